Source: an optimization exercise on an open RTL-to-GDS flow (aim: small area, a short achievable clock period and few clock cycles per item). Production flows keep margins and buffers that such runs may drop. In this exercise RTL edits were held to simulation tests only and were not proved equivalent to the original. Runs are listed by start time; runs that overlapped did not see each other's results, and the first one shown may already differ from the original design. The series may have gaps, and a smaller design here may also do less where the tests do not look. No activity file was given, so power comes from the tool's default toggle rates.

==> flow/design.v <==
module cmix_mixer (
    input  wire        clk,
    input  wire        reset,
    input  wire [63:0] cmd,
    input  wire        cmd_valid,
    output wire        cmd_ready,
    output wire [31:0] rsp,
    output reg         rsp_valid
);
    localparam integer N  = 16;    
    localparam integer M  = 8;     
    localparam integer S  = 6;     
    localparam integer N2 = 8;     
    localparam [7:0] OP_SETY   = 8'h01;
    localparam [7:0] OP_ADD    = 8'h40;
    localparam [7:0] OP_SET    = 8'h42;
    localparam [7:0] OP_P      = 8'h43;
    localparam [7:0] OP_UPDATE = 8'h44;
    localparam [7:0] OP_SQUASH = 8'h50;
    localparam [2:0] ST_IDLE   = 3'd0;
    localparam [2:0] ST_UPD2   = 3'd1;   
    localparam [2:0] ST_DOT    = 3'd2;   
    localparam [2:0] ST_L2DOT  = 3'd3;   
    localparam [2:0] ST_L2BASE = 3'd4;   
    localparam [2:0] ST_L2OUT  = 3'd5;   
    localparam [2:0] ST_TRAIN  = 3'd6;   
    function [11:0] sq_knot(input [5:0] j);
        case (j)
            6'd0:  sq_knot = 12'd1;
            6'd1:  sq_knot = 12'd2;
            6'd2:  sq_knot = 12'd3;
            6'd3:  sq_knot = 12'd6;
            6'd4:  sq_knot = 12'd10;
            6'd5:  sq_knot = 12'd16;
            6'd6:  sq_knot = 12'd27;
            6'd7:  sq_knot = 12'd45;
            6'd8:  sq_knot = 12'd73;
            6'd9:  sq_knot = 12'd120;
            6'd10: sq_knot = 12'd194;
            6'd11: sq_knot = 12'd310;
            6'd12: sq_knot = 12'd488;
            6'd13: sq_knot = 12'd747;
            6'd14: sq_knot = 12'd1101;
            6'd15: sq_knot = 12'd1546;
            6'd16: sq_knot = 12'd2047;
            6'd17: sq_knot = 12'd2549;
            6'd18: sq_knot = 12'd2994;
            6'd19: sq_knot = 12'd3348;
            6'd20: sq_knot = 12'd3607;
            6'd21: sq_knot = 12'd3785;
            6'd22: sq_knot = 12'd3901;
            6'd23: sq_knot = 12'd3975;
            6'd24: sq_knot = 12'd4022;
            6'd25: sq_knot = 12'd4050;
            6'd26: sq_knot = 12'd4068;
            6'd27: sq_knot = 12'd4079;
            6'd28: sq_knot = 12'd4085;
            6'd29: sq_knot = 12'd4089;
            6'd30: sq_knot = 12'd4092;
            6'd31: sq_knot = 12'd4093;
            default: sq_knot = 12'd4094;
        endcase
    endfunction
    function signed [15:0] sat16(input signed [31:0] v);
        if (v > 32'sd32767)
            sat16 = 16'sh7fff;
        else if (v < -32'sd32768)
            sat16 = 16'sh8000;
        else
            sat16 = v[15:0];
    endfunction
    reg  signed [31:0] sq_in;
    reg         [11:0] sq_out;
    reg          [6:0] sq_w;
    reg          [5:0] sq_i;
    reg         [19:0] sq_acc;
    always @(*) begin
        sq_w   = sq_in[6:0];
        sq_i   = sq_in[12:7] + 6'd16;
        sq_acc = sq_knot(sq_i) * (8'd128 - {1'b0, sq_w}) + sq_knot(sq_i + 6'd1) * sq_w + 20'd64;
        if (sq_in >= 32'sd2047)
            sq_out = 12'd4095;
        else if (sq_in <= -32'sd2047)
            sq_out = 12'd0;
        else
            sq_out = sq_acc[18:7];
    end
    reg                y;
    reg         [31:0] res;
    reg  signed [15:0] wx  [0:M*N-1];
    reg  signed [15:0] tx  [0:N-1];
    reg          [2:0] cxt [0:S-1];
    reg         [11:0] pr  [0:S-1];
    reg          [4:0] nx;
    reg         [23:0] base;
    reg          [2:0] ncxt;
    reg  signed [15:0] wx2 [0:N2-1];
    reg  signed [15:0] tx2 [0:N2-1];
    reg          [3:0] nx2;
    reg         [11:0] base2;
    reg          [2:0] state;
    reg          [2:0] sel;        
    reg          [4:0] idx;        
    reg  signed [31:0] acc;        
    assign cmd_ready = (state == ST_IDLE);
    wire        [7:0] op = cmd[63:56];
    wire       [15:0] f_p = cmd[39:24];
    wire       [23:0] f_c = cmd[23:0];
    wire              accept = cmd_valid && cmd_ready;
    wire       [24:0] set_index = {1'b0, base} + {1'b0, f_c};
    wire        [4:0] nx_padded = (nx + 5'd7) & 5'b11000;
    wire signed [31:0] err1 = ($signed({19'd0, y, 12'd0}) - $signed({20'd0, pr[sel]})) * 32'sd7;
    wire signed [31:0] err2_x3 = ($signed({19'd0, y, 12'd0}) - $signed({20'd0, base2})) * 32'sd3;
    wire signed [31:0] err2 = (err2_x3 + {31'd0, err2_x3[31]}) >>> 1;
    wire signed [15:0] w_rd = wx[{cxt[sel], idx[3:0]}];
    reg  signed [15:0] tr_t;
    reg  signed [15:0] tr_w;
    reg  signed [31:0] tr_err;
    reg  signed [31:0] tr_prod;
    reg  signed [31:0] tr_h;
    reg  signed [31:0] tr_step;
    reg  signed [15:0] tr_new;
    always @(*) begin
        if (state == ST_UPD2) begin
            tr_t   = tx2[idx[2:0]];
            tr_w   = wx2[idx[2:0]];
            tr_err = err2;
        end else begin
            tr_t   = tx[idx[3:0]];
            tr_w   = w_rd;
            tr_err = err1;
        end
        tr_prod = tr_t * tr_err;
        tr_h    = (tr_prod <<< 1) >>> 16;
        tr_step = (tr_h + 32'sd1) >>> 1;
        tr_new  = sat16(tr_step + tr_w);
    end
    reg  signed [15:0] mul_a;
    reg  signed [15:0] mul_b;
    reg  signed [31:0] mul_p;
    reg  signed [31:0] pair_lo;
    wire signed [31:0] pair_sum = pair_lo + mul_p;
    always @(*) begin
        if (state == ST_L2DOT) begin
            mul_a = tx2[idx[2:0]];
            mul_b = wx2[idx[2:0]];
        end else begin
            mul_a = tx[idx[3:0]];
            mul_b = w_rd;
        end
        mul_p = mul_a * mul_b;
    end
    wire signed [31:0] dp = (acc * 32'sd9) >>> 9;
    always @(*) begin
        case (state)
            ST_DOT:    sq_in = dp;
            ST_L2BASE: sq_in = (acc * 32'sd15) >>> 13;
            ST_L2OUT:  sq_in = acc >>> 9;
            default:   sq_in = {{8{f_c[23]}}, f_c};
        endcase
    end
    integer k;
    always @(posedge clk) begin
        if (reset) begin
            y         <= 1'b0;
            res       <= 32'd0;
            nx        <= 5'd0;
            base      <= 24'd0;
            ncxt      <= 3'd0;
            nx2       <= 4'd0;
            base2     <= 12'd0;
            state     <= ST_IDLE;
            sel       <= 3'd0;
            idx       <= 5'd0;
            acc       <= 32'sd0;
            pair_lo   <= 32'sd0;
            rsp_valid <= 1'b0;
            for (k = 0; k < M*N; k = k + 1)
                wx[k] <= 16'sd512;
            for (k = 0; k < N2; k = k + 1)
                wx2[k] <= 16'sh7fff;
            for (k = 0; k < S; k = k + 1) begin
                pr[k]  <= 12'd0;
                cxt[k] <= 3'd0;
            end
        end else begin
            rsp_valid <= 1'b0;
            case (state)
                ST_IDLE: begin
                    if (accept) begin
                        case (op)
                            OP_SETY: begin
                                y         <= f_c[0];
                                rsp_valid <= 1'b1;
                            end
                            OP_ADD: begin
                                if (nx != N[4:0]) begin
                                    tx[nx[3:0]] <= f_p;
                                    nx          <= nx + 5'd1;
                                end
                                rsp_valid <= 1'b1;
                            end
                            OP_SET: begin
                                if (ncxt != S[2:0] && set_index < M) begin
                                    cxt[ncxt] <= set_index[2:0];
                                    ncxt      <= ncxt + 3'd1;
                                    base      <= base + {8'd0, f_p};
                                end
                                rsp_valid <= 1'b1;
                            end
                            OP_P: begin
                                for (k = 0; k < N; k = k + 1)
                                    if (k >= nx && k < nx_padded)
                                        tx[k] <= 16'sd0;
                                nx  <= nx_padded;
                                sel <= 3'd0;
                                idx <= 5'd0;
                                acc <= 32'sd0;
                                if (nx2 != 4'd0)
                                    state <= ST_UPD2;
                                else
                                    state <= ST_DOT;
                            end
                            OP_UPDATE: begin
                                sel <= 3'd0;
                                idx <= 5'd0;
                                if (ncxt == 3'd0 || nx == 5'd0) begin
                                    nx        <= 5'd0;
                                    base      <= 24'd0;
                                    ncxt      <= 3'd0;
                                    rsp_valid <= 1'b1;
                                end else begin
                                    state <= ST_TRAIN;
                                end
                            end
                            OP_SQUASH: begin
                                res       <= {20'd0, sq_out};
                                rsp_valid <= 1'b1;
                            end
                            default: begin
                                rsp_valid <= 1'b1;
                            end
                        endcase
                    end
                end
                ST_UPD2: begin
                    wx2[idx[2:0]] <= tr_new;
                    if (idx == {1'b0, nx2} - 5'd1) begin
                        nx2   <= 4'd0;
                        idx   <= 5'd0;
                        state <= ST_DOT;
                    end else begin
                        idx <= idx + 5'd1;
                    end
                end
                ST_DOT: begin
                    if (sel == ncxt) begin
                        for (k = 0; k < N2; k = k + 1)
                            if (k >= nx2)
                                tx2[k] <= 16'sd0;
                        nx2   <= N2[3:0];
                        idx   <= 5'd0;
                        acc   <= 32'sd0;
                        state <= ST_L2DOT;
                    end else if (idx < nx) begin
                        if (idx[0] == 1'b0)
                            pair_lo <= mul_p;
                        else
                            acc <= acc + (pair_sum >>> 8);
                        idx <= idx + 5'd1;
                    end else begin
                        pr[sel]          <= sq_out;
                        tx2[nx2[2:0]]    <= sat16(dp);
                        nx2              <= nx2 + 4'd1;
                        sel              <= sel + 3'd1;
                        idx              <= 5'd0;
                        acc              <= 32'sd0;
                    end
                end
                ST_L2DOT: begin
                    if (idx[0] == 1'b0)
                        pair_lo <= mul_p;
                    else
                        acc <= acc + (pair_sum >>> 8);
                    if (idx == N2 - 1)
                        state <= ST_L2BASE;
                    else
                        idx <= idx + 5'd1;
                end
                ST_L2BASE: begin
                    base2 <= sq_out;
                    state <= ST_L2OUT;
                end
                ST_L2OUT: begin
                    res       <= {20'd0, sq_out};
                    rsp_valid <= 1'b1;
                    state     <= ST_IDLE;
                end
                ST_TRAIN: begin
                    wx[{cxt[sel], idx[3:0]}] <= tr_new;
                    if (idx == nx - 5'd1) begin
                        idx <= 5'd0;
                        if (sel == ncxt - 3'd1) begin
                            nx        <= 5'd0;
                            base      <= 24'd0;
                            ncxt      <= 3'd0;
                            rsp_valid <= 1'b1;
                            state     <= ST_IDLE;
                        end else begin
                            sel <= sel + 3'd1;
                        end
                    end else begin
                        idx <= idx + 5'd1;
                    end
                end
                default: state <= ST_IDLE;
            endcase
        end
    end
    assign rsp = res;
endmodule
==> flow/run.sh <==
#!/bin/bash
# synth_recipe.tcl (not shown) runs the flow's synth.tcl, then flattens the netlist and writes it again
# the make line also repeats each setting of config.mk as NAME=value (left out here)
make -C /OpenROAD-flow-scripts/flow DESIGN_CONFIG=/design/flow/config.mk WORK_HOME=/design/flow/orfs CLKGATE_MAP_FILE= SYNTH_SCRIPT=/design/flow/synth_recipe.tcl finish
==> flow/config.mk <==
export PLATFORM = sky130hd
export DESIGN_NAME = cmix_mixer
export DESIGN_NICKNAME = cmix_mixer
export VERILOG_FILES = /design/flow/design.v
export SDC_FILE = /design/flow/constraint.sdc
export NUM_CORES = 4
export LEC_CHECK = 0
export CAP_MARGIN = 20
export CORE_MARGIN = 2
export CORE_UTILIZATION = 30
export PLACE_DENSITY = 0.5
export SLEW_MARGIN = 20
==> flow/constraint.sdc <==
create_clock -name core_clock -period 17.0 [get_ports {clk}]
set_input_delay 3.4000 -clock core_clock [delete_from_list [all_inputs] [get_ports {clk}]]
set_output_delay 3.4000 -clock core_clock [all_outputs]
set_load 0.01 [all_outputs]
==> summary.md, run 1 <==
| Metric | Value |
|---|---|
| Status | `timing/DRC/antenna clean` |
| Syn avg cell area | `~11 sq um` |
| TritonRoute pass-1 iters | `6` |
| DR WL/cell | `26.3 microns` |
| Die height | `731 microns` |
| Via density | `5.30` |
| P_leak | `0.0661 uW` |
| DR iter-0 viols | `13.1k` |
| Root Buffer | `clkbuf_16` |
| DR vias | `~120k` |
| Type of the most critical hold path | `reg -> reg` |
| Portion of netlist area occupied by mux cells | `about 3.2%` |
| Gate Count Post-Synth | `14.8k` |
| Simple-gate share of the synthesized area | `~14%` |
| Post-synthesis sequential area ratio | `50.7%` |
| CTS tree | `built` |
| CP endpoint kind | `flop` |
| Max-slew headroom | `12.2%` |
| Main combinational cell family by area after synthesis | `simple AND/OR/NAND/NOR gates` |
| Die outline area | `535000 sq um` |
| Placed wire-length estimate | `387 mm` |
| Max-Cap Viols | `0` |
| Peak supply drop | `0.392 mV` |
| Grt total ovfl | `0` |
| Worst-case reg-to-reg path depth | `58` |
| CTS Hold Bufs | `0` |
| Die Width | `~730 microns` |
| Critical path type | `reg -> reg` |
| GP Congestion | `between 0.8 and 0.9` |
| Clock Sinks | `2818` |
| Setup violators final | `0` |
| Slew at the pin with the worst max-slew slack | `1310 ps` |
| Hold Vio Cnt, Final | `0` |
| Antenna violations before repair | `18` |
| Num CTS Buffers | `314` |
| Total core area | `about 530000 sq um` |
| Flops & latches, synth | `2818` |
| Num ports | `between 100 and 150` |
| Post-synthesis cell type count | `105` |
| FP Rows | `267` |
| Post-Route WL | `a little under 600 mm` |
| Cell Area, Placed | `169000 sq um` |
| Final worst path period need | `16090 ps` |
| Dpl cells | `21.4k` |
| Final core occ | `about a third` |
| Syn. warnings | `2` |
| RSZ-0062 raised after global routing | `false` |
| Clock Tree Buf Depth | `4` |
| Routed Antenna Nets | `0` |
| Finished Cell Area | `180000 sq um` |
| Worst path required time | `~18000 ps` |
| Number of synthesized flops with an enable pin | `about 2.4k` |
| Fin nets | `16.1k` |
| Initial core utilization | `30.1%` |
| Tcrit/Tclk final | `94.6%` |
| First-pass GRT wire length | `828 mm` |
| Cell Count, Final, Fillers Out | `22.0k` |
| Critical Path Slowest Stage Cell | `a21oi_2` |
| Post-synth ARST share | `0%` |
| Most frequent cell on the critical path | `buf_4` |
| PD cells | `129 nW/um^2` |
| H-Tree Depth | `5` |
| Setup TNS | `0 ps` |
| Worst clock skew | `111 ps` |
| Compound-Gate Fraction of Synth Area | `around 11%` |
| XOR/XNOR Fraction of Synth Area | `1.67%` |
| Share of cells above drive strength 1 | `under 10%` |
| Synthesis-to-finish area growth | `13.1%` |
| Hold path cells | `2` |
| CP peak stage delay | `880 ps` |
| Clock Pin Slew Worst Setup and Hold Paths | `80 ps` |
| Arrival time of the worst setup path | `16950 ps` |
| DR DRC count | `0` |
| Largest net degree at the start of global routing | `185` |
| Skew-Pair Late Insertion Delay | `~990 ps` |
| Setup crit start kind | `flop` |
| Max Freq | `0.0622 GHz` |
| GRT Overall Usage | `21.1%` |
| Synthesized cell area | `159000 sq um` |
| Input/output buffers | `64` |
| Vias in the first global route | `about 110k` |
| Adder-Cell Fraction of Synth Area | `between 10 and 15%` |
| Primary FF master, synth | `edfxtp_1` |
| CP max FO | `15` |
| Final Max Tran Viols | `0` |
==> registers in the layout, indices dropped and copies added (netlist names), named ones only <==
name	count
pr	96
ncxt	3
tx2	128
y	1
acc	32
cxt	18
nx	5
rsp_valid	1
base	24
state	3
wx	2048
base2	12
wx2	128
tx	256
nx2	4
res	12
pair_lo	32
sel	3
idx	5
==> path summary, 6_finish.rpt <==
path	start	end	slack (ps)
max	sel[1]	acc[31]	910
min	tx[12][0]	tx[12][0]	450
max reg2reg	sel[1]	acc[31]	910
min reg2reg	tx[12][0]	tx[12][0]	450
==> metal layers <==
metal | vias up | share of wire [%] | GRT usage [%]
li1 | 51509 | - | -
met5 | - | 0.012 | 0
met3 | 941 | 8.0 | 3.25
met2 | 4845 | 46 | 34.2
met1 | 59106 | 41 | 28.1
met4 | 10 | 5.0 | 8.75
==> cells in the mapped netlist, types with 180 or more instances <==
cell type | count | area (sq um)
nor2_1 | 2856 | 10700
edfxtp_1 | 2400 | 72100
nand2_1 | 1685 | 6320
inv_1 | 1042 | 3910
clkbuf_1 | 847 | 3180
fa_1 | 737 | 14800
a22oi_1 | 653 | 4900
a21oi_1 | 632 | 3160
ha_1 | 582 | 7280
dfxtp_1 | 418 | 8370
a31oi_1 | 216 | 1350
nand2b_1 | 215 | 1350
xnor2_1 | 204 | 1790
a221oi_1 | 198 | 1730
a22o_1 | 191 | 1670
o21ai_0 | 185 | 926
mux4_2 | 180 | 4050
==> stage by stage <==
| step | hold WS (ps) | setup slack [ps] | power, uW |
|---|---|---|---|
| after CTS | 449 | 618 | 23200 |
| after global routing | 456 | 10.6 | 24300 |
| after floorplan | 429 | 2750 | 12900 |
| after detailed placement | 442 | 619 | 16400 |
| final | 447 | 914 | 23200 |
| after global placement | 434 | 394 | 16400 |
==> layout by cell type (no fill, tap or decap), types with 176 or more instances in the layout <==
| master | instances |
|---|---|
| xnor2_1 | 204 |
| nand2_1 | 1675 |
| a21oi_1 | 610 |
| a22oi_1 | 653 |
| nor2_1 | 2828 |
| fa_1 | 737 |
| edfxtp_1 | 2400 |
| mux4_2 | 180 |
| dfxtp_1 | 411 |
| ha_1 | 582 |
| a31oi_1 | 212 |
| buf_4 | 406 |
| nand2b_1 | 193 |
| o21ai_0 | 176 |
| a221oi_1 | 198 |
| a22o_1 | 191 |
| inv_1 | 1041 |
| clkbuf_16 | 316 |
==> repair_timing <==
item	4_1_cts	5_1_grt
endpoints found under the setup margin	0	933
resized for setup	0	7
setup buffers	0	22
hold endpoints to repair	0	0
==> cells by family (layout without fill, tap and decap cells) <==
logic type | Yosys count | in the layout
simple gates | 5468 | 5468
flops | 2818 | 2818
compound gates | 2579 | 2579
buf+inv | 2078 | 2171
fa+ha+maj | 1319 | 1319
xor+xnor | 301 | 301
mux | 284 | 284
other cells | 1 | 29
==> worst max-delay path, delay by kind of cell, from the launching register on <==
| family | cells | cell delay [ps] |
|---|---|---|
| and+or+nand+nor | 15 | 3580 |
| muxes | 1 | 390 |
| adders and majority gates | 10 | 4120 |
| buffers and inverters | 13 | 2040 |
| xor gates and xnor gates | 3 | 750 |
| AOI/OAI and AO/OA | 16 | 4750 |
| DFF | 1 | 300 |
==> where the power goes <==
part,internal (uW),switching [uW]
clock,3710,3030
combinational,2610,6060
sequential,7730,73.6
==> final cells by class <==
cell class	count	area, sq um
Clock inverter	165	1500
Clock buffer	402	8330
Sequential cell	2818	80500
Inverter	1047	3930
Timing Repair Buffer	557	5370
Tap cell	6994	8750
Antenna cell	9	22.5
Multi-Input combinational cell	9971	71100
Fill cell	53059	348000
Testbench counts, summed over its fixed seeds: cycles 583,144, bits 2,400.
==> inputs of run 2 (changes only) <==
==> flow/design.v (replaced) <==
module cmix_mixer (
    input  wire        clk,
    input  wire        reset,
    input  wire [63:0] cmd,
    input  wire        cmd_valid,
    output wire        cmd_ready,
    output wire [31:0] rsp,
    output reg         rsp_valid
);
    function [20:0] sq_tab(input [4:0] i);
        case (i)
            5'd0:  sq_tab = {12'd1,    9'd1};
            5'd1:  sq_tab = {12'd2,    9'd1};
            5'd2:  sq_tab = {12'd3,    9'd3};
            5'd3:  sq_tab = {12'd6,    9'd4};
            5'd4:  sq_tab = {12'd10,   9'd6};
            5'd5:  sq_tab = {12'd16,   9'd11};
            5'd6:  sq_tab = {12'd27,   9'd18};
            5'd7:  sq_tab = {12'd45,   9'd28};
            5'd8:  sq_tab = {12'd73,   9'd47};
            5'd9:  sq_tab = {12'd120,  9'd74};
            5'd10: sq_tab = {12'd194,  9'd116};
            5'd11: sq_tab = {12'd310,  9'd178};
            5'd12: sq_tab = {12'd488,  9'd259};
            5'd13: sq_tab = {12'd747,  9'd354};
            5'd14: sq_tab = {12'd1101, 9'd445};
            5'd15: sq_tab = {12'd1546, 9'd501};
            5'd16: sq_tab = {12'd2047, 9'd502};
            5'd17: sq_tab = {12'd2549, 9'd445};
            5'd18: sq_tab = {12'd2994, 9'd354};
            5'd19: sq_tab = {12'd3348, 9'd259};
            5'd20: sq_tab = {12'd3607, 9'd178};
            5'd21: sq_tab = {12'd3785, 9'd116};
            5'd22: sq_tab = {12'd3901, 9'd74};
            5'd23: sq_tab = {12'd3975, 9'd47};
            5'd24: sq_tab = {12'd4022, 9'd28};
            5'd25: sq_tab = {12'd4050, 9'd18};
            5'd26: sq_tab = {12'd4068, 9'd11};
            5'd27: sq_tab = {12'd4079, 9'd6};
            5'd28: sq_tab = {12'd4085, 9'd4};
            5'd29: sq_tab = {12'd4089, 9'd3};
            5'd30: sq_tab = {12'd4092, 9'd1};
            default: sq_tab = {12'd4093, 9'd1};
        endcase
    endfunction
    function [11:0] squash(input [14:0] q);
        reg [20:0] t;
        reg [15:0] m;
        begin
            t = sq_tab({~q[11], q[10:7]});
            m = t[8:0] * q[6:0] + 16'd64;
            if (q[14])
                squash = 12'd4095;
            else if (q[13])
                squash = 12'd0;
            else
                squash = t[20:9] + {3'd0, m[15:7]};
        end
    endfunction
    function signed [15:0] sat16_17(input signed [16:0] v);
        if (v[16] != v[15])
            sat16_17 = v[16] ? 16'sh8000 : 16'sh7fff;
        else
            sat16_17 = v[15:0];
    endfunction
    localparam integer CW = 6 + 16 + 24;
    wire [7:0]    i_op = cmd[63:56];
    wire [CW-1:0] i_f  = {i_op == 8'h01, i_op == 8'h40, i_op == 8'h42,
                          i_op == 8'h43, i_op == 8'h44, i_op == 8'h50,
                          cmd[39:24], cmd[23:0]};
    reg          s_v;
    reg [CW-1:0] s_f;
    reg          e_v;
    reg [CW-1:0] e_f;
    wire        e_sety = e_f[45];
    wire        e_add  = e_f[44];
    wire        e_set  = e_f[43];
    wire        e_p    = e_f[42];
    wire        e_upd  = e_f[41];
    wire        e_sq   = e_f[40];
    wire [15:0] e_pp   = e_f[39:24];
    wire [23:0] e_c    = e_f[23:0];
    assign cmd_ready = !s_v;
    reg         y;
    reg  [11:0] res;
    reg   [4:0] nx;
    reg   [3:0] base4;           
    reg   [2:0] ncxt;
    reg   [2:0] cxt [0:5];
    reg  [11:0] pr  [0:5];
    reg         nx2f;            
    reg  [11:0] base2;
    reg  signed [15:0] wx2 [0:5];
    reg  signed [15:0] tx2 [0:5];
    reg [127:0] wcol [0:15];
    reg  [15:0] tcol [0:15];
    reg  [15:0] vflag;           
    reg         ph_rot, ph_inpl, ph_pend, ph_dot, ph_first, ph_even;
    reg   [1:0] ph_src;          
    reg   [2:0] ph_j;
    reg  [15:0] ph_t;
    reg   [3:0] head;
    reg         tr_active;
    reg   [4:0] tr_n;
    reg   [2:0] tr_ncxt;
    reg   [2:0] tr_j;
    reg   [2:0] maxocc;
    reg   [2:0] occ [0:5];
    reg  signed [15:0] la_r [0:5];
    reg  signed [15:0] lb_r [0:5];
    reg         [31:0] lr   [0:5];    
    reg         da_v, da_first, da_even, db_v, db_first, db_even;
    reg  signed [31:0] dprod [0:7];
    reg          [7:0] dneg_r;
    reg  signed [35:0] racc  [0:7];
    reg          [7:0] wflag;
    reg         [30:0] dp8   [0:7];   
    reg         pf1, pf2, pf3, pf4, pf5, pf6;
    reg         p_nx0, p_tr;
    reg  signed [25:0] z;
    reg         [14:0] zbq, zoq;
    reg   [5:0] tk_v, tk_p;
    reg         t1_sq;
    reg  [14:0] t1_q;
    reg  [11:0] tk_val [2:6];
    reg   [6:2] tk_sq;
    integer s, v, k;
    wire p_busy    = pf1 | pf2 | pf3 | pf4 | pf5 | pf6;
    wire aligned   = (head == nx[3:0]);
    wire head_pend = tr_active && ({1'b0, head} < tr_n);
    wire last_sub  = (tr_j == maxocc);
    wire need_idle = e_v && (e_p || e_upd || e_set);
    wire want_add  = e_v && e_add && !nx[4] && aligned;
    wire want_pad  = e_v && e_p && aligned && !tr_active && (nx[2:0] != 3'd0);
    wire auto_rot  = !aligned || (tr_active && need_idle);
    wire rot_req   = want_add || want_pad || auto_rot;
    wire inplace   = rot_req && head_pend && !last_sub;
    wire rot       = rot_req && !inplace;
    wire add_go    = want_add && !inplace;
    wire pad_go    = want_pad && !inplace;
    wire p_go   = e_v && e_p && aligned && !tr_active && (nx[2:0] == 3'd0) &&
                  !ph_dot && !da_v && !db_v && !p_busy;
    wire upd_go = e_v && e_upd && aligned && !tr_active && !pf1 && !pf2;
    wire set_go = e_v && e_set && !tr_active && !pf1;
    wire e_done = e_v && ((e_add && (nx[4] || add_go)) || p_go || upd_go || set_go ||
                          !(e_add || e_p || e_upd || e_set));
    wire e_free = !e_v || e_done;
    wire ynext = (e_v && e_sety) ? e_c[0] : y;
    reg  signed [15:0] err_n [0:5];
    wire signed [13:0] e2v  = $signed({1'b0, ynext, 12'd0}) - $signed({2'b00, base2});
    wire        [15:0] e2x3 = {{2{e2v[13]}}, e2v} + {{1{e2v[13]}}, e2v, 1'b0};
    wire        [15:0] e2r  = e2x3 + {15'd0, e2x3[15]};
    wire signed [15:0] err2_n = {e2r[15], e2r[15:1]};
    always @(*) begin
        for (s = 0; s < 6; s = s + 1)
            err_n[s] = ({2'b00, ynext, 12'd0} - {3'd0, pr[s]}) * 16'sd7;
    end
    reg [15:0] t_next;
    always @(*) begin
        case ({ph_rot, rot})
            2'b00:          t_next = tcol[0];
            2'b01, 2'b10:   t_next = tcol[1];
            default:        t_next = tcol[2];
        endcase
    end
    reg signed [15:0] wx2_n [0:5];
    always @(*) begin
        for (s = 0; s < 6; s = s + 1)
            wx2_n[s] = p_tr ? sat16_17({wx2[s][15], wx2[s]} + {lr[s][31], lr[s][31:16]})
                            : wx2[s];
    end
    reg  [15:0] stepv [0:7];
    reg  [15:0] win   [0:7];
    reg [127:0] wtr;
    reg  [16:0] wsum;
    always @(*) begin
        for (v = 0; v < 8; v = v + 1) begin
            stepv[v] = 16'd0;
            for (s = 0; s < 6; s = s + 1)
                if (ph_pend && s < tr_ncxt && cxt[s] == v && occ[s] == ph_j)
                    stepv[v] = stepv[v] | lr[s][31:16];
            win[v] = vflag[0] ? 16'd512 : wcol[0][16*v +: 16];
            wsum   = {win[v][15], win[v]} + {stepv[v][15], stepv[v]};
            wtr[16*v +: 16] = sat16_17(wsum);
        end
    end
    wire signed [15:0] t15 = tcol[15];
    reg  signed [35:0] dbase [0:7];
    reg  signed [35:0] dnext [0:7];
    always @(*) begin
        for (v = 0; v < 8; v = v + 1) begin
            if (db_first)
                dbase[v] = 36'sd0;
            else if (db_even)
                dbase[v] = {racc[v][35:8], 8'd0};
            else
                dbase[v] = racc[v];
            dnext[v] = dbase[v] + {{4{dprod[v][31]}}, dprod[v]}
                       - ((!db_even && wflag[v] && dneg_r[v]) ? 36'sh100000000 : 36'sd0);
        end
    end
    reg  signed [27:0] dpa;
    reg  signed [31:0] dp9;
    reg  signed [22:0] dpv;
    reg         [30:0] dp8_n [0:7];
    always @(*) begin
        for (v = 0; v < 8; v = v + 1) begin
            dpa = racc[v][35:8];
            dp9 = {{4{dpa[27]}}, dpa} + {{1{dpa[27]}}, dpa, 3'd0};
            dpv = dp9[31:9];
            dp8_n[v][14]    = (dpv >= 23'sd2047);
            dp8_n[v][13]    = (dpv <= -23'sd2047);
            dp8_n[v][12:0]  = dpv[12:0];
            dp8_n[v][30:15] = (dpv > 23'sd32767) ? 16'h7fff :
                              (dpv < -23'sd32768) ? 16'h8000 : dpv[15:0];
        end
    end
    reg [30:0] psel [0:5];
    always @(*) begin
        for (s = 0; s < 6; s = s + 1)
            psel[s] = p_nx0 ? 31'd0 : dp8[cxt[s]];
    end
    wire [11:0] u0 = squash(pf6 ? zbq : pf2 ? psel[3][14:0] : psel[0][14:0]);
    wire [11:0] u1 = squash(pf6 ? zoq : pf2 ? psel[4][14:0] : psel[1][14:0]);
    wire [11:0] u2 = squash(pf2 ? psel[5][14:0] : psel[2][14:0]);
    wire [11:0] usq = squash(t1_q);
    wire [31:0] q0 = lr[0] + lr[1] - 32'h10000;
    wire [31:0] q1 = lr[2] + lr[3] - 32'h10000;
    wire [31:0] q2 = lr[4] + lr[5] - 32'h10000;
    wire signed [25:0] zsum = $signed(q0[31:8]) + $signed(q1[31:8]) + $signed(q2[31:8]);
    wire signed [31:0] z15  = {{6{z[25]}}, z} * 32'sd15;
    wire signed [18:0] zb   = z15[31:13];
    wire signed [16:0] zo   = z[25:9];
    wire [14:0] zbq_n = {zb >= 19'sd2047, zb <= -19'sd2047, zb[12:0]};
    wire [14:0] zoq_n = {zo >= 17'sd2047, zo <= -17'sd2047, zo[12:0]};
    wire signed [23:0] e_d = e_c;
    wire [14:0] e_q = {e_d >= 24'sd2047, e_d <= -24'sd2047, e_c[12:0]};
    reg [2:0] occ_n [0:5];
    reg [2:0] maxocc_n;
    always @(*) begin
        maxocc_n = 3'd0;
        for (s = 0; s < 6; s = s + 1) begin
            occ_n[s] = 3'd0;
            for (k = 0; k < 6; k = k + 1)
                if (k < s && cxt[k] == cxt[s])
                    occ_n[s] = occ_n[s] + 3'd1;
            if (s < ncxt && occ_n[s] > maxocc_n)
                maxocc_n = occ_n[s];
        end
    end
    wire [3:0] set_idx  = {1'b0, base4[2:0]} + {1'b0, e_c[2:0]};
    wire       set_ok   = (ncxt != 3'd6) && !base4[3] && !(|e_c[23:3]) && !set_idx[3];
    wire [4:0] base_sum = {1'b0, base4} + {1'b0, e_pp[3:0]};
    wire [3:0] base_new = ((|e_pp[15:3]) || base_sum[4] || base_sum[3]) ? 4'd8 : base_sum[3:0];
    always @(posedge clk) begin
        if (s_v) begin
            if (e_free) e_f <= s_f;
        end else if (cmd_valid) begin
            if (e_free) e_f <= i_f;
            else        s_f <= i_f;
        end
        ph_pend  <= head_pend;
        ph_j     <= tr_j;
        ph_src   <= add_go ? 2'd1 : (pad_go ? 2'd2 : 2'd0);
        ph_t     <= e_pp;
        ph_first <= (nx == 5'd0);
        ph_even  <= !nx[0];
        if (ph_rot) begin
            for (k = 0; k < 15; k = k + 1) begin
                wcol[k] <= wcol[k+1];
                tcol[k] <= tcol[k+1];
            end
            wcol[15] <= wtr;
            tcol[15] <= (ph_src == 2'd1) ? ph_t : (ph_src == 2'd2) ? 16'd0 : tcol[0];
        end else if (ph_inpl) begin
            wcol[0] <= wtr;
        end
        for (s = 0; s < 6; s = s + 1) begin
            lr[s] <= la_r[s] * lb_r[s] + 32'sh8000;
            if (p_go || pf2)
                la_r[s] <= tx2[s];
            else
                la_r[s] <= t_next;
            if (p_go)
                lb_r[s] <= err2_n;
            else if (pf2)
                lb_r[s] <= wx2_n[s];
            else if (!tr_active)
                lb_r[s] <= err_n[s];
        end
        da_first <= ph_first;
        da_even  <= ph_even;
        db_first <= da_first;
        db_even  <= da_even;
        for (v = 0; v < 8; v = v + 1) begin
            dprod[v]  <= t15 * $signed(wcol[15][16*v +: 16]);
            dneg_r[v] <= (t15 == 16'sh8000) && (wcol[15][16*v +: 16] == 16'h8000);
            dp8[v]    <= dp8_n[v];
        end
        if (db_v) begin
            for (v = 0; v < 8; v = v + 1)
                racc[v] <= dnext[v];
            wflag <= dneg_r;
        end
        if (p_go) begin
            p_nx0 <= (nx == 5'd0);
            p_tr  <= nx2f;
        end
        if (pf4)
            z <= zsum;
        zbq <= zbq_n;
        zoq <= zoq_n;
        if (upd_go) begin
            for (s = 0; s < 6; s = s + 1)
                occ[s] <= occ_n[s];
            maxocc  <= maxocc_n;
            tr_n    <= nx;
            tr_ncxt <= ncxt;
        end
        tk_p   <= {tk_p[4:0], e_p};
        t1_sq  <= e_sq;
        t1_q   <= e_q;
        tk_sq[2] <= t1_sq;
        tk_val[2] <= usq;
        for (k = 3; k <= 6; k = k + 1) begin
            tk_sq[k]  <= tk_sq[k-1];
            tk_val[k] <= tk_val[k-1];
        end
        if (reset) begin
            s_v       <= 1'b0;
            e_v       <= 1'b0;
            y         <= 1'b0;
            res       <= 12'd0;
            nx        <= 5'd0;
            base4     <= 4'd0;
            ncxt      <= 3'd0;
            nx2f      <= 1'b0;
            base2     <= 12'd0;
            vflag     <= 16'hffff;
            head      <= 4'd0;
            ph_rot    <= 1'b0;
            ph_inpl   <= 1'b0;
            ph_dot    <= 1'b0;
            tr_active <= 1'b0;
            tr_j      <= 3'd0;
            da_v      <= 1'b0;
            db_v      <= 1'b0;
            pf1       <= 1'b0;
            pf2       <= 1'b0;
            pf3       <= 1'b0;
            pf4       <= 1'b0;
            pf5       <= 1'b0;
            pf6       <= 1'b0;
            tk_v      <= 6'd0;
            rsp_valid <= 1'b0;
            for (s = 0; s < 6; s = s + 1) begin
                wx2[s] <= 16'sh7fff;
                pr[s]  <= 12'd0;
                cxt[s] <= 3'd0;
            end
        end else begin
            if (s_v) begin
                if (e_free) begin
                    s_v <= 1'b0;
                    e_v <= 1'b1;
                end
            end else if (cmd_valid) begin
                if (e_free) e_v <= 1'b1;
                else        s_v <= 1'b1;
            end else if (e_done) begin
                e_v <= 1'b0;
            end
            tk_v      <= {tk_v[4:0], e_done};
            rsp_valid <= tk_v[5];
            if (tk_v[5]) begin
                if (tk_p[5])
                    res <= u1;
                else if (tk_sq[6])
                    res <= tk_val[6];
            end
            ph_rot  <= rot;
            ph_inpl <= inplace;
            ph_dot  <= add_go;
            if (rot) begin
                head <= head + 4'd1;
                tr_j <= 3'd0;
                if (head_pend && {1'b0, head} == tr_n - 5'd1)
                    tr_active <= 1'b0;
            end else if (inplace) begin
                tr_j <= tr_j + 3'd1;
            end
            if (add_go || pad_go)
                nx <= nx + 5'd1;
            if (ph_rot)
                vflag <= {1'b0, vflag[15:1]};
            else if (ph_inpl)
                vflag[0] <= 1'b0;
            da_v <= ph_dot;
            db_v <= da_v;
            if (e_v && e_sety)
                y <= e_c[0];
            if (set_go && set_ok) begin
                cxt[ncxt] <= set_idx[2:0];
                ncxt      <= ncxt + 3'd1;
                base4     <= base_new;
            end
            if (upd_go) begin
                if (ncxt != 3'd0 && nx != 5'd0)
                    tr_active <= 1'b1;
                nx    <= 5'd0;
                base4 <= 4'd0;
                ncxt  <= 3'd0;
            end
            pf1 <= p_go;
            pf2 <= pf1;
            pf3 <= pf2;
            pf4 <= pf3;
            pf5 <= pf4;
            pf6 <= pf5;
            if (p_go)
                nx2f <= 1'b1;
            if (pf1) begin
                for (s = 0; s < 6; s = s + 1)
                    tx2[s] <= (s < ncxt) ? $signed(psel[s][30:15]) : 16'sd0;
                if (ncxt > 3'd0) pr[0] <= u0;
                if (ncxt > 3'd1) pr[1] <= u1;
                if (ncxt > 3'd2) pr[2] <= u2;
            end
            if (pf2) begin
                for (s = 0; s < 6; s = s + 1)
                    wx2[s] <= wx2_n[s];
                if (ncxt > 3'd3) pr[3] <= u0;
                if (ncxt > 3'd4) pr[4] <= u1;
                if (ncxt > 3'd5) pr[5] <= u2;
            end
            if (pf6)
                base2 <= u0;
        end
    end
    assign rsp = {20'd0, res};
endmodule
--- a/flow/config.mk
+++ b/flow/config.mk
@@ -8,5 +8,6 @@
 export CAP_MARGIN = 20
 export CORE_MARGIN = 2
-export CORE_UTILIZATION = 30
-export PLACE_DENSITY = 0.5
+export CORE_UTILIZATION = 40
+export PLACE_DENSITY = 0.6
+export SETUP_SLACK_MARGIN = 5
 export SLEW_MARGIN = 20
==> run 2 against run 1 <==
Net effect:
- register-to-register slack gained 4600 ps
- critical endpoint is now pr[2][9]
- die area grew 63%
- maximum frequency grew 40%
- first-iteration DRC count grew 67%
- highest routed layer unchanged
- worst setup slack gained 4600 ps
==> summary.md, run 2 <==
| Metric | Value |
|---|---|
| Status | `timing/DRC/antenna clean` |
| Leading cell type in the layout, fill and taps excluded | `inv_1` |
| Num ports | `101 (unchanged)` |
| Most area-hungry cell type in the Yosys netlist | `edfxtp_1` |
| CP delay by family, top | `compound AO/OA/AOI/OAI gates` |
| Initial core utilization | `40.2% (+10 points)` |
| CP peak stage delay | `830 ps (-50 ps)` |
| Root Buffer | `clkbuf_16` |
| Post-synthesis sequential area ratio | `32.4% (-18 points)` |
| First-pass GRT wire length | `1590 mm (+92%)` |
| Setup violators final | `0 (unchanged)` |
| Vias in the first global route | `249k (+120%)` |
| Postcts setup bufs | `0 (unchanged)` |
| Fin nets | `39.9k (+150%)` |
| Worst clock skew | `185 ps (+74.2 ps)` |
| Cell Area, Placed | `361000 sq um (+110%)` |
| Flops & latches, synth | `4137 (+47%)` |
| Routed Antenna Nets | `0 (unchanged)` |
| DR vias | `243k (+110%)` |
| Finished Cell Area | `377000 sq um (+110%)` |
| DR iter-0 viols | `21.8k (+67%)` |
| Post-Route WL | `1060 mm (+84%)` |
| Critical path type | `reg -> reg` |
| Syn avg cell area | `10.4 sq um (-2.9%)` |
| Post-synth top cells | `5832 x inv_1, 3973 x fa_1, 2953 x edfxtp_1` |
| Input/output buffers | `64 (unchanged)` |
| Resize count post-CTS | `0 (unchanged)` |
| Largest net degree at the start of global routing | `206 (+11%)` |
| Max Freq | `0.0871 GHz (+40%)` |
| Clock Tree Buf Depth | `4 (unchanged)` |
| Setup TNS | `0 ps (unchanged)` |
| Max-Cap Viols | `0 (unchanged)` |
| Share of cells above drive strength 1 | `5.69% (-3.3 points)` |
| RSZ-0062 raised after global routing | `false` |
| Total core area | `863000 sq um (+63%)` |
| Tcrit/Tclk final | `67.5% (-27 points)` |
| Most frequent cell on the critical path | `a21oi_1` |
| Synthesis-to-finish area growth | `8.68%` |
| Dominant cells by area after synthesis | `edfxtp_1 26%, fa_1 23%, ha_1 9.9%, dfxtp_1 6.8%, inv_1 6.3%` |
| Grt total ovfl | `0 (unchanged)` |
| Clock Pin Slew Worst Setup and Hold Paths | `60 ps (-20 ps)` |
| Primary FF master, synth | `edfxtp_1` |
| Final worst path period need | `11480 ps (-4610 ps)` |
| Die Width | `935 microns (+28%)` |
| Top cell type's share of synthesized area | `25.6% (-20 points)` |
| Type of the most critical hold path | `reg -> reg` |
| Gate Count Post-Synth | `33.4k (+120%)` |
| CP max FO | `21 (+6)` |
| GRT Overall Usage | `24.1% (+3.0 points)` |
| Via density | `5.40 (+1.8%)` |
| Filler instances | `81.3k (+53%)` |
| Reg with most FFs | `wcol` |
| Largest register FFs | `2048 (unchanged)` |
| GP Congestion | `0.991 (+11%)` |
| DR DRC count | `0 (unchanged)` |
| Slew at the pin with the worst max-slew slack | `1390 ps (+80.6 ps)` |
| TritonRoute pass-1 iters | `10 (+4)` |
| Worst path required time | `17910 ps (+50 ps)` |
| Die outline area | `874000 sq um (+63%)` |
| Post-synthesis cell type count | `128 (+22%)` |
| CP endpoint kind | `flop` |
| Synthesized cell area | `347000 sq um (+120%)` |
| Worst-case reg-to-reg path depth | `38 (-34%)` |
| Die height | `935 microns (+28%)` |
| Cell count along the critical path | `38 (-34%)` |
| Syn. warnings | `23 (+21)` |
| Number of synthesized flops with an enable pin | `2953 (+23%)` |
| Final Max Tran Viols | `0 (unchanged)` |
| Post-synth ARST share | `0% (unchanged)` |
| Critical Path Slowest Stage Cell | `a21oi_1` |
| Arrival time of the worst setup path | `12390 ps (-4560 ps)` |
| H-Tree Depth | `5 (unchanged)` |
| Placed wire-length estimate | `801 mm (+110%)` |
| Num CTS Buffers | `451 (+44%)` |
| CTS tree | `built` |
| Most frequent cells in the layout | `5829 x inv_1, 3973 x fa_1, 2953 x edfxtp_1` |
| Reg2Reg Setup Slack | `5520 ps (+4610 ps)` |
| Skew-Pair Late Insertion Delay | `1190 ps (+200 ps)` |
| Critical path buffers and inverters | `7 (-6)` |
| Hold Vio Cnt, Final | `0 (unchanged)` |
| Largest regs | `wcol: 2048 flops, racc: 288 flops` |
| Setup crit start kind | `flop` |
| FP Rows | `341 (+28%)` |
| CTS Hold Bufs | `0 (unchanged)` |
| Max-slew headroom | `7.27% (-5.0 points)` |
| Most common cell in the netlist | `inv_1` |
| Hold path cells | `0 (-2)` |
| DR WL/cell | `23.6 microns (-10%)` |
| Clock Sinks | `4137 (+47%)` |
| Antenna violations before repair | `156 (+138)` |
-- run 2: cell count changes in the layout (fill, tap and decap cells not counted), sizes merged, moves of 401 or more --
cell / delta
nand2: +1156
dfxtp: +766
nor2: -1303
edfxtp: +553
xnor2: +770
nand2b: +401
a21oi: +645
and2: +1404
o21ai: +755
inv: +4818
ha: +2173
fa: +3236
-- run 2: final timing paths --
path,startpoint,to
setup / recovery,cxt[5][0],pr[2][9]
hold reg to reg,wcol[14][67],wcol[13][67]
hold / removal,wcol[14][67],wcol[13][67]
setup reg to reg,cxt[5][0],pr[2][9]
-- run 2: cell families after synthesis --
| logic type | Yosys count | share of synthesized area, % |
|---|---|---|
| xor gates and xnor gates | 1456 | 3.68 |
| AOI/OAI and AO/OA | 4997 | 9.57 |
| DFF | 4137 | 32.4 |
| buffers and inverters | 7205 | 7.91 |
| and+or+nand+nor | 8354 | 11.7 |
| muxes | 494 | 1.77 |
| other | 1 | 0.00108 |
| adders and majority gates | 6735 | 32.9 |
-- run 2: area by class of cell --
type	count	area (sq um)	share of cell area, %
Sequential cell	4137	112000	29.8
Tap cell	11490	14400	3.82
Inverter	5842	21900	5.83
Antenna cell	81	203	0.0538
Multi-Input combinational cell	22056	207000	55.1
Timing Repair Buffer	588	4870	1.29
Clock buffer	548	12200	3.25
Clock inverter	297	3200	0.850
-- run 2: through the flow --
stage,setup WS [ps],std cells,utilization [%],hold WS [ps]
2_1_floorplan,-228,33398,-,310
3_3_place_gp,5660,44106,41.8,310
4_1_cts,5690,44956,43.6,298
5_1_grt,5080,44965,43.6,305
3_5_place_dp,5700,44111,41.8,312
6_report,5520,45039,43.7,304
-- run 2: worst register-to-register path: cells and delay by family, from the launching register on --
kind / cells / cell delay, ps
xor+xnor: 2 / 520
buf+inv: 7 / 1630
flops: 1 / 360
fa+ha+maj: 7 / 2570
mux: 2 / 570
simple gates: 5 / 1660
compound gates: 15 / 3940
-- run 2: routing by layer --
| metal | GRT usage, % | share of wire (%) | vias to the layer above |
|---|---|---|---|
| met5 | 0.114 | 0.042 | - |
| met4 | 12.6 | 6.5 | 68 |
| met3 | 5.12 | 8.2 | 2392 |
| met2 | 37.6 | 44 | 9176 |
| met1 | 31.6 | 41 | 122583 |
| li1 | - | - | 108823 |
Testbench counts for the RTL of run 2, summed over its fixed seeds: cycles 62,464, bits 2,400.
Power of run 2 is not shown: default switching activity piles up to over one toggle a cycle in this logic, so the estimate is an artifact.
## Run 3: large edit since run 2, in outline
flow/design.v: 441 -> 2184 lines; modules unchanged: 0
  cmix_mixer: edited, 441 -> 496 lines
  mul16_cs36: new, 844 lines, not shown
  mul16_rcs: new, 844 lines, shown in part
==> module cmix_mixer as of run 3 <==
module cmix_mixer (
    input  wire        clk,
    input  wire        reset,
    input  wire [63:0] cmd,
    input  wire        cmd_valid,
    output wire        cmd_ready,
    output wire [31:0] rsp,
    output reg         rsp_valid
);
    function [20:0] sq_tab(input [4:0] i);
        case (i)
            5'd0:  sq_tab = {12'd1,    9'd1};
            5'd1:  sq_tab = {12'd2,    9'd1};
            5'd2:  sq_tab = {12'd3,    9'd3};
            5'd3:  sq_tab = {12'd6,    9'd4};
            5'd4:  sq_tab = {12'd10,   9'd6};
            5'd5:  sq_tab = {12'd16,   9'd11};
            5'd6:  sq_tab = {12'd27,   9'd18};
            5'd7:  sq_tab = {12'd45,   9'd28};
            5'd8:  sq_tab = {12'd73,   9'd47};
            5'd9:  sq_tab = {12'd120,  9'd74};
            5'd10: sq_tab = {12'd194,  9'd116};
            5'd11: sq_tab = {12'd310,  9'd178};
            5'd12: sq_tab = {12'd488,  9'd259};
            5'd13: sq_tab = {12'd747,  9'd354};
            5'd14: sq_tab = {12'd1101, 9'd445};
            5'd15: sq_tab = {12'd1546, 9'd501};
            5'd16: sq_tab = {12'd2047, 9'd502};
            5'd17: sq_tab = {12'd2549, 9'd445};
            5'd18: sq_tab = {12'd2994, 9'd354};
            5'd19: sq_tab = {12'd3348, 9'd259};
            5'd20: sq_tab = {12'd3607, 9'd178};
            5'd21: sq_tab = {12'd3785, 9'd116};
            5'd22: sq_tab = {12'd3901, 9'd74};
            5'd23: sq_tab = {12'd3975, 9'd47};
            5'd24: sq_tab = {12'd4022, 9'd28};
            5'd25: sq_tab = {12'd4050, 9'd18};
            5'd26: sq_tab = {12'd4068, 9'd11};
            5'd27: sq_tab = {12'd4079, 9'd6};
            5'd28: sq_tab = {12'd4085, 9'd4};
            5'd29: sq_tab = {12'd4089, 9'd3};
            5'd30: sq_tab = {12'd4092, 9'd1};
            default: sq_tab = {12'd4093, 9'd1};
        endcase
    endfunction
    function [11:0] squash(input [17:0] q);
        reg [20:0] t;
        reg [19:0] m;
        begin
            t = sq_tab({~q[11], q[10:7]});
            m = {1'b0, t[20:9], 7'd64} + t[8:0] * q[6:0];
            if (q[17])
                squash = 12'd4095;
            else if (q[16])
                squash = 12'd0;
            else
                squash = m[18:7];
        end
    endfunction
    function signed [15:0] sat16_17(input signed [16:0] v);
        if (v[16] != v[15])
            sat16_17 = v[16] ? 16'sh8000 : 16'sh7fff;
        else
            sat16_17 = v[15:0];
    endfunction
    localparam integer CW = 6 + 16 + 24;
    wire [7:0]    i_op = cmd[63:56];
    wire [CW-1:0] i_f  = {i_op == 8'h01, i_op == 8'h40, i_op == 8'h42,
                          i_op == 8'h43, i_op == 8'h44, i_op == 8'h50,
                          cmd[39:24], cmd[23:0]};
    reg          s_v;
    reg [CW-1:0] s_f;
    reg          e_v;
    reg [CW-1:0] e_f;
    wire        e_sety = e_f[45];
    wire        e_add  = e_f[44];
    wire        e_set  = e_f[43];
    wire        e_p    = e_f[42];
    wire        e_upd  = e_f[41];
    wire        e_sq   = e_f[40];
    wire [15:0] e_pp   = e_f[39:24];
    wire [23:0] e_c    = e_f[23:0];
    assign cmd_ready = !s_v;
    reg         y;
    reg  [11:0] res;
    reg   [4:0] nx;
    reg   [3:0] base4;           
    reg   [2:0] ncxt;
    reg   [2:0] cxt [0:5];
    reg  [11:0] pr  [0:5];
    reg         nx2f;            
    reg  [11:0] base2;
    reg  signed [15:0] wx2 [0:5];
    reg  signed [15:0] tx2 [0:5];
    reg [127:0] wcol [0:15];
    reg  [15:0] tcol [0:15];
    reg  [15:0] vflag;           
    reg         ph1_rot, ph1_inpl, ph1_dot, ph1_first, ph1_even;
    reg   [1:0] ph1_src;         
    reg         ph1_pend;        
    reg   [2:0] ph1_j;           
    reg  [15:0] ph1_t;
    reg         ph2_rot, ph2_inpl, ph2_dot, ph2_first, ph2_even;
    reg   [1:0] ph2_src;
    reg   [5:0] ph2_lsel [0:7];  
    reg  [15:0] ph2_t;
    reg   [3:0] head;
    reg         tr_active;
    reg   [4:0] tr_n;
    reg   [2:0] tr_ncxt;
    reg   [2:0] tr_j;
    reg   [2:0] maxocc;
    reg   [2:0] occ [0:5];
    reg  signed [15:0] la_r [0:5];
    reg  signed [15:0] lb_r [0:5];
    reg         [31:0] lrow0 [0:5];   
    reg         [31:0] lrow1 [0:5];
    reg         [15:0] lr    [0:5];   
    reg         da_v, da_first, da_even, db_v, db_first, db_even;
    reg         [35:0] dps [0:7];      
    reg         [35:0] dpc [0:7];
    reg          [7:0] dneg_r;
    reg  signed [35:0] racc  [0:7];
    reg          [7:0] wflag;
    reg         [17:0] dp8   [0:7];   
    reg                dc_v;
    reg         pf1, pf2, pf3, pf4, pf5, pf6, pf7, pf8;
    reg  [23:0] q0, q1, q2;
    reg         p_tr;
    reg   [2:0] p_ncxt;
    reg  [17:0] psel_r [0:5];
    reg  signed [25:0] z;
    reg         [17:0] zbq, zoq;
    reg   [7:0] tk_v, tk_p;
    reg         t1_sq;
    reg  [17:0] t1_q;
    reg  [11:0] tk_val [2:8];
    reg   [8:2] tk_sq;
    integer s, v, k;
    wire p_busy    = pf1 | pf2 | pf3 | pf4 | pf5 | pf6 | pf7 | pf8;
    wire aligned   = (head == nx[3:0]);
    wire head_pend = tr_active && ({1'b0, head} < tr_n);
    wire last_sub  = (tr_j == maxocc);
    wire need_idle = e_v && (e_p || e_upd || e_set);
    wire want_add  = e_v && e_add && !nx[4] && aligned && !pf1;
    wire want_pad  = e_v && e_p && aligned && !tr_active && (nx[2:0] != 3'd0);
    wire auto_rot  = !aligned || (tr_active && need_idle);
    wire rot_req   = want_add || want_pad || auto_rot;
    wire inplace   = rot_req && head_pend && !last_sub;
    wire rot       = rot_req && !inplace;
    wire add_go    = want_add && !inplace;
    wire pad_go    = want_pad && !inplace;
    wire p_go   = e_v && e_p && aligned && !tr_active && (nx[2:0] == 3'd0) &&
                  !ph1_dot && !ph2_dot && !da_v && !db_v && !dc_v && !p_busy;
    wire upd_go = e_v && e_upd && aligned && !tr_active && !pf1 && !pf2;
    wire set_go = e_v && e_set && !tr_active;
    wire e_done = e_v && ((e_add && (nx[4] || add_go)) || p_go || upd_go || set_go ||
                          !(e_add || e_p || e_upd || e_set));
    wire e_free = !e_v || e_done;
    wire ynext = (e_v && e_sety) ? e_c[0] : y;
    reg  signed [15:0] err_n [0:5];
    wire signed [13:0] e2v  = $signed({1'b0, ynext, 12'd0}) - $signed({2'b00, base2});
    wire        [15:0] e2x3 = {{2{e2v[13]}}, e2v} + {{1{e2v[13]}}, e2v, 1'b0};
    wire        [15:0] e2r  = e2x3 + {15'd0, e2x3[15]};
    wire signed [15:0] err2_n = {e2r[15], e2r[15:1]};
    always @(*) begin
        for (s = 0; s < 6; s = s + 1)
            err_n[s] = ({2'b00, ynext, 12'd0} - {3'd0, pr[s]}) * 16'sd7;
    end
    reg [15:0] t_next;
    always @(*) begin
        case ({1'b0, ph2_rot} + {1'b0, ph1_rot} + {1'b0, rot})
            2'd0:    t_next = tcol[0];
            2'd1:    t_next = tcol[1];
            2'd2:    t_next = tcol[2];
            default: t_next = tcol[3];
        endcase
    end
    reg signed [15:0] wx2_n [0:5];
    always @(*) begin
        for (s = 0; s < 6; s = s + 1)
            wx2_n[s] = p_tr ? sat16_17({wx2[s][15], wx2[s]} + {lr[s][15], lr[s]})
                            : wx2[s];
    end
    reg  [15:0] stepv [0:7];
    reg  [15:0] win   [0:7];
    reg [127:0] wtr;
    reg  [16:0] wsum;
    always @(*) begin
        for (v = 0; v < 8; v = v + 1) begin
            stepv[v] = 16'd0;
            for (s = 0; s < 6; s = s + 1)
                if (ph2_lsel[v][s])
                    stepv[v] = stepv[v] | lr[s];
            win[v] = vflag[0] ? 16'd512 : wcol[0][16*v +: 16];
            wsum   = {win[v][15], win[v]} + {stepv[v][15], stepv[v]};
            wtr[16*v +: 16] = sat16_17(wsum);
        end
    end
    wire signed [15:0] t15 = tcol[15];
    reg  signed [35:0] dbase [0:7];
    reg  signed [35:0] dnext [0:7];
    always @(*) begin
        for (v = 0; v < 8; v = v + 1) begin
            if (db_first)
                dbase[v] = 36'sd0;
            else if (db_even)
                dbase[v] = {racc[v][35:8], 8'd0};
            else
                dbase[v] = racc[v];
            dnext[v] = dbase[v] + dps[v] + dpc[v]
                       - ((!db_even && wflag[v] && dneg_r[v]) ? 36'sh100000000 : 36'sd0);
        end
    end
    reg  signed [27:0] dpa;
    reg  signed [31:0] dp9;
    reg  signed [22:0] dpv;
    reg         [17:0] dp8_n [0:7];
    always @(*) begin
        for (v = 0; v < 8; v = v + 1) begin
            dpa = racc[v][35:8];
            dp9 = {{4{dpa[27]}}, dpa} + {{1{dpa[27]}}, dpa, 3'd0};
            dpv = dp9[31:9];
            dp8_n[v][17]   = (dpv >= 23'sd2047);
            dp8_n[v][16]   = (dpv <= -23'sd2047);
            dp8_n[v][15:0] = (dpv > 23'sd32767) ? 16'h7fff :
                             (dpv < -23'sd32768) ? 16'h8000 : dpv[15:0];
        end
    end
    wire [11:0] u0 = squash(pf8 ? zbq : pf2 ? psel_r[3] : psel_r[0]);
    wire [11:0] u1 = squash(pf8 ? zoq : pf2 ? psel_r[4] : psel_r[1]);
    wire [11:0] u2 = squash(pf2 ? psel_r[5] : psel_r[2]);
    wire [11:0] usq = squash(t1_q);
    wire [31:0] q0_n = dps[0][31:0] + dpc[0][31:0] + dps[1][31:0] + dpc[1][31:0];
    wire [31:0] q1_n = dps[2][31:0] + dpc[2][31:0] + dps[3][31:0] + dpc[3][31:0];
    wire [31:0] q2_n = dps[4][31:0] + dpc[4][31:0] + dps[5][31:0] + dpc[5][31:0];
    wire signed [25:0] zsum = $signed(q0) + $signed(q1) + $signed(q2);
    wire signed [31:0] z15  = {{6{z[25]}}, z} * 32'sd15;
    wire signed [18:0] zb   = z15[31:13];
    wire signed [16:0] zo   = z[25:9];
    wire [17:0] zbq_n = {zb >= 19'sd2047, zb <= -19'sd2047, zb[15:0]};
    wire [17:0] zoq_n = {zo >= 17'sd2047, zo <= -17'sd2047, zo[15:0]};
    wire signed [23:0] e_d = e_c;
    wire [17:0] e_q = {e_d >= 24'sd2047, e_d <= -24'sd2047, e_c[15:0]};
    reg [2:0] occ_n [0:5];
    reg [2:0] maxocc_n;
    always @(*) begin
        maxocc_n = 3'd0;
        for (s = 0; s < 6; s = s + 1) begin
            occ_n[s] = 3'd0;
            for (k = 0; k < 6; k = k + 1)
                if (k < s && cxt[k] == cxt[s])
                    occ_n[s] = occ_n[s] + 3'd1;
            if (s < ncxt && occ_n[s] > maxocc_n)
                maxocc_n = occ_n[s];
        end
    end
    wire [3:0] set_idx  = {1'b0, base4[2:0]} + {1'b0, e_c[2:0]};
    wire       set_ok   = (ncxt != 3'd6) && !base4[3] && !(|e_c[23:3]) && !set_idx[3];
    wire [4:0] base_sum = {1'b0, base4} + {1'b0, e_pp[3:0]};
    wire [3:0] base_new = ((|e_pp[15:3]) || base_sum[4] || base_sum[3]) ? 4'd8 : base_sum[3:0];
    wire [31:0] lr0_n [0:5];
    wire [31:0] lr1_n [0:5];
    wire [35:0] dps_n [0:7];
    wire [35:0] dpc_n [0:7];
    wire [15:0] dma   [0:7];
    wire [15:0] dmb   [0:7];
    genvar g;
    generate
        for (g = 0; g < 6; g = g + 1) begin : g_lane
            mul16_rcs u_mul (.a(la_r[g]), .b(lb_r[g]), .r0(lr0_n[g]), .r1(lr1_n[g]));
        end
        for (g = 0; g < 8; g = g + 1) begin : g_dot
            if (g < 6) begin : g_l2
                assign dma[g] = pf4 ? tx2[g] : tcol[15];
                assign dmb[g] = pf4 ? wx2[g] : wcol[15][16*g +: 16];
            end else begin : g_l1
                assign dma[g] = tcol[15];
                assign dmb[g] = wcol[15][16*g +: 16];
            end
            mul16_cs36 u_mul (.a(dma[g]), .b(dmb[g]), .r0(dps_n[g]), .r1(dpc_n[g]));
        end
    endgenerate
    always @(posedge clk) begin
        if (s_v) begin
            if (e_free) e_f <= s_f;
        end else if (cmd_valid) begin
            if (e_free) e_f <= i_f;
            else        s_f <= i_f;
        end
        ph1_pend  <= head_pend;
        ph1_j     <= tr_j;
        ph1_src   <= add_go ? 2'd1 : (pad_go ? 2'd2 : 2'd0);
        ph1_t     <= e_pp;
        ph1_first <= (nx == 5'd0);
        ph1_even  <= !nx[0];
        for (v = 0; v < 8; v = v + 1)
            for (s = 0; s < 6; s = s + 1)
                ph2_lsel[v][s] <= ph1_pend && s < tr_ncxt && cxt[s] == v && occ[s] == ph1_j;
        ph2_src   <= ph1_src;
        ph2_t     <= ph1_t;
        ph2_first <= ph1_first;
        ph2_even  <= ph1_even;
        if (ph2_rot) begin
            for (k = 0; k < 15; k = k + 1) begin
                wcol[k] <= wcol[k+1];
                tcol[k] <= tcol[k+1];
            end
            wcol[15] <= wtr;
            tcol[15] <= (ph2_src == 2'd1) ? ph2_t : (ph2_src == 2'd2) ? 16'd0 : tcol[0];
        end else if (ph2_inpl) begin
            wcol[0] <= wtr;
        end
        for (s = 0; s < 6; s = s + 1) begin
            lrow0[s] <= lr0_n[s];
            lrow1[s] <= lr1_n[s];
            lr[s]    <= lrow0[s][31:16] + lrow1[s][31:16] +
                        {15'd0, ({1'b0, lrow0[s][15:0]} + {1'b0, lrow1[s][15:0]}) >> 16};
            if (p_go)
                la_r[s] <= tx2[s];
            else
                la_r[s] <= t_next;
            if (p_go)
                lb_r[s] <= err2_n;
            else if (!tr_active)
                lb_r[s] <= err_n[s];
        end
        da_first <= ph2_first;
        da_even  <= ph2_even;
        db_first <= da_first;
        db_even  <= da_even;
        for (v = 0; v < 8; v = v + 1) begin
            dps[v]    <= dps_n[v];
            dpc[v]    <= dpc_n[v];
            dneg_r[v] <= (t15 == 16'sh8000) && (wcol[15][16*v +: 16] == 16'h8000);
            dp8[v]    <= dp8_n[v];
        end
        if (db_v) begin
            for (v = 0; v < 8; v = v + 1)
                racc[v] <= dnext[v];
            wflag <= dneg_r;
        end
        if (p_go) begin
            p_tr   <= nx2f;
            p_ncxt <= ncxt;
            for (s = 0; s < 6; s = s + 1)
                psel_r[s] <= (nx == 5'd0) ? 18'd0 : dp8[cxt[s]];
        end
        q0 <= q0_n[31:8];
        q1 <= q1_n[31:8];
        q2 <= q2_n[31:8];
        z  <= zsum;
        zbq <= zbq_n;
        zoq <= zoq_n;
        if (upd_go) begin
            for (s = 0; s < 6; s = s + 1)
                occ[s] <= occ_n[s];
            maxocc  <= maxocc_n;
            tr_n    <= nx;
            tr_ncxt <= ncxt;
        end
        tk_p   <= {tk_p[6:0], e_p};
        t1_sq  <= e_sq;
        t1_q   <= e_q;
        tk_sq[2] <= t1_sq;
        tk_val[2] <= usq;
        for (k = 3; k <= 8; k = k + 1) begin
            tk_sq[k]  <= tk_sq[k-1];
            tk_val[k] <= tk_val[k-1];
        end
        if (reset) begin
            s_v       <= 1'b0;
            e_v       <= 1'b0;
            y         <= 1'b0;
            res       <= 12'd0;
            nx        <= 5'd0;
            base4     <= 4'd0;
            ncxt      <= 3'd0;
            nx2f      <= 1'b0;
            base2     <= 12'd0;
            vflag     <= 16'hffff;
            head      <= 4'd0;
            ph1_rot   <= 1'b0;
            ph1_inpl  <= 1'b0;
            ph1_dot   <= 1'b0;
            ph2_rot   <= 1'b0;
            ph2_inpl  <= 1'b0;
            ph2_dot   <= 1'b0;
            tr_active <= 1'b0;
            tr_j      <= 3'd0;
            da_v      <= 1'b0;
            db_v      <= 1'b0;
            dc_v      <= 1'b0;
            pf1       <= 1'b0;
            pf2       <= 1'b0;
            pf3       <= 1'b0;
            pf4       <= 1'b0;
            pf5       <= 1'b0;
            pf6       <= 1'b0;
            pf7       <= 1'b0;
            pf8       <= 1'b0;
            tk_v      <= 8'd0;
            rsp_valid <= 1'b0;
            for (s = 0; s < 6; s = s + 1) begin
                wx2[s] <= 16'sh7fff;
                pr[s]  <= 12'd0;
                cxt[s] <= 3'd0;
            end
        end else begin
            if (s_v) begin
                if (e_free) begin
                    s_v <= 1'b0;
                    e_v <= 1'b1;
                end
            end else if (cmd_valid) begin
                if (e_free) e_v <= 1'b1;
                else        s_v <= 1'b1;
            end else if (e_done) begin
                e_v <= 1'b0;
            end
            tk_v      <= {tk_v[6:0], e_done};
            rsp_valid <= tk_v[7];
            if (tk_v[7]) begin
                if (tk_p[7])
                    res <= u1;
                else if (tk_sq[8])
                    res <= tk_val[8];
            end
            ph1_rot  <= rot;
            ph1_inpl <= inplace;
            ph1_dot  <= add_go;
            ph2_rot  <= ph1_rot;
            ph2_inpl <= ph1_inpl;
            ph2_dot  <= ph1_dot;
            if (rot) begin
                head <= head + 4'd1;
                tr_j <= 3'd0;
                if (head_pend && {1'b0, head} == tr_n - 5'd1)
                    tr_active <= 1'b0;
            end else if (inplace) begin
                tr_j <= tr_j + 3'd1;
            end
            if (add_go || pad_go)
                nx <= nx + 5'd1;
            if (ph2_rot)
                vflag <= {1'b0, vflag[15:1]};
            else if (ph2_inpl)
                vflag[0] <= 1'b0;
            da_v <= ph2_dot;
            db_v <= da_v;
            dc_v <= db_v;
            if (e_v && e_sety)
                y <= e_c[0];
            if (set_go && set_ok) begin
                cxt[ncxt] <= set_idx[2:0];
                ncxt      <= ncxt + 3'd1;
                base4     <= base_new;
            end
            if (upd_go) begin
                if (ncxt != 3'd0 && nx != 5'd0)
                    tr_active <= 1'b1;
                nx    <= 5'd0;
                base4 <= 4'd0;
                ncxt  <= 3'd0;
            end
            pf1 <= p_go;
            pf2 <= pf1;
            pf3 <= pf2;
            pf4 <= pf3;
            pf5 <= pf4;
            pf6 <= pf5;
            pf7 <= pf6;
            pf8 <= pf7;
            if (p_go)
                nx2f <= 1'b1;
            if (pf1) begin
                for (s = 0; s < 6; s = s + 1)
                    tx2[s] <= (s < p_ncxt) ? $signed(psel_r[s][15:0]) : 16'sd0;
                if (p_ncxt > 3'd0) pr[0] <= u0;
                if (p_ncxt > 3'd1) pr[1] <= u1;
                if (p_ncxt > 3'd2) pr[2] <= u2;
            end
            if (pf3)
                for (s = 0; s < 6; s = s + 1)
                    wx2[s] <= wx2_n[s];
            if (pf2) begin
                if (p_ncxt > 3'd3) pr[3] <= u0;
                if (p_ncxt > 3'd4) pr[4] <= u1;
                if (p_ncxt > 3'd5) pr[5] <= u2;
            end
            if (pf8)
                base2 <= u0;
        end
    end
    assign rsp = {20'd0, res};
endmodule
==> module mul16_rcs as of run 3, first 106 of 844 lines <==
module mul16_rcs (input wire [15:0] a, input wire [15:0] b, output wire [31:0] r0, output wire [31:0] r1);
    wire n_n1;
    wire n_n2;
    wire n_n3;
    wire n_n4;
    wire n_n5;
    wire n_n6;
    wire n_n7;
    wire n_n8;
    wire n_n9;
    wire n_n10;
    wire n_n11;
    wire n_n12;
    wire n_n13;
    wire n_n14;
    wire n_n15;
    wire n_n16;
    wire n_n17;
    wire n_n18;
    wire n_n19;
    wire n_n20;
    wire n_n21;
    wire n_n22;
    wire n_n23;
    wire n_n24;
    wire n_n25;
    wire n_n26;
    wire n_n27;
    wire n_n28;
    wire n_n29;
    wire n_n30;
    wire n_n31;
    wire n_n32;
    wire n_n33;
    wire n_n34;
    wire n_n35;
    wire n_n36;
    wire n_n37;
    wire n_n38;
    wire n_n39;
    wire n_n40;
    wire n_n41;
    wire n_n42;
    wire n_n43;
    wire n_n44;
    wire n_n45;
    wire n_n46;
    wire n_n47;
    wire n_n48;
    wire n_n49;
    wire n_n50;
    wire n_n51;
    wire n_n52;
    wire n_n53;
    wire n_n54;
    wire n_n55;
    wire n_n56;
    wire n_n57;
    wire n_n58;
    wire n_n59;
    wire n_n60;
    wire n_n61;
    wire n_n62;
    wire n_n63;
    wire n_n64;
    wire n_n65;
    wire n_n66;
    wire n_n67;
    wire n_n68;
    wire n_n69;
    wire n_n70;
    wire n_n71;
    wire n_n72;
    wire n_n73;
    wire n_n74;
    wire n_n75;
    wire n_n76;
    wire n_n77;
    wire n_n78;
    wire n_n79;
    wire n_n80;
    wire n_n81;
    wire n_n82;
    wire n_n83;
    wire n_n84;
    wire n_n85;
    wire n_n86;
    wire n_n87;
    wire n_n88;
    wire n_n89;
    wire n_n90;
    wire n_n91;
    wire n_n92;
    wire n_n93;
    wire n_n94;
    wire n_n95;
    wire n_n96;
    wire n_n97;
    wire n_n98;
    wire n_n99;
    wire n_n100;
    wire n_n101;
    wire n_n102;
    wire n_n103;
    wire n_n104;
    wire n_n105;
==> run 3 against run 2 <==
Net effect:
- still clean
- worst hold slack improved by 7.4 ps
- design area fell by 5.6%
- clock skew fell by 95 ps
- critical path type unchanged
==> summary.md, run 3 <==
| Metric | Value |
|---|---|
| Final Max Tran Viols | `0 (unchanged)` |
| TritonRoute pass-1 iters | `11 (+1)` |
| Largest net degree at the start of global routing | `184 (-11%)` |
| Clock Pin Slew Worst Setup and Hold Paths | `60 ps (about the same)` |
| Gate Count Post-Synth | `29.3k (-12%)` |
| Skew-Pair Late Insertion Delay | `1170 ps (-20 ps)` |
| Worst path required time | `17970 ps (+60 ps)` |
| DR WL/cell | `25.8 microns (+9.1%)` |
| Share of cells above drive strength 1 | `7.10% (+1.4 points)` |
| Max-slew headroom | `12.7% (+5.4 points)` |
| CP max FO | `45 (+110%)` |
| Initial core utilization | `40.1% (-0.060 points)` |
| Slew at the pin with the worst max-slew slack | `1310 ps (-81.5 ps)` |
| RSZ-0062 raised after global routing | `false` |
| Num ports | `101 (unchanged)` |
| Antenna violations before repair | `157 (+0.64%)` |
| CP delay by family, top | `compound AO/OA/AOI/OAI gates` |
| H-Tree Depth | `6 (+1)` |
| Worst-case reg-to-reg path depth | `28 (-26%)` |
| R2R Path End | `pr[3][8]` |
| Total core area | `802000 sq um (-7.0%)` |
| Resize count post-CTS | `0 (unchanged)` |
| Leading cell type in the layout, fill and taps excluded | `inv_1` |
| Fin nets | `34.7k (-13%)` |
| Largest register FFs | `2048 (unchanged)` |
| Most area-hungry cell type in the Yosys netlist | `edfxtp_1` |
| Final worst path period need | `8980 ps (-2490 ps)` |
| Clock Tree Buf Depth | `4 (unchanged)` |
| Status | `timing/DRC/antenna clean` |
| First-pass GRT wire length | `1510 mm (-4.8%)` |
| Type of the most critical hold path | `reg -> reg` |
| Via density | `5.36 (-0.68%)` |
| DR top layer | `met5` |
| Arrival time of the worst setup path | `9950 ps (-2440 ps)` |
| CTS tree | `built` |
| CP peak stage delay | `670 ps (-160 ps)` |
| Syn avg cell area | `11.0 sq um (+5.8%)` |
| Cell Area, Placed | `336000 sq um (-6.9%)` |
| Die Width | `901 microns (-3.6%)` |
| Clock Sinks | `4823 (+17%)` |
| GP Congestion | `0.999 (+0.79%)` |
| Root Buffer | `clkbuf_16` |
| Met1 WL | `433 mm (-0.85%)` |
| Die height | `901 microns (-3.6%)` |
| Critical Path Slowest Stage Cell | `buf_4` |
| Primary FF master, synth | `edfxtp_1` |
| Finished Cell Area | `356000 sq um (-5.6%)` |
| Setup crit start kind | `flop` |
| Reg2Reg Setup Slack | `8020 ps (+2490 ps)` |
| Post-Route WL | `1040 mm (-1.8%)` |
| Input/output buffers | `64 (unchanged)` |
| DR iter-0 viols | `20.6k (-5.7%)` |
| Postcts setup bufs | `0 (unchanged)` |
| Top cell type's share of synthesized area | `28.3% (+2.8 points)` |
| Register Area | `127000 sq um (+13%)` |
| Post-synthesis sequential area ratio | `39.4% (+7.0 points)` |
| Most frequent cells in the layout | `4575 x inv_1, 3486 x fa_1, 3037 x edfxtp_1` |
| DR DRC count | `0 (unchanged)` |
| DR vias | `217k (-11%)` |
| Critical path buffers and inverters | `6 (-1)` |
| RR Startpoint | `pf2` |
| Reg with most FFs | `wcol` |
| Final core occ | `44.3% (+0.68 points)` |
| CTS Hold Bufs | `0 (unchanged)` |
| WL met2 | `442 mm (-5.9%)` |
| Setup violators final | `0 (unchanged)` |
| Post-synth ARST share | `0% (unchanged)` |
| Flops & latches, synth | `4823 (+17%)` |
| Cell count along the critical path | `28 (-26%)` |
| GRT Overall Usage | `25.4% (+1.3 points)` |
| Max-Cap Viols | `0 (unchanged)` |
| Most common cell in the netlist | `inv_1` |
| Max Freq | `0.111 GHz (+28%)` |
| Grt total ovfl | `0 (unchanged)` |
| Post-synthesis cell type count | `111 (-13%)` |
| Die outline area | `812000 sq um (-7.1%)` |
| Routed Antenna Nets | `0 (unchanged)` |
| Crit path from | `pf2` |
| CP endpoint | `pr[3][8]` |
| Setup TNS | `0 ps (unchanged)` |
| Filler instances | `74.3k (-8.6%)` |
| Num CTS Buffers | `554 (+23%)` |
| Largest regs | `wcol: 2048 flops, racc: 288 flops, tcol: 256 flops` |
| Hold Vio Cnt, Final | `0 (unchanged)` |
| CP endpoint kind | `flop` |
| Placed wire-length estimate | `803 mm (+0.33%)` |
| FP Rows | `329 (-3.5%)` |
| Tcrit/Tclk final | `52.8% (-15 points)` |
| Worst clock skew | `90.1 ps (-95.3 ps)` |
| Number of synthesized flops with an enable pin | `3037 (+2.8%)` |
| Synthesized cell area | `322000 sq um (-7.1%)` |
| Met3 WL post-DR | `98.9 mm (+14%)` |
| Critical path type | `reg -> reg` |
| Synthesis-to-finish area growth | `10.5%` |
| Syn. warnings | `53 (+130%)` |
| Dominant cells by area after synthesis | `edfxtp_1 28%, fa_1 22%, dfxtp_1 11%, ha_1 7.3%, inv_1 5.3%` |
| Vias in the first global route | `220k (-12%)` |
| Post-synth top cells | `4577 x inv_1, 3487 x fa_1, 3037 x edfxtp_1` |
| Area of the multi-input gates | `174000 sq um (-16%)` |
## run 3: cell types whose count changed in the layout (fill, tap and decap cells not counted), sizes merged, moves of 117 or more
cell and delta:
xor2 -117, o21ai -245, ha -886, inv -1246
fa -486, clkbuf +159, nand2b -214, nor2 +582
nand2 -993, xnor2 -333, dfxtp +602
## run 3: per-layer routing
metal / global-route usage, % / vias up
li1: - / 96095
met3: 6.88 / 2079
met1: 34.1 / 110111
met2: 37.3 / 8754
met4: 14.0 / 70
met5: 0.140 / -
## run 3: worst min-delay path by stage
stage | start | cells after the start | to | slack (ps)
after global routing | tk_val[5][8] | 0 | tk_val[6][8] | 320
final | t1_sq | 0 | tk_sq[2] | 310
after CTS | t1_sq | 0 | tk_sq[2] | 310
after global placement | ph1_t[3] | 0 | ph2_t[3] | 310
after detailed placement | da_first | 0 | db_first | 310
after floorplan | ph2_even | 0 | da_even | 310
## run 3: cell families after synthesis
logic type,share of synthesized area [%]
XOR/XNOR,2.74
flip-flops,39.4
AND/OR/NAND/NOR,11.6
multiplexers,2.32
buffers and inverters,6.75
AO/OA/AOI/OAI,8.12
adder cells (fa/ha/maj),29.0
other,0.00117
## run 3: area by class of cell
cell class,count,area share [%]
timing repair buffer,609,1.34
inverter,4586,4.84
tap,10592,3.73
multi-input combinational,18733,48.9
antenna,144,0.101
clock inverter,315,1.18
clock buffer,708,4.26
sequential,4823,35.7
## run 3: through the flow
step           setup slack, ps  std cells  hold WS, ps
5_1_grt                   7370      40441          322
4_1_cts                   7910      40365          313
2_1_floorplan             -235      29306          310
6_report                  8020      40510          312
3_3_place_gp              7970      39341          311
3_5_place_dp              7970      39342          312
Testbench counts for the RTL of run 3, summed over its fixed seeds: cycles 62,480, bits 2,400.
Power of run 3 is not shown: the default activity estimate is doubtful for this run.
==> inputs of run 4 (changes only) <==
--- a/flow/design.v
+++ b/flow/design.v
@@ -44,18 +44,53 @@
         endcase
     endfunction
-    function [11:0] squash(input [17:0] q);
-        reg [20:0] t;
-        reg [19:0] m;
+    function [29:0] sq_pre(input [17:0] q);
+        sq_pre = {q[17], q[16], sq_tab({~q[11], q[10:7]}), q[6:0]};
+    endfunction
+    function [11:0] sq_post(input [29:0] p);
+        reg [39:0] r0, r1, r2, r3, r4, r5, r6, r7;
+        reg [79:0] t1, t2, t3, t4, t5, t6;
+        reg [39:0] m;
         begin
-            t = sq_tab({~q[11], q[10:7]});
-            m = {1'b0, t[20:9], 7'd64} + t[8:0] * q[6:0];
-            if (q[17])
-                squash = 12'd4095;
-            else if (q[16])
-                squash = 12'd0;
+            r0 = p[0] ? {31'd0, p[15:7]}       : 40'd0;
+            r1 = p[1] ? {30'd0, p[15:7], 1'd0} : 40'd0;
+            r2 = p[2] ? {29'd0, p[15:7], 2'd0} : 40'd0;
+            r3 = p[3] ? {28'd0, p[15:7], 3'd0} : 40'd0;
+            r4 = p[4] ? {27'd0, p[15:7], 4'd0} : 40'd0;
+            r5 = p[5] ? {26'd0, p[15:7], 5'd0} : 40'd0;
+            r6 = p[6] ? {25'd0, p[15:7], 6'd0} : 40'd0;
+            r7 = {21'd0, p[27:16], 7'd64};
+            t1 = csa40(r0, r1, r2);
+            t2 = csa40(r3, r4, r5);
+            t3 = csa40(r6, r7, t1[39:0]);
+            t4 = csa40(t1[79:40], t2[39:0], t2[79:40]);
+            t5 = csa40(t3[39:0], t3[79:40], t4[39:0]);
+            t6 = csa40(t5[39:0], t5[79:40], t4[79:40]);
+            m  = ks40(t6[39:0], t6[79:40]);
+            if (p[29])
+                sq_post = 12'd4095;
+            else if (p[28])
+                sq_post = 12'd0;
             else
-                squash = m[18:7];
+                sq_post = m[18:7];
         end
     endfunction
+    function [39:0] ks40(input [39:0] a, input [39:0] b);
+        reg [39:0] g, p, x;
+        integer i, d;
+        begin
+            g = a & b;
+            p = a ^ b;
+            x = p;
+            for (d = 1; d < 40; d = d * 2)
+                for (i = 39; i >= d; i = i - 1) begin
+                    g[i] = g[i] | (p[i] & g[i-d]);
+                    p[i] = p[i] & p[i-d];
+                end
+            ks40 = x ^ {g[38:0], 1'b0};
+        end
+    endfunction
+    function [79:0] csa40(input [39:0] a, input [39:0] b, input [39:0] c);
+        csa40 = {((a & b) | (a & c) | (b & c)) << 1, a ^ b ^ c};
+    endfunction
     function signed [15:0] sat16_17(input signed [16:0] v);
         if (v[16] != v[15])
@@ -81,5 +116,8 @@
     wire [15:0] e_pp   = e_f[39:24];
     wire [23:0] e_c    = e_f[23:0];
-    assign cmd_ready = !s_v;
+    reg rst_r;
+    reg rsp_v_r;
+    assign cmd_ready = !s_v && !rst_r;
+    always @(*) rsp_valid = rsp_v_r && !rst_r;
     reg         y;
     reg  [11:0] res;
@@ -103,5 +141,4 @@
     reg         ph2_rot, ph2_inpl, ph2_dot, ph2_first, ph2_even;
     reg   [1:0] ph2_src;
-    reg   [5:0] ph2_lsel [0:7];  
     reg  [15:0] ph2_t;
     reg   [3:0] head;
@@ -112,10 +149,15 @@
     reg   [2:0] maxocc;
     reg   [2:0] occ [0:5];
+    reg   [2:0] occ_p [0:5];     
+    reg   [2:0] maxocc_p;
+    reg         set_last;        
     reg  signed [15:0] la_r [0:5];
     reg  signed [15:0] lb_r [0:5];
     reg         [31:0] lrow0 [0:5];   
     reg         [31:0] lrow1 [0:5];
-    reg         [15:0] lr    [0:5];   
-    reg         da_v, da_first, da_even, db_v, db_first, db_even;
+    reg         [15:0] stepv_r [0:7];  
+    reg         da_v, da_first, da_even, db_v, db_even;
+    reg         ph1_mask, ph2_mask, da_mask, db_mask;
+    reg         part;            
     reg         [35:0] dps [0:7];      
     reg         [35:0] dpc [0:7];
@@ -126,16 +168,31 @@
     reg                dc_v;
     reg         pf1, pf2, pf3, pf4, pf5, pf6, pf7, pf8;
+    reg         pf4b;            
+    reg         pf8b;            
     reg  [23:0] q0, q1, q2;
     reg         p_tr;
     reg   [2:0] p_ncxt;
-    reg  [17:0] psel_r [0:5];
+    reg  [29:0] psel_r [0:5];    
+    reg  [15:0] ptx2_r [0:5];    
     reg  signed [25:0] z;
-    reg         [17:0] zbq, zoq;
+    reg         [29:0] zbp, zop;
     reg   [7:0] tk_v, tk_p;
     reg         t1_sq;
-    reg  [17:0] t1_q;
+    reg  [29:0] t1_q;
     reg  [11:0] tk_val [2:8];
     reg   [8:2] tk_sq;
     integer s, v, k;
+    reg  [15:0] lr_n    [0:5];
+    reg  [15:0] stepv_n [0:7];
+    always @(*) begin
+        for (s = 0; s < 6; s = s + 1)
+            lr_n[s] = ks40({8'd0, lrow0[s]}, {8'd0, lrow1[s]}) >> 16;
+        for (v = 0; v < 8; v = v + 1) begin
+            stepv_n[v] = 16'd0;
+            for (s = 0; s < 6; s = s + 1)
+                if (pf2 ? (s == v) : (ph1_pend && s < tr_ncxt && cxt[s] == v && occ[s] == ph1_j))
+                    stepv_n[v] = stepv_n[v] | lr_n[s];
+        end
+    end
     wire p_busy    = pf1 | pf2 | pf3 | pf4 | pf5 | pf6 | pf7 | pf8;
     wire aligned   = (head == nx[3:0]);
@@ -153,5 +210,5 @@
     wire p_go   = e_v && e_p && aligned && !tr_active && (nx[2:0] == 3'd0) &&
                   !ph1_dot && !ph2_dot && !da_v && !db_v && !dc_v && !p_busy;
-    wire upd_go = e_v && e_upd && aligned && !tr_active && !pf1 && !pf2;
+    wire upd_go = e_v && e_upd && aligned && !tr_active && !pf1 && !set_last;
     wire set_go = e_v && e_set && !tr_active;
     wire e_done = e_v && ((e_add && (nx[4] || add_go)) || p_go || upd_go || set_go ||
@@ -180,8 +237,8 @@
     always @(*) begin
         for (s = 0; s < 6; s = s + 1)
-            wx2_n[s] = p_tr ? sat16_17({wx2[s][15], wx2[s]} + {lr[s][15], lr[s]})
+            wx2_n[s] = p_tr ? sat16_17(ks40({{24{wx2[s][15]}}, wx2[s]},
+                                            {{24{stepv_r[s][15]}}, stepv_r[s]}))
                             : wx2[s];
     end
-    reg  [15:0] stepv [0:7];
     reg  [15:0] win   [0:7];
     reg [127:0] wtr;
@@ -189,10 +246,6 @@
     always @(*) begin
         for (v = 0; v < 8; v = v + 1) begin
-            stepv[v] = 16'd0;
-            for (s = 0; s < 6; s = s + 1)
-                if (ph2_lsel[v][s])
-                    stepv[v] = stepv[v] | lr[s];
             win[v] = vflag[0] ? 16'd512 : wcol[0][16*v +: 16];
-            wsum   = {win[v][15], win[v]} + {stepv[v][15], stepv[v]};
+            wsum   = ks40({{24{win[v][15]}}, win[v]}, {{24{stepv_r[v][15]}}, stepv_r[v]});
             wtr[16*v +: 16] = sat16_17(wsum);
         end
@@ -201,18 +254,19 @@
     reg  signed [35:0] dbase [0:7];
     reg  signed [35:0] dnext [0:7];
+    reg         [79:0] acs1, acs2;
+    reg         [39:0] dsum;
     always @(*) begin
         for (v = 0; v < 8; v = v + 1) begin
-            if (db_first)
-                dbase[v] = 36'sd0;
-            else if (db_even)
-                dbase[v] = {racc[v][35:8], 8'd0};
-            else
-                dbase[v] = racc[v];
-            dnext[v] = dbase[v] + dps[v] + dpc[v]
-                       - ((!db_even && wflag[v] && dneg_r[v]) ? 36'sh100000000 : 36'sd0);
+            dbase[v] = {racc[v][35:8], db_mask ? 8'd0 : racc[v][7:0]};
+            acs1 = csa40({4'd0, dbase[v]}, {4'd0, dps[v]}, {4'd0, dpc[v]});
+            acs2 = csa40(acs1[39:0], acs1[79:40],
+                         (!db_even && wflag[v] && dneg_r[v]) ? 40'h0F00000000 : 40'd0);
+            dsum     = ks40(acs2[39:0], acs2[79:40]);
+            dnext[v] = dsum[35:0];
         end
     end
     reg  signed [27:0] dpa;
     reg  signed [31:0] dp9;
+    reg         [39:0] dp9x;
     reg  signed [22:0] dpv;
     reg         [17:0] dp8_n [0:7];
@@ -220,27 +274,43 @@
         for (v = 0; v < 8; v = v + 1) begin
             dpa = racc[v][35:8];
-            dp9 = {{4{dpa[27]}}, dpa} + {{1{dpa[27]}}, dpa, 3'd0};
-            dpv = dp9[31:9];
-            dp8_n[v][17]   = (dpv >= 23'sd2047);
-            dp8_n[v][16]   = (dpv <= -23'sd2047);
-            dp8_n[v][15:0] = (dpv > 23'sd32767) ? 16'h7fff :
-                             (dpv < -23'sd32768) ? 16'h8000 : dpv[15:0];
+            dp9x = ks40({{12{dpa[27]}}, dpa}, {{9{dpa[27]}}, dpa, 3'd0});
+            dpv = dp9x[31:9];
+            dp8_n[v][17]   = !dpv[22] && ((|dpv[21:11]) || (&dpv[10:0]));
+            dp8_n[v][16]   = dpv[22] && (!(&dpv[21:11]) || (dpv[10:1] == 10'd0));
+            dp8_n[v][15:0] = (!dpv[22] && (|dpv[21:15])) ? 16'h7fff :
+                             (dpv[22] && !(&dpv[21:15])) ? 16'h8000 : dpv[15:0];
         end
     end
-    wire [11:0] u0 = squash(pf8 ? zbq : pf2 ? psel_r[3] : psel_r[0]);
-    wire [11:0] u1 = squash(pf8 ? zoq : pf2 ? psel_r[4] : psel_r[1]);
-    wire [11:0] u2 = squash(pf2 ? psel_r[5] : psel_r[2]);
-    wire [11:0] usq = squash(t1_q);
-    wire [31:0] q0_n = dps[0][31:0] + dpc[0][31:0] + dps[1][31:0] + dpc[1][31:0];
-    wire [31:0] q1_n = dps[2][31:0] + dpc[2][31:0] + dps[3][31:0] + dpc[3][31:0];
-    wire [31:0] q2_n = dps[4][31:0] + dpc[4][31:0] + dps[5][31:0] + dpc[5][31:0];
-    wire signed [25:0] zsum = $signed(q0) + $signed(q1) + $signed(q2);
-    wire signed [31:0] z15  = {{6{z[25]}}, z} * 32'sd15;
-    wire signed [18:0] zb   = z15[31:13];
-    wire signed [16:0] zo   = z[25:9];
-    wire [17:0] zbq_n = {zb >= 19'sd2047, zb <= -19'sd2047, zb[15:0]};
-    wire [17:0] zoq_n = {zo >= 17'sd2047, zo <= -17'sd2047, zo[15:0]};
-    wire signed [23:0] e_d = e_c;
-    wire [17:0] e_q = {e_d >= 24'sd2047, e_d <= -24'sd2047, e_c[15:0]};
+    wire [11:0] u0 = sq_post(pf8 ? zbp : psel_r[0]);
+    wire [11:0] u1 = sq_post(pf8b ? zop : psel_r[1]);
+    wire [11:0] u2 = sq_post(psel_r[2]);
+    wire [11:0] u3 = sq_post(psel_r[3]);
+    wire [11:0] u4 = sq_post(psel_r[4]);
+    wire [11:0] u5 = sq_post(psel_r[5]);
+    wire [11:0] usq = sq_post(t1_q);
+    function [31:0] add4(input [31:0] a, input [31:0] b, input [31:0] c, input [31:0] d);
+        reg [79:0] t1, t2;
+        reg [39:0] m;
+        begin
+            t1 = csa40({8'd0, a}, {8'd0, b}, {8'd0, c});
+            t2 = csa40(t1[39:0], t1[79:40], {8'd0, d});
+            m  = ks40(t2[39:0], t2[79:40]);
+            add4 = m[31:0];
+        end
+    endfunction
+    wire [31:0] q0_n = add4(dps[0][31:0], dpc[0][31:0], dps[1][31:0], dpc[1][31:0]);
+    wire [31:0] q1_n = add4(dps[2][31:0], dpc[2][31:0], dps[3][31:0], dpc[3][31:0]);
+    wire [31:0] q2_n = add4(dps[4][31:0], dpc[4][31:0], dps[5][31:0], dpc[5][31:0]);
+    wire [31:0] zsum32 = add4({{8{q0[23]}}, q0}, {{8{q1[23]}}, q1}, {{8{q2[23]}}, q2}, 32'd0);
+    wire signed [25:0] zsum = zsum32[25:0];
+    wire [31:0] z15  = add4({{2{z[25]}}, z, 4'd0}, ~{{6{z[25]}}, z}, 32'd1, 32'd0);
+    wire [18:0] zb   = z15[31:13];
+    wire [16:0] zo   = z[25:9];
+    wire [17:0] zbq_n = {!zb[18] && ((|zb[17:11]) || (&zb[10:0])),
+                         zb[18] && (!(&zb[17:11]) || (zb[10:1] == 10'd0)), zb[15:0]};
+    wire [17:0] zoq_n = {!zo[16] && ((|zo[15:11]) || (&zo[10:0])),
+                         zo[16] && (!(&zo[15:11]) || (zo[10:1] == 10'd0)), zo[15:0]};
+    wire [17:0] e_q = {!e_c[23] && ((|e_c[22:11]) || (&e_c[10:0])),
+                       e_c[23] && (!(&e_c[22:11]) || (e_c[10:1] == 10'd0)), e_c[15:0]};
     reg [2:0] occ_n [0:5];
     reg [2:0] maxocc_n;
@@ -274,5 +344,5 @@
             if (g < 6) begin : g_l2
                 assign dma[g] = pf4 ? tx2[g] : tcol[15];
-                assign dmb[g] = pf4 ? wx2[g] : wcol[15][16*g +: 16];
+                assign dmb[g] = pf4b ? wx2[g] : wcol[15][16*g +: 16];
             end else begin : g_l1
                 assign dma[g] = tcol[15];
@@ -285,5 +355,5 @@
         if (s_v) begin
             if (e_free) e_f <= s_f;
-        end else if (cmd_valid) begin
+        end else if (cmd_valid && cmd_ready) begin
             if (e_free) e_f <= i_f;
             else        s_f <= i_f;
@@ -295,7 +365,4 @@
         ph1_first <= (nx == 5'd0);
         ph1_even  <= !nx[0];
-        for (v = 0; v < 8; v = v + 1)
-            for (s = 0; s < 6; s = s + 1)
-                ph2_lsel[v][s] <= ph1_pend && s < tr_ncxt && cxt[s] == v && occ[s] == ph1_j;
         ph2_src   <= ph1_src;
         ph2_t     <= ph1_t;
@@ -315,6 +382,4 @@
             lrow0[s] <= lr0_n[s];
             lrow1[s] <= lr1_n[s];
-            lr[s]    <= lrow0[s][31:16] + lrow1[s][31:16] +
-                        {15'd0, ({1'b0, lrow0[s][15:0]} + {1'b0, lrow1[s][15:0]}) >> 16};
             if (p_go)
                 la_r[s] <= tx2[s];
@@ -326,7 +391,12 @@
                 lb_r[s] <= err_n[s];
         end
+        for (v = 0; v < 8; v = v + 1)
+            stepv_r[v] <= stepv_n[v];
         da_first <= ph2_first;
         da_even  <= ph2_even;
-        db_first <= da_first;
+        ph1_mask <= !nx[0] && part && (nx != 5'd0);
+        ph2_mask <= ph1_mask;
+        da_mask  <= ph2_mask;
+        db_mask  <= da_mask;
         db_even  <= da_even;
         for (v = 0; v < 8; v = v + 1) begin
@@ -338,23 +408,33 @@
         if (db_v) begin
             for (v = 0; v < 8; v = v + 1)
-                racc[v] <= dnext[v];
+                racc[v] <= db_even ? dnext[v] : {dnext[v][35:8], 8'd0};
             wflag <= dneg_r;
+        end else if (da_v && da_first) begin
+            for (v = 0; v < 8; v = v + 1)
+                racc[v] <= 36'sd0;
         end
         if (p_go) begin
             p_tr   <= nx2f;
             p_ncxt <= ncxt;
-            for (s = 0; s < 6; s = s + 1)
-                psel_r[s] <= (nx == 5'd0) ? 18'd0 : dp8[cxt[s]];
+            for (s = 0; s < 6; s = s + 1) begin
+                psel_r[s] <= sq_pre((nx == 5'd0) ? 18'd0 : dp8[cxt[s]]);
+                ptx2_r[s] <= (nx == 5'd0 || s >= ncxt) ? 16'd0 : dp8[cxt[s]][15:0];
+            end
         end
+        pf4b <= pf3;
+        pf8b <= pf7;
         q0 <= q0_n[31:8];
         q1 <= q1_n[31:8];
         q2 <= q2_n[31:8];
         z  <= zsum;
-        zbq <= zbq_n;
-        zoq <= zoq_n;
+        zbp <= sq_pre(zbq_n);
+        zop <= sq_pre(zoq_n);
+        for (s = 0; s < 6; s = s + 1)
+            occ_p[s] <= occ_n[s];
+        maxocc_p <= maxocc_n;
         if (upd_go) begin
             for (s = 0; s < 6; s = s + 1)
-                occ[s] <= occ_n[s];
-            maxocc  <= maxocc_n;
+                occ[s] <= occ_p[s];
+            maxocc  <= maxocc_p;
             tr_n    <= nx;
             tr_ncxt <= ncxt;
@@ -362,5 +442,5 @@
         tk_p   <= {tk_p[6:0], e_p};
         t1_sq  <= e_sq;
-        t1_q   <= e_q;
+        t1_q   <= sq_pre(e_q);
         tk_sq[2] <= t1_sq;
         tk_val[2] <= usq;
@@ -369,5 +449,6 @@
             tk_val[k] <= tk_val[k-1];
         end
-        if (reset) begin
+        rst_r <= reset;
+        if (rst_r) begin
             s_v       <= 1'b0;
             e_v       <= 1'b0;
@@ -392,4 +473,6 @@
             db_v      <= 1'b0;
             dc_v      <= 1'b0;
+            set_last  <= 1'b0;
+            part      <= 1'b0;
             pf1       <= 1'b0;
             pf2       <= 1'b0;
@@ -401,5 +484,5 @@
             pf8       <= 1'b0;
             tk_v      <= 8'd0;
-            rsp_valid <= 1'b0;
+            rsp_v_r <= 1'b0;
             for (s = 0; s < 6; s = s + 1) begin
                 wx2[s] <= 16'sh7fff;
@@ -413,5 +496,5 @@
                     e_v <= 1'b1;
                 end
-            end else if (cmd_valid) begin
+            end else if (cmd_valid && cmd_ready) begin
                 if (e_free) e_v <= 1'b1;
                 else        s_v <= 1'b1;
@@ -420,5 +503,5 @@
             end
             tk_v      <= {tk_v[6:0], e_done};
-            rsp_valid <= tk_v[7];
+            rsp_v_r <= tk_v[7];
             if (tk_v[7]) begin
                 if (tk_p[7])
@@ -443,4 +526,6 @@
             if (add_go || pad_go)
                 nx <= nx + 5'd1;
+            if (add_go)
+                part <= !nx[0];
             if (ph2_rot)
                 vflag <= {1'b0, vflag[15:1]};
@@ -452,4 +537,5 @@
             if (e_v && e_sety)
                 y <= e_c[0];
+            set_last <= set_go;
             if (set_go && set_ok) begin
                 cxt[ncxt] <= set_idx[2:0];
@@ -476,17 +562,15 @@
             if (pf1) begin
                 for (s = 0; s < 6; s = s + 1)
-                    tx2[s] <= (s < p_ncxt) ? $signed(psel_r[s][15:0]) : 16'sd0;
+                    tx2[s] <= ptx2_r[s];
                 if (p_ncxt > 3'd0) pr[0] <= u0;
                 if (p_ncxt > 3'd1) pr[1] <= u1;
                 if (p_ncxt > 3'd2) pr[2] <= u2;
+                if (p_ncxt > 3'd3) pr[3] <= u3;
+                if (p_ncxt > 3'd4) pr[4] <= u4;
+                if (p_ncxt > 3'd5) pr[5] <= u5;
             end
             if (pf3)
                 for (s = 0; s < 6; s = s + 1)
                     wx2[s] <= wx2_n[s];
-            if (pf2) begin
-                if (p_ncxt > 3'd3) pr[3] <= u0;
-                if (p_ncxt > 3'd4) pr[4] <= u1;
-                if (p_ncxt > 3'd5) pr[5] <= u2;
-            end
             if (pf8)
                 base2 <= u0;
==> run 4 against run 3 <==
Net effect:
- still clean
- synthesized cell count increased by 2.3%
- synthesized area increased by 3.8%
- cell count increased by 4.3%
- maximum frequency increased by 24%
- non-clock buffer count increased by 87
- worst setup slack improved by 1700 ps
- worst hold slack got worse by 3.2 ps
- utilization increased by 0.26 points
- global-route usage increased by 0.91 points
- clock skew decreased by 16 ps
- wire length increased by 7.8%
- count of clock-buffer cells in the layout increased by 45
==> summary.md, run 4 <==
| Metric | Value |
|---|---|
| Leading cell type in the layout, fill and taps excluded | `inv_1` |
| Largest regs | `wcol: 2048 flops, racc: 288 flops, tcol: 256 flops` |
| DR WL/cell | `26.6 microns (+3.4%)` |
| Final core occ | `44.6% (+0.26 points)` |
| Dominant cells by area after synthesis | `edfxtp_1 29%, fa_1 21%, dfxtp_1 11%, ha_1 7.4%, inv_1 4.4%` |
| Total core area | `832000 sq um (+3.7%)` |
| Syn. warnings | `57 (+7.5%)` |
| R2R Path End | `zbp[28]` |
| Die Width | `918 microns (+1.9%)` |
| Final Max Tran Viols | `0 (unchanged)` |
| Met3 usage | `6.83% (-0.051 points)` |
| WHS Endpoint | `db_even` |
| Hold path cells | `0 (unchanged)` |
| Post-synthesis sequential area ratio | `39.9% (+0.41 points)` |
| CP max FO | `14 (-69%)` |
| Gate Count Post-Synth | `30.0k (+2.3%)` |
| Post-synth top cells | `3884 x inv_1, 3583 x fa_1, 3205 x edfxtp_1` |
| Flops & latches, synth | `5046 (+4.6%)` |
| Resize count post-CTS | `0 (unchanged)` |
| Syn avg cell area | `11.1 sq um (+1.4%)` |
| Via density | `5.44 (+1.4%)` |
| Worst-case reg-to-reg path depth | `19 (-32%)` |
| Reg2Reg Setup Slack | `9750 ps (+1730 ps)` |
| Fin nets | `35.8k (+3.0%)` |
| Root Buffer | `clkbuf_16` |
| Die height | `918 microns (+1.9%)` |
| Most frequent cells in the layout | `3882 x inv_1, 3583 x fa_1, 3205 x edfxtp_1` |
| First-pass GRT wire length | `1620 mm (+6.8%)` |
| Largest register FFs | `2048 (unchanged)` |
| Initial core utilization | `40.1% (about the same)` |
| Largest net degree at the start of global routing | `193 (+4.9%)` |
| Skew-Pair Late Insertion Delay | `1170 ps (about the same)` |
| Worst clock skew | `74.0 ps (-16.1 ps)` |
| Type of the most critical hold path | `reg -> reg` |
| Vias in the first global route | `231k (+5.0%)` |
| Post-synth ARST share | `0% (unchanged)` |
| GP Congestion | `1.04 (+4.6%)` |
| Number of synthesized flops with an enable pin | `3205 (+5.5%)` |
| Clock Sinks | `5046 (+4.6%)` |
| Critical path buffers and inverters | `3 (-3)` |
| Most area-hungry cell type in the Yosys netlist | `edfxtp_1` |
| Max-slew headroom | `4.37% (-8.3 points)` |
| GRT Overall Usage | `26.3% (+0.91 points)` |
| Antenna violations before repair | `210 (+34%)` |
| RSZ-0062 raised after global routing | `false` |
| Num ports | `101 (unchanged)` |
| Worst-path cell chain | `ha_1 -> ha_1 -> ha_1 -> inv_1 -> a2111oi_1 -> a221oi_4 -> o21ai_2 -> o21a_1 -> nor2_1 -> xnor2_1 -> buf_4 -> inv_1 -> ha_1 -> or3b_2 -> nor4_1 -> nand3_1 -> nand3_1 -> nor3_1 -> nor3_1` |
| Max-Cap Viols | `0 (unchanged)` |
| Synthesis-to-finish area growth | `11.1%` |
| Post-Route WL | `1130 mm (+7.8%)` |
| Tcrit/Tclk final | `42.7% (-10 points)` |
| Placed wire-length estimate | `864 mm (+7.5%)` |
| Critical Path Slowest Stage Cell | `a221oi_4` |
| Num CTS Buffers | `574 (+3.6%)` |
| CP endpoint kind | `flop` |
| RR Startpoint | `z[9]` |
| Synthesized cell area | `334000 sq um (+3.8%)` |
| Slew at the pin with the worst max-slew slack | `1430 ps (+125 ps)` |
| Min-Delay Startpoint | `da_even` |
| Routed Antenna Nets | `0 (unchanged)` |
| Clock Pin Slew Worst Setup and Hold Paths | `60 ps (about the same)` |
| TritonRoute pass-1 iters | `8 (-3)` |
| CP peak stage delay | `1170 ps (+500 ps)` |
| Postcts setup bufs | `0 (unchanged)` |
| Most common cell in the netlist | `inv_1` |
| Primary FF master, synth | `edfxtp_1` |
| H-Tree Depth | `6 (unchanged)` |
| Arrival time of the worst setup path | `8240 ps (-1710 ps)` |
| Grt total ovfl | `0 (unchanged)` |
| Met2 Resource Use GR | `38.9% (+1.6 points)` |
| Max Freq | `0.138 GHz (+24%)` |
| Critical path type | `reg -> reg` |
| Setup crit start kind | `flop` |
| Setup TNS | `0 ps (unchanged)` |
| CTS Hold Bufs | `0 (unchanged)` |
| Status | `timing/DRC/antenna clean` |
| FP Rows | `335 (+1.8%)` |
| Final worst path period need | `7250 ps (-1730 ps)` |
| Input/output buffers | `64 (unchanged)` |
| CTS tree | `built` |
| Worst path required time | `17980 ps (about the same)` |
| Die outline area | `842000 sq um (+3.7%)` |
| Share of cells above drive strength 1 | `7.77% (+0.68 points)` |
| DR DRC count | `0 (unchanged)` |
| DR iter-0 viols | `22.6k (+9.8%)` |
| Top cell type's share of synthesized area | `28.8% (+0.48 points)` |
| DR vias | `230k (+5.8%)` |
| Gr busiest metal | `met2` |
| CP delay by family, top | `adder cells` |
| Setup violators final | `0 (unchanged)` |
| Clock Tree Buf Depth | `4 (unchanged)` |
| Reg with most FFs | `wcol` |
| Post-synthesis cell type count | `109 (-1.8%)` |
| Routing usage on met1 | `35.0% (+0.92 points)` |
| Hold Vio Cnt, Final | `0 (unchanged)` |
| Most frequent cell on the critical path | `ha_1` |
[run 4: changes by cell type after synthesis, moves of 96 or more]
cell,previous run,this run
nor2_1,2135,2564
fa_1,3487,3583
and2_1,1611,1762
inv_1,4577,3884
edfxtp_1,3037,3205
ha_1,1869,1967
nand3_1,398,293
nand2_1,1847,2031
nand2b_1,402,251
a22oi_1,472,82
[run 4: worst max path at each step]
stage | slack [ps] | start | cells after the start | end
floorplan | -260 | ph2_rot | 11 | la_r[0][1]
global placement | 9840 | db_mask | 18 | racc[1][34]
detailed placement | 9960 | pf8 | 24 | base2[11]
CTS | 9870 | pf8 | 24 | base2[11]
global route | 9330 | pf8 | 24 | base2[11]
finish | 9750 | z[9] | 19 | zbp[28]
[run 4: logic make-up (layout without fill, tap and decap cells)]
family          count (synthesis)  after routing  synth area share [%]
buf+inv                      4991           5652                  5.64
flops                        5046           5046                  39.9
simple gates                 8410           8410                  12.2
compound gates               4300           4300                  8.48
mux                           615            615                  2.23
other cells                     1            496               0.00112
fa+ha+maj                    5571           5571                  28.9
xor+xnor                     1032           1032                  2.71
[run 4: final cells by class]
type | count | area (sq um)
diodes | 476 | 1190
clock buffers | 753 | 16100
clock inverters | 311 | 3220
fillers | 77010 | 461000
inverters | 3892 | 14600
multi-input cells | 19948 | 183000
flip-flops and latches | 5046 | 133000
well taps | 11121 | 13900
repair buffers | 696 | 5580
[run 4: metal layers]
metal / vias to the layer above / wire (microns)
met5: - / 574
met4: 76 / 78900
met3: 2211 / 103000
met2: 9469 / 479000
met1: 117017 / 463000
li1: 100860 / -
[run 4: per-stage QoR]
| step | worst slack [ps] | instance area (sq um) | cells | hold slack [ps] |
|---|---|---|---|---|
| floorplan | -261 | 334000 | 29985 | 310 |
| global placement | 9840 | 350000 | 40691 | 310 |
| detailed placement | 9960 | 350000 | 40697 | 312 |
| CTS | 9870 | 370000 | 41761 | 312 |
| global route | 9330 | 371000 | 42161 | 312 |
| finish | 9750 | 371000 | 42243 | 308 |
Testbench counts for the RTL of run 4, summed over its fixed seeds: cycles 62,488, bits 2,400.
Power of run 4 is not shown: the default activity estimate is doubtful for this run.
==> inputs of run 5 (changes only) <==
--- a/flow/design.v
+++ b/flow/design.v
@@ -150,6 +150,7 @@
     reg   [2:0] occ [0:5];
     reg   [2:0] occ_p [0:5];     
-    reg   [2:0] maxocc_p;
+    reg   [2:0] maxocc_p;        
     reg         set_last;        
+    reg         set_last2;       
     reg  signed [15:0] la_r [0:5];
     reg  signed [15:0] lb_r [0:5];
@@ -210,5 +211,5 @@
     wire p_go   = e_v && e_p && aligned && !tr_active && (nx[2:0] == 3'd0) &&
                   !ph1_dot && !ph2_dot && !da_v && !db_v && !dc_v && !p_busy;
-    wire upd_go = e_v && e_upd && aligned && !tr_active && !pf1 && !set_last;
+    wire upd_go = e_v && e_upd && aligned && !tr_active && !pf1 && !set_last && !set_last2;
     wire set_go = e_v && e_set && !tr_active;
     wire e_done = e_v && ((e_add && (nx[4] || add_go)) || p_go || upd_go || set_go ||
@@ -322,6 +323,6 @@
                 if (k < s && cxt[k] == cxt[s])
                     occ_n[s] = occ_n[s] + 3'd1;
-            if (s < ncxt && occ_n[s] > maxocc_n)
-                maxocc_n = occ_n[s];
+            if (s < ncxt && occ_p[s] > maxocc_n)
+                maxocc_n = occ_p[s];
         end
     end
@@ -474,4 +475,5 @@
             dc_v      <= 1'b0;
             set_last  <= 1'b0;
+            set_last2 <= 1'b0;
             part      <= 1'b0;
             pf1       <= 1'b0;
@@ -537,5 +539,6 @@
             if (e_v && e_sety)
                 y <= e_c[0];
-            set_last <= set_go;
+            set_last  <= set_go;
+            set_last2 <= set_last;
             if (set_go && set_ok) begin
                 cxt[ncxt] <= set_idx[2:0];
--- a/flow/config.mk
+++ b/flow/config.mk
@@ -6,8 +6,8 @@
 export NUM_CORES = 4
 export LEC_CHECK = 0
-export CAP_MARGIN = 20
+export CAP_MARGIN = 50
 export CORE_MARGIN = 2
 export CORE_UTILIZATION = 40
 export PLACE_DENSITY = 0.6
 export SETUP_SLACK_MARGIN = 5
-export SLEW_MARGIN = 20
+export SLEW_MARGIN = 70
==> run 5 against run 4 <==
Net effect:
- worst setup slack better by 720 ps
- utilization rose by 1.5 points
- largest cell class unchanged
- design area up 3.2%
- first-iteration DRC count is 0.84% higher
- via count increased by 1.1%
- synthesized area decreased by 0.19%
- die area fell by 0.19%
- synthesized cell count shrank 0.28%
- critical path depth stayed put
- clock skew up 52 ps
- global-route usage is 0.30 points higher
==> summary.md, run 5 <==
| Metric | Value |
|---|---|
| Largest regs | `wcol: 2048 flops, racc: 288 flops, tcol: 256 flops` |
| Num ports | `101 (unchanged)` |
| Total core area | `831000 sq um (-0.10%)` |
| CTS Hold Bufs | `0 (unchanged)` |
| Post-synthesis sequential area ratio | `39.9% (+0.082 points)` |
| Final worst path period need | `6530 ps (-721 ps)` |
| Clock Tree Buf Depth | `4 (unchanged)` |
| Syn. warnings | `57 (unchanged)` |
| Post-synthesis cell type count | `104 (-4.6%)` |
| Fin nets | `36.5k (+2.0%)` |
| FP Rows | `335 (unchanged)` |
| CP peak stage delay | `570 ps (-600 ps)` |
| Status | `timing/DRC/antenna clean` |
| RR Startpoint | `db_mask` |
| DR DRC count | `0 (unchanged)` |
| Worst-case reg-to-reg path depth | `19 (unchanged)` |
| Skew-Pair Late Insertion Delay | `1170 ps (about the same)` |
| DR iter-0 viols | `22.8k (+0.84%)` |
| Clock Pin Slew Worst Setup and Hold Paths | `60 ps (about the same)` |
| Critical Path Slowest Stage Cell | `dfxtp_4` |
| CP endpoint kind | `flop` |
| Placed wire-length estimate | `883 mm (+2.3%)` |
| DR vias | `232k (+1.1%)` |
| Max-Cap Viols | `0 (unchanged)` |
| TritonRoute pass-1 iters | `8 (unchanged)` |
| Arrival time of the worst setup path | `7390 ps (-850 ps)` |
| Resize count post-CTS | `0 (unchanged)` |
| Filler instances | `75.5k (-1.9%)` |
| Via density | `5.44 (+0.13%)` |
| Flops & latches, synth | `5047 (+0.020%)` |
| Primary FF master, synth | `edfxtp_1` |
| GP Congestion | `1.01 (-3.3%)` |
| Area of the multi-input gates | `188000 sq um (+2.4%)` |
| Leading cell type in the layout, fill and taps excluded | `inv_1` |
| Final Max Tran Viols | `0 (unchanged)` |
| Synthesized cell area | `333000 sq um (-0.19%)` |
| Final core occ | `46.1% (+1.5 points)` |
| CP max FO | `24 (+10)` |
| Post-synth top cells | `3945 x inv_1, 3584 x fa_1, 3205 x edfxtp_1` |
| Root Buffer | `clkbuf_16` |
| Hold path cells | `0 (unchanged)` |
| Input/output buffers | `64 (unchanged)` |
| Largest net degree at the start of global routing | `59 (-69%)` |
| Register Area | `133000 sq um (+0.25%)` |
| Num CTS Buffers | `575 (+0.17%)` |
| Routed Antenna Nets | `0 (unchanged)` |
| Worst path required time | `17860 ps (-120 ps)` |
| Most common cell in the netlist | `inv_1` |
| Slew at the pin with the worst max-slew slack | `547 ps (-888 ps)` |
| Vias in the first global route | `235k (+1.8%)` |
| WHS Endpoint | `tk_val[4][0]` |
| Share of cells above drive strength 1 | `12.7% (+4.9 points)` |
| Dominant cells by area after synthesis | `edfxtp_1 29%, fa_1 22%, dfxtp_1 11%, ha_1 7.4%, inv_1 4.4%` |
| Min-Delay Startpoint | `tk_val[3][0]` |
| Syn avg cell area | `11.2 sq um (about the same)` |
| Top cell type's share of synthesized area | `28.9% (+0.055 points)` |
| Grt total ovfl | `0 (unchanged)` |
| Most frequent cells in the layout | `3938 x inv_1, 3583 x fa_1, 3205 x edfxtp_1` |
| GRT Overall Usage | `26.6% (+0.30 points)` |
| Die height | `917 microns (about the same)` |
| Initial core utilization | `40.1% (about the same)` |
| PnR worst setup slack | `10470 ps (+721 ps)` |
| Most area-hungry cell type in the Yosys netlist | `edfxtp_1` |
| Pre-CTS setup slack | `10480 ps (+526 ps)` |
| Crit path from | `db_mask` |
| CTS tree | `built` |
| Max Freq | `0.153 GHz (+11%)` |
| R2R Path End | `racc[1][32]` |
| Largest register FFs | `2048 (unchanged)` |
| Number of synthesized flops with an enable pin | `3205 (unchanged)` |
| Clock Sinks | `5047 (+0.020%)` |
| Hold Vio Cnt, Final | `0 (unchanged)` |
| Post-synth ARST share | `0% (unchanged)` |
| First-pass GRT wire length | `1640 mm (+1.4%)` |
| Postcts setup bufs | `0 (unchanged)` |
| Post-Route WL | `1130 mm (+0.77%)` |
| Die Width | `917 microns (about the same)` |
| Critical path type | `reg -> reg` |
| Worst-path cell chain | `buf_4 -> buf_6 -> nor2b_1 -> fa_1 -> ha_1 -> ha_1 -> fa_1 -> a21o_1 -> a21oi_1 -> o21bai_1 -> a41oi_1 -> o21ai_1 -> a2111oi_2 -> o31a_1 -> o31ai_1 -> o41a_1 -> a311o_1 -> o21ai_0 -> a21oi_1` |
| Gate Count Post-Synth | `29.9k (-0.28%)` |
| DR WL/cell | `26.6 microns (-0.19%)` |
| RSZ-0062 raised after global routing | `false` |
| Reg2Reg Setup Slack | `10470 ps (+720 ps)` |
| Antenna violations before repair | `172 (-18%)` |
| Worst clock skew | `126 ps (+51.9 ps)` |
| Max-slew headroom | `63.6% (+59 points)` |
| Tcrit/Tclk final | `38.4% (-4.2 points)` |
| Die outline area | `841000 sq um (-0.19%)` |
| Setup TNS | `0 ps (unchanged)` |
| Synthesis-to-finish area growth | `14.9%` |
| Setup violators final | `0 (unchanged)` |
| Reg with most FFs | `wcol` |
| Type of the most critical hold path | `reg -> reg` |
| H-Tree Depth | `6 (unchanged)` |
| Setup crit start kind | `flop` |
-- run 5: cell types whose count changed after synthesis, sizes merged, moves of 35 or more --
cell / before / now
clkbuf: 976 / 936
inv: 3887 / 3945
xor2: 457 / 419
a221oi: 142 / 104
nor2: 2565 / 2530
o211ai: 126 / 90
mux2: 253 / 308
a21o: 475 / 428
o21ai: 836 / 1045
a31oi: 158 / 116
a21oi: 1193 / 1292
o22ai: 161 / 103
nand2: 2031 / 1918
-- run 5: metal layers --
layer / GRT usage, % / routed length [microns] / share of wire [%] / vias up
met5: 0.0396 / 589 / 0.052 / -
met4: 14.3 / 74700 / 6.6 / 84
met3: 6.70 / 103000 / 9.1 / 2321
met2: 39.2 / 479000 / 42 / 9557
met1: 36.2 / 476000 / 42 / 118629
li1: - / - / - / 101526
-- run 5: worst max-delay path by stage --
| stage | cells past startpoint | to |
|---|---|---|
| after floorplan | 9 | la_r[0][10] |
| after global placement | 19 | racc[1][32] |
| after detailed placement | 19 | racc[1][32] |
| after CTS | 19 | racc[1][32] |
| after global routing | 19 | racc[1][32] |
| final | 19 | racc[1][32] |
-- run 5: kinds of logic after synthesis --
family	Yosys count	share of synthesized area, %
flip-flops	5047	39.9
multiplexers	674	2.45
XOR/XNOR	1006	2.65
AO/OA/AOI/OAI	4367	8.39
AND/OR/NAND/NOR	8167	11.8
other	1	0.00113
adder cells (fa/ha/maj)	5594	29.0
buffers and inverters	5025	5.69
-- run 5: per-stage QoR --
step                      instances  hold WS, ps  instance area, sq um
after floorplan               29900          310                334000
after detailed placement      41372          312                362000
after global routing          42575          303                383000
final                         42646          299                383000
after CTS                     42436          299                381000
after global placement        40657          310                350000
-- run 5: final cells by class --
| cell class | count | area share (%) |
|---|---|---|
| timing repair buffer | 1455 | 3.37 |
| antenna | 177 | 0.116 |
| multi-input combinational | 19828 | 49.0 |
| clock buffer | 723 | 4.12 |
| sequential | 5047 | 34.9 |
| tap | 11121 | 3.63 |
| inverter | 3954 | 3.88 |
| clock inverter | 341 | 1.01 |
-- run 5: critical path: cells and delay by family, from the launching register on --
family / cells / cell delay [ps]
DFF: 1 / 570
and+or+nand+nor: 1 / 130
adders and majority gates: 4 / 1430
buffers and inverters: 2 / 750
AOI/OAI and AO/OA: 12 / 3270
Testbench counts for the RTL of run 5, summed over its fixed seeds: cycles 62,488, bits 2,400.
Power of run 5 is not shown: the default activity estimate is doubtful for this run.
==> inputs of run 6 (changes only) <==
--- a/flow/design.v
+++ b/flow/design.v
@@ -118,5 +118,5 @@
     reg rst_r;
     reg rsp_v_r;
-    assign cmd_ready = !s_v && !rst_r;
+    assign cmd_ready = !s_v && !rst_r && !initing;
     always @(*) rsp_valid = rsp_v_r && !rst_r;
     reg         y;
@@ -133,5 +133,6 @@
     reg [127:0] wcol [0:15];
     reg  [15:0] tcol [0:15];
-    reg  [15:0] vflag;           
+    reg         initing;         
+    reg   [3:0] icnt;
     reg         ph1_rot, ph1_inpl, ph1_dot, ph1_first, ph1_even;
     reg   [1:0] ph1_src;         
@@ -159,6 +160,6 @@
     reg         [15:0] stepv_r [0:7];  
     reg         da_v, da_first, da_even, db_v, db_even;
-    reg         ph1_mask, ph2_mask, da_mask, db_mask;
     reg         part;            
+    reg         p_part;
     reg         [35:0] dps [0:7];      
     reg         [35:0] dpc [0:7];
@@ -169,6 +170,5 @@
     reg                dc_v;
     reg         pf1, pf2, pf3, pf4, pf5, pf6, pf7, pf8;
-    reg         pf4b;            
-    reg         pf8b;            
+    reg         pf4b, pf3b, pf4c, pf4d;  
     reg  [23:0] q0, q1, q2;
     reg         p_tr;
@@ -177,4 +177,5 @@
     reg  [15:0] ptx2_r [0:5];    
     reg  signed [25:0] z;
+    reg         [31:0] z15r;
     reg         [29:0] zbp, zop;
     reg   [7:0] tk_v, tk_p;
@@ -247,5 +248,5 @@
     always @(*) begin
         for (v = 0; v < 8; v = v + 1) begin
-            win[v] = vflag[0] ? 16'd512 : wcol[0][16*v +: 16];
+            win[v] = wcol[0][16*v +: 16];
             wsum   = ks40({{24{win[v][15]}}, win[v]}, {{24{stepv_r[v][15]}}, stepv_r[v]});
             wtr[16*v +: 16] = sat16_17(wsum);
@@ -259,5 +260,5 @@
     always @(*) begin
         for (v = 0; v < 8; v = v + 1) begin
-            dbase[v] = {racc[v][35:8], db_mask ? 8'd0 : racc[v][7:0]};
+            dbase[v] = racc[v];
             acs1 = csa40({4'd0, dbase[v]}, {4'd0, dps[v]}, {4'd0, dpc[v]});
             acs2 = csa40(acs1[39:0], acs1[79:40],
@@ -283,6 +284,8 @@
         end
     end
-    wire [11:0] u0 = sq_post(pf8 ? zbp : psel_r[0]);
-    wire [11:0] u1 = sq_post(pf8b ? zop : psel_r[1]);
+    wire [11:0] u0 = sq_post(psel_r[0]);
+    wire [11:0] u1 = sq_post(psel_r[1]);
+    wire [11:0] uzb = sq_post(zbp);
+    wire [11:0] uzo = sq_post(zop);
     wire [11:0] u2 = sq_post(psel_r[2]);
     wire [11:0] u3 = sq_post(psel_r[3]);
@@ -305,6 +308,18 @@
     wire [31:0] zsum32 = add4({{8{q0[23]}}, q0}, {{8{q1[23]}}, q1}, {{8{q2[23]}}, q2}, 32'd0);
     wire signed [25:0] zsum = zsum32[25:0];
-    wire [31:0] z15  = add4({{2{z[25]}}, z, 4'd0}, ~{{6{z[25]}}, z}, 32'd1, 32'd0);
-    wire [18:0] zb   = z15[31:13];
+    function [31:0] z15f(input [23:0] a, input [23:0] b, input [23:0] c);
+        reg [79:0] t1, t2, t3, t4, t5;
+        reg [39:0] m;
+        begin
+            t1 = csa40({{12{a[23]}}, a, 4'd0}, {{12{b[23]}}, b, 4'd0}, {{12{c[23]}}, c, 4'd0});
+            t2 = csa40(~{{16{a[23]}}, a}, ~{{16{b[23]}}, b}, ~{{16{c[23]}}, c});
+            t3 = csa40(t1[39:0], t1[79:40], t2[39:0]);
+            t4 = csa40(t3[39:0], t3[79:40], t2[79:40]);
+            t5 = csa40(t4[39:0], t4[79:40], 40'd3);
+            m  = ks40(t5[39:0], t5[79:40]);
+            z15f = m[31:0];
+        end
+    endfunction
+    wire [18:0] zb   = z15r[31:13];
     wire [16:0] zo   = z[25:9];
     wire [17:0] zbq_n = {!zb[18] && ((|zb[17:11]) || (&zb[10:0])),
@@ -344,6 +359,6 @@
         for (g = 0; g < 8; g = g + 1) begin : g_dot
             if (g < 6) begin : g_l2
-                assign dma[g] = pf4 ? tx2[g] : tcol[15];
-                assign dmb[g] = pf4b ? wx2[g] : wcol[15][16*g +: 16];
+                assign dma[g] = (g < 3 ? pf4  : pf4c) ? tx2[g] : tcol[15];
+                assign dmb[g] = (g < 3 ? pf4b : pf4d) ? wx2[g] : wcol[15][16*g +: 16];
             end else begin : g_l1
                 assign dma[g] = tcol[15];
@@ -370,10 +385,10 @@
         ph2_first <= ph1_first;
         ph2_even  <= ph1_even;
-        if (ph2_rot) begin
+        if (ph2_rot || initing) begin
             for (k = 0; k < 15; k = k + 1) begin
                 wcol[k] <= wcol[k+1];
                 tcol[k] <= tcol[k+1];
             end
-            wcol[15] <= wtr;
+            wcol[15] <= initing ? {8{16'd512}} : wtr;
             tcol[15] <= (ph2_src == 2'd1) ? ph2_t : (ph2_src == 2'd2) ? 16'd0 : tcol[0];
         end else if (ph2_inpl) begin
@@ -396,8 +411,4 @@
         da_first <= ph2_first;
         da_even  <= ph2_even;
-        ph1_mask <= !nx[0] && part && (nx != 5'd0);
-        ph2_mask <= ph1_mask;
-        da_mask  <= ph2_mask;
-        db_mask  <= da_mask;
         db_even  <= da_even;
         for (v = 0; v < 8; v = v + 1) begin
@@ -414,4 +425,7 @@
             for (v = 0; v < 8; v = v + 1)
                 racc[v] <= 36'sd0;
+        end else if (pf1 && p_part) begin
+            for (v = 0; v < 8; v = v + 1)
+                racc[v] <= {racc[v][35:8], 8'd0};
         end
         if (p_go) begin
@@ -424,9 +438,11 @@
         end
         pf4b <= pf3;
-        pf8b <= pf7;
+        pf3b <= pf2;
+        pf4d <= pf3b;
         q0 <= q0_n[31:8];
         q1 <= q1_n[31:8];
         q2 <= q2_n[31:8];
         z  <= zsum;
+        z15r <= z15f(q0, q1, q2);
         zbp <= sq_pre(zbq_n);
         zop <= sq_pre(zoq_n);
@@ -461,5 +477,6 @@
             nx2f      <= 1'b0;
             base2     <= 12'd0;
-            vflag     <= 16'hffff;
+            initing   <= 1'b1;
+            icnt      <= 4'd0;
             head      <= 4'd0;
             ph1_rot   <= 1'b0;
@@ -485,4 +502,5 @@
             pf7       <= 1'b0;
             pf8       <= 1'b0;
+            pf4c      <= 1'b0;
             tk_v      <= 8'd0;
             rsp_v_r <= 1'b0;
@@ -508,5 +526,5 @@
             if (tk_v[7]) begin
                 if (tk_p[7])
-                    res <= u1;
+                    res <= uzo;
                 else if (tk_sq[8])
                     res <= tk_val[8];
@@ -530,8 +548,9 @@
             if (add_go)
                 part <= !nx[0];
-            if (ph2_rot)
-                vflag <= {1'b0, vflag[15:1]};
-            else if (ph2_inpl)
-                vflag[0] <= 1'b0;
+            if (initing) begin
+                icnt <= icnt + 4'd1;
+                if (icnt == 4'd15)
+                    initing <= 1'b0;
+            end
             da_v <= ph2_dot;
             db_v <= da_v;
@@ -561,6 +580,10 @@
             pf7 <= pf6;
             pf8 <= pf7;
-            if (p_go)
-                nx2f <= 1'b1;
+            pf4c <= pf3b;
+            if (p_go) begin
+                nx2f   <= 1'b1;
+                part   <= 1'b0;
+                p_part <= part;
+            end
             if (pf1) begin
                 for (s = 0; s < 6; s = s + 1)
@@ -577,5 +600,5 @@
                     wx2[s] <= wx2_n[s];
             if (pf8)
-                base2 <= u0;
+                base2 <= uzb;
         end
     end
==> run 6 against run 5 <==
Net effect:
- still clean
- cell count increased by 2.2%
- register-to-register slack improved by 470 ps
- critical path depth shrank 15
- die area increased by 1.4%
==> summary.md, run 6 <==
| Metric | Value |
|---|---|
| Status | `timing/DRC/antenna clean` |
| Antenna violations before repair | `188 (+9.3%)` |
| Input/output buffers | `64 (unchanged)` |
| Max Freq | `0.157 GHz (+2.5%)` |
| Skew-Pair Late Insertion Delay | `1200 ps (+30 ps)` |
| Post-synthesis sequential area ratio | `39.4% (-0.56 points)` |
| GRT Overall Usage | `26.6% (about the same)` |
| Arrival time of the worst setup path | `2970 ps (-4420 ps)` |
| Worst clock skew | `127 ps (+0.905 ps)` |
| TritonRoute pass-1 iters | `9 (+1)` |
| GP Congestion | `1.01 (about the same)` |
| Flops & latches, synth | `5045 (-0.040%)` |
| Resize count post-CTS | `0 (unchanged)` |
| Cell Count, Final, Fillers Out | `43.6k (+2.2%)` |
| Clock Tree Buf Depth | `4 (unchanged)` |
| Tcrit/Tclk final | `37.5% (-0.94 points)` |
| Clock Sinks | `5045 (-0.040%)` |
| Synthesized cell area | `338000 sq um (+1.4%)` |
| CP endpoint kind | `output pin` |
| Clock Pin Slew Worst Setup and Hold Paths | `60 ps (about the same)` |
| Fin nets | `37.3k (+2.2%)` |
| Largest net degree at the start of global routing | `70 (+19%)` |
| Die Width | `923 microns (+0.70%)` |
| Synthesis-to-finish area growth | `14.9% (about the same)` |
| Post-synth top cells | `4185 x inv_1, 3713 x fa_1, 3206 x edfxtp_1` |
| Most frequent cells in the layout | `4176 x inv_1, 3712 x fa_1, 3206 x edfxtp_1` |
| Hold Vio Cnt, Final | `0 (unchanged)` |
| Max-slew headroom | `61.8% (-1.8 points)` |
| Syn. warnings | `57 (unchanged)` |
| CP max FO | `21 (-13%)` |
| Largest regs | `wcol: 2048 flops, racc: 288 flops, tcol: 256 flops` |
| Max-Cap Viols | `0 (unchanged)` |
| Postcts setup bufs | `0 (unchanged)` |
| Total core area | `842000 sq um (+1.3%)` |
| Filler instances | `76.6k (+1.4%)` |
| DR vias | `235k (+1.2%)` |
| Critical path type | `reg -> out` |
| Post-Route WL | `1150 mm (+1.3%)` |
| Setup crit start kind | `flop` |
| Final worst path period need | `6370 ps (-160 ps)` |
| Dominant cells by area after synthesis | `edfxtp_1 28%, fa_1 22%, dfxtp_1 11%, ha_1 7.5%, inv_1 4.6%` |
| CTS Hold Bufs | `0 (unchanged)` |
| Cell internal pwr | `roughly 25000 uW` |
| P_leak | `0.173 uW` |
| Setup violators final | `0 (unchanged)` |
| Die height | `923 microns (+0.70%)` |
| Setup TNS | `0 ps (unchanged)` |
| First-pass GRT wire length | `1660 mm (+1.1%)` |
| DR WL/cell | `26.4 microns (-0.80%)` |
| Root Buffer | `clkbuf_16` |
| Gate Count Post-Synth | `30.6k (+2.3%)` |
| Most common cell in the netlist | `inv_1` |
| Peak supply drop | `0.657 mV` |
| Net Sw Frac | `34.9%` |
| Leading cell type in the layout, fill and taps excluded | `inv_1` |
| H-Tree Depth | `6 (unchanged)` |
| Largest register FFs | `2048 (unchanged)` |
| Grt total ovfl | `0 (unchanged)` |
| Sw Pwr | `around 14000 uW` |
| Routed Antenna Nets | `0 (unchanged)` |
| Syn avg cell area | `11.1 sq um (-0.86%)` |
| CTS tree | `built` |
| Clock share of power | `approximately 33%` |
| Number of synthesized flops with an enable pin | `3206 (+0.031%)` |
| Dpl cells | `42.1k (+1.6%)` |
| Top cell type's share of synthesized area | `28.5% (-0.39 points)` |
| Final Max Tran Viols | `0 (unchanged)` |
| Flop pwr share | `a little over a third` |
| Worst path required time | `13600 ps (-4260 ps)` |
| Num ports | `101 (unchanged)` |
| Post-synthesis cell type count | `117 (+13%)` |
| DR iter-0 viols | `21.1k (-7.3%)` |
| Via density | `5.39 (-0.91%)` |
| Post-synth ARST share | `0% (unchanged)` |
| Initial core utilization | `40.1% (about the same)` |
| Primary FF master, synth | `edfxtp_1` |
| Slew at the pin with the worst max-slew slack | `572 ps (+25.2 ps)` |
| RSZ-0062 raised after global routing | `false` |
| Comb power frac | `31.9%` |
| Die outline area | `852000 sq um (+1.4%)` |
| Vias in the first global route | `241k (+2.3%)` |
| Placed wire-length estimate | `911 mm (+3.1%)` |
| FP Rows | `337 (+0.60%)` |
| Share of cells above drive strength 1 | `11.9% (-0.84 points)` |
| Most area-hungry cell type in the Yosys netlist | `edfxtp_1` |
| Reg with most FFs | `wcol` |
| Type of the most critical hold path | `reg -> reg` |
| DR DRC count | `0 (unchanged)` |
| Num CTS Buffers | `567 (-1.4%)` |
| PD cells | `approximately 100 nW/um^2` |
==> run 6: cell types whose count changed in the layout (fill, tap and decap cells not counted), sizes merged, moves of 73 or more <==
cell,previous run,this run
and2,1778,1948
buf,1363,1290
diode,177,425
fa,3584,3713
inv,4000,4221
mux2,308,149
nand2,1918,2130
nor2,2530,2622
nor2b,401,230
==> run 6: final timing paths <==
check / end / cells after the start / from / slack, ps
setup / recovery: cmd_ready / 4 / initing / 10630
hold / removal: da_even / 0 / ph2_even / 300
setup reg to reg: pr[2][11] / 22 / psel_r[2][5] / 10940
hold reg to reg: da_even / 0 / ph2_even / 300
==> run 6: worst max-delay path: stages, from the launching register on <==
cell             delay [ps]
dfxtp_4                 430
buf_6                   250
nor3_1                  230
buf_4                   200
clkdlybuf4s50_1         680
==> run 6: through the flow <==
stage / hold slack [ps] / power [uW] / utilization (%) / setup WS (ps) / area, sq um
2_1_floorplan: 310 / 21600 / - / 2010 / 338000
3_3_place_gp: 311 / 25300 / 42.1 / 10860 / 354000
3_5_place_dp: 312 / 25900 / 43.5 / 11000 / 366000
4_1_cts: 317 / 38900 / 45.8 / 10510 / 386000
5_1_grt: 317 / 41300 / 46.1 / 10530 / 388000
6_report: 305 / 39100 / 46.1 / 10630 / 388000
==> run 6: kinds of logic after synthesis <==
group | synth area share, %
simple gates | 12.1
fa+ha+maj | 29.7
buf+inv | 5.87
flops | 39.4
compound gates | 8.50
xor+xnor | 2.73
mux | 1.78
other cells | 0.00111
==> run 6: layer usage <==
| metal | GRT usage [%] | vias up | share of wire, % |
|---|---|---|---|
| met3 | 6.34 | 2429 | 8.6 |
| met1 | 34.3 | 119484 | 40 |
| met2 | 40.5 | 9302 | 44 |
| met5 | 0 | - | 0.037 |
| met4 | 16.6 | 66 | 7.6 |
| li1 | - | 103678 | - |
==> run 6: layout make-up <==
cell class	count	area [sq um]	area share, %
antenna	425	1060	0.274
clock buffer	709	15200	3.93
clock inverter	339	4250	1.09
inverter	4194	15800	4.07
multi-input combinational	20281	192000	49.4
sequential	5045	133000	34.4
tap	11187	14000	3.61
timing repair buffer	1386	12600	3.24
==> run 6: power groups by stage <==
| stage | Clock, uW | Sequential (uW) | Combinational [uW] |
|---|---|---|---|
| 2_1_floorplan | 0 | 13800 | 7810 |
| 3_3_place_gp | 0 | 14100 | 11200 |
| 3_5_place_dp | 0 | 14100 | 11800 |
| 4_1_cts | 13000 | 13900 | 12000 |
| 5_1_grt | 13500 | 13900 | 13900 |
| 6_report | 12800 | 13900 | 12500 |
Testbench counts for the RTL of run 6, summed over its fixed seeds: cycles 62,616, bits 2,400.
==> inputs of run 7 (changes only) <==
--- a/flow/design.v
+++ b/flow/design.v
@@ -75,4 +75,39 @@
         end
     endfunction
+    function [28:0] sq_posta(input [29:0] p);
+        reg [39:0] r0, r1, r2, r3, r4, r5, r6, r7;
+        reg [79:0] t1, t2, t3, t4, t5, t6;
+        reg  [7:0] lo;
+        begin
+            r0 = p[0] ? {31'd0, p[15:7]}       : 40'd0;
+            r1 = p[1] ? {30'd0, p[15:7], 1'd0} : 40'd0;
+            r2 = p[2] ? {29'd0, p[15:7], 2'd0} : 40'd0;
+            r3 = p[3] ? {28'd0, p[15:7], 3'd0} : 40'd0;
+            r4 = p[4] ? {27'd0, p[15:7], 4'd0} : 40'd0;
+            r5 = p[5] ? {26'd0, p[15:7], 5'd0} : 40'd0;
+            r6 = p[6] ? {25'd0, p[15:7], 6'd0} : 40'd0;
+            r7 = {21'd0, p[27:16], 7'd64};
+            t1 = csa40(r0, r1, r2);
+            t2 = csa40(r3, r4, r5);
+            t3 = csa40(r6, r7, t1[39:0]);
+            t4 = csa40(t1[79:40], t2[39:0], t2[79:40]);
+            t5 = csa40(t3[39:0], t3[79:40], t4[39:0]);
+            t6 = csa40(t5[39:0], t5[79:40], t4[79:40]);
+            lo = {1'b0, t6[6:0]} + {1'b0, t6[46:40]};
+            sq_posta = {p[29], p[28], t6[19:7], t6[59:47], lo[7]};
+        end
+    endfunction
+    function [11:0] sq_postb(input [28:0] q);
+        reg [12:0] m;
+        begin
+            m = q[26:14] + q[13:1] + {12'd0, q[0]};
+            if (q[28])
+                sq_postb = 12'd4095;
+            else if (q[27])
+                sq_postb = 12'd0;
+            else
+                sq_postb = m[11:0];
+        end
+    endfunction
     function [39:0] ks40(input [39:0] a, input [39:0] b);
         reg [39:0] g, p, x;
@@ -169,6 +204,10 @@
     reg         [17:0] dp8   [0:7];   
     reg                dc_v;
-    reg         pf1, pf2, pf3, pf4, pf5, pf6, pf7, pf8;
-    reg         pf4b, pf3b, pf4c, pf4d;  
+    reg         pf1, pf2, pf3, pf4, pf5, pf6, pf7, pf8, pf9, pf10;
+    reg  [16:0] zo_r;
+    reg  [28:0] zba, zoa;
+    reg         pf4b, pf3b, pf4c, pf4d;
+    reg         pf2b, pf3c, pf3d, pf4e, pf4f, pf4g, pf4h;
+    wire  [7:0] pf4x = {pf4h, pf4g, pf4f, pf4e, pf4d, pf4c, pf4b, pf4};
     reg  [23:0] q0, q1, q2;
     reg         p_tr;
@@ -179,9 +218,9 @@
     reg         [31:0] z15r;
     reg         [29:0] zbp, zop;
-    reg   [7:0] tk_v, tk_p;
+    reg   [9:0] tk_v, tk_p;
     reg         t1_sq;
     reg  [29:0] t1_q;
-    reg  [11:0] tk_val [2:8];
-    reg   [8:2] tk_sq;
+    reg  [11:0] tk_val [2:10];
+    reg  [10:2] tk_sq;
     integer s, v, k;
     reg  [15:0] lr_n    [0:5];
@@ -197,5 +236,5 @@
         end
     end
-    wire p_busy    = pf1 | pf2 | pf3 | pf4 | pf5 | pf6 | pf7 | pf8;
+    wire p_busy    = pf1 | pf2 | pf3 | pf4 | pf5 | pf6 | pf7 | pf8 | pf9 | pf10;
     wire aligned   = (head == nx[3:0]);
     wire head_pend = tr_active && ({1'b0, head} < tr_n);
@@ -212,5 +251,5 @@
     wire p_go   = e_v && e_p && aligned && !tr_active && (nx[2:0] == 3'd0) &&
                   !ph1_dot && !ph2_dot && !da_v && !db_v && !dc_v && !p_busy;
-    wire upd_go = e_v && e_upd && aligned && !tr_active && !pf1 && !set_last && !set_last2;
+    wire upd_go = e_v && e_upd && aligned && !tr_active && !pf1 && !pf2 && !set_last && !set_last2;
     wire set_go = e_v && e_set && !tr_active;
     wire e_done = e_v && ((e_add && (nx[4] || add_go)) || p_go || upd_go || set_go ||
@@ -284,12 +323,6 @@
         end
     end
-    wire [11:0] u0 = sq_post(psel_r[0]);
-    wire [11:0] u1 = sq_post(psel_r[1]);
-    wire [11:0] uzb = sq_post(zbp);
-    wire [11:0] uzo = sq_post(zop);
-    wire [11:0] u2 = sq_post(psel_r[2]);
-    wire [11:0] u3 = sq_post(psel_r[3]);
-    wire [11:0] u4 = sq_post(psel_r[4]);
-    wire [11:0] u5 = sq_post(psel_r[5]);
+    wire [11:0] uzb = sq_postb(zba);
+    wire [11:0] uzo = sq_postb(zoa);
     wire [11:0] usq = sq_post(t1_q);
     function [31:0] add4(input [31:0] a, input [31:0] b, input [31:0] c, input [31:0] d);
@@ -322,5 +355,5 @@
     endfunction
     wire [18:0] zb   = z15r[31:13];
-    wire [16:0] zo   = z[25:9];
+    wire [16:0] zo   = zo_r;
     wire [17:0] zbq_n = {!zb[18] && ((|zb[17:11]) || (&zb[10:0])),
                          zb[18] && (!(&zb[17:11]) || (zb[10:1] == 10'd0)), zb[15:0]};
@@ -359,6 +392,6 @@
         for (g = 0; g < 8; g = g + 1) begin : g_dot
             if (g < 6) begin : g_l2
-                assign dma[g] = (g < 3 ? pf4  : pf4c) ? tx2[g] : tcol[15];
-                assign dmb[g] = (g < 3 ? pf4b : pf4d) ? wx2[g] : wcol[15][16*g +: 16];
+                assign dma[g] = pf4x[(g < 4) ? 2*g : 2*g - 7] ? tx2[g] : tcol[15];
+                assign dmb[g] = pf4x[(g < 2) ? 2*g + 5 : 2*g - 4] ? wx2[g] : wcol[15][16*g +: 16];
             end else begin : g_l1
                 assign dma[g] = tcol[15];
@@ -429,4 +462,7 @@
                 racc[v] <= {racc[v][35:8], 8'd0};
         end
+        if (pf1)
+            for (s = 0; s < 6; s = s + 1)
+                psel_r[s] <= {1'b0, sq_posta(psel_r[s])};
         if (p_go) begin
             p_tr   <= nx2f;
@@ -440,9 +476,16 @@
         pf3b <= pf2;
         pf4d <= pf3b;
+        pf2b <= pf1;
+        pf3d <= pf2b;
+        pf4f <= pf3c;
+        pf4h <= pf3d;
         q0 <= q0_n[31:8];
         q1 <= q1_n[31:8];
         q2 <= q2_n[31:8];
         z  <= zsum;
-        z15r <= z15f(q0, q1, q2);
+        z15r <= {{2{z[25]}}, z, 4'd0} - {{6{z[25]}}, z};
+        zo_r <= z[25:9];
+        zba  <= sq_posta(zbp);
+        zoa  <= sq_posta(zop);
         zbp <= sq_pre(zbq_n);
         zop <= sq_pre(zoq_n);
@@ -457,10 +500,10 @@
             tr_ncxt <= ncxt;
         end
-        tk_p   <= {tk_p[6:0], e_p};
+        tk_p   <= {tk_p[8:0], e_p};
         t1_sq  <= e_sq;
         t1_q   <= sq_pre(e_q);
         tk_sq[2] <= t1_sq;
         tk_val[2] <= usq;
-        for (k = 3; k <= 8; k = k + 1) begin
+        for (k = 3; k <= 10; k = k + 1) begin
             tk_sq[k]  <= tk_sq[k-1];
             tk_val[k] <= tk_val[k-1];
@@ -502,6 +545,11 @@
             pf7       <= 1'b0;
             pf8       <= 1'b0;
+            pf9       <= 1'b0;
+            pf10      <= 1'b0;
             pf4c      <= 1'b0;
-            tk_v      <= 8'd0;
+            pf3c      <= 1'b0;
+            pf4e      <= 1'b0;
+            pf4g      <= 1'b0;
+            tk_v      <= 10'd0;
             rsp_v_r <= 1'b0;
             for (s = 0; s < 6; s = s + 1) begin
@@ -522,11 +570,11 @@
                 e_v <= 1'b0;
             end
-            tk_v      <= {tk_v[6:0], e_done};
-            rsp_v_r <= tk_v[7];
-            if (tk_v[7]) begin
-                if (tk_p[7])
+            tk_v      <= {tk_v[8:0], e_done};
+            rsp_v_r <= tk_v[9];
+            if (tk_v[9]) begin
+                if (tk_p[9])
                     res <= uzo;
-                else if (tk_sq[8])
-                    res <= tk_val[8];
+                else if (tk_sq[10])
+                    res <= tk_val[10];
             end
             ph1_rot  <= rot;
@@ -580,5 +628,10 @@
             pf7 <= pf6;
             pf8 <= pf7;
+            pf9 <= pf8;
+            pf10 <= pf9;
             pf4c <= pf3b;
+            pf3c <= pf2b;
+            pf4e <= pf3c;
+            pf4g <= pf3d;
             if (p_go) begin
                 nx2f   <= 1'b1;
@@ -589,15 +642,13 @@
                 for (s = 0; s < 6; s = s + 1)
                     tx2[s] <= ptx2_r[s];
-                if (p_ncxt > 3'd0) pr[0] <= u0;
-                if (p_ncxt > 3'd1) pr[1] <= u1;
-                if (p_ncxt > 3'd2) pr[2] <= u2;
-                if (p_ncxt > 3'd3) pr[3] <= u3;
-                if (p_ncxt > 3'd4) pr[4] <= u4;
-                if (p_ncxt > 3'd5) pr[5] <= u5;
             end
+            if (pf2)
+                for (s = 0; s < 6; s = s + 1)
+                    if (s < p_ncxt)
+                        pr[s] <= sq_postb(psel_r[s][28:0]);
             if (pf3)
                 for (s = 0; s < 6; s = s + 1)
                     wx2[s] <= wx2_n[s];
-            if (pf8)
+            if (pf10)
                 base2 <= uzb;
         end
==> run 7 against run 6 <==
Net effect:
- still clean on timing, DRC and antenna
- clock skew fell by 32 ps
- clock power is 5% higher
- combinational power down 52%
- critical path depth rose by 2
- design area increased by 1.4%
- worst hold slack got worse by 25 ps
- global-route usage fell by 0.37 points
- non-clock buffer count increased by 25
- wire length increased by 0.21%
- synthesized area rose by 1.3%
- total power is 14% lower
- die area grew 1.3%
- critical endpoint is now rsp_valid
- largest cell class unchanged
- highest routed layer unchanged
==> summary.md, run 7 <==
| Metric | Value |
|---|---|
| Final worst path period need | `6680 ps (+306 ps)` |
| Die height | `929 microns (+0.66%)` |
| Dominant cells by area after synthesis | `edfxtp_1 28%, fa_1 22%, dfxtp_1 11%, ha_1 7.2%, inv_1 4.5%` |
| Syn avg cell area | `11.0 sq um (-0.22%)` |
| Final Max Tran Viols | `0 (unchanged)` |
| Resize count post-CTS | `0 (unchanged)` |
| Post-synthesis sequential area ratio | `39.5% (+0.16 points)` |
| RR Startpoint | `tcol[15][8]` |
| Worst path required time | `13600 ps (about the same)` |
| TritonRoute pass-1 iters | `13 (+4)` |
| Number of synthesized flops with an enable pin | `3206 (unchanged)` |
| Critical path type | `reg -> out` |
| Die outline area | `864000 sq um (+1.3%)` |
| Post-synthesis cell type count | `111 (-5.1%)` |
| Status | `timing/DRC/antenna clean` |
| Synthesis-to-finish area growth | `14.9% (about the same)` |
| CP max FO | `26 (+24%)` |
| Arrival time of the worst setup path | `3280 ps (+310 ps)` |
| WHS Endpoint | `tk_val[10][3]` |
| RSZ-0062 raised after global routing | `false` |
| Antenna violations before repair | `198 (+5.3%)` |
| Most common cell in the netlist | `inv_1` |
| Reg with most FFs | `wcol` |
| DR iter-0 viols | `23.2k (+10%)` |
| Largest register FFs | `2048 (unchanged)` |
| Largest regs | `wcol: 2048 flops, racc: 288 flops, tcol: 256 flops` |
| P_leak | `0.174 uW (+1.1%)` |
| Clock Sinks | `5161 (+2.3%)` |
| Num CTS Buffers | `591 (+4.2%)` |
| Min-Delay Startpoint | `tk_val[9][3]` |
| H-Tree Depth | `6 (unchanged)` |
| CP endpoint kind | `output pin` |
| Reg2Reg Setup Slack | `11690 ps (+750 ps)` |
| Dpl cells | `42.5k (+1.2%)` |
| Skew-Pair Late Insertion Delay | `1180 ps (-20 ps)` |
| DR vias | `240k (+2.2%)` |
| CTS tree | `built` |
| GRT Overall Usage | `26.2% (-0.37 points)` |
| PD cells | `85.2 nW/um^2 (-15%)` |
| Top cell type's share of synthesized area | `28.1% (-0.37 points)` |
| DR DRC count | `0 (unchanged)` |
| Fin nets | `37.6k (+0.99%)` |
| Clock Tree Buf Depth | `4 (unchanged)` |
| Hold path cells | `0 (unchanged)` |
| Area of the multi-input gates | `194000 sq um (+1.0%)` |
| Vias in the first global route | `243k (+1.1%)` |
| Hold Vio Cnt, Final | `0 (unchanged)` |
| Num ports | `101 (unchanged)` |
| Setup violators final | `0 (unchanged)` |
| Tcrit/Tclk final | `39.3% (+1.8 points)` |
| First-pass GRT wire length | `1670 mm (+0.72%)` |
| Largest net degree at the start of global routing | `64 (-8.6%)` |
| FP Rows | `339 (+0.59%)` |
| Max-Cap Viols | `0 (unchanged)` |
| Flops & latches, synth | `5161 (+2.3%)` |
| Postcts setup bufs | `0 (unchanged)` |
| Total core area | `853000 sq um (+1.2%)` |
| Via density | `5.46 (+1.3%)` |
| DR WL/cell | `26.2 microns (-0.64%)` |
| R2R Path End | `dpc[4][17]` |
| Critical path buffers and inverters | `5 (+2)` |
| Placed wire-length estimate | `898 mm (-1.4%)` |
| Max-slew headroom | `62.0% (+0.25 points)` |
| Register Area | `136000 sq um (+1.8%)` |
| GP Congestion | `1.04 (+3.1%)` |
| Most area-hungry cell type in the Yosys netlist | `edfxtp_1` |
| Worst-path cell chain | `buf_16 -> buf_8 -> buf_12 -> buf_4 -> nor2b_2 -> clkdlybuf4s50_1` |
| Grt total ovfl | `0 (unchanged)` |
| Post-synth top cells | `4139 x inv_1, 3684 x fa_1, 3206 x edfxtp_1` |
| Type of the most critical hold path | `reg -> reg` |
| Peak supply drop | `0.176 mV (-73%)` |
| Clock Pin Slew Worst Setup and Hold Paths | `60 ps (about the same)` |
| Slew at the pin with the worst max-slew slack | `564 ps (-7.63 ps)` |
| Cell Count, Final, Fillers Out | `43.9k (+0.85%)` |
| Max Freq | `0.150 GHz (-4.6%)` |
| Post-synth ARST share | `0% (unchanged)` |
| Setup crit start kind | `flop` |
| Gate Count Post-Synth | `31.0k (+1.5%)` |
| Total power | `33500 uW (-14%)` |
| Critical Path Slowest Stage Cell | `clkdlybuf4s50_1` |
| Most frequent cells in the layout | `4131 x inv_1, 3683 x fa_1, 3206 x edfxtp_1` |
| Filler instances | `77.9k (+1.6%)` |
| Primary FF master, synth | `edfxtp_1` |
| CP delay by family, top | `buffers and inverters` |
| Setup TNS | `0 ps (unchanged)` |
| CP peak stage delay | `620 ps (-60 ps)` |
| Worst-case reg-to-reg path depth | `16 (-27%)` |
| Leading cell type in the layout, fill and taps excluded | `inv_1` |
| Die Width | `929 microns (+0.66%)` |
| Initial core utilization | `40.2% (about the same)` |
| Root Buffer | `clkbuf_16` |
| Input/output buffers | `64 (unchanged)` |
| Syn. warnings | `57 (unchanged)` |
| Synthesized cell area | `342000 sq um (+1.3%)` |
| Share of cells above drive strength 1 | `12.0% (+0.079 points)` |
| CTS Hold Bufs | `0 (unchanged)` |
| Routed Antenna Nets | `0 (unchanged)` |
| Post-Route WL | `1150 mm (+0.21%)` |
| Worst clock skew | `95.0 ps (-31.7 ps)` |
## run 7: changes by cell type in the layout (fill, tap and decap cells not counted), sizes merged, moves of 71 or more
cell   previous run  this run
a21oi          1297      1187
and2           1948      2019
mux2i           232       331
dfxtp          1839      1955
o21ai          1008      1116
diode           425       255
nor2           2622      2549
## run 7: layer usage
metal	GRT usage (%)	vias to the layer above	wire [microns]
met5	0.302	-	988
met4	14.1	96	74400
met3	7.83	2418	114000
met2	38.5	9886	487000
met1	34.9	122098	475000
li1	-	105536	-
## run 7: worst max-delay path by stage
stage             from     endpoint  slack (ps)  cells past startpoint
2_1_floorplan  ph2_rot   tcol[0][0]        6690                      4
3_3_place_gp   initing  tcol[14][0]       10510                      7
3_5_place_dp     rst_r    rsp_valid       11480                      6
4_1_cts          rst_r    rsp_valid       10230                      6
5_1_grt          rst_r    rsp_valid       10250                      6
6_report         rst_r    rsp_valid       10320                      6
## run 7: area by class of cell
cell class,count,share of cell area [%]
antenna,255,0.162
clock buffer,771,4.12
clock inverter,327,1.12
inverter,4148,3.97
multi-input combinational,20610,49.3
sequential,5161,34.5
tap,11253,3.58
timing repair buffer,1411,3.28
## run 7: per-stage QoR
step	utilization, %	setup slack, ps	area (sq um)	hold WS (ps)
2_1_floorplan	-	6690	343000	310
3_3_place_gp	42.1	10510	359000	312
3_5_place_dp	43.5	11480	371000	312
4_1_cts	45.9	10230	391000	270
5_1_grt	46.1	10250	393000	278
6_report	46.2	10320	393000	280
## run 7: report_power, final
| group | internal (uW) | switching [uW] |
|---|---|---|
| registers | 13600 | 561 |
| clock network | 7730 | 5680 |
| logic | 2310 | 3630 |
## run 7: cells by family (layout without fill, tap and decap cells)
family | count (synthesis) | in the layout | share of synthesized area [%]
fa+ha+maj | 5724 | 5724 | 28.9
other cells | 1 | 275 | 0.00110
mux | 600 | 600 | 2.06
buf+inv | 5285 | 6657 | 5.83
flops | 5161 | 5161 | 39.5
compound gates | 4722 | 4722 | 8.97
xor+xnor | 1029 | 1029 | 2.63
simple gates | 8515 | 8515 | 12.0
Testbench counts for the RTL of run 7, summed over its fixed seeds: cycles 62,632, bits 2,400.
==> inputs of run 8 (changes only) <==
--- a/flow/config.mk
+++ b/flow/config.mk
@@ -8,6 +8,6 @@
 export CAP_MARGIN = 50
 export CORE_MARGIN = 2
-export CORE_UTILIZATION = 40
-export PLACE_DENSITY = 0.6
+export CORE_UTILIZATION = 50
+export PLACE_DENSITY = 0.65
 export SETUP_SLACK_MARGIN = 5
 export SLEW_MARGIN = 70
==> run 8 against run 7 <==
Net effect:
- still clean
- total power hardly changed
- first-iteration DRC count rose by 3.6%
- synthesized cell count did not move
- global-route usage rose by 6.5 points
- clock skew down 21 ps
- maximum frequency grew 10%
- sequential share of layout area grew 0.35 points
- critical path depth decreased by 3
- sequential cell count unchanged
- critical endpoint unchanged
==> summary.md, run 8 <==
| Metric | Value |
|---|---|
| Num ports | `101 (unchanged)` |
| Antenna violations before repair | `200 (+1.0%)` |
| Critical path type | `reg -> out` |
| TritonRoute pass-1 iters | `9 (-4)` |
| Sw Pwr | `10000 uW (+1.5%)` |
| Total core area | `682000 sq um (-20%)` |
| Max-slew headroom | `64.1% (+2.0 points)` |
| Syn. warnings | `57 (unchanged)` |
| Clock share of power | `38.7% (-1.3 points)` |
| Final worst path period need | `6050 ps (-628 ps)` |
| Routed Antenna Nets | `0 (unchanged)` |
| Gr busiest metal | `met2` |
| First-pass GRT wire length | `1660 mm (-0.79%)` |
| Final core occ | `57.2% (+11 points)` |
| Setup TNS | `0 ps (unchanged)` |
| Compound-Gate Fraction of Synth Area | `8.97% (unchanged)` |
| Post-synthesis sequential area ratio | `39.5% (unchanged)` |
| RSZ-0062 raised after global routing | `false` |
| Fin nets | `37.6k (-0.074%)` |
| CTS tree | `built` |
| Postcts setup bufs | `0 (unchanged)` |
| DR iter-0 viols | `24.0k (+3.6%)` |
| Vias in the first global route | `243k (+0.10%)` |
| Top cell type's share of synthesized area | `28.1% (unchanged)` |
| Most frequent cells in the layout | `4131 x inv_1, 3683 x fa_1, 3206 x edfxtp_1` |
| Clock Pin Slew Worst Setup and Hold Paths | `60 ps (about the same)` |
| Slew at the pin with the worst max-slew slack | `539 ps (-24.9 ps)` |
| Setup crit start kind | `flop` |
| Status | `timing/DRC/antenna clean` |
| Post-synthesis cell type count | `111 (unchanged)` |
| Root Buffer | `clkbuf_16` |
| Clock Tree Buf Depth | `4 (unchanged)` |
| Primary FF master, synth | `edfxtp_1` |
| Post-synth ARST share | `0% (unchanged)` |
| Worst clock skew | `74.3 ps (-20.7 ps)` |
| Num CTS Buffers | `573 (-3.0%)` |
| Grt total ovfl | `0 (unchanged)` |
| PD cells | `86.1 nW/um^2 (+1.0%)` |
| GP Congestion | `1.05 (+1.2%)` |
| CP endpoint kind | `output pin` |
| CTS Hold Bufs | `0 (unchanged)` |
| Net Sw Frac | `29.9% (+0.44 points)` |
| Skew-Pair Late Insertion Delay | `1150 ps (-30 ps)` |
| CP delay by family, top | `buffers and inverters` |
| H-Tree Depth | `6 (unchanged)` |
| Adder-Cell Fraction of Synth Area | `28.9% (unchanged)` |
| Met2 Resource Use GR | `47.5% (+9.0 points)` |
| Portion of netlist area occupied by mux cells | `2.06% (unchanged)` |
| Number of synthesized flops with an enable pin | `3206 (unchanged)` |
| Share of cells above drive strength 1 | `12.0% (+0.058 points)` |
| Initial core utilization | `50.2% (+10 points)` |
| Peak supply drop | `0.247 mV (+41%)` |
| Synthesized cell area | `342000 sq um (unchanged)` |
| Gate Count Post-Synth | `31.0k (unchanged)` |
| Flops & latches, synth | `5161 (unchanged)` |
| Type of the most critical hold path | `reg -> reg` |
| Flop pwr share | `42.4% (about the same)` |
| Die Width | `832 microns (-11%)` |
| Post-synth top cells | `4139 x inv_1, 3684 x fa_1, 3206 x edfxtp_1` |
| Critical Path Slowest Stage Cell | `clkdlybuf4s50_1` |
| Hold Vio Cnt, Final | `0 (unchanged)` |
| Synthesis-to-finish area growth | `13.8%` |
| Input/output buffers | `64 (unchanged)` |
| Largest regs | `wcol: 2048 flops, racc: 288 flops, tcol: 256 flops` |
| Most area-hungry cell type in the Yosys netlist | `edfxtp_1` |
| Final Max Tran Viols | `0 (unchanged)` |
| Setup violators final | `0 (unchanged)` |
| Via density | `5.82 (+6.6%)` |
| Routing usage on met1 | `43.4% (+8.5 points)` |
| Most common cell in the netlist | `inv_1` |
| Die height | `832 microns (-11%)` |
| DR WL/cell | `27.5 microns (+5.0%)` |
| GRT Overall Usage | `32.7% (+6.5 points)` |
| Main combinational cell family by area after synthesis | `adder cells` |
| FP Rows | `303 (-11%)` |
| Max-Cap Viols | `0 (unchanged)` |
| XOR/XNOR Fraction of Synth Area | `2.63% (unchanged)` |
| Largest net degree at the start of global routing | `89 (+39%)` |
| Worst-path cell chain | `buf_16 -> nor2b_2 -> clkdlybuf4s50_1` |
| Arrival time of the worst setup path | `2650 ps (-630 ps)` |
| Leading cell type in the layout, fill and taps excluded | `inv_1` |
| Resize count post-CTS | `0 (unchanged)` |
| Die outline area | `692000 sq um (-20%)` |
| Tcrit/Tclk final | `35.6% (-3.7 points)` |
| DR vias | `242k (+0.80%)` |
| Critical path buffers and inverters | `2 (-3)` |
| Cell internal pwr | `23500 uW (-0.61%)` |
| DR DRC count | `0 (unchanged)` |
| CP peak stage delay | `600 ps (-20 ps)` |
| Met3 usage | `9.82% (+2.0 points)` |
| Clock Sinks | `5161 (unchanged)` |
| Comb power frac | `18.9% (+1.2 points)` |
| Post-Route WL | `1140 mm (-0.72%)` |
| P_leak | `0.174 uW (-0.17%)` |
| Syn avg cell area | `11.0 sq um (unchanged)` |
| Reg with most FFs | `wcol` |
| CP max FO | `7 (-73%)` |
| Largest register FFs | `2048 (unchanged)` |
| Dominant cells by area after synthesis | `edfxtp_1 28%, fa_1 22%, dfxtp_1 11%, ha_1 7.2%, inv_1 4.5%` |
| Simple-gate share of the synthesized area | `12.0% (unchanged)` |
| Placed wire-length estimate | `888 mm (-1.1%)` |
| Worst path required time | `13600 ps (about the same)` |
| Max Freq | `0.165 GHz (+10%)` |
run 8: through the flow:
stage               power, uW  hold WS (ps)  std cells  setup slack, ps  area, sq um
finish                  33500           291      41549            10950       390000
global placement        20200           311      39567            11240       356000
CTS                     33600           298      41329            10860       388000
global route            34900           301      41454            10920       389000
detailed placement      20600           312      40270            11740       368000
floorplan               17900           310      31056             6690       343000
run 8: routing by layer:
metal  vias to the layer above  share of wire, %
met2                     11044                42
li1                     105447                 -
met5                         -              0.11
met4                       112               7.2
met1                    122620                40
met3                      2723                11
run 8: logic make-up after synthesis:
logic type	after synthesis
fa+ha+maj	5724
simple gates	8515
compound gates	4722
mux	600
flops	5161
buf+inv	5285
xor+xnor	1029
other cells	1
run 8: cell type report:
| type | count | area, sq um |
|---|---|---|
| repair buffers | 1401 | 12700 |
| well taps | 8997 | 11300 |
| multi-input cells | 20610 | 194000 |
| clock inverters | 319 | 4020 |
| fillers | 56746 | 292000 |
| diodes | 173 | 433 |
| flip-flops and latches | 5161 | 136000 |
| inverters | 4148 | 15600 |
| clock buffers | 740 | 15900 |
run 8: final timing paths:
path / startpoint / end / slack [ps] / cells after the start
max reg2reg: t1_q[5] / tk_val[2][11] / 11790 / 21
min reg2reg: tk_val[3][5] / tk_val[4][5] / 290 / 0
min: tk_val[3][5] / tk_val[4][5] / 290 / 0
max: rst_r / rsp_valid / 10950 / 3
run 8: power groups by stage:
stage	clock network (uW)	logic (uW)	registers, uW
final	13000	6330	14200
after global routing	13700	7000	14200
after CTS	13200	6220	14200
after detailed placement	0	6140	14500
after global placement	0	5780	14400
after floorplan	0	3800	14100
==> inputs of run 9 (changes only) <==
--- a/flow/design.v
+++ b/flow/design.v
@@ -4,5 +4,5 @@
     input  wire [63:0] cmd,
     input  wire        cmd_valid,
-    output wire        cmd_ready,
+    output reg         cmd_ready,
     output wire [31:0] rsp,
     output reg         rsp_valid
@@ -153,6 +153,5 @@
     reg rst_r;
     reg rsp_v_r;
-    assign cmd_ready = !s_v && !rst_r && !initing;
-    always @(*) rsp_valid = rsp_v_r && !rst_r;
+    reg s_v_n, initing_n, rsp_v_n;
     reg         y;
     reg  [11:0] res;
@@ -257,4 +256,21 @@
     wire e_free = !e_v || e_done;
     wire ynext = (e_v && e_sety) ? e_c[0] : y;
+    always @(*) begin
+        if (rst_r)
+            s_v_n = 1'b0;
+        else if (s_v)
+            s_v_n = !e_free;
+        else if (cmd_valid && cmd_ready)
+            s_v_n = !e_free;
+        else
+            s_v_n = 1'b0;
+        if (rst_r)
+            initing_n = 1'b1;
+        else if (initing)
+            initing_n = (icnt != 4'd15);
+        else
+            initing_n = 1'b0;
+        rsp_v_n = !rst_r && tk_v[9];
+    end
     reg  signed [15:0] err_n [0:5];
     wire signed [13:0] e2v  = $signed({1'b0, ynext, 12'd0}) - $signed({2'b00, base2});
@@ -509,5 +525,7 @@
             tk_val[k] <= tk_val[k-1];
         end
-        rst_r <= reset;
+        rst_r     <= reset;
+        cmd_ready <= !s_v_n && !reset && !initing_n;
+        rsp_valid <= rsp_v_n && !reset;
         if (rst_r) begin
             s_v       <= 1'b0;
--- a/flow/config.mk
+++ b/flow/config.mk
@@ -8,6 +8,6 @@
 export CAP_MARGIN = 50
 export CORE_MARGIN = 2
-export CORE_UTILIZATION = 50
-export PLACE_DENSITY = 0.65
+export CORE_UTILIZATION = 40
+export PLACE_DENSITY = 0.6
 export SETUP_SLACK_MARGIN = 5
 export SLEW_MARGIN = 70
==> run 9 against run 8 <==
Net effect:
- critical path depth shrank 2
- synthesized cell count shrank 0.54%
- global-route usage shrank 5.7 points
- wire length grew 3.3%
- worst hold slack lost 7.2 ps
- sequential cell count grew 1
- clock power is essentially flat
- non-clock buffer count shrank 41
- worst setup slack gained 330 ps
- combinational power shrank 4.6%
- critical endpoint is now cmd_ready
- highest routed layer unchanged
==> summary.md, run 9 <==
| Metric | Value |
|---|---|
| Status | `timing/DRC/antenna clean` |
| CTS Hold Bufs | `0 (unchanged)` |
| P_leak | `0.173 uW (-0.63%)` |
| Setup crit start kind | `flop` |
| Largest regs | `wcol: 2048 flops, racc: 288 flops, tcol: 256 flops` |
| Primary FF master, synth | `edfxtp_1` |
| Clock Pin Slew Worst Setup and Hold Paths | `60 ps (about the same)` |
| Synthesis-to-finish area growth | `14.6%` |
| Initial core utilization | `40.1% (-10 points)` |
| Critical path type | `reg -> out` |
| CP delay by family, top | `buffers and inverters` |
| Sw Pwr | `9950 uW (-0.61%)` |
| TritonRoute pass-1 iters | `10 (+1)` |
| GP Congestion | `1.04 (-0.97%)` |
| Gate Count Post-Synth | `30.9k (-0.54%)` |
| Clock Sinks | `5162 (+0.019%)` |
| Die Width | `928 microns (+12%)` |
| Max-Cap Viols | `0 (unchanged)` |
| Antenna violations before repair | `179 (-11%)` |
| Vias in the first global route | `242k (-0.68%)` |
| DR vias | `240k (-0.84%)` |
| Filler instances | `77.6k (+37%)` |
| H-Tree Depth | `6 (unchanged)` |
| FP Rows | `339 (+12%)` |
| Via density | `5.48 (-5.9%)` |
| Skew-Pair Late Insertion Delay | `1180 ps (+30 ps)` |
| Die outline area | `861000 sq um (+24%)` |
| Clock share of power | `39.4% (+0.7 points)` |
| Peak supply drop | `0.150 mV (-39%)` |
| Dpl cells | `42.3k (+5.1%)` |
| Max-slew headroom | `64.5% (+0.47 points)` |
| Grt total ovfl | `0 (unchanged)` |
| Arrival time of the worst setup path | `2320 ps (-330 ps)` |
| Post-synthesis sequential area ratio | `39.7% (+0.13 points)` |
| Reg with most FFs | `wcol` |
| Largest register FFs | `2048 (unchanged)` |
| Synthesized cell area | `341000 sq um (-0.30%)` |
| Cell Area, Placed | `369000 sq um (+0.31%)` |
| Top cell type's share of synthesized area | `28.2% (+0.085 points)` |
| Number of synthesized flops with an enable pin | `3206 (unchanged)` |
| Finished Cell Area | `391000 sq um (+0.39%)` |
| Setup violators final | `0 (unchanged)` |
| Resize count post-CTS | `0 (unchanged)` |
| Die height | `928 microns (+12%)` |
| CP endpoint kind | `output pin` |
| Post-synthesis cell type count | `115 (+3.6%)` |
| Clock Tree Buf Depth | `4 (unchanged)` |
| Fin nets | `37.4k (-0.48%)` |
| Hold Vio Cnt, Final | `0 (unchanged)` |
| DR iter-0 viols | `23.6k (-1.9%)` |
| Pre-CTS setup slack | `11670 ps (-66.7 ps)` |
| Final worst path period need | `5720 ps (-333 ps)` |
| Final Max Tran Viols | `0 (unchanged)` |
| Post-synth top cells | `4101 x inv_1, 3683 x fa_1, 3206 x edfxtp_1` |
| RSZ-0062 raised after global routing | `false` |
| Slew at the pin with the worst max-slew slack | `531 ps (-7.79 ps)` |
| Dominant cells by area after synthesis | `edfxtp_1 28%, fa_1 22%, dfxtp_1 11%, ha_1 7.2%, inv_1 4.5%` |
| CP max FO | `3 (-4)` |
| Post-Route WL | `1180 mm (+3.3%)` |
| PD cells | `85.6 nW/um^2 (-0.50%)` |
| GRT Overall Usage | `27.0% (-5.7 points)` |
| DR WL/cell | `27.0 microns (-2.0%)` |
| Net Sw Frac | `29.7% (-0.15 points)` |
| Tcrit/Tclk final | `33.6% (-2.0 points)` |
| Num ports | `101 (unchanged)` |
| Syn. warnings | `57 (unchanged)` |
| Input/output buffers | `64 (unchanged)` |
| Max Freq | `0.175 GHz (+5.8%)` |
| Post-synth ARST share | `0% (unchanged)` |
| Worst path required time | `13600 ps (about the same)` |
| DR DRC count | `0 (unchanged)` |
| Share of cells above drive strength 1 | `11.7% (-0.30 points)` |
| Setup TNS | `0 ps (unchanged)` |
| Worst clock skew | `114 ps (+39.4 ps)` |
| Num CTS Buffers | `585 (+2.1%)` |
| Most area-hungry cell type in the Yosys netlist | `edfxtp_1` |
| Flops & latches, synth | `5162 (+0.019%)` |
| Cell Count, Final, Fillers Out | `43.8k (+5.4%)` |
| Most common cell in the netlist | `inv_1` |
| Comb power frac | `18.0% (-0.9 points)` |
| Root Buffer | `clkbuf_16` |
| Cell internal pwr | `23500 uW (+0.11%)` |
| Flop pwr share | `42.6% (+0.2 points)` |
| Syn avg cell area | `11.1 sq um (+0.24%)` |
| CP peak stage delay | `630 ps (+30 ps)` |
| Worst-path cell chain | `clkdlybuf4s50_1` |
| Total power | `33500 uW (-0.11%)` |
| Total core area | `851000 sq um (+25%)` |
| Routed Antenna Nets | `0 (unchanged)` |
| Placed wire-length estimate | `924 mm (+4.1%)` |
| Postcts setup bufs | `0 (unchanged)` |
| Type of the most critical hold path | `reg -> reg` |
| First-pass GRT wire length | `1700 mm (+2.4%)` |
| CTS tree | `built` |
| PnR worst setup slack | `11280 ps (+333 ps)` |
| Critical path buffers and inverters | `1 (-1)` |
| Leading cell type in the layout, fill and taps excluded | `inv_1` |
| Most frequent cells in the layout | `4087 x inv_1, 3683 x fa_1, 3206 x edfxtp_1` |
| Critical Path Slowest Stage Cell | `clkdlybuf4s50_1` |
| Largest net degree at the start of global routing | `72 (-19%)` |
run 9: cell count changes after synthesis, moves of 19 or more:
cell / change
o21ai_1: +19
a31oi_1: -31
and3_1: -41
o221ai_1: -29
nor2_1: +68
o211ai_1: -39
o21ai_0: -92
inv_1: -38
a21o_1: +27
maj3_1: -33
xnor2_1: +25
a211o_1: -21
a221oi_1: +20
run 9: final timing paths:
check,from,end,slack [ps],depth (start not counted)
setup / recovery,cmd_ready,cmd_ready,11280,1
hold / removal,ph2_even,da_even,280,0
setup reg to reg,dpc[2][2],racc[2][34],11630,17
hold reg to reg,ph2_even,da_even,280,0
run 9: power by group through the flow:
| stage | sequential (uW) | clock [uW] | combinational, uW |
|---|---|---|---|
| global placement | 14500 | 0 | 5600 |
| finish | 14300 | 13200 | 6040 |
| floorplan | 14100 | 0 | 3820 |
| CTS | 14200 | 13500 | 5980 |
| detailed placement | 14500 | 0 | 5930 |
| global route | 14300 | 13900 | 6690 |
run 9: logic make-up (layout without fill, tap and decap cells):
kind of cell / Yosys count / in the layout / share of synthesized area (%)
other: 1 / 328 / 0.00110
muxes: 609 / 609 / 2.12
adders and majority gates: 5690 / 5690 / 28.9
xor gates and xnor gates: 1062 / 1062 / 2.73
and+or+nand+nor: 8513 / 8513 / 12.0
DFF: 5162 / 5162 / 39.7
buffers and inverters: 5232 / 6556 / 5.79
AOI/OAI and AO/OA: 4601 / 4601 / 8.77
run 9: layout make-up:
| class | count | area [sq um] | area share [%] |
|---|---|---|---|
| repair buffers | 1360 | 12400 | 3.17 |
| clock inverters | 322 | 4120 | 1.05 |
| inverters | 4113 | 15500 | 3.96 |
| multi-input cells | 20495 | 192000 | 49.2 |
| well taps | 11253 | 14100 | 3.60 |
| clock buffers | 761 | 16100 | 4.11 |
| diodes | 308 | 771 | 0.197 |
| flip-flops and latches | 5162 | 136000 | 34.7 |
run 9: through the flow:
step / utilization (%) / hold slack [ps]
final: 46.0 / 284
after global routing: 45.9 / 299
after CTS: 45.7 / 283
after detailed placement: 43.3 / 312
after global placement: 42.0 / 311
after floorplan: - / 310
run 9: layer usage:
metal  vias up  global-route usage, %  wire [microns]
li1     104743                      -               -
met1    122081                   35.3          475000
met2     10237                   39.8          500000
met3      2771                   6.94          109000
met4        86                   17.7           95400
met5         -                  0.263             828
Testbench counts for the RTL of run 9, summed over its fixed seeds: cycles 62,632, bits 2,400.
==> inputs of run 10 (changes only) <==
--- a/flow/config.mk
+++ b/flow/config.mk
@@ -8,6 +8,6 @@
 export CAP_MARGIN = 50
 export CORE_MARGIN = 2
-export CORE_UTILIZATION = 40
-export PLACE_DENSITY = 0.6
+export CORE_UTILIZATION = 50
+export PLACE_DENSITY = 0.65
 export SETUP_SLACK_MARGIN = 5
 export SLEW_MARGIN = 70
==> run 10 against run 9 <==
Net effect:
- sequential share of layout area is 0.31 points higher
- clock power hardly changed
- combinational power is 3.3% lower
- synthesized cell count stayed put
- sequential cell count stayed put
- highest routed layer unchanged
- worst hold slack better by 14 ps
- total power is 1.6% lower
- register-to-register slack worse by 50 ps
- critical path type unchanged
- largest power group unchanged
- utilization is 11 points higher
- wire length is 3.4% lower
- die area is 20% lower
- first-iteration DRC count is 3.7% higher
==> summary.md, run 10 <==
| Metric | Value |
|---|---|
| Status | `timing/DRC/antenna clean` |
| Input/output buffers | `64 (unchanged)` |
| Max Freq | `0.176 GHz (+0.64%)` |
| CTS Hold Bufs | `0 (unchanged)` |
| Post-synth top cells | `4101 x inv_1, 3683 x fa_1, 3206 x edfxtp_1` |
| Worst clock skew | `102 ps (-11.8 ps)` |
| Largest regs | `wcol: 2048 flops, racc: 288 flops, tcol: 256 flops` |
| Clock Sinks | `5162 (unchanged)` |
| Vias in the first global route | `244k (+0.82%)` |
| P_leak | `0.173 uW (-0.24%)` |
| Die outline area | `689000 sq um (-20%)` |
| First-pass GRT wire length | `1650 mm (-2.6%)` |
| DR DRC count | `0 (unchanged)` |
| Total core area | `681000 sq um (-20%)` |
| Type of the most critical hold path | `reg -> reg` |
| Largest net degree at the start of global routing | `68 (-5.6%)` |
| Via density | `5.79 (+5.6%)` |
| Peak supply drop | `0.193 mV (+29%)` |
| Share of cells above drive strength 1 | `11.5% (-0.17 points)` |
| Most area-hungry cell type in the Yosys netlist | `edfxtp_1` |
| Post-synthesis sequential area ratio | `39.7% (unchanged)` |
| Dominant cells by area after synthesis | `edfxtp_1 28%, fa_1 22%, dfxtp_1 11%, ha_1 7.2%, inv_1 4.5%` |
| Dpl cells | `40.1k (-5.4%)` |
| Skew-Pair Late Insertion Delay | `1170 ps (about the same)` |
| CTS tree | `built` |
| Clock Pin Slew Worst Setup and Hold Paths | `60 ps (about the same)` |
| Worst-case reg-to-reg path depth | `16 (-1)` |
| Max-Cap Viols | `0 (unchanged)` |
| Grt total ovfl | `0 (unchanged)` |
| Arrival time of the worst setup path | `2280 ps (-40 ps)` |
| Max-slew headroom | `65.1% (+0.58 points)` |
| Routed Antenna Nets | `0 (unchanged)` |
| Fin nets | `37.4k (-0.099%)` |
| Antenna violations before repair | `169 (-5.6%)` |
| PD cells | `84.9 nW/um^2 (-0.79%)` |
| Setup TNS | `0 ps (unchanged)` |
| Cell Count, Final, Fillers Out | `41.6k (-5.1%)` |
| Critical Path Slowest Stage Cell | `clkdlybuf4s50_1` |
| CP delay by family, top | `buffers and inverters` |
| Num CTS Buffers | `574 (-1.9%)` |
| Placed wire-length estimate | `892 mm (-3.5%)` |
| Flops & latches, synth | `5162 (unchanged)` |
| Hold Vio Cnt, Final | `0 (unchanged)` |
| CP endpoint kind | `output pin` |
| Clock Tree Buf Depth | `4 (unchanged)` |
| Worst-path cell chain | `clkdlybuf4s50_1` |
| Die height | `830 microns (-11%)` |
| Reg with most FFs | `wcol` |
| RSZ-0062 raised after global routing | `false` |
| Leading cell type in the layout, fill and taps excluded | `inv_1` |
| DR iter-0 viols | `24.5k (+3.7%)` |
| Syn avg cell area | `11.1 sq um (unchanged)` |
| Critical path type | `reg -> out` |
| Largest register FFs | `2048 (unchanged)` |
| Worst path required time | `13600 ps (about the same)` |
| Resize count post-CTS | `0 (unchanged)` |
| Most frequent cells in the layout | `4090 x inv_1, 3682 x fa_1, 3206 x edfxtp_1` |
| Setup violators final | `0 (unchanged)` |
| Postcts setup bufs | `0 (unchanged)` |
| H-Tree Depth | `6 (unchanged)` |
| Final Max Tran Viols | `0 (unchanged)` |
| Final worst path period need | `5680 ps (-36.3 ps)` |
| Num ports | `101 (unchanged)` |
| Most common cell in the netlist | `inv_1` |
| Post-synthesis cell type count | `115 (unchanged)` |
| CP max FO | `3 (unchanged)` |
| Primary FF master, synth | `edfxtp_1` |
| Die Width | `830 microns (-11%)` |
| Synthesis-to-finish area growth | `13.6%` |
| Critical path buffers and inverters | `1 (unchanged)` |
| TritonRoute pass-1 iters | `14 (+4)` |
| Slew at the pin with the worst max-slew slack | `523 ps (-8.05 ps)` |
| Cell count along the critical path | `1 (unchanged)` |
| Initial core utilization | `50.2% (+10 points)` |
| Tcrit/Tclk final | `33.4% (-0.21 points)` |
| Top cell type's share of synthesized area | `28.2% (unchanged)` |
| Hold path cells | `0 (unchanged)` |
| Post-synth ARST share | `0% (unchanged)` |
| Synthesized cell area | `341000 sq um (unchanged)` |
| Gate Count Post-Synth | `30.9k (unchanged)` |
| FP Rows | `303 (-11%)` |
| DR vias | `241k (+0.25%)` |
| GRT Overall Usage | `32.8% (+5.8 points)` |
| Post-Route WL | `1140 mm (-3.4%)` |
| Syn. warnings | `57 (unchanged)` |
| Setup crit start kind | `flop` |
| Number of synthesized flops with an enable pin | `3206 (unchanged)` |
| CP peak stage delay | `670 ps (+40 ps)` |
| GP Congestion | `1.06 (+1.7%)` |
| Root Buffer | `clkbuf_16` |
| DR WL/cell | `27.5 microns (+1.8%)` |
==> run 10: cell type report <==
type                    instances  area, sq um
flip-flops and latches       5162       136000
inverters                    4113        15500
multi-input cells           20495       192000
clock inverters               315         3840
diodes                        392          981
clock buffers                 744        15800
well taps                    8997        11300
fillers                     56921       293000
repair buffers               1334        12000
==> run 10: logic make-up (layout without fill, tap and decap cells) <==
group	after synthesis	count (layout)	share of synthesized area [%]
and+or+nand+nor	8513	8513	12.0
buffers and inverters	5232	6506	5.79
AOI/OAI and AO/OA	4601	4601	8.77
muxes	609	609	2.12
DFF	5162	5162	39.7
xor gates and xnor gates	1062	1062	2.73
adders and majority gates	5690	5690	28.9
other	1	412	0.00110
==> run 10: path summary, 6_finish.rpt <==
path | start | to | slack [ps]
worst max-delay path | res[10] | rsp[10] | 11320
worst min-delay path | tk_val[5][9] | tk_val[6][9] | 300
worst max register to register | pf4 | dpc[2][17] | 11580
worst min register to register | tk_val[5][9] | tk_val[6][9] | 300
==> run 10: stage by stage <==
stage | hold WS, ps | power (uW) | util [%] | setup WS, ps | instance area [sq um]
4_1_cts | 294 | 33000 | 56.6 | 11220 | 385000
5_1_grt | 308 | 34300 | 57.0 | 11250 | 388000
3_5_place_dp | 312 | 20100 | 53.8 | 11660 | 366000
6_report | 297 | 32900 | 57.0 | 11320 | 388000
3_3_place_gp | 310 | 19900 | 52.1 | 10890 | 355000
2_1_floorplan | 310 | 17900 | - | 6420 | 341000
==> run 10: layer usage <==
| metal | global-route usage [%] | wire, microns |
|---|---|---|
| met5 | 0.0482 | 859 |
| met4 | 22.3 | 95200 |
| met3 | 9.71 | 120000 |
| met2 | 48.8 | 491000 |
| met1 | 41.5 | 435000 |
==> run 10: where the power goes <==
part | switching, uW | internal, uW | leakage (uW)
Sequential | 582 | 13600 | 0.0522
Clock | 5560 | 7340 | 0.00951
Combinational | 3540 | 2290 | 0.111
Total | 9680 | 23300 | 0.173

[port drivers added, routing unchanged]
How much do the figures lean on ideal ports? The routed layouts below were timed once more, with nothing changed but the port constraints.
Step 1: set_driving_cell puts a clkbuf_16 on clk and a buf_2 on each other input, an assumption about the parent block.
Step 2 times the ports against the registers' clock, not the clock port: input delays grow and output delays shrink by t, the midpoint of the rising clock arrivals with the driver on.
a / b / c = no drivers / after step 1 / after step 2; a / b = the first two.
run | t (ns) | setup slack, ns | worst setup path after step 2
run 1 | 1.050 | 0.914 / 0.914 / 0.914 | register to register
run 2 | 1.232 | 5.523 / 5.523 / 5.523 | register to register
run 3 | 1.248 | 8.017 / 8.017 / 8.017 | register to register
run 4 | 1.260 | 9.745 / 9.745 / 9.745 | register to register
run 5 | 1.256 | 10.467 / 10.467 / 10.467 | register to register
run 6 | 1.280 | 10.627 / 10.469 / 10.938 | register to register
run 7 | 1.307 | 10.321 / 10.158 / 11.465 | register to output
run 8 | 1.248 | 10.949 / 10.805 / 11.789 | register to register
run 9 | 1.272 | 11.281 / 11.129 / 11.635 | register to register
run 10 | 1.270 | 11.318 / 11.170 / 11.583 | register to register
After both steps every run listed still meets setup and hold.
